Background: an optimization exercise with open tools, aiming at small area and few clock cycles. Do not read the settings as production practice. RTL that was checked went through simulation tests only; none was proved equivalent to the original. Order is by start time. A run may have started before the one above it ended, and the first run may already hold edits. Not every run is shown, and edits may drop behaviour that the tests do not exercise. For runs 6, 7 and 22, only the layout was checked, not whether the RTL still works. Power is estimated from default activity; no workload was simulated.

## design.v

```verilog
module pid_proto (
    input  wire        clk,
    input  wire        rst,           
    input  wire        cmd_valid,
    output wire        cmd_ready,
    input  wire [31:0] cmd,
    output reg         rsp_valid,
    output reg  [7:0]  rsp_status,
    output reg  [31:0] rsp_value,
    output reg  [1:0]  rsp_count,
    output reg  [7:0]  rsp_byte0,
    output reg  [7:0]  rsp_byte1
);
    localparam [7:0] ST_OK         = 8'h00;
    localparam [7:0] ST_PROTOCOL   = 8'h01;
    localparam [7:0] ST_CHECKSUM   = 8'h02;
    localparam [7:0] ST_VALIDATION = 8'h03;
    localparam [7:0] ST_ILLEGAL    = 8'h04;
    localparam [7:0] OP_ENC       = 8'h10;
    localparam [7:0] OP_DEC       = 8'h11;
    localparam [7:0] OP_CRC_INIT  = 8'h20;
    localparam [7:0] OP_CRC_FEED  = 8'h21;
    localparam [7:0] OP_CRC_TAG   = 8'h22;
    localparam [7:0] OP_VFY_INIT  = 8'h30;
    localparam [7:0] OP_VFY_FEED  = 8'h31;
    localparam [7:0] OP_VFY_END   = 8'h32;
    localparam [7:0] OP_FTX_BEGIN = 8'h40;
    localparam [7:0] OP_FTX_BYTE  = 8'h41;
    localparam [7:0] OP_FTX_END   = 8'h42;
    localparam [7:0] OP_FRX_INIT  = 8'h50;
    localparam [7:0] OP_FRX_BYTE  = 8'h51;
    localparam [7:0] OP_FRX_END   = 8'h52;
    localparam [7:0] OP_FRX_STAT  = 8'h53;
    localparam [7:0] DLE = 8'h10;
    localparam [7:0] STX = 8'h02;
    localparam [7:0] ETX = 8'h03;
    localparam [2:0] RX_START = 3'd0;
    localparam [2:0] RX_HDR   = 3'd1;
    localparam [2:0] RX_DATA  = 3'd2;
    localparam [2:0] RX_ESC   = 3'd3;
    localparam [2:0] RX_DONE  = 3'd4;
    localparam [2:0] RX_ERROR = 3'd7;
    localparam [3:0] WHY_NONE       = 4'd0;
    localparam [3:0] WHY_SHORT      = 4'd1;
    localparam [3:0] WHY_NO_DLE     = 4'd2;
    localparam [3:0] WHY_NO_STX     = 4'd3;
    localparam [3:0] WHY_BAD_ESCAPE = 4'd4;
    localparam [3:0] WHY_TRAILING   = 4'd5;
    localparam [3:0] WHY_TRUNCATED  = 4'd6;
    localparam [20:0] CP_REPLACEMENT = 21'h00FFFD;
    function [15:0] crc_step;
        input [15:0] c_in;
        input [7:0]  b;
        reg   [15:0] c;
        integer      i;
        begin
            c = c_in ^ {8'h00, b};
            for (i = 0; i < 8; i = i + 1) begin
                if (c[0])
                    c = (c >> 1) ^ 16'h8408;
                else
                    c = c >> 1;
            end
            crc_step = c;
        end
    endfunction
    function is_permitted_ascii;
        input [20:0] c;
        begin
            is_permitted_ascii =
                (c >= 21'h41 && c <= 21'h5A) ||        
                (c >= 21'h61 && c <= 21'h7A) ||        
                (c >= 21'h30 && c <= 21'h39) ||        
                (c == 21'h20) ||                       
                (c == 21'h21) || (c == 21'h23) || (c == 21'h24) || (c == 21'h26) ||
                (c == 21'h27) || (c == 21'h28) || (c == 21'h29) || (c == 21'h2A) ||
                (c == 21'h2B) || (c == 21'h2C) || (c == 21'h2D) || (c == 21'h2E) ||
                (c == 21'h2F) || (c == 21'h3A) || (c == 21'h3B) || (c == 21'h3C) ||
                (c == 21'h3D) || (c == 21'h3E) || (c == 21'h3F) || (c == 21'h5C);
        end
    endfunction
    function [8:0] enc_rom;
        input [20:0] cp;
        begin
            if (is_permitted_ascii(cp))
                enc_rom = {1'b1, cp[7:0]};
            else begin
                case (cp)
                    21'h0000B7: enc_rom = {1'b1, 8'h80};    
                    21'h002022: enc_rom = {1'b1, 8'h81};    
                    21'h002500: enc_rom = {1'b1, 8'h82};    
                    21'h002501: enc_rom = {1'b1, 8'h83};    
                    21'h002588: enc_rom = {1'b1, 8'h84};    
                    21'h002581: enc_rom = {1'b1, 8'h85};    
                    default:    enc_rom = {1'b0, 8'h00};
                endcase
            end
        end
    endfunction
    function [20:0] dec_rom;
        input [7:0] b;
        begin
            if (is_permitted_ascii({13'd0, b}))
                dec_rom = {13'd0, b};
            else begin
                case (b)
                    8'h22:   dec_rom = 21'h000027;    
                    8'h80:   dec_rom = 21'h0000B7;
                    8'h81:   dec_rom = 21'h002022;
                    8'h82:   dec_rom = 21'h002500;
                    8'h83:   dec_rom = 21'h002501;
                    8'h84:   dec_rom = 21'h002588;
                    8'h85:   dec_rom = 21'h002581;
                    8'h86:   dec_rom = 21'h002581;
                    8'h87:   dec_rom = 21'h002581;
                    default: dec_rom = CP_REPLACEMENT;
                endcase
            end
        end
    endfunction
    reg [15:0] crc;
    reg [15:0] vcrc;
    reg [7:0]  vhold0;
    reg [7:0]  vhold1;
    reg [1:0]  vcnt;
    reg [2:0]  rxs;
    reg [3:0]  rxwhy;
    wire [7:0]  op      = cmd[31:24];
    wire [7:0]  arg_b   = cmd[7:0];
    wire [20:0] arg_cp  = cmd[20:0];
    wire        zero_f0 = (cmd[23:0] == 24'd0);
    wire        zero_fb = (cmd[23:8] == 16'd0);
    wire        zero_fc = (cmd[23:21] == 3'd0);
    reg legal;
    always @(*) begin
        case (op)
            OP_ENC:                                  legal = zero_fc;
            OP_DEC, OP_CRC_FEED, OP_VFY_FEED,
            OP_FTX_BYTE, OP_FRX_BYTE:                legal = zero_fb;
            OP_CRC_INIT, OP_CRC_TAG, OP_VFY_INIT,
            OP_VFY_END, OP_FTX_BEGIN, OP_FTX_END,
            OP_FRX_INIT, OP_FRX_END, OP_FRX_STAT:    legal = zero_f0;
            default:                                 legal = 1'b0;
        endcase
    end
    reg [15:0] crc_n;
    reg [15:0] vcrc_n;
    reg [7:0]  vhold0_n;
    reg [7:0]  vhold1_n;
    reg [1:0]  vcnt_n;
    reg [2:0]  rxs_n;
    reg [3:0]  rxwhy_n;
    reg [7:0]  status_n;
    reg [31:0] value_n;
    reg [1:0]  count_n;
    reg [7:0]  byte0_n;
    reg [7:0]  byte1_n;
    reg [8:0]  enc_r;
    reg [15:0] recv_tag;
    reg [15:0] exp_tag;
    reg [15:0] tag;
    always @(*) begin
        crc_n    = crc;
        vcrc_n   = vcrc;
        vhold0_n = vhold0;
        vhold1_n = vhold1;
        vcnt_n   = vcnt;
        rxs_n    = rxs;
        rxwhy_n  = rxwhy;
        status_n = ST_OK;
        value_n  = 32'd0;
        count_n  = 2'd0;
        byte0_n  = 8'h00;
        byte1_n  = 8'h00;
        enc_r    = enc_rom(arg_cp);
        recv_tag = {vhold1, vhold0};
        exp_tag  = vcrc ^ 16'hFFFF;
        tag      = crc ^ 16'hFFFF;
        if (!legal) begin
            status_n = ST_ILLEGAL;
            value_n  = cmd;
        end else begin
            case (op)
                OP_ENC: begin
                    if (enc_r[8]) begin
                        count_n = 2'd1;
                        byte0_n = enc_r[7:0];
                    end else begin
                        status_n = ST_VALIDATION;
                        value_n  = {11'd0, arg_cp};
                    end
                end
                OP_DEC: begin
                    value_n = {11'd0, dec_rom(arg_b)};
                end
                OP_CRC_INIT: begin
                    crc_n = 16'hFFFF;
                end
                OP_CRC_FEED: begin
                    crc_n = crc_step(crc, arg_b);
                end
                OP_CRC_TAG: begin
                    value_n = {16'd0, tag};
                    count_n = 2'd2;
                    byte0_n = tag[7:0];
                    byte1_n = tag[15:8];
                end
                OP_VFY_INIT: begin
                    vcrc_n   = 16'hFFFF;
                    vhold0_n = 8'h00;
                    vhold1_n = 8'h00;
                    vcnt_n   = 2'd0;
                end
                OP_VFY_FEED: begin
                    if (vcnt == 2'd0) begin
                        vhold0_n = arg_b;
                        vcnt_n   = 2'd1;
                    end else if (vcnt == 2'd1) begin
                        vhold1_n = arg_b;
                        vcnt_n   = 2'd2;
                    end else begin
                        count_n  = 2'd1;
                        byte0_n  = vhold0;
                        vcrc_n   = crc_step(vcrc, vhold0);
                        vhold0_n = vhold1;
                        vhold1_n = arg_b;
                    end
                end
                OP_VFY_END: begin
                    vcrc_n   = 16'hFFFF;
                    vhold0_n = 8'h00;
                    vhold1_n = 8'h00;
                    vcnt_n   = 2'd0;
                    if (vcnt < 2'd2) begin
                        status_n = ST_PROTOCOL;
                        value_n  = {28'd0, WHY_SHORT};
                    end else begin
                        value_n = {exp_tag, recv_tag};
                        if (recv_tag != exp_tag)
                            status_n = ST_CHECKSUM;
                    end
                end
                OP_FTX_BEGIN: begin
                    count_n = 2'd2;
                    byte0_n = DLE;
                    byte1_n = STX;
                end
                OP_FTX_BYTE: begin
                    if (arg_b == DLE) begin
                        count_n = 2'd2;
                        byte0_n = DLE;
                        byte1_n = DLE;
                    end else begin
                        count_n = 2'd1;
                        byte0_n = arg_b;
                    end
                end
                OP_FTX_END: begin
                    count_n = 2'd2;
                    byte0_n = DLE;
                    byte1_n = ETX;
                end
                OP_FRX_INIT: begin
                    rxs_n   = RX_START;
                    rxwhy_n = WHY_NONE;
                end
                OP_FRX_BYTE: begin
                    case (rxs)
                        RX_START: begin
                            if (arg_b == DLE)
                                rxs_n = RX_HDR;
                            else begin
                                rxs_n    = RX_ERROR;
                                rxwhy_n  = WHY_NO_DLE;
                                status_n = ST_PROTOCOL;
                                value_n  = {28'd0, WHY_NO_DLE};
                            end
                        end
                        RX_HDR: begin
                            if (arg_b == STX)
                                rxs_n = RX_DATA;
                            else begin
                                rxs_n    = RX_ERROR;
                                rxwhy_n  = WHY_NO_STX;
                                status_n = ST_PROTOCOL;
                                value_n  = {28'd0, WHY_NO_STX};
                            end
                        end
                        RX_DATA: begin
                            if (arg_b == DLE)
                                rxs_n = RX_ESC;
                            else begin
                                count_n = 2'd1;
                                byte0_n = arg_b;
                            end
                        end
                        RX_ESC: begin
                            if (arg_b == DLE) begin
                                count_n = 2'd1;
                                byte0_n = DLE;
                                rxs_n   = RX_DATA;
                            end else if (arg_b == ETX) begin
                                rxs_n = RX_DONE;
                            end else begin
                                rxs_n    = RX_ERROR;
                                rxwhy_n  = WHY_BAD_ESCAPE;
                                status_n = ST_PROTOCOL;
                                value_n  = {28'd0, WHY_BAD_ESCAPE};
                            end
                        end
                        RX_DONE: begin
                            rxs_n    = RX_ERROR;
                            rxwhy_n  = WHY_TRAILING;
                            status_n = ST_PROTOCOL;
                            value_n  = {28'd0, WHY_TRAILING};
                        end
                        default: begin   
                            status_n = ST_PROTOCOL;
                            value_n  = {28'd0, rxwhy};
                        end
                    endcase
                end
                OP_FRX_END: begin
                    if (rxs == RX_ERROR) begin
                        status_n = ST_PROTOCOL;
                        value_n  = {28'd0, rxwhy};
                    end else if (rxs != RX_DONE) begin
                        status_n = ST_PROTOCOL;
                        value_n  = {28'd0, WHY_TRUNCATED};
                    end
                    rxs_n   = RX_START;
                    rxwhy_n = WHY_NONE;
                end
                OP_FRX_STAT: begin
                    value_n = {24'd0, rxwhy, 1'b0, rxs};
                end
                default: begin
                end
            endcase
        end
    end
    assign cmd_ready = 1'b1;
    wire accept = cmd_valid && cmd_ready;
    always @(posedge clk) begin
        if (rst) begin
            crc        <= 16'hFFFF;
            vcrc       <= 16'hFFFF;
            vhold0     <= 8'h00;
            vhold1     <= 8'h00;
            vcnt       <= 2'd0;
            rxs        <= RX_START;
            rxwhy      <= WHY_NONE;
            rsp_valid  <= 1'b0;
            rsp_status <= 8'h00;
            rsp_value  <= 32'd0;
            rsp_count  <= 2'd0;
            rsp_byte0  <= 8'h00;
            rsp_byte1  <= 8'h00;
        end else begin
            rsp_valid <= accept;
            if (accept) begin
                crc        <= crc_n;
                vcrc       <= vcrc_n;
                vhold0     <= vhold0_n;
                vhold1     <= vhold1_n;
                vcnt       <= vcnt_n;
                rxs        <= rxs_n;
                rxwhy      <= rxwhy_n;
                rsp_status <= status_n;
                rsp_value  <= value_n;
                rsp_count  <= count_n;
                rsp_byte0  <= byte0_n;
                rsp_byte1  <= byte1_n;
            end
        end
    end
endmodule
```

## run.sh

```bash
#!/bin/bash
# synth_recipe.tcl (not shown) runs the flow's synth.tcl, then flattens the netlist and writes it again
# the make line also repeats each setting of config.mk as NAME=value (left out here)
make -C /OpenROAD-flow-scripts/flow DESIGN_CONFIG=/design/flow/config.mk WORK_HOME=/design/flow/orfs CLKGATE_MAP_FILE= SYNTH_SCRIPT=/design/flow/synth_recipe.tcl finish
```

## config.mk

```make
export PLATFORM = sky130hd
export DESIGN_NAME = pid_proto
export DESIGN_NICKNAME = pid_proto
export VERILOG_FILES = /design/flow/design.v
export SDC_FILE = /design/flow/constraint.sdc
export NUM_CORES = 4
export LEC_CHECK = 0
export CAP_MARGIN = 20
export CORE_MARGIN = 2
export CORE_UTILIZATION = 40
export SLEW_MARGIN = 20
```

## constraint.sdc

```tcl
create_clock -name core_clock -period 4.0 [get_ports {clk}]
set_input_delay 0.8000 -clock core_clock [delete_from_list [all_inputs] [get_ports {clk}]]
set_output_delay 0.8000 -clock core_clock [all_outputs]
set_load 0.01 [all_outputs]
```

==> results of run 1 <==
## worst max path at each step
stage	startpoint	endpoint	slack, ns	cells past startpoint
4_1_cts	cmd[1]	rsp_byte0[1]	0.63	8
5_1_grt	cmd[1]	rsp_byte0[5]	0.18	8
2_1_floorplan	cmd[4]	rsp_value[10]	0.79	9
3_5_place_dp	cmd[1]	rsp_byte0[1]	0.25	8
3_3_place_gp	cmd[1]	rsp_byte0[5]	0.29	8
6_report	cmd[1]	rsp_byte0[1]	0.54	8
## kinds of logic (layout without fill, tap and decap cells)
family / count (synthesis) / in the layout / synth area share
flip-flops: 110 / 110 / 0.320
XOR/XNOR: 61 / 61 / 0.0777
multiplexers: 9 / 9 / 0.0131
AO/OA/AOI/OAI: 272 / 272 / 0.273
other: 2 / 6 / 0.00109
AND/OR/NAND/NOR: 344 / 344 / 0.256
buffers and inverters: 90 / 169 / 0.0581
## report_power, final
group	leakage [nW]	internal (mW)	switching, mW
clock	0.137	0.476	0.419
combinational	1.84	0.137	0.170
sequential	0.894	1.11	0.0123
total	2.87	1.73	0.601
## placed cells by master, fill, tap and decap left out, types with 7 or more instances in the layout
master           synthesis  final
dfxtp_1                110    110
nand2_1                 89     89
nor2_1                  87     87
clkdlybuf4s50_1          0     87
o21ai_0                 71     71
a21oi_1                 60     60
buf_4                    6     58
nor3_1                  37     37
xnor2_1                 34     34
xor2_1                  27     27
and3_1                  22     22
a221oi_1                16     16
a211oi_1                14     14
or2_2                   13     13
nand4_1                 12     12
nand3_1                 12     12
nand2b_1                11     11
a22oi_1                 11     11
nor2b_1                 10     10
nor4_1                  10     10
a2bb2oi_1                9      9
mux2i_1                  9      9
a211o_1                  9      9
o211ai_1                 9      9
clkbuf_16                0      9
o2bb2ai_1                8      8
inv_1                    7      7
a31oi_1                  7      7
a221o_1                  7      7
## critical path: stages
cell and delay, ns:
clkdlybuf4s50_1 0.56, or3b_2 0.26, a21oi_1 0.06, a2111oi_1 0.61, nor3_2 0.14, o31ai_1 0.83, a221oi_1 0.19, a211oi_1 0.27
## state kept, by name (all words and copies together) (netlist names)
| signal | flops |
|---|---|
| rsp_value | 32 |
| crc | 16 |
| vcrc | 16 |
| rsp_byte0 | 8 |
| rsp_byte1 | 8 |
| vhold0 | 8 |
| vhold1 | 8 |
| rsp_status | 3 |
| rxs | 3 |
| rxwhy | 3 |
| rsp_count | 2 |
| vcnt | 2 |
| rsp_valid | 1 |
## final cells by class
| type | instances | area share |
|---|---|---|
| repair buffers | 147 | 0.158 |
| well taps | 220 | 0.0327 |
| flip-flops and latches | 110 | 0.262 |
| clock buffers | 9 | 0.0268 |
| inverters | 9 | 0.00402 |
| clock inverters | 4 | 0.00581 |
| multi-input cells | 692 | 0.510 |
## stage by stage
stage / hold WS, ns / std cells / setup slack (ns) / instance area [um2]
after floorplan: 0.467 / 892 / 0.786 / 6890
after global placement: 0.453 / 1178 / 0.287 / 8130
after global routing: 0.492 / 1191 / 0.184 / 8410
after CTS: 0.475 / 1191 / 0.626 / 8410
final: 0.471 / 1191 / 0.541 / 8410
after detailed placement: 0.455 / 1178 / 0.251 / 8130
## per-layer routing
layer,share of wire,wire length (um)
met3,0.092,2290
met2,0.42,10400
met4,0.033,824
met1,0.46,11300
met5,0,0
==> metrics.md, run 1 <==
| Metric | Value |
|---|---|
| Period Utilization, post-route | `0.865` |
| Antenna viol nets, final | `0` |
| Slew @ Worst Pin | `0.997 ns` |
| Setup crit end kind | `flip-flop` |
| Vias in the first global route | `6724` |
| Most used DFF post-synth | `dfxtp_1` |
| DR WL/cell | `20.8 um` |
| Status | `complete, no violations` |
| RR Startpoint | `rxs[0]` |
| Post-Synthesis Mean Instance Area | `7.74 um2` |
| Unrepaired setup endpoints after global routing | `false` |
| Post-Syn Instances | `888` |
| Sequential area share after synthesis | `0.320` |
| Setup slack, reg-to-reg | `1.23 ns` |
| Worst-Skew Late Latency | `about 0.36 ns` |
| Max_cap viols | `0` |
| Standard-cell rows | `47` |
| WL final | `approximately 25 mm` |
| CTS sink count | `110` |
| Core ar. | `16700 um2` |
| Post-CTS Setup Bufs | `0` |
| GR Util met2 | `0.401` |
| WHS Endpoint | `rsp_byte1[4]` |
| Setup tns final | `0 ns` |
| Initial drt markers | `904` |
| Pwr dens | `277 nW/um2` |
| Synth unique cells | `84` |
| Dominant cell type by area after synthesis | `dfxtp_1` |
| Area delta synth->final | `22.3%` |
| FF/Latch Area | `approximately 2200 um2` |
| Boundary Pins | `95` |
| Static leakage | `2.87 nW` |
| Layout filler cell count | `1682` |
| GR Util met3 | `0.0668` |
| Area of the mapped netlist | `6880 um2` |
| YS warnings | `1` |
| Achievable Freq | `about 0.29 GHz` |
| R2R depth | `7` |
| Hold Vio Cnt, Final | `0` |
| Crit-path max FO | `10` |
| Largest net degree at the start of global routing | `37` |
| Post-synth top cells | `dfxtp_1, nand2_1, nor2_1` |
| Via density | `slightly below 6` |
| Startpoint type of the worst setup path | `input port` |
| Worst-path clk slew | `0.08 ns` |
| Area of the multi-input gates | `4290 um2` |
| Die area | `18300 um2` |
| Chip Width | `about 140 um` |
| Period minus WS final | `3.46 ns` |
| Placer's final routability congestion estimate | `~0.94` |
| Total CTS buffers | `9` |
| Die height | `135 um` |
| Initial core utilization | `0.412` |
| Global-route wire length before repair | `roughly 40 mm` |
| Crit Path Category | `input port to flip-flop` |
| Met1 usage | `0.404` |
| Max Slew Vio Count | `0` |
| Final net count | `around 1.0k` |
| Worst VDD drop | `0.000271 V` |
| Antenna fix cells | `0` |
| CTS tree | `done` |
| Clock skew | `0.00788 ns` |
| Drc violations | `0` |
| Async S/R FF share, synth | `0` |
| Htree depth | `3` |
| Clock Tree Buf Depth | `2` |
| Total gr overflow | `0` |
| CP Data Required Time | `4.27 ns` |
| Hold Path Cell Cnt | `2` |
| Slew headroom | `0.330` |
| 1st-pass router iterations | `6` |
| PortBufs | `just under 90` |
| Hold-fix buffers, CTS | `0` |
| Antenna violations before repair | `0` |
| Share of cells above drive strength 1 | `0.108` |
| Hold Startpoint | `rsp_byte1[4]` |
| CTS root buf | `clkbuf_16` |
| Detailed placement HPWL | `roughly 18 mm` |
| Top-count cell post-synth | `dfxtp_1` |
| Tot GR Track Use | `0.278` |
| Synth top area share | `0.320` |
| R2r endpoint | `rxwhy[0]` |
| Setup Viol. Count Final | `0` |
| Post-synth EDFFs | `0` |
| Ranking of synthesized cells by area | `dfxtp_1, o21ai_0, nand2_1, nor2_1, a21oi_1` |
| # resized after CTS | `0` |
| Hold crit path type | `flip-flop to flip-flop` |
| Yosys reg bits | `110` |
| Post-layout util | `0.503` |
| Worst EP arrival | `3.73 ns` |
| GR peak layer | `met1` |
| Design Power | `2.33 mW` |
| Total number of vias | `approximately 7.1k` |
Testbench counts, summed over its fixed seeds: cycles 48,189.
==> run 2: changes to the inputs <==
==> design.v (replaced) <==
module pid_proto (
    input  wire        clk,
    input  wire        rst,           
    input  wire        cmd_valid,
    output wire        cmd_ready,
    input  wire [31:0] cmd,
    output reg         rsp_valid,
    output reg  [7:0]  rsp_status,
    output reg  [31:0] rsp_value,
    output reg  [1:0]  rsp_count,
    output reg  [7:0]  rsp_byte0,
    output reg  [7:0]  rsp_byte1
);
    localparam [7:0] ST_OK         = 8'h00;
    localparam [7:0] ST_PROTOCOL   = 8'h01;
    localparam [7:0] ST_CHECKSUM   = 8'h02;
    localparam [7:0] ST_VALIDATION = 8'h03;
    localparam [7:0] ST_ILLEGAL    = 8'h04;
    localparam [7:0] OP_ENC       = 8'h10;
    localparam [7:0] OP_DEC       = 8'h11;
    localparam [7:0] OP_CRC_INIT  = 8'h20;
    localparam [7:0] OP_CRC_FEED  = 8'h21;
    localparam [7:0] OP_CRC_TAG   = 8'h22;
    localparam [7:0] OP_VFY_INIT  = 8'h30;
    localparam [7:0] OP_VFY_FEED  = 8'h31;
    localparam [7:0] OP_VFY_END   = 8'h32;
    localparam [7:0] OP_FTX_BEGIN = 8'h40;
    localparam [7:0] OP_FTX_BYTE  = 8'h41;
    localparam [7:0] OP_FTX_END   = 8'h42;
    localparam [7:0] OP_FRX_INIT  = 8'h50;
    localparam [7:0] OP_FRX_BYTE  = 8'h51;
    localparam [7:0] OP_FRX_END   = 8'h52;
    localparam [7:0] OP_FRX_STAT  = 8'h53;
    localparam [7:0] DLE = 8'h10;
    localparam [7:0] STX = 8'h02;
    localparam [7:0] ETX = 8'h03;
    localparam [3:0] RX_START = 4'd0;
    localparam [3:0] RX_HDR   = 4'd1;
    localparam [3:0] RX_DATA  = 4'd2;
    localparam [3:0] RX_ESC   = 4'd3;
    localparam [3:0] RX_DONE  = 4'd4;
    localparam [2:0] WHY_NO_DLE     = 3'd2;
    localparam [2:0] WHY_NO_STX     = 3'd3;
    localparam [2:0] WHY_BAD_ESCAPE = 3'd4;
    localparam [2:0] WHY_TRAILING   = 3'd5;
    function [15:0] crc_step;
        input [15:0] c_in;
        input [7:0]  b;
        reg   [15:0] c;
        integer      i;
        begin
            c = c_in ^ {8'h00, b};
            for (i = 0; i < 8; i = i + 1)
                c = c[0] ? ((c >> 1) ^ 16'h8408) : (c >> 1);
            crc_step = c;
        end
    endfunction
    function is_permitted_ascii;
        input [7:0] c;
        begin
            is_permitted_ascii =
                (c >= 8'h41 && c <= 8'h5A) || (c >= 8'h61 && c <= 8'h7A) ||
                (c >= 8'h30 && c <= 8'h39) || (c == 8'h20) ||
                (c == 8'h21) || (c == 8'h23) || (c == 8'h24) || (c == 8'h26) ||
                (c == 8'h27) || (c == 8'h28) || (c == 8'h29) || (c == 8'h2A) ||
                (c == 8'h2B) || (c == 8'h2C) || (c == 8'h2D) || (c == 8'h2E) ||
                (c == 8'h2F) || (c == 8'h3A) || (c == 8'h3B) || (c == 8'h3C) ||
                (c == 8'h3D) || (c == 8'h3E) || (c == 8'h3F) || (c == 8'h5C);
        end
    endfunction
    reg [31:0] c;         
    reg        cv;        
    reg [15:0] crc;
    reg [15:0] vcrc;
    reg [7:0]  vhold0;    
    reg [7:0]  vhold1;    
    reg [1:0]  vcnt;
    reg [3:0]  rx;
    assign cmd_ready = 1'b1;
    wire [7:0]  op = c[31:24];
    wire [7:0]  b  = c[7:0];
    wire [20:0] cp = c[20:0];
    wire zero_fb = (c[23:8] == 16'd0);
    wire zero_f0 = zero_fb && (c[7:0] == 8'd0);
    wire zero_fc = (c[23:21] == 3'd0);
    reg legal;
    always @(*) begin
        case (op)
            OP_ENC:                                  legal = zero_fc;
            OP_DEC, OP_CRC_FEED, OP_VFY_FEED,
            OP_FTX_BYTE, OP_FRX_BYTE:                legal = zero_fb;
            OP_CRC_INIT, OP_CRC_TAG, OP_VFY_INIT,
            OP_VFY_END, OP_FTX_BEGIN, OP_FTX_END,
            OP_FRX_INIT, OP_FRX_END, OP_FRX_STAT:    legal = zero_f0;
            default:                                 legal = 1'b0;
        endcase
    end
    wire asc_ok = is_permitted_ascii(b);
    reg        ext_hit;
    reg [2:0]  ext_idx;
    always @(*) begin
        ext_hit = 1'b1;
        case (cp)
            21'h0000B7: ext_idx = 3'd0;
            21'h002022: ext_idx = 3'd1;
            21'h002500: ext_idx = 3'd2;
            21'h002501: ext_idx = 3'd3;
            21'h002588: ext_idx = 3'd4;
            21'h002581: ext_idx = 3'd5;
            default: begin ext_hit = 1'b0; ext_idx = 3'bxxx; end
        endcase
    end
    wire enc_hit = (asc_ok && cp[20:8] == 13'd0) || ext_hit;
    reg [20:0] dec_cp;
    always @(*) begin
        if (asc_ok)
            dec_cp = {13'd0, b};
        else begin
            case (b)
                8'h22:   dec_cp = 21'h000027;
                8'h80:   dec_cp = 21'h0000B7;
                8'h81:   dec_cp = 21'h002022;
                8'h82:   dec_cp = 21'h002500;
                8'h83:   dec_cp = 21'h002501;
                8'h84:   dec_cp = 21'h002588;
                8'h85, 8'h86, 8'h87:
                         dec_cp = 21'h002581;
                default: dec_cp = 21'h00FFFD;
            endcase
        end
    end
    wire [15:0] tag  = ~crc;
    wire [15:0] exp_tag = ~vcrc;
    wire [15:0] recv = {vhold1, vhold0};
    reg [15:0] crc_n;
    reg [15:0] vcrc_n;
    reg        vshift;
    reg [1:0]  vcnt_n;
    reg [3:0]  rx_n;
    always @(*) begin
        crc_n  = crc;
        vcrc_n = vcrc;
        vshift = 1'b0;
        vcnt_n = vcnt;
        rx_n   = rx;
        rsp_status = ST_OK;
        rsp_value  = 32'd0;
        rsp_count  = 2'd0;
        rsp_byte0  = b;           
        rsp_byte1  = DLE;
        if (!legal) begin
            rsp_status = ST_ILLEGAL;
            rsp_value  = c;
        end else begin
            case (op)
                OP_ENC: begin
                    if (enc_hit) begin
                        rsp_count = 2'd1;
                        if (ext_hit) rsp_byte0 = {5'b10000, ext_idx};
                    end else begin
                        rsp_status = ST_VALIDATION;
                        rsp_value  = {11'd0, cp};
                    end
                end
                OP_DEC: rsp_value = {11'd0, dec_cp};
                OP_CRC_INIT: crc_n = 16'hFFFF;
                OP_CRC_FEED: crc_n = crc_step(crc, b);
                OP_CRC_TAG: begin
                    rsp_value = {16'd0, tag};
                    rsp_count = 2'd2;
                    rsp_byte0 = tag[7:0];
                    rsp_byte1 = tag[15:8];
                end
                OP_VFY_INIT: begin
                    vcrc_n = 16'hFFFF;
                    vcnt_n = 2'd0;
                end
                OP_VFY_FEED: begin
                    vshift = 1'b1;
                    if (vcnt[1]) begin
                        rsp_count = 2'd1;
                        rsp_byte0 = vhold0;
                        vcrc_n    = crc_step(vcrc, vhold0);
                    end else
                        vcnt_n = {vcnt[0], ~vcnt[0]};
                end
                OP_VFY_END: begin
                    vcrc_n = 16'hFFFF;
                    vcnt_n = 2'd0;
                    if (!vcnt[1]) begin
                        rsp_status = ST_PROTOCOL;
                        rsp_value  = 32'd1;
                    end else begin
                        rsp_value = {exp_tag, recv};
                        if (recv != exp_tag) rsp_status = ST_CHECKSUM;
                    end
                end
                OP_FTX_BEGIN: begin
                    rsp_count = 2'd2;
                    rsp_byte0 = DLE;
                    rsp_byte1 = STX;
                end
                OP_FTX_BYTE: rsp_count = (b == DLE) ? 2'd2 : 2'd1;
                OP_FTX_END: begin
                    rsp_count = 2'd2;
                    rsp_byte0 = DLE;
                    rsp_byte1 = ETX;
                end
                OP_FRX_INIT: rx_n = RX_START;
                OP_FRX_BYTE: begin
                    if (rx[3]) begin
                        rsp_status = ST_PROTOCOL;
                        rsp_value  = {29'd0, rx[2:0]};
                    end else begin
                        case (rx[2:0])
                            3'd0: begin
                                if (b == DLE) rx_n = RX_HDR;
                                else begin
                                    rx_n = {1'b1, WHY_NO_DLE};
                                    rsp_status = ST_PROTOCOL;
                                    rsp_value  = {29'd0, WHY_NO_DLE};
                                end
                            end
                            3'd1: begin
                                if (b == STX) rx_n = RX_DATA;
                                else begin
                                    rx_n = {1'b1, WHY_NO_STX};
                                    rsp_status = ST_PROTOCOL;
                                    rsp_value  = {29'd0, WHY_NO_STX};
                                end
                            end
                            3'd2: begin
                                if (b == DLE) rx_n = RX_ESC;
                                else rsp_count = 2'd1;
                            end
                            3'd3: begin
                                if (b == DLE) begin
                                    rsp_count = 2'd1;
                                    rx_n = RX_DATA;
                                end else if (b == ETX)
                                    rx_n = RX_DONE;
                                else begin
                                    rx_n = {1'b1, WHY_BAD_ESCAPE};
                                    rsp_status = ST_PROTOCOL;
                                    rsp_value  = {29'd0, WHY_BAD_ESCAPE};
                                end
                            end
                            default: begin   
                                rx_n = {1'b1, WHY_TRAILING};
                                rsp_status = ST_PROTOCOL;
                                rsp_value  = {29'd0, WHY_TRAILING};
                            end
                        endcase
                    end
                end
                OP_FRX_END: begin
                    if (rx[3]) begin
                        rsp_status = ST_PROTOCOL;
                        rsp_value  = {29'd0, rx[2:0]};
                    end else if (rx[2:0] != 3'd4) begin
                        rsp_status = ST_PROTOCOL;
                        rsp_value  = 32'd6;
                    end
                    rx_n = RX_START;
                end
                OP_FRX_STAT: begin
                    if (rx[3]) rsp_value = {25'd0, rx[2:0], 4'b0111};
                    else       rsp_value = {29'd0, rx[2:0]};
                end
                default: ;
            endcase
        end
    end
    always @(*) rsp_valid = cv;
    always @(posedge clk) begin
        c <= cmd;
        if (rst) begin
            cv   <= 1'b0;
            crc  <= 16'hFFFF;
            vcrc <= 16'hFFFF;
            vcnt <= 2'd0;
            rx   <= RX_START;
        end else begin
            cv <= cmd_valid;
            if (cv) begin
                crc  <= crc_n;
                vcrc <= vcrc_n;
                vcnt <= vcnt_n;
                rx   <= rx_n;
            end
        end
        if (cv && vshift) begin
            vhold1 <= b;
            vhold0 <= vhold1;
        end
    end
endmodule
==> metrics.md, run 2 <==
| Metric | Value |
|---|---|
| WL final | `20.9 mm (-16%)` |
| Antenna fix cells | `0 (unchanged)` |
| YS warnings | `1 (unchanged)` |
| DR WL/cell | `21.9 um (+5.0%)` |
| Htree depth | `3 (unchanged)` |
| Yosys reg bits | `87 (-21%)` |
| Top-count cell post-synth | `dfxtp_1` |
| Post-synth top cells | `dfxtp_1, nor2_1, nor3_1` |
| Max FFs per register | `32 (unchanged)` |
| Crit-path max FO | `14 (+4)` |
| Detailed placement HPWL | `15.8 mm (-13%)` |
| Boundary Pins | `95 (unchanged)` |
| Synth top area share | `0.261 (-0.0591)` |
| Setup slack at placement | `0.146 ns (-0.105 ns)` |
| Antenna violations before repair | `0 (unchanged)` |
| Initial drt markers | `546 (-40%)` |
| Most used DFF post-synth | `dfxtp_1` |
| Vias in the first global route | `5328 (-21%)` |
| Largest net degree at the start of global routing | `33 (-11%)` |
| R2r endpoint | `vcrc[5]` |
| CTS sink count | `87 (-21%)` |
| CTS tree | `done` |
| Static leakage | `2.77 nW (-3.5%)` |
| Worst EP arrival | `3.11 ns (-0.62 ns)` |
| Total gr overflow | `0 (unchanged)` |
| Post-Synthesis Mean Instance Area | `8.37 um2 (+8.1%)` |
| Placer's final routability congestion estimate | `1.01 (+6.6%)` |
| Setup Viol. Count Final | `0 (unchanged)` |
| Dominant cell type by area after synthesis | `dfxtp_1` |
| Largest Register | `c` |
| Logic pwr share | `0.133 (about the same)` |
| Design Power | `2.01 mW (-14%)` |
| Hold slack | `0.509 ns (+0.0372 ns)` |
| Async S/R FF share, synth | `0 (unchanged)` |
| Post-Syn Instances | `650 (-27%)` |
| Via density | `5.91 (-0.92%)` |
| Total CTS buffers | `9 (unchanged)` |
| Period Utilization, post-route | `0.977 (+0.113)` |
| Area of the multi-input gates | `3410 um2 (-20%)` |
| 1st-pass router iterations | `5 (-1)` |
| Initial core utilization | `0.411 (-0.000674)` |
| Hold Vio Cnt, Final | `0 (unchanged)` |
| Setup tns final | `0 ns (unchanged)` |
| PortBufs | `88 (unchanged)` |
| Reg power frac | `0.460 (-0.023)` |
| Hold Startpoint | `vcnt[0]` |
| Routed wl met2 | `9.84 mm (-5.0%)` |
| CTS root buf | `clkbuf_16` |
| Max_cap viols | `0 (unchanged)` |
| Final worst-path setup slack | `0.0903 ns (-0.450 ns)` |
| Chip Width | `121 um (-11%)` |
| Core ar. | `13200 um2 (-21%)` |
| Die area | `14600 um2 (-20%)` |
| Most frequent cells in the layout | `buf_4, dfxtp_1, nor2_1` |
| Startpoint type of the worst setup path | `flip-flop` |
| Commonest non-fill, non-tap cell in the layout | `buf_4` |
| Synth unique cells | `73 (-13%)` |
| Worst VDD drop | `0.000268 V (-1.2%)` |
| Slew headroom | `0.320 (-0.00935)` |
| Pwr dens | `275 nW/um2 (-0.82%)` |
| Clock Tree Buf Depth | `2 (unchanged)` |
| Sequential area share after synthesis | `0.349 (+0.0291)` |
| Total number of vias | `5647 (-21%)` |
| Worst-path clk slew | `0.07 ns (about the same)` |
| Layout filler cell count | `1273 (-24%)` |
| Achievable Freq | `0.256 GHz (-12%)` |
| Internal power | `1.48 mW (-15%)` |
| Area of the mapped netlist | `5440 um2 (-21%)` |
| R2R depth | `10 (+3)` |
| Hold crit path type | `flip-flop to flip-flop` |
| CP Data Required Time | `3.20 ns (-1.07 ns)` |
| Setup crit end kind | `output pin` |
| Routed length on met1 | `9.06 mm (-20%)` |
| Top flop regs | `c x32, crc x16, vcrc x16` |
| Max layer used | `met4` |
| Clock skew | `0.00716 ns (-0.000724 ns)` |
| Setup slack, reg-to-reg | `1.11 ns (-0.12 ns)` |
| Crit Path Category | `flip-flop to output pin` |
| Switch share | `0.267 (+0.00862)` |
| Ranking of synthesized cells by area | `dfxtp_1, edfxtp_1, xnor2_1, nor2_1, nor3_1` |
| Drc violations | `0 (unchanged)` |
| WHS Endpoint | `vcnt[1]` |
| Period minus WS final | `3.91 ns (+0.450 ns)` |
| FF/Latch Area | `1910 um2 (-13%)` |
| Area delta synth->final | `34.7%` |
| Standard-cell rows | `42 (-11%)` |
| Hold Path Cell Cnt | `2 (unchanged)` |
| Global-route wire length before repair | `31.3 mm (-20%)` |
| Post-synth EDFFs | `16 (+16)` |
| Share of cells above drive strength 1 | `0.177 (+0.0690)` |
| Final net count | `809 (-19%)` |
| Antenna viol nets, final | `0 (unchanged)` |
| Tot GR Track Use | `0.286 (+0.00812)` |
| Worst-Skew Late Latency | `0.36 ns (about the same)` |
| Met3 WL | `1.43 mm (-38%)` |
| Switching power | `537 uW (-11%)` |
| Proportion of power drawn by the clock network | `0.407 (+0.022)` |
| Die height | `121 um (-11%)` |
| RR Startpoint | `c[16]` |
| Slew @ Worst Pin | `1.02 ns (+0.0188 ns)` |
| Max Slew Vio Count | `0 (unchanged)` |
| Status | `complete, no violations` |
-- run 2: changes by cell type after synthesis, sizes merged, moves of 16 or more --
| cell | change |
|---|---|
| nor2 | -20 |
| dfxtp | -39 |
| edfxtp | +16 |
| o21bai | +25 |
| clkbuf | -18 |
| nand2 | -59 |
| a21oi | -28 |
| o21ai | -36 |
-- run 2: worst max path at each step --
stage	from	endpoint	slack (ns)	depth (start not counted)
2_1_floorplan	c[26]	rsp_value[16]	0.51	10
3_3_place_gp	c[16]	rsp_byte0[7]	0.15	9
3_5_place_dp	c[25]	rsp_value[0]	0.15	8
4_1_cts	c[25]	rsp_value[26]	0.006	7
5_1_grt	c[25]	rsp_byte0[6]	-0.02	9
6_report	c[24]	rsp_value[1]	0.09	6
-- run 2: cells by family after synthesis --
| family | count (synthesis) | synth area share |
|---|---|---|
| other | 2 | 0.00138 |
| AO/OA/AOI/OAI | 192 | 0.252 |
| multiplexers | 6 | 0.0122 |
| flip-flops | 87 | 0.349 |
| AND/OR/NAND/NOR | 237 | 0.232 |
| buffers and inverters | 63 | 0.0517 |
| XOR/XNOR | 63 | 0.101 |
-- run 2: power groups by stage --
stage               logic (mW)  clock network (mW)  registers [mW]
floorplan                0.137                   0           0.939
global placement         0.260                   0           0.944
detailed placement       0.262                   0           0.945
CTS                      0.266               0.822           0.926
global route             0.286               0.865           0.929
finish                   0.268               0.819           0.927
-- run 2: final cells by class --
| cell class | instances | share of cell area |
|---|---|---|
| clock inverter | 6 | 0.00683 |
| inverter | 10 | 0.00512 |
| timing repair buffer | 161 | 0.201 |
| clock buffer | 10 | 0.0312 |
| multi-input combinational | 505 | 0.466 |
| tap | 176 | 0.0300 |
| sequential | 87 | 0.260 |
-- run 2: per-stage QoR --
stage / utilization / cells / cell area (um2)
final: 0.554 / 955 / 7330
after global routing: 0.554 / 955 / 7330
after CTS: 0.541 / 946 / 7170
after detailed placement: 0.510 / 923 / 6760
after global placement: 0.510 / 923 / 6760
after floorplan: - / 654 / 5460
-- run 2: what timing repair did --
item	in CTS	in global routing
hold buffers	0	0
resized for setup	23	32
pin swaps	6	6
endpoints found under the setup margin	37	37
gates cloned	1	0
setup buffers	6	9
-- run 2: critical path, stage by stage, from the launching register on --
cell and delay, ns:
dfxtp_2 0.34, buf_4 0.16, or4b_2 0.93, o32ai_1 0.43
a221oi_1 0.14, o2bb2ai_1 0.20, clkdlybuf4s50_1 0.55
-- run 2: metal layers --
metal | vias up | GRT usage
met1 | 2724 | 0.381
met3 | 38 | 0.0538
met5 | - | 0
met4 | 0 | 0.0865
met2 | 240 | 0.469
li1 | 2645 | -
Testbench counts for the RTL of run 2, summed over its fixed seeds: cycles 48,189.
==> run 3: changes to the inputs <==
==> design.v (replaced) <==
module pid_proto (
    input  wire        clk,
    input  wire        rst,           
    input  wire        cmd_valid,
    output wire        cmd_ready,
    input  wire [31:0] cmd,
    output wire        rsp_valid,
    output wire [7:0]  rsp_status,
    output wire [31:0] rsp_value,
    output wire [1:0]  rsp_count,
    output wire [7:0]  rsp_byte0,
    output wire [7:0]  rsp_byte1
);
    function [15:0] crc_step;
        input [15:0] c_in;
        input [7:0]  b;
        reg   [15:0] c;
        integer      i;
        begin
            c = c_in ^ {8'h00, b};
            for (i = 0; i < 8; i = i + 1)
                c = c[0] ? ((c >> 1) ^ 16'h8408) : (c >> 1);
            crc_step = c;
        end
    endfunction
    reg [31:0] c;         
    reg        cv;        
    reg [15:0] ncrc;      
    reg [15:0] nvcrc;     
    reg [7:0]  vhold0;    
    reg [7:0]  vhold1;    
    reg [1:0]  vcnt;
    reg [3:0]  rx;
    assign cmd_ready = 1'b1;
    assign rsp_valid = cv;
    wire [7:0]  b   = c[7:0];
    wire        zfc = ~|c[23:21];
    wire        zfb = zfc & ~|c[20:8];
    wire        zf0 = zfb & ~|c[7:0];
    wire hi0   = c[27:26] == 2'b00;   
    wire g1    = hi0 & c[31:28] == 4'h1;
    wire g2    = hi0 & c[31:28] == 4'h2;
    wire g3    = hi0 & c[31:28] == 4'h3;
    wire g4    = hi0 & c[31:28] == 4'h4;
    wire g5    = hi0 & c[31:28] == 4'h5;
    wire [1:0] lo = c[25:24];
    wire s_enc   = g1 & lo == 2'd0 & zfc;
    wire s_dec   = g1 & lo == 2'd1 & zfb;
    wire s_cinit = g2 & lo == 2'd0 & zf0;
    wire s_cfeed = g2 & lo == 2'd1 & zfb;
    wire s_ctag  = g2 & lo == 2'd2 & zf0;
    wire s_vinit = g3 & lo == 2'd0 & zf0;
    wire s_vfeed = g3 & lo == 2'd1 & zfb;
    wire s_vend  = g3 & lo == 2'd2 & zf0;
    wire s_fbe   = g4 & ~lo[0] & lo != 2'd3 & zf0;   
    wire s_fbyte = g4 & lo == 2'd1 & zfb;
    wire s_rinit = g5 & lo == 2'd0 & zf0;
    wire s_rbyte = g5 & lo == 2'd1 & zfb;
    wire s_rend  = g5 & lo == 2'd2 & zf0;
    wire s_rstat = g5 & lo == 2'd3 & zf0;
    wire legal = s_enc | s_dec | s_cinit | s_cfeed | s_ctag | s_vinit | s_vfeed |
                 s_vend | s_fbe | s_fbyte | s_rinit | s_rbyte | s_rend | s_rstat;
    wire asc_ok =
        (b >= 8'h41 && b <= 8'h5A) || (b >= 8'h61 && b <= 8'h7A) ||
        (b >= 8'h30 && b <= 8'h39) || (b == 8'h20) ||
        (b == 8'h21) || (b == 8'h23) || (b == 8'h24) || (b == 8'h26) ||
        (b == 8'h27) || (b == 8'h28) || (b == 8'h29) || (b == 8'h2A) ||
        (b == 8'h2B) || (b == 8'h2C) || (b == 8'h2D) || (b == 8'h2E) ||
        (b == 8'h2F) || (b == 8'h3A) || (b == 8'h3B) || (b == 8'h3C) ||
        (b == 8'h3D) || (b == 8'h3E) || (b == 8'h3F) || (b == 8'h5C);
    reg        ext_hit;
    reg [2:0]  ext_idx;
    always @(*) begin
        ext_hit = 1'b1;
        ext_idx = 3'd0;
        case (c[20:0])
            21'h0000B7: ext_idx = 3'd0;
            21'h002022: ext_idx = 3'd1;
            21'h002500: ext_idx = 3'd2;
            21'h002501: ext_idx = 3'd3;
            21'h002588: ext_idx = 3'd4;
            21'h002581: ext_idx = 3'd5;
            default:    ext_hit = 1'b0;
        endcase
    end
    wire asc_hit = asc_ok & ~|c[20:8];
    wire enc_hit = asc_hit | ext_hit;
    reg [15:0] dec_x;
    always @(*) begin
        case (b)
            8'h22:   dec_x = 16'h0027;
            8'h80:   dec_x = 16'h00B7;
            8'h81:   dec_x = 16'h2022;
            8'h82:   dec_x = 16'h2500;
            8'h83:   dec_x = 16'h2501;
            8'h84:   dec_x = 16'h2588;
            8'h85, 8'h86, 8'h87:
                     dec_x = 16'h2581;
            default: dec_x = 16'hFFFD;
        endcase
    end
    wire [15:0] recv  = {vhold1, vhold0};
    wire        vfull = vcnt[1];
    wire        v_ok  = s_vend & vfull;
    wire        v_bad = recv != nvcrc;
    wire rx_err   = rx[3];
    wire b_dle    = b == 8'h10;
    wire b_stx    = b == 8'h02;
    wire b_etx    = b == 8'h03;
    wire rx_start = ~rx[3] & rx[2:0] == 3'd0;
    wire rx_hdr   = ~rx[3] & rx[2:0] == 3'd1;
    wire rx_data  = ~rx[3] & rx[2:0] == 3'd2;
    wire rx_esc   = ~rx[3] & rx[2:0] == 3'd3;
    wire rx_done  = ~rx[3] & rx[2];
    reg [2:0] why_n;
    always @(*) begin
        why_n = 3'd0;
        if (rx_start & ~b_dle)              why_n = 3'd2;
        if (rx_hdr & ~b_stx)                why_n = 3'd3;
        if (rx_esc & ~b_dle & ~b_etx)       why_n = 3'd4;
        if (rx_done)                        why_n = 3'd5;
    end
    wire rb_err = s_rbyte & (rx_err | why_n != 3'd0);
    wire re_err = s_rend & ~rx_done;
    wire s_val = s_enc & ~enc_hit;
    wire s_raw = ~legal | s_val | (s_dec & asc_ok);   
    wire s_decx = s_dec & ~asc_ok;
    wire s_prot = (s_vend & ~vfull) | rb_err | re_err;
    assign rsp_status = {5'd0, ~legal, (v_ok & v_bad) | s_val, s_prot | s_val};
    wire [3:0] sval =
        ({4{s_vend & ~vfull}} & 4'd1) |
        ({4{rb_err}} & (rx_err ? {1'b0, rx[2:0]} : {1'b0, why_n})) |
        ({4{re_err}} & (rx_err ? {1'b0, rx[2:0]} : 4'd6)) |
        ({4{s_rstat}} & {1'b0, rx_err | rx[2], rx_err | rx[1], rx_err | rx[0]});
    assign rsp_value[31:24] = ({8{~legal}} & c[31:24]) | ({8{v_ok}} & nvcrc[15:8]);
    assign rsp_value[23:16] = ({8{s_raw}} & c[23:16]) | ({8{v_ok}} & nvcrc[7:0]);
    assign rsp_value[15:8]  = ({8{s_raw}} & c[15:8]) | ({8{s_decx}} & dec_x[15:8]) |
                              ({8{s_ctag}} & ncrc[15:8]) | ({8{v_ok}} & recv[15:8]);
    assign rsp_value[7:4]   = ({4{s_raw}} & c[7:4]) | ({4{s_decx}} & dec_x[7:4]) |
                              ({4{s_ctag}} & ncrc[7:4]) | ({4{v_ok}} & recv[7:4]) |
                              ({4{s_rstat & rx_err}} & {1'b0, rx[2:0]});
    assign rsp_value[3:0]   = ({4{s_raw}} & c[3:0]) | ({4{s_decx}} & dec_x[3:0]) |
                              ({4{s_ctag}} & ncrc[3:0]) | ({4{v_ok}} & recv[3:0]) | sval;
    assign rsp_count[1] = s_ctag | s_fbe | (s_fbyte & b_dle);
    assign rsp_count[0] = (s_enc & enc_hit) | (s_vfeed & vfull) | (s_fbyte & ~b_dle) |
                          (s_rbyte & ((rx_data & ~b_dle) | (rx_esc & b_dle)));
    wire [1:0] grp = c[29:28];
    assign rsp_byte0 =
        (grp == 2'd2) ? ncrc[7:0] :
        (grp == 2'd3) ? vhold0 :
        (~c[30] & ext_hit) ? {5'b10000, ext_idx} :
        (c[30] & ~c[24]) ? 8'h10 : b;
    assign rsp_byte1 =
        (grp == 2'd2) ? ncrc[15:8] :
        c[24] ? 8'h10 : {7'd1, c[25]};
    wire [15:0] crc_f  = ~crc_step(~ncrc, b);
    wire [15:0] vcrc_f = ~crc_step(~nvcrc, vhold0);
    wire        vshift = cv & s_vfeed;
    always @(posedge clk) begin
        c <= cmd;
        if (rst) begin
            cv    <= 1'b0;
            ncrc  <= 16'h0000;
            nvcrc <= 16'h0000;
            vcnt  <= 2'd0;
            rx    <= 4'd0;
        end else begin
            cv <= cmd_valid;
            if (cv) begin
                if (s_cinit)      ncrc <= 16'h0000;
                else if (s_cfeed) ncrc <= crc_f;
                if (s_vinit | s_vend) begin
                    nvcrc <= 16'h0000;
                    vcnt  <= 2'd0;
                end else if (s_vfeed) begin
                    if (vfull) nvcrc <= vcrc_f;
                    else       vcnt  <= {vcnt[0], ~vcnt[0]};
                end
                if (s_rinit | s_rend)
                    rx <= 4'd0;
                else if (s_rbyte & ~rx_err) begin
                    if (why_n != 3'd0)
                        rx <= {1'b1, why_n};
                    else if (rx_start)
                        rx <= 4'd1;
                    else if (rx_hdr)
                        rx <= 4'd2;
                    else if (rx_data)
                        rx <= b_dle ? 4'd3 : 4'd2;
                    else   
                        rx <= b_dle ? 4'd2 : 4'd4;
                end
            end
        end
        if (vshift) begin
            vhold1 <= b;
            vhold0 <= vhold1;
        end
    end
endmodule
==> metrics.md, run 3 <==
| Metric | Value |
|---|---|
| Worst-Skew Late Latency | `0.35 ns (about the same)` |
| Worst-path clk slew | `0.06 ns (about the same)` |
| Boundary Pins | `95 (unchanged)` |
| Detailed placement HPWL | `12.8 mm (-19%)` |
| Period Utilization, post-route | `0.977 (about the same)` |
| Final net count | `723 (-11%)` |
| Clock skew | `0.0119 ns (+0.00476 ns)` |
| Total gr overflow | `0 (unchanged)` |
| Max Slew Vio Count | `0 (unchanged)` |
| Standard-cell rows | `40 (-4.8%)` |
| Crit-path max FO | `10 (-4)` |
| Top flop regs | `c x32, ncrc x16, nvcrc x16` |
| CP Data Required Time | `3.20 ns (about the same)` |
| Clock Tree Buf Depth | `2 (unchanged)` |
| Largest Register | `c` |
| Chip Width | `115 um (-4.3%)` |
| 1st-pass router iterations | `5 (unchanged)` |
| Status | `complete, no violations` |
| Slew headroom | `0.570 (+0.250)` |
| Placer's final routability congestion estimate | `0.949 (-5.8%)` |
| Dominant cell type by area after synthesis | `dfxtp_1` |
| Synth unique cells | `62 (-15%)` |
| Max FFs per register | `32 (unchanged)` |
| Design Power | `2.04 mW (+1.2%)` |
| Setup slack at placement | `0.174 ns (+0.0276 ns)` |
| Max_cap viols | `0 (unchanged)` |
| Htree depth | `3 (unchanged)` |
| Achievable Freq | `0.256 GHz (about the same)` |
| Largest net degree at the start of global routing | `33 (unchanged)` |
| Post-Syn Instances | `593 (-8.8%)` |
| Antenna viol nets, final | `0 (unchanged)` |
| Global-route wire length before repair | `26.2 mm (-16%)` |
| YS warnings | `1 (unchanged)` |
| Most used DFF post-synth | `dfxtp_1` |
| Area delta synth->final | `33.0%` |
| Worst EP arrival | `3.11 ns (about the same)` |
| Top-count cell post-synth | `dfxtp_1` |
| Total CTS buffers | `9 (unchanged)` |
| Most frequent cells in the layout | `clkdlybuf4s50_1, dfxtp_1, nand2_1` |
| Pwr dens | `308 nW/um2 (+12%)` |
| Core ar. | `12100 um2 (-8.9%)` |
| Vias in the first global route | `4549 (-15%)` |
| Share of cells above drive strength 1 | `0.133 (-0.0444)` |
| PortBufs | `88 (unchanged)` |
| Post-synth EDFFs | `16 (unchanged)` |
| Crit Path Category | `flip-flop to output pin` |
| Hold-fix buffers, CTS | `0 (unchanged)` |
| Tot GR Track Use | `0.258 (-0.0274)` |
| Initial drt markers | `465 (-15%)` |
| Die height | `115 um (-4.3%)` |
| Post-Synthesis Mean Instance Area | `8.37 um2 (about the same)` |
| Setup crit end kind | `output pin` |
| Worst VDD drop | `0.000299 V (+12%)` |
| Antenna violations before repair | `0 (unchanged)` |
| Async S/R FF share, synth | `0 (unchanged)` |
| Antenna fix cells | `0 (unchanged)` |
| DR WL/cell | `19.7 um (-10%)` |
| CTS sink count | `87 (unchanged)` |
| Hold crit path type | `flip-flop to flip-flop` |
| Via density | `5.62 (-4.9%)` |
| Area of the multi-input gates | `2930 um2 (-14%)` |
| FF/Latch Area | `1910 um2 (unchanged)` |
| Sequential area share after synthesis | `0.383 (+0.0336)` |
| Total number of vias | `4842 (-14%)` |
| CTS root buf | `clkbuf_16` |
| Commonest non-fill, non-tap cell in the layout | `clkdlybuf4s50_1` |
| Hold Vio Cnt, Final | `0 (unchanged)` |
| Layout filler cell count | `1113 (-13%)` |
| Setup Viol. Count Final | `0 (unchanged)` |
| Period minus WS final | `3.91 ns (-0.00280 ns)` |
| Startpoint type of the worst setup path | `flip-flop` |
| Drc violations | `0 (unchanged)` |
| Die area | `13300 um2 (-8.5%)` |
| Area of the mapped netlist | `4960 um2 (-8.8%)` |
| Final worst-path setup slack | `0.0931 ns (+0.00280 ns)` |
| Yosys reg bits | `87 (unchanged)` |
| Post-synth top cells | `dfxtp_1, nand2_1, nor2_1` |
| Initial core utilization | `0.412 (+0.000621)` |
| Static leakage | `2.53 nW (-8.7%)` |
| WL final | `17.0 mm (-19%)` |
| Slew @ Worst Pin | `0.645 ns (-0.371 ns)` |
| Synth top area share | `0.286 (+0.0251)` |
| CTS tree | `done` |
| Ranking of synthesized cells by area | `dfxtp_1, edfxtp_1, xnor2_1, nand2_1, nor2_1` |
[run 3: kinds of logic (layout without fill, tap and decap cells)]
group                     after synthesis  in the layout  share of synthesized area
xor gates and xnor gates               60             60                      0.106
muxes                                  12             12                     0.0242
DFF                                    87             87                      0.383
and+or+nand+nor                       243            243                      0.254
other                                   2              6                    0.00151
buffers and inverters                  59            155                     0.0557
AOI/OAI and AO/OA                     130            130                      0.176
[run 3: critical path: stages, from the launching register on]
cell             delay (ns)
dfxtp_1                0.35
buf_4                  0.19
nor4b_4                0.34
nor4_1                 0.09
a211oi_1               0.25
buf_4                  0.19
nand4_1                0.25
buf_4                  0.24
o221ai_1               0.16
nand3b_1               0.15
clkdlybuf4s50_1        0.55
[run 3: per-layer routing]
metal	up-vias	track usage	routed length (um)
met1	2267	0.357	7740
met3	34	0.0397	1130
met2	241	0.405	7630
met5	-	0	0
li1	2300	-	-
met4	0	0.105	449
[run 3: cell type report]
type,instances,share of cell area
well taps,168,0.0318
clock buffers,10,0.0347
multi-input cells,451,0.444
clock inverters,6,0.0104
repair buffers,132,0.187
inverters,7,0.00398
flip-flops and latches,87,0.289
[run 3: power by group]
group / total [mW] / internal (mW) / leakage (nW) / switching (mW)
clock: 0.864 / 0.490 / 0.149 / 0.374
combinational: 0.240 / 0.126 / 1.65 / 0.114
sequential: 0.933 / 0.908 / 0.728 / 0.0250
[run 3: through the flow]
stage | std cells | instance area, um2 | setup TNS, ns | util | hold WS (ns)
floorplan | 597 | 4980 | 0 | - | 0.403
global placement | 838 | 6120 | 0 | 0.507 | 0.494
detailed placement | 838 | 6120 | 0 | 0.507 | 0.490
CTS | 855 | 6460 | 0 | 0.536 | 0.508
global route | 861 | 6610 | -0.156 | 0.548 | 0.534
finish | 861 | 6610 | 0 | 0.548 | 0.508
[run 3: path summary, 6_finish.rpt]
check | cells past startpoint | endpoint | slack, ns | from
worst max-delay path | 10 | rsp_value[0] | 0.09 | c[0]
worst min register to register | 2 | nvcrc[1] | 0.51 | nvcrc[1]
worst min-delay path | 2 | nvcrc[1] | 0.51 | nvcrc[1]
worst max register to register | 6 | rx[2] | 1.52 | c[5]
[run 3: repair_timing]
action | CTS | global route
gates resized for setup | 8 | 24
setup buffers | 1 | 6
gates cloned | 0 | 0
endpoints found under the setup margin | 36 | 38
pin swaps | 0 | 5
Testbench counts for the RTL of run 3, summed over its fixed seeds: cycles 48,189.
==> run 4: changes to the inputs <==
==> flow/run.sh (new file) <==
#!/bin/bash
# Standard ORFS layout, with the port buffers made as sky130_fd_sc_hd__buf_1
# and a clock tree without dummy loads. Each step's full output goes to
# its own log in this folder (ORFS also keeps per-stage logs under orfs/logs).
set -euo pipefail
export BUFFER_PORTS_ARGS="-buffer_cell sky130_fd_sc_hd__buf_1"
export CTS_ARGS="-sink_clustering_enable -repair_clock_nets -dont_use_dummy_load -buf_list sky130_fd_sc_hd__clkbuf_8"
bash standard.sh synth > synth.log 2>&1
bash standard.sh finish > layout.log 2>&1
==> standard.sh (new file) <==
#!/bin/bash
# synth_recipe.tcl (not shown) runs the flow's synth.tcl, then flattens the netlist and writes it again
# the make line also repeats each setting of config.mk as NAME=value (left out here)
make -C /OpenROAD-flow-scripts/flow DESIGN_CONFIG=/design/flow/config.mk WORK_HOME=/design/flow/orfs CLKGATE_MAP_FILE= SYNTH_SCRIPT=/design/flow/synth_recipe.tcl "${@:-finish}"
removed: run.sh
==> metrics.md, run 4 <==
| Metric | Value |
|---|---|
| Top-count cell post-synth | `dfxtp_1` |
| Layout filler cell count | `1242 (+12%)` |
| Design area | `5590 um2 (-15%)` |
| Post-Syn Instances | `593 (unchanged)` |
| Setup crit end kind | `output pin` |
| Achievable Freq | `0.258 GHz (+0.72%)` |
| Hold crit path type | `input port to flip-flop` |
| Total CTS buffers | `9 (unchanged)` |
| Sequential area share after synthesis | `0.383 (unchanged)` |
| CP Data Required Time | `3.20 ns (about the same)` |
| Detailed placement HPWL | `12.1 mm (-5.0%)` |
| Synth top area share | `0.286 (unchanged)` |
| Crit-path max FO | `11 (+1)` |
| Placer's final routability congestion estimate | `0.960 (+1.1%)` |
| Top flop regs | `c x32, ncrc x16, nvcrc x16` |
| Dominant cell type by area after synthesis | `dfxtp_1` |
| Ranking of synthesized cells by area | `dfxtp_1, edfxtp_1, xnor2_1, nand2_1, nor2_1` |
| Pwr dens | `284 nW/um2 (-8.1%)` |
| Htree depth | `3 (unchanged)` |
| Max FFs per register | `32 (unchanged)` |
| Antenna viol nets, final | `0 (unchanged)` |
| Unrepaired setup endpoints after global routing | `false` |
| Final net count | `699 (-3.3%)` |
| Worst VDD drop | `0.000269 V (-10%)` |
| Startpoint type of the worst setup path | `flip-flop` |
| Top cell by count, worst path | `nand2_1` |
| Largest net degree at the start of global routing | `33 (unchanged)` |
| Global-route wire length before repair | `25.1 mm (-4.3%)` |
| Worst-path clk slew | `0.10 ns (+0.04 ns)` |
| YS warnings | `1 (unchanged)` |
| Max Slew Vio Count | `0 (unchanged)` |
| Crit path largest cell delay | `0.49 ns (-0.06 ns)` |
| Boundary Pins | `95 (unchanged)` |
| DR WL/cell | `19.4 um (-1.4%)` |
| Total number of vias | `4675 (-3.4%)` |
| DP Area | `5420 um2 (-11%)` |
| Synth unique cells | `62 (unchanged)` |
| Most used DFF post-synth | `dfxtp_1` |
| Post-synth EDFFs | `16 (unchanged)` |
| PortBufs | `88 (unchanged)` |
| Setup tns final | `0 ns (unchanged)` |
| CTS sink count | `87 (unchanged)` |
| Slew @ Worst Pin | `0.998 ns (+0.353 ns)` |
| CTS root buf | `clkbuf_8` |
| Clock Tree Buf Depth | `2 (unchanged)` |
| Die height | `115 um (unchanged)` |
| Worst-Skew Late Latency | `0.39 ns (+0.04 ns)` |
| WL final | `16.1 mm (-5.0%)` |
| Hold Vio Cnt, Final | `0 (unchanged)` |
| Core ar. | `12100 um2 (unchanged)` |
| Post-Synthesis Mean Instance Area | `8.37 um2 (unchanged)` |
| Status | `complete, no violations` |
| Crit Path Category | `flip-flop to output pin` |
| Cell Count, Final, Fillers Out | `830 (-3.6%)` |
| Total gr overflow | `0 (unchanged)` |
| Standard-cell rows | `40 (unchanged)` |
| Yosys reg bits | `87 (unchanged)` |
| Most frequent cells in the layout | `buf_1, dfxtp_1, nand2_1` |
| Largest Register | `c` |
| Vias in the first global route | `4262 (-6.3%)` |
| Post-synth top cells | `dfxtp_1, nand2_1, nor2_1` |
| Share of cells above drive strength 1 | `0.0680 (-0.0648)` |
| Period minus WS final | `3.88 ns (-0.0279 ns)` |
| Async S/R FF share, synth | `0 (unchanged)` |
| Drc violations | `0 (unchanged)` |
| Slowest stage cell, crit path | `a211o_1` |
| Initial core utilization | `0.412 (unchanged)` |
| Slew headroom | `0.332 (-0.238)` |
| Final worst-path setup slack | `0.121 ns (+0.0279 ns)` |
| CTS tree | `done` |
| Area delta synth->final | `12.5%` |
| Clock skew | `0.0412 ns (+0.0293 ns)` |
| Static leakage | `2.04 nW (-19%)` |
| Initial drt markers | `585 (+26%)` |
| Period Utilization, post-route | `0.970 (-0.00698)` |
| 1st-pass router iterations | `7 (+2)` |
| Crit-path cells | `nor4_2, and4_2, nand2_1, o2111a_1, a211o_1, nand2_1, nand3b_1, buf_1` |
| Die area | `13300 um2 (unchanged)` |
| Max_cap viols | `0 (unchanged)` |
| Via density | `5.63 (+0.16%)` |
| Setup Viol. Count Final | `0 (unchanged)` |
| Antenna violations before repair | `0 (unchanged)` |
| Commonest non-fill, non-tap cell in the layout | `buf_1` |
| Design Power | `1.58 mW (-22%)` |
| Inst Count DP | `820 (-2.1%)` |
| Setup slack at placement | `0.512 ns (+0.338 ns)` |
| Area of the mapped netlist | `4960 um2 (unchanged)` |
| Chip Width | `115 um (unchanged)` |
| Worst EP arrival | `3.08 ns (-0.03 ns)` |
| Tot GR Track Use | `0.250 (-0.00859)` |
| Antenna fix cells | `0 (unchanged)` |
run 4: cell type report:
class | count | area, um2 | area share
multi-input cells | 451 | 2840 | 0.509
flip-flops and latches | 87 | 1900 | 0.340
repair buffers | 108 | 480 | 0.0860
well taps | 168 | 210 | 0.0376
clock buffers | 9 | 124 | 0.0222
inverters | 7 | 26.3 | 0.00470
run 4: path summary, 6_finish.rpt:
kind	startpoint	to	slack, ns	cells past startpoint
hold / removal	cmd[18]	c[18]	0.49	1
setup / recovery	c[8]	rsp_value[0]	0.12	8
setup reg to reg	c[8]	ncrc[5]	1.40	7
hold reg to reg	vcnt[0]	vcnt[0]	0.50	2
run 4: logic make-up (layout without fill, tap and decap cells):
group                  after synthesis  count (layout)  share of synthesized area
AND/OR/NAND/NOR                    243             243                      0.254
AO/OA/AOI/OAI                      130             130                      0.176
XOR/XNOR                            60              60                      0.106
flip-flops                          87              87                      0.383
multiplexers                        12              12                     0.0242
other                                2               6                    0.00151
buffers and inverters               59             124                     0.0557
run 4: critical path: cells and delay by family (launching register included):
family                 cells  cell delay [ns]
and+or+nand+nor            5             1.31
buffers and inverters      1             0.15
DFF                        1             0.34
AOI/OAI and AO/OA          2             0.90
run 4: timing repair:
item                       CTS  global route
gates resized for setup      0             7
hold buffers                 0             0
setup endpoints to repair    0            33
setup buffers                0             1
run 4: per-stage QoR:
step / hold slack [ns] / util
global route: 0.462 / 0.463
finish: 0.492 / 0.463
global placement: 0.480 / 0.449
floorplan: 0.403 / -
detailed placement: 0.483 / 0.449
CTS: 0.469 / 0.460
run 4: routing by layer:
layer	share of wire	vias to the layer above	global-route usage
met5	0	-	0
met4	0.031	0	0.0811
met3	0.087	32	0.0591
met2	0.41	255	0.355
met1	0.47	2146	0.372
li1	-	2242	-
run 4: report_power, final:
group          total, mW  switching, mW  internal (mW)
logic              0.179          0.111         0.0673
registers          0.929         0.0215          0.907
clock network      0.477          0.275          0.201
==> run 5: changes to the inputs <==
==> flow/run.sh (replaced) <==
#!/bin/bash
# Layout flow: the standard ORFS flow (standard.sh) with three changes.
#  - Synthesis is the standard flow's own script (synth_recipe.tcl) with only the ABC
#    mapping script swapped for flow/abc_area.script: ORFS's speed script
#    with the delay relaxed (&nf -R 1000) and without ABC's buffering and
#    up-sizing passes. Registers are untouched (ABC maps only the logic).
#  - The port buffers are sky130_fd_sc_hd__buf_1.
#  - Clock tree: sky130_fd_sc_hd__clkbuf_8 buffers, no dummy loads.
# Each run's full output goes to a log file of its own in this folder.
set -euo pipefail
here=$(pwd)
{
  head -n 1 synth_recipe.tcl
  cat <<TCL
proc abc {args} {
  set i [lsearch -exact \$args -script]
  if { \$i >= 0 } { lset args [expr {\$i + 1}] $here/flow/abc_area.script }
  yosys abc {*}\$args
}
TCL
  tail -n +2 synth_recipe.tcl
} > my_synth.tcl
sed "s|SYNTH_SCRIPT=[^ ]*|SYNTH_SCRIPT=$here/my_synth.tcl|" standard.sh > my_standard.sh
grep -q "SYNTH_SCRIPT=$here/my_synth.tcl" my_standard.sh
export BUFFER_PORTS_ARGS="-buffer_cell sky130_fd_sc_hd__buf_1"
export CTS_ARGS="-sink_clustering_enable -repair_clock_nets -dont_use_dummy_load -buf_list sky130_fd_sc_hd__clkbuf_8"
bash my_standard.sh synth > synth.log 2>&1
bash my_standard.sh finish > layout.log 2>&1
==> flow/abc_area.script (new file) <==
&get -n
&st
&dch
&nf -R 1000
&st
&syn2
&if -g -K 6
&synch2
&nf -R 1000
&st
&syn2
&if -g -K 6
&synch2
&nf -R 1000
&st
&syn2
&if -g -K 6
&synch2
&nf -R 1000
&st
&syn2
&if -g -K 6
&synch2
&nf -R 1000
&st
&syn2
&if -g -K 6
&synch2
&nf -R 1000
&put
topo
stime -c
dnsize -c
==> metrics.md, run 5 <==
| Metric | Value |
|---|---|
| Status | `complete, no violations` |
| Ranking of synthesized cells by area | `dfxtp_1, edfxtp_1, xnor2_1, nand2_1, nor2_1` |
| Worst-Skew Late Latency | `0.37 ns (-0.02 ns)` |
| Max_cap viols | `0 (unchanged)` |
| Post-Syn Instances | `542 (-8.6%)` |
| Setup crit end kind | `output pin` |
| Clock Tree Buf Depth | `2 (unchanged)` |
| WL final | `15.8 mm (-2.1%)` |
| Area of the mapped netlist | `4620 um2 (-7.0%)` |
| Standard-cell rows | `39 (-2.5%)` |
| Total CTS buffers | `9 (unchanged)` |
| Sequential area share after synthesis | `0.412 (+0.0290)` |
| Unrepaired setup endpoints after global routing | `false` |
| 1st-pass router iterations | `5 (-2)` |
| CTS root buf | `clkbuf_8` |
| Yosys reg bits | `87 (unchanged)` |
| Initial drt markers | `444 (-24%)` |
| Initial core utilization | `0.408 (-0.00390)` |
| Async S/R FF share, synth | `0 (unchanged)` |
| Most used DFF post-synth | `dfxtp_1` |
| Slew @ Worst Pin | `0.995 ns (-0.00273 ns)` |
| Top-count cell post-synth | `nand2_1` |
| Synth top area share | `0.308 (+0.0217)` |
| Tot GR Track Use | `0.255 (+0.00497)` |
| Chip Width | `111 um (-3.5%)` |
| Total gr overflow | `0 (unchanged)` |
| Core ar. | `11300 um2 (-6.1%)` |
| Area delta synth->final | `18.9%` |
| Top flop regs | `c x32, ncrc x16, nvcrc x16` |
| Htree depth | `3 (unchanged)` |
| Pwr dens | `289 nW/um2 (+1.7%)` |
| Share of cells above drive strength 1 | `0.0753 (+0.00733)` |
| CP Data Required Time | `3.20 ns (about the same)` |
| Antenna violations before repair | `0 (unchanged)` |
| Vias in the first global route | `4404 (+3.3%)` |
| Achievable Freq | `0.258 GHz (+0.12%)` |
| Crit Path Category | `flip-flop to output pin` |
| Startpoint type of the worst setup path | `flip-flop` |
| Post-layout util | `0.485 (+0.0215)` |
| Layout filler cell count | `1117 (-10%)` |
| PortBufs | `88 (unchanged)` |
| Post-synth top cells | `nand2_1, dfxtp_1, nor2_1` |
| Antenna viol nets, final | `0 (unchanged)` |
| Commonest non-fill, non-tap cell in the layout | `buf_1` |
| Setup Viol. Count Final | `0 (unchanged)` |
| Global-route wire length before repair | `24.7 mm (-1.7%)` |
| Synth unique cells | `43 (-31%)` |
| Placer's final routability congestion estimate | `0.965 (+0.49%)` |
| Final net count | `701 (+0.29%)` |
| Worst VDD drop | `0.000212 V (-21%)` |
| Total number of vias | `4725 (+1.1%)` |
| CTS sink count | `87 (unchanged)` |
| Worst EP arrival | `3.07 ns (about the same)` |
| Setup tns final | `0 ns (unchanged)` |
| Crit-path max FO | `17 (+6)` |
| Detailed placement HPWL | `12.1 mm (-0.64%)` |
| Post-synth EDFFs | `16 (unchanged)` |
| DP Area | `5300 um2 (-2.1%)` |
| Clock skew | `0.0203 ns (-0.0209 ns)` |
| Post-Synthesis Mean Instance Area | `8.52 um2 (+1.7%)` |
| Worst-path clk slew | `0.08 ns (-0.02 ns)` |
| Slew headroom | `0.334 (+0.00183)` |
| Period minus WS final | `3.87 ns (-0.00483 ns)` |
| Most frequent cells in the layout | `buf_1, nand2_1, dfxtp_1` |
| Die height | `111 um (-3.5%)` |
| Die area | `12400 um2 (-6.8%)` |
| Drc violations | `0 (unchanged)` |
| Hold Vio Cnt, Final | `0 (unchanged)` |
| Max Slew Vio Count | `0 (unchanged)` |
| Period Utilization, post-route | `0.969 (-0.00121)` |
| Design area | `5490 um2 (-1.8%)` |
| Antenna fix cells | `0 (unchanged)` |
| Largest Register | `c` |
| DR WL/cell | `19.6 um (+0.73%)` |
| Hold crit path type | `flip-flop to flip-flop` |
| Via density | `5.86 (+4.0%)` |
| Largest net degree at the start of global routing | `33 (unchanged)` |
| Max FFs per register | `32 (unchanged)` |
| CTS tree | `done` |
| YS warnings | `1 (unchanged)` |
| Dominant cell type by area after synthesis | `dfxtp_1` |
| Static leakage | `1.99 nW (-2.4%)` |
| Boundary Pins | `95 (unchanged)` |
run 5: changes by cell type in the layout (fill, tap and decap cells not counted), sizes merged, moves of 4 or more:
cell / before / now
buf: 108 / 113
clkinv: 0 / 6
inv: 7 / 0
mux2: 0 / 8
mux2i: 12 / 3
nand2: 68 / 75
nor2: 51 / 57
o21ai: 33 / 37
run 5: layout make-up:
type / instances / area, um2 / area share
Clock buffer: 9 / 124 / 0.0226
Tap cell: 143 / 179 / 0.0326
Timing Repair Buffer: 115 / 539 / 0.0983
Sequential cell: 87 / 1910 / 0.348
Inverter: 6 / 22.5 / 0.00410
Multi-Input combinational cell: 447 / 2710 / 0.494
run 5: power by group:
part           switching, mW  internal, mW  total [mW]
clock network          0.288         0.202       0.490
logic                 0.0952        0.0624       0.158
registers             0.0289         0.907       0.936
total                  0.412          1.17        1.58
run 5: path summary, 6_finish.rpt:
| kind | from | end | slack (ns) | cells after the start |
|---|---|---|---|---|
| max | c[16] | rsp_value[0] | 0.13 | 12 |
| min | nvcrc[7] | nvcrc[7] | 0.50 | 2 |
| max reg2reg | c[16] | rx[0] | 1.12 | 10 |
| min reg2reg | nvcrc[7] | nvcrc[7] | 0.50 | 2 |
run 5: critical path, cell delays in order, from the launching register on:
cell and delay (ns):
dfxtp_1 0.31, or4_1 0.53, nor2_2 0.14, nand4b_1 0.11, buf_4 0.18, or2_1 0.31, nor4b_4 0.31, buf_4 0.28
a221oi_1 0.13, o221ai_1 0.11, a21oi_1 0.06, nand2_1 0.09, buf_1 0.15
run 5: through the flow:
stage          hold slack [ns]  total power, mW  instances  setup WS [ns]
3_5_place_dp             0.489             1.11        796          0.271
2_1_floorplan            0.464             1.04        546          0.166
5_1_grt                  0.495             1.65        807        0.00257
6_report                 0.498             1.58        807          0.126
3_3_place_gp             0.488             1.11        796          0.377
4_1_cts                  0.498             1.60        805         0.0381
run 5: metal layers:
metal,track usage,share of wire,vias to the layer above
li1,-,-,2211
met1,0.349,0.43,2229
met2,0.401,0.46,255
met3,0.0550,0.088,30
met4,0.0881,0.022,0
met5,0,0,-
run 5: cell families (layout without fill, tap and decap cells):
group | after synthesis | in the layout | synth area share
compound gates | 121 | 121 | 0.170
xor+xnor | 60 | 60 | 0.114
buf+inv | 12 | 130 | 0.0146
flops | 87 | 87 | 0.412
mux | 11 | 11 | 0.0260
other cells | 2 | 6 | 0.00163
simple gates | 249 | 249 | 0.262
run 5: what timing repair did:
item,CTS,global route
hold buffers,0,0
pin swaps,0,3
setup endpoints to repair,11,36
gates resized for setup,5,11
setup buffers,0,2
==> run 6: changes to the inputs <==
--- a/design.v
+++ b/design.v
@@ -150,5 +150,5 @@
         (grp == 2'd3) ? vhold0 :
         (~c[30] & ext_hit) ? {5'b10000, ext_idx} :
-        (c[30] & ~c[24]) ? 8'h10 : b;
+        (b | {3'd0, c[30] & ~c[24], 4'd0});   
     assign rsp_byte1 =
         (grp == 2'd2) ? ncrc[15:8] :
@@ -157,10 +157,16 @@
     wire [15:0] vcrc_f = ~crc_step(~nvcrc, vhold0);
     wire        vshift = cv & s_vfeed;
+    wire        c_ld   = cv & s_cfeed & ~rst;
+    wire        c_hold = ~rst & ~(cv & (s_cinit | s_cfeed));
+    wire        v_ld   = cv & s_vfeed & vfull & ~rst;
+    wire        v_hold = ~rst & ~(cv & (s_vinit | s_vend | (s_vfeed & vfull)));
+    wire [15:0] ncrc_d  = ({16{c_ld}} & crc_f)  | ({16{c_hold}} & ncrc);
+    wire [15:0] nvcrc_d = ({16{v_ld}} & vcrc_f) | ({16{v_hold}} & nvcrc);
     always @(posedge clk) begin
-        c <= cmd;
+        c     <= cmd;
+        ncrc  <= ncrc_d;
+        nvcrc <= nvcrc_d;
         if (rst) begin
             cv    <= 1'b0;
-            ncrc  <= 16'h0000;
-            nvcrc <= 16'h0000;
             vcnt  <= 2'd0;
             rx    <= 4'd0;
@@ -168,13 +174,8 @@
             cv <= cmd_valid;
             if (cv) begin
-                if (s_cinit)      ncrc <= 16'h0000;
-                else if (s_cfeed) ncrc <= crc_f;
-                if (s_vinit | s_vend) begin
-                    nvcrc <= 16'h0000;
-                    vcnt  <= 2'd0;
-                end else if (s_vfeed) begin
-                    if (vfull) nvcrc <= vcrc_f;
-                    else       vcnt  <= {vcnt[0], ~vcnt[0]};
-                end
+                if (s_vinit | s_vend)
+                    vcnt <= 2'd0;
+                else if (s_vfeed & ~vfull)
+                    vcnt <= {vcnt[0], ~vcnt[0]};
                 if (s_rinit | s_rend)
                     rx <= 4'd0;
==> metrics.md, run 6 <==
| Metric | Value |
|---|---|
| Post-synth top cells | `nand2_1, dfxtp_1, o21ai_0` |
| DP Area | `5220 um2 (-1.7%)` |
| Die height | `110 um (-0.95%)` |
| Vias in the first global route | `4199 (-4.7%)` |
| GR Util met2 | `0.406 (+0.00497)` |
| Hold crit path type | `flip-flop to flip-flop` |
| Initial core utilization | `0.414 (+0.00613)` |
| Max_cap viols | `0 (unchanged)` |
| Via density | `5.66 (-3.3%)` |
| Worst VDD drop | `0.000224 V (+5.8%)` |
| Setup crit end kind | `output pin` |
| Clock skew | `0.0302 ns (+0.00984 ns)` |
| CP Data Required Time | `3.20 ns (about the same)` |
| Worst-path clk slew | `0.09 ns (about the same)` |
| Tot GR Track Use | `0.256 (+0.000934)` |
| Htree depth | `3 (unchanged)` |
| Drc violations | `0 (unchanged)` |
| Total gr overflow | `0 (unchanged)` |
| Crit-path max FO | `4 (-13)` |
| Initial drt markers | `348 (-22%)` |
| Chip Width | `110 um (-0.95%)` |
| Slew headroom | `0.597 (+0.263)` |
| Async S/R FF share, synth | `0 (unchanged)` |
| DR WL/cell | `18.8 um (-3.9%)` |
| Post-synthesis compound-gate area fraction | `0.211 (+0.0410)` |
| Largest net degree at the start of global routing | `22 (-33%)` |
| Dominant cell type by area after synthesis | `dfxtp_1` |
| Area delta synth->final | `23.5%` |
| Max Slew Vio Count | `0 (unchanged)` |
| Setup tns final | `0 ns (unchanged)` |
| Static leakage | `2.07 nW (+3.9%)` |
| Multiplexer share of the synthesized area | `0.0180 (-0.00805)` |
| Worst EP arrival | `3.12 ns (+0.05 ns)` |
| Startpoint type of the worst setup path | `flip-flop` |
| Achievable Freq | `0.255 GHz (-1.2%)` |
| Largest family of logic cells by synthesized area | `simple AND/OR/NAND/NOR gates` |
| Worst-Skew Late Latency | `0.37 ns (about the same)` |
| Most frequent cells in the layout | `nand2_1, buf_1, dfxtp_1` |
| Post-synth EDFFs | `16 (unchanged)` |
| Total CTS buffers | `9 (unchanged)` |
| CTS root buf | `clkbuf_8` |
| Antenna fix cells | `0 (unchanged)` |
| Met1 usage | `0.355 (+0.00647)` |
| CTS tree | `done` |
| Unrepaired setup endpoints after global routing | `true` |
| GR Util met3 | `0.0482 (-0.00677)` |
| Total number of vias | `4507 (-4.6%)` |
| CTS sink count | `87 (unchanged)` |
| Post-synthesis simple-gate area fraction | `0.219 (-0.0426)` |
| Sequential area share after synthesis | `0.420 (+0.00820)` |
| Top flop regs | `c x32, ncrc x16, nvcrc x16` |
| Antenna viol nets, final | `0 (unchanged)` |
| Adder-cell share of the synthesized area | `0 (unchanged)` |
| Ranking of synthesized cells by area | `dfxtp_1, edfxtp_1, nand2_1, xnor2_1, o21ai_0` |
| 1st-pass router iterations | `5 (unchanged)` |
| Synth unique cells | `44 (+2.3%)` |
| Clock Tree Buf Depth | `2 (unchanged)` |
| Most used DFF post-synth | `dfxtp_1` |
| Die area | `12200 um2 (-1.9%)` |
| Largest Register | `c` |
| Post-Syn Instances | `527 (-2.8%)` |
| GR peak layer | `met2` |
| Commonest non-fill, non-tap cell in the layout | `nand2_1` |
| Post-Synthesis Mean Instance Area | `8.59 um2 (+0.84%)` |
| Slew @ Worst Pin | `0.602 ns (-0.393 ns)` |
| Post-synthesis xor/xnor area fraction | `0.114 (+0.000331)` |
| Design area | `5590 um2 (+1.9%)` |
| Standard-cell rows | `38 (-2.6%)` |
| Setup Viol. Count Final | `0 (unchanged)` |
| Period minus WS final | `3.92 ns (+0.0483 ns)` |
| Detailed placement HPWL | `11.4 mm (-5.4%)` |
| Synth top area share | `0.314 (+0.00613)` |
| Share of cells above drive strength 1 | `0.127 (+0.0512)` |
| Top-count cell post-synth | `nand2_1` |
| Global-route wire length before repair | `23.2 mm (-6.0%)` |
| Status | `complete, no violations` |
| Antenna violations before repair | `0 (unchanged)` |
| Yosys reg bits | `87 (unchanged)` |
| PortBufs | `88 (unchanged)` |
| Final net count | `693 (-1.1%)` |
| Crit Path Category | `flip-flop to output pin` |
| Max FFs per register | `32 (unchanged)` |
| Setup slack at placement | `0.190 ns (-0.0818 ns)` |
| WL final | `15.0 mm (-5.2%)` |
| YS warnings | `1 (unchanged)` |
| Period Utilization, post-route | `0.981 (+0.0121)` |
| Placer's final routability congestion estimate | `0.941 (-2.5%)` |
| Hold-fix buffers, CTS | `0 (unchanged)` |
| Area of the mapped netlist | `4530 um2 (-2.0%)` |
| Pwr dens | `281 nW/um2 (-2.5%)` |
| Hold Vio Cnt, Final | `0 (unchanged)` |
| Boundary Pins | `95 (unchanged)` |
| Final worst-path setup slack | `0.0776 ns (-0.0483 ns)` |
| Core ar. | `10900 um2 (-3.4%)` |
run 6: cell types whose count changed in the layout (fill, tap and decap cells not counted), moves of 8 or more:
cell,delta
nand2_1,+13
a221oi_1,-9
nor2_1,-31
nor3_1,-18
xnor2_1,-8
buf_1,-10
buf_2,+9
o21ai_0,+9
run 6: cell families (layout without fill, tap and decap cells):
logic type / after synthesis / count (layout)
other: 2 / 6
and+or+nand+nor: 209 / 209
buffers and inverters: 13 / 138
DFF: 87 / 87
xor gates and xnor gates: 59 / 59
muxes: 8 / 8
AOI/OAI and AO/OA: 149 / 149
run 6: routing by layer:
metal / vias to the layer above / wire length [um]
li1: 2180 / -
met1: 2138 / 6890
met2: 172 / 6810
met3: 17 / 1020
met4: 0 / 234
met5: - / 0
run 6: timing repair:
action | 4_1_cts | 5_1_grt
endpoints found under the setup margin | 16 | 21
pin swaps | 4 | 9
gates resized for setup | 27 | 32
cloned | 0 | 1
setup buffers | 0 | 6
run 6: metrics by stage:
step | std cells | power [mW] | hold slack (ns) | utilization
final | 796 | 1.57 | 0.504 | 0.511
after CTS | 789 | 1.58 | 0.493 | 0.495
after global placement | 780 | 1.11 | 0.464 | 0.477
after detailed placement | 780 | 1.11 | 0.481 | 0.477
after global routing | 796 | 1.63 | 0.503 | 0.511
after floorplan | 531 | 1.04 | 0.443 | -
run 6: path summary, 6_finish.rpt:
check / startpoint / cells past startpoint / to / slack (ns)
worst max-delay path: c[12] / 12 / rsp_value[10] / 0.08
worst min-delay path: vcnt[0] / 1 / vcnt[0] / 0.50
worst max register to register: c[12] / 8 / nvcrc[3] / 1.17
worst min register to register: vcnt[0] / 1 / vcnt[0] / 0.50
run 6: final cells by class:
cell class | instances | area (um2)
Sequential cell | 87 | 1910
Clock buffer | 9 | 124
Inverter | 7 | 26.3
Fill cell | 1108 | 5350
Multi-Input combinational cell | 431 | 2710
Timing Repair Buffer | 122 | 648
Tap cell | 140 | 175
run 6: power breakdown:
group | switching (mW) | total, mW | internal [mW]
combinational | 0.0934 | 0.156 | 0.0630
clock | 0.276 | 0.478 | 0.202
sequential | 0.0313 | 0.939 | 0.908
total | 0.401 | 1.57 | 1.17
run 6: critical path, stage by stage, from the launching register on:
cell and delay (ns):
dfxtp_2 0.33, or4_4 0.54, nor3_4 0.15, buf_6 0.14, nand3_4 0.06, or3_4 0.35, or3_4 0.37, or2_4 0.27
nor2_4 0.13, buf_6 0.12, a221oi_2 0.03, nand2_1 0.11, buf_2 0.14
==> run 7: changes to the inputs <==
--- a/design.v
+++ b/design.v
@@ -32,11 +32,45 @@
     reg [1:0]  vcnt;
     reg [3:0]  rx;
+    reg        legal;     
+    reg        hit;       
     assign cmd_ready = 1'b1;
     assign rsp_valid = cv;
+    function is_permitted_ascii;
+        input [7:0] x;
+        begin
+            is_permitted_ascii =
+                (x >= 8'h41 && x <= 8'h5A) || (x >= 8'h61 && x <= 8'h7A) ||
+                (x >= 8'h30 && x <= 8'h39) || (x == 8'h20) ||
+                (x == 8'h21) || (x == 8'h23) || (x == 8'h24) || (x == 8'h26) ||
+                (x == 8'h27) || (x == 8'h28) || (x == 8'h29) || (x == 8'h2A) ||
+                (x == 8'h2B) || (x == 8'h2C) || (x == 8'h2D) || (x == 8'h2E) ||
+                (x == 8'h2F) || (x == 8'h3A) || (x == 8'h3B) || (x == 8'h3C) ||
+                (x == 8'h3D) || (x == 8'h3E) || (x == 8'h3F) || (x == 8'h5C);
+        end
+    endfunction
+    wire in_zfc = ~|cmd[23:21];
+    wire in_zfb = in_zfc & ~|cmd[20:8];
+    wire in_zf0 = in_zfb & ~|cmd[7:0];
+    reg  in_legal;
+    always @(*) begin
+        case (cmd[31:24])
+            8'h10:                              in_legal = in_zfc;
+            8'h11, 8'h21, 8'h31, 8'h41, 8'h51:  in_legal = in_zfb;
+            8'h20, 8'h22, 8'h30, 8'h32, 8'h40, 8'h42,
+            8'h50, 8'h52, 8'h53:                in_legal = in_zf0;
+            default:                            in_legal = 1'b0;
+        endcase
+    end
+    reg  in_ext;
+    always @(*) begin
+        case (cmd[20:0])
+            21'h0000B7, 21'h002022, 21'h002500, 21'h002501, 21'h002588, 21'h002581:
+                     in_ext = 1'b1;
+            default: in_ext = 1'b0;
+        endcase
+    end
+    wire in_hit = (is_permitted_ascii(cmd[7:0]) & ~|cmd[20:8]) | in_ext;
     wire [7:0]  b   = c[7:0];
-    wire        zfc = ~|c[23:21];
-    wire        zfb = zfc & ~|c[20:8];
-    wire        zf0 = zfb & ~|c[7:0];
-    wire hi0   = c[27:26] == 2'b00;   
+    wire hi0   = legal & (c[27:26] == 2'b00);
     wire g1    = hi0 & c[31:28] == 4'h1;
     wire g2    = hi0 & c[31:28] == 4'h2;
@@ -45,45 +79,22 @@
     wire g5    = hi0 & c[31:28] == 4'h5;
     wire [1:0] lo = c[25:24];
-    wire s_enc   = g1 & lo == 2'd0 & zfc;
-    wire s_dec   = g1 & lo == 2'd1 & zfb;
-    wire s_cinit = g2 & lo == 2'd0 & zf0;
-    wire s_cfeed = g2 & lo == 2'd1 & zfb;
-    wire s_ctag  = g2 & lo == 2'd2 & zf0;
-    wire s_vinit = g3 & lo == 2'd0 & zf0;
-    wire s_vfeed = g3 & lo == 2'd1 & zfb;
-    wire s_vend  = g3 & lo == 2'd2 & zf0;
-    wire s_fbe   = g4 & ~lo[0] & lo != 2'd3 & zf0;   
-    wire s_fbyte = g4 & lo == 2'd1 & zfb;
-    wire s_rinit = g5 & lo == 2'd0 & zf0;
-    wire s_rbyte = g5 & lo == 2'd1 & zfb;
-    wire s_rend  = g5 & lo == 2'd2 & zf0;
-    wire s_rstat = g5 & lo == 2'd3 & zf0;
-    wire legal = s_enc | s_dec | s_cinit | s_cfeed | s_ctag | s_vinit | s_vfeed |
-                 s_vend | s_fbe | s_fbyte | s_rinit | s_rbyte | s_rend | s_rstat;
-    wire asc_ok =
-        (b >= 8'h41 && b <= 8'h5A) || (b >= 8'h61 && b <= 8'h7A) ||
-        (b >= 8'h30 && b <= 8'h39) || (b == 8'h20) ||
-        (b == 8'h21) || (b == 8'h23) || (b == 8'h24) || (b == 8'h26) ||
-        (b == 8'h27) || (b == 8'h28) || (b == 8'h29) || (b == 8'h2A) ||
-        (b == 8'h2B) || (b == 8'h2C) || (b == 8'h2D) || (b == 8'h2E) ||
-        (b == 8'h2F) || (b == 8'h3A) || (b == 8'h3B) || (b == 8'h3C) ||
-        (b == 8'h3D) || (b == 8'h3E) || (b == 8'h3F) || (b == 8'h5C);
-    reg        ext_hit;
-    reg [2:0]  ext_idx;
-    always @(*) begin
-        ext_hit = 1'b1;
-        ext_idx = 3'd0;
-        case (c[20:0])
-            21'h0000B7: ext_idx = 3'd0;
-            21'h002022: ext_idx = 3'd1;
-            21'h002500: ext_idx = 3'd2;
-            21'h002501: ext_idx = 3'd3;
-            21'h002588: ext_idx = 3'd4;
-            21'h002581: ext_idx = 3'd5;
-            default:    ext_hit = 1'b0;
-        endcase
-    end
-    wire asc_hit = asc_ok & ~|c[20:8];
-    wire enc_hit = asc_hit | ext_hit;
+    wire s_enc   = g1 & lo == 2'd0;
+    wire s_dec   = g1 & lo == 2'd1;
+    wire s_cinit = g2 & lo == 2'd0;
+    wire s_cfeed = g2 & lo == 2'd1;
+    wire s_ctag  = g2 & lo == 2'd2;
+    wire s_vinit = g3 & lo == 2'd0;
+    wire s_vfeed = g3 & lo == 2'd1;
+    wire s_vend  = g3 & lo == 2'd2;
+    wire s_fbe   = g4 & ~lo[0];               
+    wire s_fbyte = g4 & lo == 2'd1;
+    wire s_rinit = g5 & lo == 2'd0;
+    wire s_rbyte = g5 & lo == 2'd1;
+    wire s_rend  = g5 & lo == 2'd2;
+    wire s_rstat = g5 & lo == 2'd3;
+    wire asc_ok  = is_permitted_ascii(b);
+    wire enc_hit = hit;
+    wire ext_hit = hit & (c[13] | c[7]);
+    wire [2:0] ext_idx = ~c[13] ? 3'd0 : ~c[10] ? 3'd1 : {c[7], ~c[7], c[0]};
     reg [15:0] dec_x;
     always @(*) begin
@@ -165,4 +176,6 @@
     always @(posedge clk) begin
         c     <= cmd;
+        legal <= in_legal;
+        hit   <= in_hit;
         ncrc  <= ncrc_d;
         nvcrc <= nvcrc_d;
==> metrics.md, run 7 <==
| Metric | Value |
|---|---|
| Final worst-path setup slack | `0.298 ns (+0.220 ns)` |
| Multiplexer share of the synthesized area | `0.0172 (-0.000808)` |
| Drc violations | `0 (unchanged)` |
| Status | `complete, no violations` |
| Post-synthesis simple-gate area fraction | `0.211 (-0.00819)` |
| Most frequent cells in the layout | `buf_1, nand2_1, dfxtp_1` |
| Clock Tree Buf Depth | `2 (unchanged)` |
| PortBufs | `88 (unchanged)` |
| Boundary Pins | `95 (unchanged)` |
| Setup Viol. Count Final | `0 (unchanged)` |
| Share of cells above drive strength 1 | `0.0461 (-0.0804)` |
| Slowest stage cell, crit path | `or4_1` |
| Post-Syn Instances | `539 (+2.3%)` |
| Via density | `5.85 (+3.3%)` |
| CTS tree | `done` |
| Largest Register | `c` |
| Design Power | `1.62 mW (+3.0%)` |
| Top-count cell post-synth | `nand2_1` |
| Hold crit path type | `flip-flop to flip-flop` |
| Period minus WS final | `3.70 ns (-0.220 ns)` |
| DR WL/cell | `19.7 um (+4.6%)` |
| Die height | `112 um (+1.5%)` |
| Post-synth EDFFs | `16 (unchanged)` |
| Worst-path clk slew | `0.09 ns (about the same)` |
| Setup slack at placement | `0.584 ns (+0.394 ns)` |
| Antenna fix cells | `0 (unchanged)` |
| Worst VDD drop | `0.000215 V (-4.3%)` |
| Standard-cell rows | `39 (+2.6%)` |
| Antenna viol nets, final | `0 (unchanged)` |
| Largest net degree at the start of global routing | `19 (-14%)` |
| Initial core utilization | `0.409 (-0.00523)` |
| CTS root buf | `clkbuf_8` |
| CTS sink count | `89 (+2.3%)` |
| Setup tns final | `0 ns (unchanged)` |
| Setup crit end kind | `output pin` |
| Initial drt markers | `410 (+18%)` |
| Sequential area share after synthesis | `0.416 (-0.00404)` |
| Chip Width | `112 um (+1.5%)` |
| Most used DFF post-synth | `dfxtp_1` |
| Yosys reg bits | `89 (+2.3%)` |
| Slew headroom | `0.325 (-0.273)` |
| Largest family of logic cells by synthesized area | `compound AO/OA/AOI/OAI gates` |
| Unrepaired setup endpoints after global routing | `false` |
| Total number of vias | `4645 (+3.1%)` |
| Antenna violations before repair | `0 (unchanged)` |
| Startpoint type of the worst setup path | `flip-flop` |
| Post-synth top cells | `nand2_1, dfxtp_1, o21ai_0` |
| Crit path largest cell delay | `0.54 ns (about the same)` |
| Hold Vio Cnt, Final | `0 (unchanged)` |
| 1st-pass router iterations | `5 (unchanged)` |
| Crit-path max FO | `13 (+9)` |
| Worst EP arrival | `2.90 ns (-0.22 ns)` |
| Worst-Skew Late Latency | `0.37 ns (about the same)` |
| YS warnings | `1 (unchanged)` |
| Htree depth | `3 (unchanged)` |
| Pwr dens | `299 nW/um2 (+6.4%)` |
| Synth top area share | `0.313 (-0.000852)` |
| Top flop regs | `c x32, ncrc x16, nvcrc x16` |
| Detailed placement HPWL | `11.9 mm (+4.2%)` |
| Tot GR Track Use | `0.248 (-0.00754)` |
| Vias in the first global route | `4335 (+3.2%)` |
| Placer's final routability congestion estimate | `0.965 (+2.6%)` |
| Area delta synth->final | `16.0%` |
| Crit Path Category | `flip-flop to output pin` |
| Commonest non-fill, non-tap cell in the layout | `buf_1` |
| Die area | `12500 um2 (+3.0%)` |
| Period Utilization, post-route | `0.926 (-0.0550)` |
| Post-synthesis compound-gate area fraction | `0.223 (+0.0116)` |
| Total CTS buffers | `9 (unchanged)` |
| Dominant cell type by area after synthesis | `dfxtp_1` |
| Final net count | `688 (-0.72%)` |
| WL final | `15.6 mm (+4.3%)` |
| Async S/R FF share, synth | `0 (unchanged)` |
| Adder-cell share of the synthesized area | `0.00215 (+0.00215)` |
| Area of the mapped netlist | `4670 um2 (+3.1%)` |
| Total gr overflow | `0 (unchanged)` |
| Achievable Freq | `0.270 GHz (+5.9%)` |
| Global-route wire length before repair | `24.1 mm (+4.1%)` |
| Static leakage | `1.91 nW (-7.5%)` |
| Max FFs per register | `32 (unchanged)` |
| Crit-path cells | `clkinv_1, nor4_2, nand2_1, or4_1, o211ai_1, buf_4, nand2_1, o211ai_1, buf_1` |
| Core ar. | `11400 um2 (+4.4%)` |
| CP Data Required Time | `3.20 ns (about the same)` |
| Max_cap viols | `0 (unchanged)` |
| Max Slew Vio Count | `0 (unchanged)` |
| Ranking of synthesized cells by area | `dfxtp_1, edfxtp_1, o21ai_0, nand2_1, xnor2_1` |
| Clock skew | `0.0189 ns (-0.0113 ns)` |
| Post-synthesis xor/xnor area fraction | `0.111 (-0.00343)` |
| Synth unique cells | `44 (unchanged)` |
| Slew @ Worst Pin | `1.01 ns (+0.407 ns)` |
| Hold-fix buffers, CTS | `0 (unchanged)` |
| Post-Synthesis Mean Instance Area | `8.66 um2 (+0.80%)` |
[run 7: where the power goes]
group / switching [mW] / internal [mW] / leakage (nW) / total, mW
Clock: 0.291 / 0.202 / 0.0647 / 0.492
Sequential: 0.0279 / 0.927 / 0.744 / 0.955
Combinational: 0.106 / 0.0671 / 1.10 / 0.173
[run 7: metal layers]
layer | global-route usage | vias to the layer above | share of wire
met5 | 0 | - | 0
met4 | 0.103 | 0 | 0.029
met3 | 0.0408 | 35 | 0.082
met2 | 0.378 | 237 | 0.44
met1 | 0.350 | 2166 | 0.45
li1 | - | 2207 | -
[run 7: worst paths after layout]
check                              from       endpoint  slack, ns  cells after the start
worst max-delay path              legal  rsp_value[10]       0.30                      9
worst min-delay path            vcnt[0]        vcnt[0]       0.50                      2
worst max register to register    legal          rx[2]       1.40                      9
worst min register to register  vcnt[0]        vcnt[0]       0.50                      2
[run 7: cell families (layout without fill, tap and decap cells)]
group | Yosys count | after routing
AND/OR/NAND/NOR | 204 | 204
AO/OA/AOI/OAI | 159 | 159
flip-flops | 89 | 89
XOR/XNOR | 59 | 59
buffers and inverters | 17 | 125
multiplexers | 8 | 8
other | 2 | 6
adder cells (fa/ha/maj) | 1 | 1
[run 7: what timing repair did]
item | CTS | global route
setup endpoints to repair | 0 | 11
gates resized for setup | 0 | 3
setup buffers | 0 | 0
[run 7: per-stage QoR]
stage           util  instance area, um2  hold WS [ns]  instances
2_1_floorplan      -                4680         0.439        543
3_3_place_gp   0.462                5280         0.461        785
3_5_place_dp   0.462                5280         0.489        785
4_1_cts        0.473                5400         0.501        794
5_1_grt        0.474                5410         0.516        794
6_report       0.474                5410         0.497        794
[run 7: critical path: cells and delay by family (launching register included)]
family                 cells  cell delay (ns)
DFF                        1             0.34
AOI/OAI and AO/OA          2             0.40
buffers and inverters      3             0.61
and+or+nand+nor            4             1.16
[run 7: final cells by class]
class | count | area (um2)
multi-input combinational | 437 | 2670
tap | 143 | 179
inverter | 11 | 41.3
timing repair buffer | 105 | 458
clock buffer | 9 | 124
fill | 1159 | 6010
sequential | 89 | 1940
==> run 8: changes to the inputs <==
--- a/design.v
+++ b/design.v
@@ -32,45 +32,13 @@
     reg [1:0]  vcnt;
     reg [3:0]  rx;
-    reg        legal;     
-    reg        hit;       
+    reg        z_mid;     
+    reg        z_lo;      
     assign cmd_ready = 1'b1;
     assign rsp_valid = cv;
-    function is_permitted_ascii;
-        input [7:0] x;
-        begin
-            is_permitted_ascii =
-                (x >= 8'h41 && x <= 8'h5A) || (x >= 8'h61 && x <= 8'h7A) ||
-                (x >= 8'h30 && x <= 8'h39) || (x == 8'h20) ||
-                (x == 8'h21) || (x == 8'h23) || (x == 8'h24) || (x == 8'h26) ||
-                (x == 8'h27) || (x == 8'h28) || (x == 8'h29) || (x == 8'h2A) ||
-                (x == 8'h2B) || (x == 8'h2C) || (x == 8'h2D) || (x == 8'h2E) ||
-                (x == 8'h2F) || (x == 8'h3A) || (x == 8'h3B) || (x == 8'h3C) ||
-                (x == 8'h3D) || (x == 8'h3E) || (x == 8'h3F) || (x == 8'h5C);
-        end
-    endfunction
-    wire in_zfc = ~|cmd[23:21];
-    wire in_zfb = in_zfc & ~|cmd[20:8];
-    wire in_zf0 = in_zfb & ~|cmd[7:0];
-    reg  in_legal;
-    always @(*) begin
-        case (cmd[31:24])
-            8'h10:                              in_legal = in_zfc;
-            8'h11, 8'h21, 8'h31, 8'h41, 8'h51:  in_legal = in_zfb;
-            8'h20, 8'h22, 8'h30, 8'h32, 8'h40, 8'h42,
-            8'h50, 8'h52, 8'h53:                in_legal = in_zf0;
-            default:                            in_legal = 1'b0;
-        endcase
-    end
-    reg  in_ext;
-    always @(*) begin
-        case (cmd[20:0])
-            21'h0000B7, 21'h002022, 21'h002500, 21'h002501, 21'h002588, 21'h002581:
-                     in_ext = 1'b1;
-            default: in_ext = 1'b0;
-        endcase
-    end
-    wire in_hit = (is_permitted_ascii(cmd[7:0]) & ~|cmd[20:8]) | in_ext;
     wire [7:0]  b   = c[7:0];
-    wire hi0   = legal & (c[27:26] == 2'b00);
+    wire        zfc = ~|c[23:21];
+    wire        zfb = zfc & z_mid;
+    wire        zf0 = zfb & z_lo;
+    wire hi0   = c[27:26] == 2'b00;   
     wire g1    = hi0 & c[31:28] == 4'h1;
     wire g2    = hi0 & c[31:28] == 4'h2;
@@ -79,22 +47,45 @@
     wire g5    = hi0 & c[31:28] == 4'h5;
     wire [1:0] lo = c[25:24];
-    wire s_enc   = g1 & lo == 2'd0;
-    wire s_dec   = g1 & lo == 2'd1;
-    wire s_cinit = g2 & lo == 2'd0;
-    wire s_cfeed = g2 & lo == 2'd1;
-    wire s_ctag  = g2 & lo == 2'd2;
-    wire s_vinit = g3 & lo == 2'd0;
-    wire s_vfeed = g3 & lo == 2'd1;
-    wire s_vend  = g3 & lo == 2'd2;
-    wire s_fbe   = g4 & ~lo[0];               
-    wire s_fbyte = g4 & lo == 2'd1;
-    wire s_rinit = g5 & lo == 2'd0;
-    wire s_rbyte = g5 & lo == 2'd1;
-    wire s_rend  = g5 & lo == 2'd2;
-    wire s_rstat = g5 & lo == 2'd3;
-    wire asc_ok  = is_permitted_ascii(b);
-    wire enc_hit = hit;
-    wire ext_hit = hit & (c[13] | c[7]);
-    wire [2:0] ext_idx = ~c[13] ? 3'd0 : ~c[10] ? 3'd1 : {c[7], ~c[7], c[0]};
+    wire s_enc   = g1 & lo == 2'd0 & zfc;
+    wire s_dec   = g1 & lo == 2'd1 & zfb;
+    wire s_cinit = g2 & lo == 2'd0 & zf0;
+    wire s_cfeed = g2 & lo == 2'd1 & zfb;
+    wire s_ctag  = g2 & lo == 2'd2 & zf0;
+    wire s_vinit = g3 & lo == 2'd0 & zf0;
+    wire s_vfeed = g3 & lo == 2'd1 & zfb;
+    wire s_vend  = g3 & lo == 2'd2 & zf0;
+    wire s_fbe   = g4 & ~lo[0] & lo != 2'd3 & zf0;   
+    wire s_fbyte = g4 & lo == 2'd1 & zfb;
+    wire s_rinit = g5 & lo == 2'd0 & zf0;
+    wire s_rbyte = g5 & lo == 2'd1 & zfb;
+    wire s_rend  = g5 & lo == 2'd2 & zf0;
+    wire s_rstat = g5 & lo == 2'd3 & zf0;
+    wire legal = s_enc | s_dec | s_cinit | s_cfeed | s_ctag | s_vinit | s_vfeed |
+                 s_vend | s_fbe | s_fbyte | s_rinit | s_rbyte | s_rend | s_rstat;
+    wire asc_ok =
+        (b >= 8'h41 && b <= 8'h5A) || (b >= 8'h61 && b <= 8'h7A) ||
+        (b >= 8'h30 && b <= 8'h39) || (b == 8'h20) ||
+        (b == 8'h21) || (b == 8'h23) || (b == 8'h24) || (b == 8'h26) ||
+        (b == 8'h27) || (b == 8'h28) || (b == 8'h29) || (b == 8'h2A) ||
+        (b == 8'h2B) || (b == 8'h2C) || (b == 8'h2D) || (b == 8'h2E) ||
+        (b == 8'h2F) || (b == 8'h3A) || (b == 8'h3B) || (b == 8'h3C) ||
+        (b == 8'h3D) || (b == 8'h3E) || (b == 8'h3F) || (b == 8'h5C);
+    reg        ext_hit;
+    reg [2:0]  ext_idx;
+    always @(*) begin
+        ext_hit = 1'b1;
+        ext_idx = 3'd0;
+        case (c[20:0])
+            21'h0000B7: ext_idx = 3'd0;
+            21'h002022: ext_idx = 3'd1;
+            21'h002500: ext_idx = 3'd2;
+            21'h002501: ext_idx = 3'd3;
+            21'h002588: ext_idx = 3'd4;
+            21'h002581: ext_idx = 3'd5;
+            default:    ext_hit = 1'b0;
+        endcase
+    end
+    wire asc_hit = asc_ok & z_mid;
+    wire enc_hit = asc_hit | ext_hit;
     reg [15:0] dec_x;
     always @(*) begin
@@ -176,6 +167,6 @@
     always @(posedge clk) begin
         c     <= cmd;
-        legal <= in_legal;
-        hit   <= in_hit;
+        z_mid <= ~|cmd[20:8];
+        z_lo  <= ~|cmd[7:0];
         ncrc  <= ncrc_d;
         nvcrc <= nvcrc_d;
==> metrics.md, run 8 <==
| Metric | Value |
|---|---|
| Status | `complete, no violations` |
| Die height | `112 um (-0.14%)` |
| Design Power | `1.61 mW (-0.48%)` |
| Post-Synthesis Mean Instance Area | `8.58 um2 (-0.85%)` |
| Final worst-path setup slack | `0.153 ns (-0.144 ns)` |
| Slew @ Worst Pin | `0.715 ns (-0.294 ns)` |
| Dominant cell type by area after synthesis | `dfxtp_1` |
| Vias in the first global route | `4497 (+3.7%)` |
| Global-route wire length before repair | `24.3 mm (+0.83%)` |
| Clock skew | `0.0181 ns (-0.000716 ns)` |
| Hold-fix buffers, CTS | `0 (unchanged)` |
| Crit Path Category | `flip-flop to output pin` |
| CTS root buf | `clkbuf_8` |
| Slowest stage cell, crit path | `or4_1` |
| Standard-cell rows | `39 (unchanged)` |
| Yosys reg bits | `89 (unchanged)` |
| Setup tns final | `0 ns (unchanged)` |
| Delay-heaviest family, CP | `simple AND/OR/NAND/NOR gates` |
| Worst-path clk slew | `0.09 ns (about the same)` |
| Total gr overflow | `0 (unchanged)` |
| Setup crit end kind | `output pin` |
| Total CTS buffers | `9 (unchanged)` |
| Most frequent cells in the layout | `buf_1, nand2_1, dfxtp_1` |
| Achievable Freq | `0.260 GHz (-3.8%)` |
| Hold Startpoint | `nvcrc[6]` |
| FF/Latch Area | `1940 um2 (about the same)` |
| Area of the mapped netlist | `4650 um2 (-0.29%)` |
| Post-synth top cells | `nand2_1, dfxtp_1, o21ai_0` |
| Period Utilization, post-route | `0.962 (+0.0361)` |
| Post-Syn Instances | `542 (+0.56%)` |
| Period minus WS final | `3.85 ns (+0.144 ns)` |
| DR WL/cell | `19.3 um (-1.5%)` |
| Drc violations | `0 (unchanged)` |
| Setup slack at placement | `0.106 ns (-0.478 ns)` |
| Synth unique cells | `49 (+11%)` |
| Pwr dens | `295 nW/um2 (-1.3%)` |
| WP buf/inv | `3 (unchanged)` |
| Hold Vio Cnt, Final | `0 (unchanged)` |
| Boundary Pins | `95 (unchanged)` |
| Chip Width | `112 um (-0.14%)` |
| CTS sink count | `89 (unchanged)` |
| Via density | `5.80 (-0.81%)` |
| RR Startpoint | `c[22]` |
| Crit-path cells | `or4_1, nor4_1, buf_4, nand3b_1, nor2_1, a41oi_2, nand3_2, nand3b_1, buf_6, a22o_1, buf_1` |
| Placer's final routability congestion estimate | `0.979 (+1.4%)` |
| Antenna violations before repair | `0 (unchanged)` |
| Top flop regs | `c x32, ncrc x16, nvcrc x16` |
| Worst-Skew Late Latency | `0.38 ns (about the same)` |
| Sequential area share after synthesis | `0.417 (+0.00123)` |
| Inst Count DP | `791 (+0.76%)` |
| Hold crit path type | `flip-flop to flip-flop` |
| Slew headroom | `0.523 (+0.199)` |
| Detailed placement HPWL | `11.8 mm (-1.2%)` |
| Hold slack | `0.512 ns (+0.0146 ns)` |
| Max_cap viols | `0 (unchanged)` |
| Static leakage | `1.92 nW (+0.42%)` |
| Crit path largest cell delay | `0.52 ns (-0.02 ns)` |
| Layout filler cell count | `1134 (-2.2%)` |
| Area of the multi-input gates | `2690 um2 (+0.75%)` |
| Setup slack, reg-to-reg | `1.62 ns (+0.22 ns)` |
| Largest Register | `c` |
| Largest net degree at the start of global routing | `33 (+14)` |
| Clock Tree Buf Depth | `2 (unchanged)` |
| WL final | `15.5 mm (-0.56%)` |
| Top cell by count, worst path | `nand3b_1` |
| Antenna viol nets, final | `0 (unchanged)` |
| Ranking of synthesized cells by area | `dfxtp_1, edfxtp_1, nand2_1, xnor2_1, o21ai_0` |
| Most used DFF post-synth | `dfxtp_1` |
| Cell Count, Final, Fillers Out | `802 (+1.0%)` |
| Crit-path max FO | `17 (+4)` |
| Commonest non-fill, non-tap cell in the layout | `buf_1` |
| Top-count cell post-synth | `nand2_1` |
| Hold Path Cell Cnt | `2 (unchanged)` |
| Initial drt markers | `582 (+42%)` |
| Unrepaired setup endpoints after global routing | `true` |
| Area delta synth->final | `17.4%` |
| Antenna fix cells | `0 (unchanged)` |
| CP Data Required Time | `3.20 ns (about the same)` |
| Core ar. | `11400 um2 (-0.43%)` |
| Async S/R FF share, synth | `0 (unchanged)` |
| WHS Endpoint | `nvcrc[6]` |
| Post-synth EDFFs | `16 (unchanged)` |
| Max Slew Vio Count | `0 (unchanged)` |
| R2R depth | `8 (-1)` |
| Max FFs per register | `32 (unchanged)` |
| Worst VDD drop | `0.000278 V (+29%)` |
| Share of cells above drive strength 1 | `0.0577 (+0.0116)` |
| PortBufs | `88 (unchanged)` |
| Synth top area share | `0.314 (+0.000927)` |
| Htree depth | `3 (unchanged)` |
| Worst EP arrival | `3.05 ns (+0.15 ns)` |
| Initial core utilization | `0.409 (+0.000543)` |
| YS warnings | `1 (unchanged)` |
| Total number of vias | `4654 (+0.19%)` |
| CTS tree | `done` |
| 1st-pass router iterations | `7 (+2)` |
| Setup Viol. Count Final | `0 (unchanged)` |
| Tot GR Track Use | `0.250 (+0.00200)` |
| Final net count | `696 (+1.2%)` |
| Startpoint type of the worst setup path | `flip-flop` |
| Die area | `12500 um2 (-0.29%)` |
| R2r endpoint | `rx[2]` |
[run 8: power by group]
group          switching (mW)  internal [mW]
logic                  0.0962         0.0639
registers              0.0299          0.927
clock network           0.294          0.202
[run 8: kinds of logic (layout without fill, tap and decap cells)]
| kind of cell | Yosys count | in the layout | share of synthesized area |
|---|---|---|---|
| buffers and inverters | 13 | 126 | 0.0153 |
| xor gates and xnor gates | 59 | 59 | 0.111 |
| other | 2 | 6 | 0.00161 |
| AOI/OAI and AO/OA | 139 | 139 | 0.191 |
| muxes | 10 | 10 | 0.0231 |
| DFF | 89 | 89 | 0.417 |
| and+or+nand+nor | 230 | 230 | 0.240 |
[run 8: worst min-delay path, cell delays in order, from the launching register on]
cell and delay (ns):
dfxtp_1 0.35, nand2_1 0.06, o21ai_0 0.06
[run 8: stage by stage]
stage | cell area [um2] | utilization
after floorplan | 4670 | -
after global placement | 5290 | 0.466
after detailed placement | 5290 | 0.466
after CTS | 5430 | 0.478
after global routing | 5460 | 0.480
final | 5460 | 0.480
[run 8: worst max-delay path by stage]
stage,start,end,slack [ns],cells past startpoint
2_1_floorplan,c[22],rsp_value[16],0.57,8
3_3_place_gp,c[1],rsp_value[3],0.1,11
3_5_place_dp,c[1],rsp_value[3],0.11,11
4_1_cts,c[14],rsp_byte0[0],0.006,11
5_1_grt,c[14],rsp_byte0[0],-0.003,11
6_report,c[14],rsp_value[20],0.15,11
[run 8: layout make-up]
class,instances,share of cell area
multi-input combinational,444,0.492
sequential,89,0.356
timing repair buffer,110,0.0914
tap,143,0.0328
clock buffer,9,0.0227
inverter,7,0.00481
[run 8: routing by layer]
metal,part of all wire,vias to the layer above,GRT usage
met3,0.071,40,0.0680
met2,0.47,227,0.406
met4,0.030,0,0.0774
li1,-,2205,-
met5,0,-,0
met1,0.43,2182,0.326
[run 8: timing repair]
action,in CTS,in global routing
setup buffers,0,2
setup endpoints to repair,24,21
resized for setup,3,4
pin swaps,0,1
Testbench counts for the RTL of run 8, summed over its fixed seeds: cycles 48,189.
==> run 9: changes to the inputs <==
--- a/config.mk
+++ b/config.mk
@@ -9,3 +9,4 @@
 export CORE_MARGIN = 2
 export CORE_UTILIZATION = 40
+export GPL_TIMING_DRIVEN = 0
 export SLEW_MARGIN = 20
==> metrics.md, run 9 <==
| Metric | Value |
|---|---|
| Post-Synthesis Mean Instance Area | `8.58 um2 (unchanged)` |
| Status | `complete, no violations` |
| Antenna fix cells | `0 (unchanged)` |
| Async S/R FF share, synth | `0 (unchanged)` |
| 1st-pass router iterations | `6 (-1)` |
| Dominant cell type by area after synthesis | `dfxtp_1` |
| PortBufs | `88 (unchanged)` |
| Synth unique cells | `49 (unchanged)` |
| Switch share | `0.264 (+0.00339)` |
| Vias in the first global route | `4383 (-2.5%)` |
| Tot GR Track Use | `0.242 (-0.00774)` |
| CP Data Required Time | `3.20 ns (about the same)` |
| Yosys reg bits | `89 (unchanged)` |
| Top flop regs | `c x32, ncrc x16, nvcrc x16` |
| Switching power | `428 uW (+1.9%)` |
| Drc violations | `0 (unchanged)` |
| Period minus WS final | `3.84 ns (-0.00347 ns)` |
| CTS sink count | `89 (unchanged)` |
| Max_cap viols | `0 (unchanged)` |
| Period Utilization, post-route | `0.961 (about the same)` |
| Initial core utilization | `0.409 (unchanged)` |
| Detailed placement HPWL | `11.0 mm (-6.2%)` |
| Slew headroom | `0.402 (-0.122)` |
| Clock skew | `0.0263 ns (+0.00815 ns)` |
| Total gr overflow | `0 (unchanged)` |
| Hold slack | `0.506 ns (-0.00651 ns)` |
| CTS tree | `done` |
| Area delta synth->final | `19.6%` |
| Max FFs per register | `32 (unchanged)` |
| Inst Count DP | `779 (-1.5%)` |
| Placer's final routability congestion estimate | `0.959 (-2.0%)` |
| Hold crit path type | `flip-flop to flip-flop` |
| Worst EP arrival | `3.04 ns (about the same)` |
| Die height | `112 um (unchanged)` |
| WL final | `15.4 mm (-1.1%)` |
| Cell Count, Final, Fillers Out | `800 (-0.25%)` |
| Worst-path clk slew | `0.08 ns (about the same)` |
| Setup Viol. Count Final | `0 (unchanged)` |
| Boundary Pins | `95 (unchanged)` |
| Via density | `5.89 (+1.5%)` |
| Total CTS buffers | `9 (unchanged)` |
| Top-count cell post-synth | `nand2_1` |
| Startpoint type of the worst setup path | `flip-flop` |
| Logic pwr share | `0.092 (-0.007)` |
| Chip Width | `112 um (unchanged)` |
| Sequential area share after synthesis | `0.417 (unchanged)` |
| Htree depth | `3 (unchanged)` |
| Ranking of synthesized cells by area | `dfxtp_1, edfxtp_1, nand2_1, xnor2_1, o21ai_0` |
| Largest Register | `c` |
| Synth top area share | `0.314 (unchanged)` |
| CTS root buf | `clkbuf_8` |
| Most used DFF post-synth | `dfxtp_1` |
| Reg power frac | `0.599 (+0.005)` |
| Post-synth EDFFs | `16 (unchanged)` |
| Setup crit end kind | `output pin` |
| Clock Tree Buf Depth | `2 (unchanged)` |
| Achievable Freq | `0.260 GHz (about the same)` |
| Static leakage | `1.92 nW (+0.35%)` |
| Slew @ Worst Pin | `0.897 ns (+0.183 ns)` |
| Post-Syn Instances | `542 (unchanged)` |
| Antenna violations before repair | `0 (unchanged)` |
| Standard-cell rows | `39 (unchanged)` |
| Die area | `12500 um2 (unchanged)` |
| Hold Vio Cnt, Final | `0 (unchanged)` |
| Core ar. | `11400 um2 (unchanged)` |
| Proportion of power drawn by the clock network | `0.308 (about the same)` |
| Total number of vias | `4714 (+1.3%)` |
| Worst-Skew Late Latency | `0.39 ns (about the same)` |
| Share of cells above drive strength 1 | `0.0822 (+0.0245)` |
| Most frequent cells in the layout | `buf_1, nand2_1, dfxtp_1` |
| Initial drt markers | `472 (-19%)` |
| Crit-path max FO | `25 (+8)` |
| Max Slew Vio Count | `0 (unchanged)` |
| Final net count | `694 (-0.29%)` |
| Area of the mapped netlist | `4650 um2 (unchanged)` |
| YS warnings | `1 (unchanged)` |
| Antenna viol nets, final | `0 (unchanged)` |
| Post-synth top cells | `nand2_1, dfxtp_1, o21ai_0` |
| Worst VDD drop | `0.000254 V (-8.7%)` |
| Internal power | `1.19 mW (+0.11%)` |
| Commonest non-fill, non-tap cell in the layout | `buf_1` |
| Global-route wire length before repair | `23.5 mm (-3.3%)` |
| Largest net degree at the start of global routing | `26 (-21%)` |
| Pwr dens | `292 nW/um2 (-1.3%)` |
| DR WL/cell | `19.2 um (-0.80%)` |
| Crit Path Category | `flip-flop to output pin` |
## run 9: cell counts after synthesis
No cell type changed its count.
## run 9: cells by family after synthesis
logic type                Yosys count  share of synthesized area
xor gates and xnor gates           59                      0.111
muxes                              10                     0.0231
and+or+nand+nor                   230                      0.240
other                               2                    0.00161
buffers and inverters              13                     0.0153
DFF                                89                      0.417
AOI/OAI and AO/OA                 139                      0.191
## run 9: what timing repair did
action / 4_1_cts / 5_1_grt
resized for setup: 15 / 14
setup buffers: 3 / 8
cloned: 1 / 0
pin swaps: 2 / 4
setup endpoints to repair: 27 / 24
hold buffers: 0 / 0
## run 9: routing by layer
layer  GRT usage  share of wire
met3      0.0615          0.075
met2       0.386           0.47
met5           0              0
met4       0.100          0.029
met1       0.314           0.43
## run 9: worst paths after layout
check           start            to  slack [ns]  depth (start not counted)
max reg2reg     c[24]      nvcrc[2]        0.84                          5
min reg2reg  nvcrc[5]      nvcrc[5]        0.51                          2
min          nvcrc[5]      nvcrc[5]        0.51                          2
max             c[29]  rsp_value[3]        0.16                         11
## run 9: layout make-up
cell class                 instances  area [um2]
inverter                           7        26.3
multi-input combinational        445        2780
timing repair buffer             101         452
tap                              143         179
clock buffer                       9         124
buffer                             6        45.0
fill                            1124        5810
sequential                        89        1950
## run 9: stage by stage
step / util / setup TNS (ns) / total power, mW / setup WS (ns) / instance area, um2
3_5_place_dp: 0.459 / -8.29 / 1.13 / -0.472 / 5220
2_1_floorplan: - / 0 / 1.06 / 0.571 / 4670
6_report: 0.489 / 0 / 1.62 / 0.157 / 5560
3_3_place_gp: 0.456 / -10.18 / 1.13 / -0.518 / 5180
4_1_cts: 0.478 / 0 / 1.62 / 0.0142 / 5440
5_1_grt: 0.489 / -0.0116 / 1.68 / -0.0116 / 5560
## run 9: worst max-delay path: stages (launching register included)
cell	delay (ns)
dfxtp_2	0.64
nor2b_1	0.15
nand3_1	0.23
nor3_2	0.12
nor2_1	0.15
o21ai_0	0.12
a21oi_2	0.38
nand3b_1	0.19
buf_4	0.22
nor2_1	0.07
o21ai_0	0.20
buf_1	0.18
## run 9: power by group through the flow
stage / sequential (mW) / clock, mW / combinational (mW)
finish: 0.972 / 0.500 / 0.149
global route: 0.975 / 0.540 / 0.165
CTS: 0.970 / 0.507 / 0.146
detailed placement: 0.989 / 0 / 0.143
global placement: 0.989 / 0 / 0.140
floorplan: 0.972 / 0 / 0.0920
==> run 10: changes to the inputs <==
--- a/design.v
+++ b/design.v
@@ -32,13 +32,47 @@
     reg [1:0]  vcnt;
     reg [3:0]  rx;
-    reg        z_mid;     
-    reg        z_lo;      
+    reg        legal;     
+    reg        hit;       
+    reg        asc;       
     assign cmd_ready = 1'b1;
     assign rsp_valid = cv;
+    function is_permitted_ascii;
+        input [7:0] x;
+        begin
+            is_permitted_ascii =
+                (x >= 8'h41 && x <= 8'h5A) || (x >= 8'h61 && x <= 8'h7A) ||
+                (x >= 8'h30 && x <= 8'h39) || (x == 8'h20) ||
+                (x == 8'h21) || (x == 8'h23) || (x == 8'h24) || (x == 8'h26) ||
+                (x == 8'h27) || (x == 8'h28) || (x == 8'h29) || (x == 8'h2A) ||
+                (x == 8'h2B) || (x == 8'h2C) || (x == 8'h2D) || (x == 8'h2E) ||
+                (x == 8'h2F) || (x == 8'h3A) || (x == 8'h3B) || (x == 8'h3C) ||
+                (x == 8'h3D) || (x == 8'h3E) || (x == 8'h3F) || (x == 8'h5C);
+        end
+    endfunction
+    wire in_zfc = ~|cmd[23:21];
+    wire in_zfb = in_zfc & ~|cmd[20:8];
+    wire in_zf0 = in_zfb & ~|cmd[7:0];
+    reg  in_legal;
+    always @(*) begin
+        case (cmd[31:24])
+            8'h10:                              in_legal = in_zfc;
+            8'h11, 8'h21, 8'h31, 8'h41, 8'h51:  in_legal = in_zfb;
+            8'h20, 8'h22, 8'h30, 8'h32, 8'h40, 8'h42,
+            8'h50, 8'h52, 8'h53:                in_legal = in_zf0;
+            default:                            in_legal = 1'b0;
+        endcase
+    end
+    reg  in_ext;
+    always @(*) begin
+        case (cmd[20:0])
+            21'h0000B7, 21'h002022, 21'h002500, 21'h002501, 21'h002588, 21'h002581:
+                     in_ext = 1'b1;
+            default: in_ext = 1'b0;
+        endcase
+    end
+    wire in_asc = is_permitted_ascii(cmd[7:0]);
+    wire in_hit = (in_asc & ~|cmd[20:8]) | in_ext;
     wire [7:0]  b   = c[7:0];
-    wire        zfc = ~|c[23:21];
-    wire        zfb = zfc & z_mid;
-    wire        zf0 = zfb & z_lo;
-    wire hi0   = c[27:26] == 2'b00;   
+    wire hi0   = legal & (c[27:26] == 2'b00);
     wire g1    = hi0 & c[31:28] == 4'h1;
     wire g2    = hi0 & c[31:28] == 4'h2;
@@ -47,45 +81,22 @@
     wire g5    = hi0 & c[31:28] == 4'h5;
     wire [1:0] lo = c[25:24];
-    wire s_enc   = g1 & lo == 2'd0 & zfc;
-    wire s_dec   = g1 & lo == 2'd1 & zfb;
-    wire s_cinit = g2 & lo == 2'd0 & zf0;
-    wire s_cfeed = g2 & lo == 2'd1 & zfb;
-    wire s_ctag  = g2 & lo == 2'd2 & zf0;
-    wire s_vinit = g3 & lo == 2'd0 & zf0;
-    wire s_vfeed = g3 & lo == 2'd1 & zfb;
-    wire s_vend  = g3 & lo == 2'd2 & zf0;
-    wire s_fbe   = g4 & ~lo[0] & lo != 2'd3 & zf0;   
-    wire s_fbyte = g4 & lo == 2'd1 & zfb;
-    wire s_rinit = g5 & lo == 2'd0 & zf0;
-    wire s_rbyte = g5 & lo == 2'd1 & zfb;
-    wire s_rend  = g5 & lo == 2'd2 & zf0;
-    wire s_rstat = g5 & lo == 2'd3 & zf0;
-    wire legal = s_enc | s_dec | s_cinit | s_cfeed | s_ctag | s_vinit | s_vfeed |
-                 s_vend | s_fbe | s_fbyte | s_rinit | s_rbyte | s_rend | s_rstat;
-    wire asc_ok =
-        (b >= 8'h41 && b <= 8'h5A) || (b >= 8'h61 && b <= 8'h7A) ||
-        (b >= 8'h30 && b <= 8'h39) || (b == 8'h20) ||
-        (b == 8'h21) || (b == 8'h23) || (b == 8'h24) || (b == 8'h26) ||
-        (b == 8'h27) || (b == 8'h28) || (b == 8'h29) || (b == 8'h2A) ||
-        (b == 8'h2B) || (b == 8'h2C) || (b == 8'h2D) || (b == 8'h2E) ||
-        (b == 8'h2F) || (b == 8'h3A) || (b == 8'h3B) || (b == 8'h3C) ||
-        (b == 8'h3D) || (b == 8'h3E) || (b == 8'h3F) || (b == 8'h5C);
-    reg        ext_hit;
-    reg [2:0]  ext_idx;
-    always @(*) begin
-        ext_hit = 1'b1;
-        ext_idx = 3'd0;
-        case (c[20:0])
-            21'h0000B7: ext_idx = 3'd0;
-            21'h002022: ext_idx = 3'd1;
-            21'h002500: ext_idx = 3'd2;
-            21'h002501: ext_idx = 3'd3;
-            21'h002588: ext_idx = 3'd4;
-            21'h002581: ext_idx = 3'd5;
-            default:    ext_hit = 1'b0;
-        endcase
-    end
-    wire asc_hit = asc_ok & z_mid;
-    wire enc_hit = asc_hit | ext_hit;
+    wire s_enc   = g1 & lo == 2'd0;
+    wire s_dec   = g1 & lo == 2'd1;
+    wire s_cinit = g2 & lo == 2'd0;
+    wire s_cfeed = g2 & lo == 2'd1;
+    wire s_ctag  = g2 & lo == 2'd2;
+    wire s_vinit = g3 & lo == 2'd0;
+    wire s_vfeed = g3 & lo == 2'd1;
+    wire s_vend  = g3 & lo == 2'd2;
+    wire s_fbe   = g4 & ~lo[0];               
+    wire s_fbyte = g4 & lo == 2'd1;
+    wire s_rinit = g5 & lo == 2'd0;
+    wire s_rbyte = g5 & lo == 2'd1;
+    wire s_rend  = g5 & lo == 2'd2;
+    wire s_rstat = g5 & lo == 2'd3;
+    wire asc_ok  = asc;
+    wire enc_hit = hit;
+    wire ext_hit = hit & (c[13] | c[7]);
+    wire [2:0] ext_idx = ~c[13] ? 3'd0 : ~c[10] ? 3'd1 : {c[7], ~c[7], c[0]};
     reg [15:0] dec_x;
     always @(*) begin
@@ -167,6 +178,7 @@
     always @(posedge clk) begin
         c     <= cmd;
-        z_mid <= ~|cmd[20:8];
-        z_lo  <= ~|cmd[7:0];
+        legal <= in_legal;
+        hit   <= in_hit;
+        asc   <= in_asc;
         ncrc  <= ncrc_d;
         nvcrc <= nvcrc_d;
--- a/config.mk
+++ b/config.mk
@@ -9,4 +9,3 @@
 export CORE_MARGIN = 2
 export CORE_UTILIZATION = 40
-export GPL_TIMING_DRIVEN = 0
 export SLEW_MARGIN = 20
==> metrics.md, run 10 <==
| Metric | Value |
|---|---|
| Post-layout util | `0.480 (-0.00875)` |
| Max FFs per register | `32 (unchanged)` |
| Post-synthesis compound-gate area fraction | `0.202 (+0.0112)` |
| 1st-pass router iterations | `5 (-1)` |
| Largest Register | `c` |
| Hold-fix buffers, CTS | `0 (unchanged)` |
| DR WL/cell | `19.4 um (+1.0%)` |
| Dominant cell type by area after synthesis | `dfxtp_1` |
| Max_cap viols | `0 (unchanged)` |
| Slew @ Worst Pin | `0.840 ns (-0.0579 ns)` |
| Multiplexer share of the synthesized area | `0.0190 (-0.00412)` |
| Switch share | `0.255 (-0.00867)` |
| Post-Syn Instances | `510 (-5.9%)` |
| Post-synth EDFFs | `16 (unchanged)` |
| Async S/R FF share, synth | `0 (unchanged)` |
| Startpoint type of the worst setup path | `flip-flop` |
| Share of cells above drive strength 1 | `0.0421 (-0.0401)` |
| Area delta synth->final | `16.2%` |
| Pwr dens | `305 nW/um2 (+4.7%)` |
| Global-route wire length before repair | `22.9 mm (-2.7%)` |
| Final net count | `655 (-5.6%)` |
| Total gr overflow | `0 (unchanged)` |
| Initial drt markers | `452 (-4.2%)` |
| Yosys reg bits | `90 (+1.1%)` |
| Final worst-path setup slack | `0.143 ns (-0.0134 ns)` |
| Crit-path max FO | `20 (-20%)` |
| Hold slack | `0.491 ns (-0.0149 ns)` |
| Proportion of power drawn by the clock network | `0.302 (-0.006)` |
| Die area | `12200 um2 (-2.3%)` |
| Max Slew Vio Count | `0 (unchanged)` |
| Chip Width | `111 um (-1.1%)` |
| Logic pwr share | `0.097 (+0.005)` |
| Total CTS buffers | `9 (unchanged)` |
| Period Utilization, post-route | `0.964 (+0.00335)` |
| CP Data Required Time | `3.20 ns (about the same)` |
| Design Power | `1.61 mW (-0.69%)` |
| Design area | `5280 um2 (-5.1%)` |
| Worst VDD drop | `0.000129 V (-49%)` |
| Post-synthesis xor/xnor area fraction | `0.112 (+0.000765)` |
| Detailed placement HPWL | `11.2 mm (+1.6%)` |
| Post-Synthesis Mean Instance Area | `8.91 um2 (+3.8%)` |
| Hold crit path type | `flip-flop to flip-flop` |
| Internal power | `1.20 mW (+0.48%)` |
| Worst-Skew Late Latency | `0.36 ns (-0.03 ns)` |
| Via density | `5.88 (-0.19%)` |
| Top flop regs | `c x32, ncrc x16, nvcrc x16` |
| WL final | `14.7 mm (-4.3%)` |
| Slew headroom | `0.438 (+0.0361)` |
| Boundary Pins | `95 (unchanged)` |
| Setup Viol. Count Final | `0 (unchanged)` |
| CTS tree | `done` |
| Hold Vio Cnt, Final | `0 (unchanged)` |
| Adder-cell share of the synthesized area | `0.00441 (+0.00441)` |
| Post-synth top cells | `nand2_1, dfxtp_1, nor2_1, o21ai_0, xnor2_1` |
| Drc violations | `0 (unchanged)` |
| YS warnings | `1 (unchanged)` |
| Synth top area share | `0.326 (+0.0120)` |
| Post-synthesis simple-gate area fraction | `0.210 (-0.0305)` |
| Largest net degree at the start of global routing | `23 (-12%)` |
| Htree depth | `3 (unchanged)` |
| Clock Tree Buf Depth | `2 (unchanged)` |
| Worst-path clk slew | `0.07 ns (about the same)` |
| Achievable Freq | `0.259 GHz (-0.35%)` |
| Die height | `111 um (-1.1%)` |
| Period minus WS final | `3.86 ns (+0.0134 ns)` |
| CTS sink count | `90 (+1.1%)` |
| Tot GR Track Use | `0.237 (-0.00563)` |
| Synth unique cells | `48 (-2.0%)` |
| Setup crit end kind | `output pin` |
| Most used DFF post-synth | `dfxtp_1` |
| Reg power frac | `0.601 (+0.002)` |
| DP Area | `5140 um2 (-1.6%)` |
| Ranking of synthesized cells by area | `dfxtp_1, edfxtp_1, xnor2_1, nand2_1, a22o_1` |
| Inst Count DP | `749 (-3.9%)` |
| Setup slack, reg-to-reg | `1.03 ns (+0.19 ns)` |
| Antenna fix cells | `0 (unchanged)` |
| PortBufs | `88 (unchanged)` |
| Largest family of logic cells by synthesized area | `simple AND/OR/NAND/NOR gates` |
| Setup tns final | `0 ns (unchanged)` |
| CTS root buf | `clkbuf_8` |
| Commonest non-fill, non-tap cell in the layout | `buf_1` |
| Clock skew | `0.0215 ns (-0.00475 ns)` |
| Crit Path Category | `flip-flop to output pin` |
| Antenna viol nets, final | `0 (unchanged)` |
| Most frequent cells in the layout | `buf_1, nand2_1, dfxtp_1` |
| Standard-cell rows | `38 (-2.6%)` |
| Worst EP arrival | `3.06 ns (+0.02 ns)` |
| Status | `complete, no violations` |
| Switching power | `411 uW (-4.0%)` |
| Sequential area share after synthesis | `0.432 (+0.0145)` |
| Placer's final routability congestion estimate | `0.919 (-4.1%)` |
| Cell Count, Final, Fillers Out | `758 (-5.3%)` |
| Antenna violations before repair | `0 (unchanged)` |
| Total number of vias | `4458 (-5.4%)` |
| Top-count cell post-synth | `nand2_1` |
| Vias in the first global route | `4095 (-6.6%)` |
| Static leakage | `1.87 nW (-2.7%)` |
| Setup slack at placement | `0.364 ns (+0.836 ns)` |
| Core ar. | `11000 um2 (-3.4%)` |
| Initial core utilization | `0.414 (+0.00438)` |
| Unrepaired setup endpoints after global routing | `false` |
| Area of the mapped netlist | `4540 um2 (-2.4%)` |
==> run 10: final timing paths <==
check / from / cells past startpoint / end
hold / removal: vcnt[0] / 2 / vcnt[0]
hold reg to reg: vcnt[0] / 2 / vcnt[0]
setup / recovery: legal / 9 / rsp_value[2]
setup reg to reg: legal / 7 / ncrc[0]
==> run 10: area by class of cell <==
cell class / instances / area [um2]
fillers: 1108 / 5710
flip-flops and latches: 90 / 1960
repair buffers: 101 / 440
well taps: 140 / 175
clock buffers: 9 / 124
inverters: 11 / 42.5
multi-input cells: 407 / 2530
==> run 10: power by group through the flow <==
| stage | clock network (mW) | registers (mW) | logic, mW |
|---|---|---|---|
| after floorplan | 0 | 0.978 | 0.0933 |
| after global placement | 0 | 0.988 | 0.154 |
| after detailed placement | 0 | 0.988 | 0.155 |
| after CTS | 0.499 | 0.966 | 0.156 |
| after global routing | 0.530 | 0.970 | 0.173 |
| final | 0.486 | 0.967 | 0.157 |
==> run 10: routing by layer <==
layer	vias up	wire length (um)	track usage
li1	2098	-	-
met1	2123	6380	0.319
met2	212	6930	0.386
met3	25	1070	0.0362
met4	0	307	0.0850
met5	-	0	0
==> run 10: kinds of logic after synthesis <==
group                      after synthesis
xor gates and xnor gates                58
other                                    2
DFF                                     90
AOI/OAI and AO/OA                      133
adders and majority gates                2
muxes                                    8
buffers and inverters                   17
and+or+nand+nor                        200
==> run 10: timing repair <==
item | CTS | global route
hold endpoints to repair | 0 | 0
resized for setup | 2 | 1
setup buffers | 0 | 0
endpoints found under the setup margin | 1 | 8
==> run 10: worst max-delay path, stage by stage, from the launching register on <==
cell	delay, ns
dfxtp_2	0.39
clkinv_2	0.11
or4_1	0.59
or2_0	0.25
or3_1	0.43
o21ai_4	0.27
buf_12	0.20
a221o_1	0.17
a221o_1	0.13
buf_1	0.16
Testbench counts for the RTL of run 10, summed over its fixed seeds: cycles 48,189.
==> run 11: changes to the inputs <==
--- a/flow/run.sh
+++ b/flow/run.sh
@@ -24,5 +24,5 @@
 grep -q "SYNTH_SCRIPT=$here/my_synth.tcl" my_standard.sh
 export BUFFER_PORTS_ARGS="-buffer_cell sky130_fd_sc_hd__buf_1"
-export CTS_ARGS="-sink_clustering_enable -repair_clock_nets -dont_use_dummy_load -buf_list sky130_fd_sc_hd__clkbuf_8"
+export CTS_ARGS="-sink_clustering_enable -repair_clock_nets -dont_use_dummy_load -root_buf sky130_fd_sc_hd__clkbuf_8 -buf_list \"sky130_fd_sc_hd__clkbuf_4 sky130_fd_sc_hd__clkbuf_8\""
 bash my_standard.sh synth > synth.log 2>&1
 bash my_standard.sh finish > layout.log 2>&1
==> metrics.md, run 11 <==
| Metric | Value |
|---|---|
| Status | `complete, no violations` |
| Ranking of synthesized cells by area | `dfxtp_1, edfxtp_1, xnor2_1, nand2_1, a22o_1` |
| Hold Vio Cnt, Final | `0 (unchanged)` |
| WL final | `14.7 mm (unchanged)` |
| Setup slack at placement | `0.364 ns (unchanged)` |
| Max_cap viols | `0 (unchanged)` |
| Inst Count DP | `749 (unchanged)` |
| Initial drt markers | `452 (unchanged)` |
| Clock skew | `0.0215 ns (unchanged)` |
| CTS root buf | `clkbuf_8` |
| Final worst-path setup slack | `0.143 ns (unchanged)` |
| Standard-cell rows | `38 (unchanged)` |
| Antenna viol nets, final | `0 (unchanged)` |
| Sequential area share after synthesis | `0.432 (unchanged)` |
| Clock Tree Buf Depth | `2 (unchanged)` |
| Post-synth EDFFs | `16 (unchanged)` |
| Unrepaired setup endpoints after global routing | `false` |
| YS warnings | `1 (unchanged)` |
| Hold Startpoint | `vcnt[0]` |
| Async S/R FF share, synth | `0 (unchanged)` |
| Achievable Freq | `0.259 GHz (unchanged)` |
| Final net count | `655 (unchanged)` |
| R2R depth | `7 (unchanged)` |
| Worst VDD drop | `0.000129 V (unchanged)` |
| Tot GR Track Use | `0.237 (unchanged)` |
| 1st-pass router iterations | `5 (unchanged)` |
| Startpoint type of the worst setup path | `flip-flop` |
| Htree depth | `3 (unchanged)` |
| CTS sink count | `90 (unchanged)` |
| Placer's final routability congestion estimate | `0.919 (unchanged)` |
| Area of the mapped netlist | `4540 um2 (unchanged)` |
| R2r endpoint | `ncrc[0]` |
| Max Slew Vio Count | `0 (unchanged)` |
| Global-route wire length before repair | `22.9 mm (unchanged)` |
| Antenna violations before repair | `0 (unchanged)` |
| Pwr dens | `305 nW/um2 (unchanged)` |
| Chip Width | `111 um (unchanged)` |
| Largest Register | `c` |
| CTS tree | `done` |
| Post-CTS Setup Bufs | `0 (unchanged)` |
| Worst EP arrival | `3.06 ns (about the same)` |
| Detailed placement HPWL | `11.2 mm (unchanged)` |
| PortBufs | `88 (unchanged)` |
| WHS Endpoint | `vcnt[0]` |
| Die area | `12200 um2 (unchanged)` |
| Slew @ Worst Pin | `0.840 ns (unchanged)` |
| Post-synth top cells | `nand2_1, dfxtp_1, nor2_1, o21ai_0, xnor2_1` |
| Crit Path Category | `flip-flop to output pin` |
| Period minus WS final | `3.86 ns (unchanged)` |
| Design Power | `1.61 mW (unchanged)` |
| Post-Syn Instances | `510 (unchanged)` |
| Core ar. | `11000 um2 (unchanged)` |
| Drc violations | `0 (unchanged)` |
| Top flop regs | `c x32, ncrc x16, nvcrc x16` |
| Synth top area share | `0.326 (unchanged)` |
| Setup Viol. Count Final | `0 (unchanged)` |
| Worst-path clk slew | `0.07 ns (about the same)` |
| Via density | `5.88 (unchanged)` |
| Hold-fix buffers, CTS | `0 (unchanged)` |
| RR Startpoint | `legal` |
| Hold Path Cell Cnt | `2 (unchanged)` |
| Slew headroom | `0.438 (unchanged)` |
| Largest net degree at the start of global routing | `23 (unchanged)` |
| Total number of vias | `4458 (unchanged)` |
| Setup tns final | `0 ns (unchanged)` |
| Max FFs per register | `32 (unchanged)` |
| Post-Synthesis Mean Instance Area | `8.91 um2 (unchanged)` |
| Most used DFF post-synth | `dfxtp_1` |
| Most frequent cells in the layout | `buf_1, nand2_1, dfxtp_1` |
| Antenna fix cells | `0 (unchanged)` |
| Dominant cell type by area after synthesis | `dfxtp_1` |
| Share of cells above drive strength 1 | `0.0421 (unchanged)` |
| Worst-Skew Late Latency | `0.36 ns (about the same)` |
| Crit-path max FO | `20 (unchanged)` |
| Cell Count, Final, Fillers Out | `758 (unchanged)` |
| Total CTS buffers | `9 (unchanged)` |
| Hold crit path type | `flip-flop to flip-flop` |
| Total gr overflow | `0 (unchanged)` |
| Synth unique cells | `48 (unchanged)` |
| DR WL/cell | `19.4 um (unchanged)` |
| Area delta synth->final | `16.2% (unchanged)` |
| Setup crit end kind | `output pin` |
| Yosys reg bits | `90 (unchanged)` |
| Commonest non-fill, non-tap cell in the layout | `buf_1` |
| Vias in the first global route | `4095 (unchanged)` |
| CP Data Required Time | `3.20 ns (about the same)` |
| Die height | `111 um (unchanged)` |
| Static leakage | `1.87 nW (unchanged)` |
| Boundary Pins | `95 (unchanged)` |
| Period Utilization, post-route | `0.964 (unchanged)` |
| Top-count cell post-synth | `nand2_1` |
| Setup slack, reg-to-reg | `1.03 ns (about the same)` |
| Initial core utilization | `0.414 (unchanged)` |
[run 11: cell counts after synthesis]
No cell type changed its count.
[run 11: timing repair]
item,CTS,global route
pin swaps,0,0
gates resized for setup,2,1
endpoints found under the setup margin,1,8
endpoints found under the hold margin,0,0
[run 11: critical path: stages, from the launching register on]
cell	delay (ns)
dfxtp_2	0.39
clkinv_2	0.11
or4_1	0.59
or2_0	0.25
or3_1	0.43
o21ai_4	0.27
buf_12	0.20
a221o_1	0.17
a221o_1	0.13
buf_1	0.16
[run 11: cells by family after synthesis]
logic type / synth area share
and+or+nand+nor: 0.210
AOI/OAI and AO/OA: 0.202
DFF: 0.432
xor gates and xnor gates: 0.112
buffers and inverters: 0.0190
muxes: 0.0190
adders and majority gates: 0.00441
other: 0.00165
[run 11: how the worst max path moves through the flow]
stage | start | to | slack (ns) | cells past startpoint
2_1_floorplan | legal | rsp_value[1] | 0.19 | 7
3_3_place_gp | legal | rsp_value[2] | 0.49 | 9
3_5_place_dp | legal | rsp_value[2] | 0.36 | 9
4_1_cts | legal | rsp_value[2] | 0.05 | 9
5_1_grt | legal | rsp_value[2] | 0.01 | 9
6_report | legal | rsp_value[2] | 0.14 | 9
[run 11: routing by layer]
| metal | GRT usage | vias up | part of all wire | wire length [um] |
|---|---|---|---|---|
| met5 | 0 | - | 0 | 0 |
| li1 | - | 2098 | - | - |
| met4 | 0.0850 | 0 | 0.021 | 307 |
| met1 | 0.319 | 2123 | 0.43 | 6380 |
| met2 | 0.386 | 212 | 0.47 | 6930 |
| met3 | 0.0362 | 25 | 0.073 | 1070 |
[run 11: layout make-up]
type | instances | area, um2
well taps | 140 | 175
multi-input cells | 407 | 2530
inverters | 11 | 42.5
repair buffers | 101 | 440
fillers | 1108 | 5710
clock buffers | 9 | 124
flip-flops and latches | 90 | 1960
[run 11: where the power goes]
group / total [mW] / leakage, nW / switching [mW] / internal (mW)
Combinational: 0.157 / 1.05 / 0.0964 / 0.0603
Clock: 0.486 / 0.0647 / 0.284 / 0.202
Sequential: 0.967 / 0.753 / 0.0300 / 0.938
[run 11: stage by stage]
step | hold slack [ns] | instance area, um2 | util
5_1_grt | 0.554 | 5280 | 0.480
2_1_floorplan | 0.447 | 4560 | -
3_3_place_gp | 0.473 | 5140 | 0.468
6_report | 0.491 | 5280 | 0.480
4_1_cts | 0.493 | 5280 | 0.480
3_5_place_dp | 0.483 | 5140 | 0.468
==> run 12: changes to the inputs <==
--- a/flow/run.sh
+++ b/flow/run.sh
@@ -23,6 +23,7 @@
 sed "s|SYNTH_SCRIPT=[^ ]*|SYNTH_SCRIPT=$here/my_synth.tcl|" standard.sh > my_standard.sh
 grep -q "SYNTH_SCRIPT=$here/my_synth.tcl" my_standard.sh
+export GPL_KEEP_OVERFLOW=0
 export BUFFER_PORTS_ARGS="-buffer_cell sky130_fd_sc_hd__buf_1"
-export CTS_ARGS="-sink_clustering_enable -repair_clock_nets -dont_use_dummy_load -root_buf sky130_fd_sc_hd__clkbuf_8 -buf_list \"sky130_fd_sc_hd__clkbuf_4 sky130_fd_sc_hd__clkbuf_8\""
+export CTS_ARGS="-sink_clustering_enable -repair_clock_nets -dont_use_dummy_load -buf_list sky130_fd_sc_hd__clkbuf_8"
 bash my_standard.sh synth > synth.log 2>&1
 bash my_standard.sh finish > layout.log 2>&1
==> metrics.md, run 12 <==
| Metric | Value |
|---|---|
| Max_cap viols | `0 (unchanged)` |
| Startpoint type of the worst setup path | `flip-flop` |
| Post-Syn Instances | `510 (unchanged)` |
| Placer's final routability congestion estimate | `0.917 (-0.20%)` |
| Yosys reg bits | `90 (unchanged)` |
| Detailed placement HPWL | `11.0 mm (-2.1%)` |
| Clock Tree Buf Depth | `2 (unchanged)` |
| Commonest non-fill, non-tap cell in the layout | `buf_1` |
| Die area | `12200 um2 (unchanged)` |
| DR WL/cell | `19.3 um (-0.50%)` |
| Htree depth | `3 (unchanged)` |
| Antenna violations before repair | `0 (unchanged)` |
| WP buf/inv | `3 (unchanged)` |
| Area delta synth->final | `16.1% (about the same)` |
| WL final | `14.5 mm (-1.6%)` |
| Synth top area share | `0.326 (unchanged)` |
| Synth unique cells | `48 (unchanged)` |
| Worst VDD drop | `0.000144 V (+12%)` |
| CTS root buf | `clkbuf_8` |
| Top-count cell post-synth | `nand2_1` |
| Total number of vias | `4406 (-1.2%)` |
| Top flop regs | `c x32, ncrc x16, nvcrc x16` |
| Most used DFF post-synth | `dfxtp_1` |
| Final net count | `647 (-1.2%)` |
| Total CTS buffers | `9 (unchanged)` |
| Vias in the first global route | `4152 (+1.4%)` |
| Drc violations | `0 (unchanged)` |
| Delay-heaviest family, CP | `simple AND/OR/NAND/NOR gates` |
| Slew @ Worst Pin | `0.825 ns (-0.0148 ns)` |
| Tot GR Track Use | `0.235 (-0.00217)` |
| Unrepaired setup endpoints after global routing | `false` |
| Post-synth EDFFs | `16 (unchanged)` |
| Cell Count, Final, Fillers Out | `750 (-1.1%)` |
| Period Utilization, post-route | `0.964 (about the same)` |
| Hold-fix buffers, CTS | `0 (unchanged)` |
| Post-synth top cells | `nand2_1, dfxtp_1, nor2_1, o21ai_0, xnor2_1` |
| Slew headroom | `0.448 (+0.00991)` |
| YS warnings | `1 (unchanged)` |
| Hold crit path type | `flip-flop to flip-flop` |
| Initial drt markers | `511 (+13%)` |
| 1st-pass router iterations | `7 (+2)` |
| Sequential area share after synthesis | `0.432 (unchanged)` |
| Worst EP arrival | `3.05 ns (about the same)` |
| Chip Width | `111 um (unchanged)` |
| CP Data Required Time | `3.20 ns (about the same)` |
| Hold Vio Cnt, Final | `0 (unchanged)` |
| Inst Count DP | `738 (-1.5%)` |
| Worst-path clk slew | `0.07 ns (about the same)` |
| Post-Synthesis Mean Instance Area | `8.91 um2 (unchanged)` |
| Design Power | `1.61 mW (about the same)` |
| Ranking of synthesized cells by area | `dfxtp_1, edfxtp_1, xnor2_1, nand2_1, a22o_1` |
| Largest net degree at the start of global routing | `23 (unchanged)` |
| Standard-cell rows | `38 (unchanged)` |
| Antenna viol nets, final | `0 (unchanged)` |
| PortBufs | `88 (unchanged)` |
| Slowest stage cell, crit path | `or4_1` |
| CTS tree | `done` |
| Area of the mapped netlist | `4540 um2 (unchanged)` |
| Setup Viol. Count Final | `0 (unchanged)` |
| Clock skew | `0.0199 ns (-0.00167 ns)` |
| Hold slack | `0.509 ns (+0.0183 ns)` |
| Max Slew Vio Count | `0 (unchanged)` |
| Dominant cell type by area after synthesis | `dfxtp_1` |
| Die height | `111 um (unchanged)` |
| Static leakage | `1.84 nW (-1.9%)` |
| Top cell by count, worst path | `a221o_1` |
| Achievable Freq | `0.259 GHz (about the same)` |
| Crit-path cells | `inv_2, or4_1, or2_0, or3_1, o21ai_4, buf_8, a221o_1, a221o_1, buf_1` |
| Max FFs per register | `32 (unchanged)` |
| Largest Register | `c` |
| Crit path largest cell delay | `0.59 ns (about the same)` |
| Setup tns final | `0 ns (unchanged)` |
| Global-route wire length before repair | `22.7 mm (-0.63%)` |
| Total gr overflow | `0 (unchanged)` |
| Setup crit end kind | `output pin` |
| Core ar. | `11000 um2 (unchanged)` |
| Via density | `5.87 (-0.11%)` |
| Worst-Skew Late Latency | `0.37 ns (about the same)` |
| Share of cells above drive strength 1 | `0.0426 (+0.000552)` |
| Boundary Pins | `95 (unchanged)` |
| Post-layout util | `0.480 (about the same)` |
| Status | `complete, no violations` |
| Most frequent cells in the layout | `buf_1, nand2_1, dfxtp_1` |
| CTS sink count | `90 (unchanged)` |
| Antenna fix cells | `0 (unchanged)` |
| Pwr dens | `305 nW/um2 (about the same)` |
| Async S/R FF share, synth | `0 (unchanged)` |
| Period minus WS final | `3.85 ns (-0.00258 ns)` |
| Initial core utilization | `0.414 (unchanged)` |
| Crit-path max FO | `13 (-35%)` |
| Crit Path Category | `flip-flop to output pin` |
run 12: what timing repair did:
item / CTS / global route
gates resized for setup: 4 / 5
pin swaps: 3 / 0
setup buffers: 2 / 0
endpoints found under the setup margin: 17 / 18
run 12: routing by layer:
layer / GRT usage / share of wire / up-vias
met5: 0 / 0 / -
met4: 0.105 / 0.029 / 0
met3: 0.0307 / 0.072 / 32
met2: 0.373 / 0.47 / 214
met1: 0.319 / 0.43 / 2089
li1: - / - / 2071
run 12: cells by family (layout without fill, tap and decap cells):
logic type / count (synthesis) / count (layout) / synth area share
AOI/OAI and AO/OA: 133 / 133 / 0.202
and+or+nand+nor: 200 / 200 / 0.210
adders and majority gates: 2 / 2 / 0.00441
buffers and inverters: 17 / 113 / 0.0190
muxes: 8 / 8 / 0.0190
other: 2 / 6 / 0.00165
DFF: 90 / 90 / 0.432
xor gates and xnor gates: 58 / 58 / 0.112
run 12: layout make-up:
class | count | area (um2)
fillers | 1101 | 5710
multi-input cells | 407 | 2570
flip-flops and latches | 90 | 1960
repair buffers | 93 | 395
well taps | 140 | 175
clock buffers | 9 | 124
inverters | 11 | 41.3
run 12: report_power, final:
part / internal (mW) / switching (mW) / leakage, nW
combinational: 0.0576 / 0.0931 / 1.02
clock: 0.202 / 0.285 / 0.0647
sequential: 0.938 / 0.0340 / 0.752
run 12: path summary, 6_finish.rpt:
path                start            to  slack [ns]  depth (start not counted)
setup / recovery    legal  rsp_value[2]        0.15                          9
hold / removal    vcnt[0]       vcnt[0]        0.51                          2
hold reg to reg   vcnt[0]       vcnt[0]        0.51                          2
setup reg to reg    legal       ncrc[9]        0.97                          7
run 12: metrics by stage:
stage / setup slack (ns) / area (um2)
2_1_floorplan: 0.186 / 4560
5_1_grt: 0.0212 / 5270
4_1_cts: 0.0155 / 5250
6_report: 0.146 / 5270
3_5_place_dp: 0.0593 / 5090
3_3_place_gp: -0.722 / 5020
run 12: worst min-delay path: stages (launching register included):
cell and delay [ns]:
dfxtp_1 0.32, o21ai_0 0.08, a21oi_1 0.07
==> run 13: changes to the inputs <==
--- a/flow/run.sh
+++ b/flow/run.sh
@@ -23,5 +23,4 @@
 sed "s|SYNTH_SCRIPT=[^ ]*|SYNTH_SCRIPT=$here/my_synth.tcl|" standard.sh > my_standard.sh
 grep -q "SYNTH_SCRIPT=$here/my_synth.tcl" my_standard.sh
-export GPL_KEEP_OVERFLOW=0
 export BUFFER_PORTS_ARGS="-buffer_cell sky130_fd_sc_hd__buf_1"
 export CTS_ARGS="-sink_clustering_enable -repair_clock_nets -dont_use_dummy_load -buf_list sky130_fd_sc_hd__clkbuf_8"
--- a/config.mk
+++ b/config.mk
@@ -9,3 +9,4 @@
 export CORE_MARGIN = 2
 export CORE_UTILIZATION = 40
+export GPL_TIMING_DRIVEN = 0
 export SLEW_MARGIN = 20
==> metrics.md, run 13 <==
| Metric | Value |
|---|---|
| Status | `complete, no violations` |
| Final worst-path setup slack | `0.138 ns (-0.00817 ns)` |
| Antenna viol nets, final | `0 (unchanged)` |
| Post-synth top cells | `nand2_1, dfxtp_1, nor2_1, o21ai_0, xnor2_1` |
| CTS tree | `done` |
| Final net count | `656 (+1.4%)` |
| Largest net degree at the start of global routing | `23 (unchanged)` |
| Vias in the first global route | `4208 (+1.3%)` |
| Crit-path cells | `clkinvlp_4, or4_4, or2_0, or3_4, o21ai_4, buf_12, a221o_1, a221o_1, buf_1` |
| Startpoint type of the worst setup path | `flip-flop` |
| Worst EP arrival | `3.06 ns (about the same)` |
| Slowest stage cell, crit path | `or4_4` |
| Hold Startpoint | `vcnt[0]` |
| CP Data Required Time | `3.20 ns (about the same)` |
| Setup crit end kind | `output pin` |
| YS warnings | `1 (unchanged)` |
| Clock skew | `0.0183 ns (-0.00158 ns)` |
| Die height | `111 um (unchanged)` |
| Chip Width | `111 um (unchanged)` |
| Global-route wire length before repair | `22.4 mm (-1.4%)` |
| Boundary Pins | `95 (unchanged)` |
| Design Power | `1.62 mW (+0.93%)` |
| Top flop regs | `c x32, ncrc x16, nvcrc x16` |
| Drc violations | `0 (unchanged)` |
| Hold slack | `0.493 ns (-0.0156 ns)` |
| Area of the mapped netlist | `4540 um2 (unchanged)` |
| Async S/R FF share, synth | `0 (unchanged)` |
| Yosys reg bits | `90 (unchanged)` |
| Placer's final routability congestion estimate | `0.921 (+0.39%)` |
| Worst VDD drop | `0.000130 V (-9.6%)` |
| Via density | `5.92 (+0.72%)` |
| Total CTS buffers | `9 (unchanged)` |
| Detailed placement HPWL | `10.8 mm (-1.2%)` |
| Antenna fix cells | `0 (unchanged)` |
| Synth top area share | `0.326 (unchanged)` |
| Setup slack at placement | `0.00350 ns (-0.0558 ns)` |
| Hold crit path type | `flip-flop to flip-flop` |
| Hold Vio Cnt, Final | `0 (unchanged)` |
| Standard-cell rows | `38 (unchanged)` |
| Worst-path clk slew | `0.08 ns (about the same)` |
| Synth unique cells | `48 (unchanged)` |
| CTS sink count | `90 (unchanged)` |
| Most frequent cells in the layout | `buf_1, nand2_1, dfxtp_1` |
| PortBufs | `88 (unchanged)` |
| Largest Register | `c` |
| Crit. Startpoint | `legal` |
| Period Utilization, post-route | `0.966 (+0.00204)` |
| Area delta synth->final | `18.0%` |
| Crit-path max FO | `17 (+4)` |
| 1st-pass router iterations | `5 (-2)` |
| Slew @ Worst Pin | `1.09 ns (+0.263 ns)` |
| WP buf/inv | `3 (unchanged)` |
| Htree depth | `3 (unchanged)` |
| Commonest non-fill, non-tap cell in the layout | `buf_1` |
| Initial core utilization | `0.414 (unchanged)` |
| Post-Syn Instances | `510 (unchanged)` |
| WL final | `14.6 mm (+0.82%)` |
| Ranking of synthesized cells by area | `dfxtp_1, edfxtp_1, xnor2_1, nand2_1, a22o_1` |
| Setup Viol. Count Final | `0 (unchanged)` |
| Pwr dens | `303 nW/um2 (-0.69%)` |
| Share of cells above drive strength 1 | `0.0598 (+0.0172)` |
| Max Slew Vio Count | `0 (unchanged)` |
| Total number of vias | `4491 (+1.9%)` |
| Achievable Freq | `0.259 GHz (-0.21%)` |
| Sequential area share after synthesis | `0.432 (unchanged)` |
| RR Startpoint | `legal` |
| Period minus WS final | `3.86 ns (+0.00817 ns)` |
| Die area | `12200 um2 (unchanged)` |
| Tot GR Track Use | `0.232 (-0.00276)` |
| Antenna violations before repair | `1 (+1)` |
| Max_cap viols | `0 (unchanged)` |
| Top-count cell post-synth | `nand2_1` |
| Dominant cell type by area after synthesis | `dfxtp_1` |
| Crit Path Category | `flip-flop to output pin` |
| Unrepaired setup endpoints after global routing | `false` |
| DR WL/cell | `19.2 um (-0.37%)` |
| CTS root buf | `clkbuf_8` |
| Clock Tree Buf Depth | `2 (unchanged)` |
| Crit path largest cell delay | `0.60 ns (about the same)` |
| Hold-fix buffers, CTS | `0 (unchanged)` |
| Top cell by count, worst path | `a221o_1` |
| Static leakage | `1.89 nW (+3.0%)` |
| Post-synth EDFFs | `16 (unchanged)` |
| Max FFs per register | `32 (unchanged)` |
| Initial drt markers | `311 (-39%)` |
| Post-layout util | `0.488 (+0.00786)` |
| Worst-Skew Late Latency | `0.37 ns (about the same)` |
| Slew headroom | `0.272 (-0.175)` |
| Delay-heaviest family, CP | `simple AND/OR/NAND/NOR gates` |
| Total gr overflow | `0 (unchanged)` |
| Post-Synthesis Mean Instance Area | `8.91 um2 (unchanged)` |
| Most used DFF post-synth | `dfxtp_1` |
| Core ar. | `11000 um2 (unchanged)` |
[run 13: cell type report]
cell class	count	area, um2
fill	1114	5630
clock buffer	9	124
inverter	11	45.0
buffer	6	45.0
multi-input combinational	407	2580
timing repair buffer	96	423
tap	140	175
sequential	90	1970
[run 13: repair_timing]
item	in CTS	in global routing
pin swaps	2	1
endpoints found under the setup margin	24	18
setup buffers	2	4
resized for setup	5	8
endpoints found under the hold margin	0	0
[run 13: per-layer routing]
metal	share of wire	GRT usage	wire, um	vias to the layer above
met1	0.42	0.302	6200	2151
met5	0.00089	0	13	-
met2	0.46	0.369	6720	210
met4	0.028	0.0850	410	2
met3	0.085	0.0642	1240	39
li1	-	-	-	2089
[run 13: worst paths after layout]
check / slack (ns) / cells past startpoint / to
max: 0.14 / 9 / rsp_value[2]
min: 0.49 / 2 / vcnt[0]
max reg2reg: 0.82 / 7 / nvcrc[13]
min reg2reg: 0.49 / 2 / vcnt[0]
[run 13: tightest hold or removal path, stage by stage, from the launching register on]
cell     delay [ns]
dfxtp_1        0.32
o21ai_0        0.07
a21oi_1        0.06
[run 13: logic make-up after synthesis]
group | count (synthesis) | share of synthesized area
AND/OR/NAND/NOR | 200 | 0.210
AO/OA/AOI/OAI | 133 | 0.202
adder cells (fa/ha/maj) | 2 | 0.00441
buffers and inverters | 17 | 0.0190
flip-flops | 90 | 0.432
XOR/XNOR | 58 | 0.112
multiplexers | 8 | 0.0190
other | 2 | 0.00165
[run 13: per-stage QoR]
stage	instance area, um2	instances	TNS, ns
floorplan	4560	514	0
global placement	5070	742	-23.32
detailed placement	5130	744	0
CTS	5290	755	0
global route	5360	759	0
finish	5360	759	0
[run 13: where the power goes]
group | switching, mW | internal (mW)
combinational | 0.0950 | 0.0615
sequential | 0.0320 | 0.937
clock | 0.297 | 0.202
==> run 14: changes to the inputs <==
--- a/flow/run.sh
+++ b/flow/run.sh
@@ -23,4 +23,5 @@
 sed "s|SYNTH_SCRIPT=[^ ]*|SYNTH_SCRIPT=$here/my_synth.tcl|" standard.sh > my_standard.sh
 grep -q "SYNTH_SCRIPT=$here/my_synth.tcl" my_standard.sh
+export GPL_KEEP_OVERFLOW=0
 export BUFFER_PORTS_ARGS="-buffer_cell sky130_fd_sc_hd__buf_1"
 export CTS_ARGS="-sink_clustering_enable -repair_clock_nets -dont_use_dummy_load -buf_list sky130_fd_sc_hd__clkbuf_8"
--- a/config.mk
+++ b/config.mk
@@ -8,5 +8,4 @@
 export CAP_MARGIN = 20
 export CORE_MARGIN = 2
-export CORE_UTILIZATION = 40
-export GPL_TIMING_DRIVEN = 0
+export CORE_UTILIZATION = 60
 export SLEW_MARGIN = 20
==> metrics.md, run 14 <==
| Metric | Value |
|---|---|
| Status | `complete, no violations` |
| CTS root buf | `clkbuf_8` |
| CP Data Required Time | `3.20 ns (about the same)` |
| Standard-cell rows | `31 (-18%)` |
| Largest net degree at the start of global routing | `23 (unchanged)` |
| Crit-path max FO | `22 (+5)` |
| Final net count | `647 (-1.4%)` |
| Vias in the first global route | `3968 (-5.7%)` |
| RR Startpoint | `c[29]` |
| Crit. Startpoint | `c[29]` |
| Largest Register | `c` |
| Synth top area share | `0.326 (unchanged)` |
| Post-synth top cells | `nand2_1, dfxtp_1, nor2_1, o21ai_0, xnor2_1` |
| Area of the mapped netlist | `4540 um2 (unchanged)` |
| Boundary Pins | `95 (unchanged)` |
| Commonest non-fill, non-tap cell in the layout | `buf_1` |
| Drc violations | `0 (unchanged)` |
| Design area | `5200 um2 (-3.0%)` |
| Htree depth | `3 (unchanged)` |
| Placer's final routability congestion estimate | `0.984 (+6.9%)` |
| Total gr overflow | `0 (unchanged)` |
| Static leakage | `1.83 nW (-3.0%)` |
| Final worst-path setup slack | `0.111 ns (-0.0262 ns)` |
| Share of cells above drive strength 1 | `0.0393 (-0.0204)` |
| Achievable Freq | `0.257 GHz (-0.68%)` |
| Synth unique cells | `48 (unchanged)` |
| CTS sink count | `90 (unchanged)` |
| Tot GR Track Use | `0.331 (+0.0990)` |
| Design Power | `1.61 mW (-1.1%)` |
| DR WL/cell | `19.3 um (+0.20%)` |
| Clock Tree Buf Depth | `2 (unchanged)` |
| Antenna violations before repair | `0 (-1)` |
| 1st-pass router iterations | `5 (unchanged)` |
| Crit path to | `rsp_value[2]` |
| Via density | `6.21 (+4.9%)` |
| Period Utilization, post-route | `0.972 (+0.00656)` |
| Setup crit end kind | `output pin` |
| Detailed placement HPWL | `10.2 mm (-5.9%)` |
| Total CTS buffers | `9 (unchanged)` |
| PortBufs | `88 (unchanged)` |
| DP Area | `5020 um2 (-2.1%)` |
| Startpoint type of the worst setup path | `flip-flop` |
| Chip Width | `91.0 um (-18%)` |
| Max_cap viols | `0 (unchanged)` |
| Period minus WS final | `3.89 ns (+0.0262 ns)` |
| Most frequent cells in the layout | `buf_1, nand2_1, dfxtp_1` |
| Max FFs per register | `32 (unchanged)` |
| Core ar. | `7290 um2 (-34%)` |
| Crit Path Category | `flip-flop to output pin` |
| Worst-path clk slew | `0.07 ns (about the same)` |
| Max Slew Vio Count | `0 (unchanged)` |
| Clock skew | `0.0455 ns (+0.0272 ns)` |
| Slew headroom | `0.292 (+0.0200)` |
| Area delta synth->final | `14.4%` |
| WL final | `13.7 mm (-6.4%)` |
| Area of the multi-input gates | `2560 um2 (-0.53%)` |
| Antenna fix cells | `0 (unchanged)` |
| Setup slack at placement | `0.00908 ns (+0.00558 ns)` |
| Total number of vias | `4400 (-2.0%)` |
| Yosys reg bits | `90 (unchanged)` |
| Hold-fix buffers, CTS | `0 (unchanged)` |
| Top-count cell post-synth | `nand2_1` |
| Slew @ Worst Pin | `1.06 ns (-0.0299 ns)` |
| Die height | `91.0 um (-18%)` |
| CTS tree | `done` |
| YS warnings | `1 (unchanged)` |
| Unrepaired setup endpoints after global routing | `false` |
| FF/Latch Area | `1960 um2 (-0.19%)` |
| Most used DFF post-synth | `dfxtp_1` |
| Post-synth EDFFs | `16 (unchanged)` |
| Post-Syn Instances | `510 (unchanged)` |
| R2r endpoint | `ncrc[0]` |
| Setup Viol. Count Final | `0 (unchanged)` |
| Initial core utilization | `0.623 (+0.209)` |
| Worst EP arrival | `3.09 ns (+0.03 ns)` |
| Ranking of synthesized cells by area | `dfxtp_1, edfxtp_1, xnor2_1, nand2_1, a22o_1` |
| Post-layout util | `0.713 (+0.225)` |
| Antenna viol nets, final | `0 (unchanged)` |
| Layout filler cell count | `589 (-47%)` |
| Hold crit path type | `flip-flop to flip-flop` |
| Dominant cell type by area after synthesis | `dfxtp_1` |
| Setup slack, reg-to-reg | `0.87 ns (+0.05 ns)` |
| Sequential area share after synthesis | `0.432 (unchanged)` |
| Worst-Skew Late Latency | `0.37 ns (about the same)` |
| Die area | `8280 um2 (-32%)` |
| Worst VDD drop | `0.000219 V (+69%)` |
| Pwr dens | `309 nW/um2 (+2.0%)` |
| Initial drt markers | `340 (+9.3%)` |
| R2R depth | `5 (-2)` |
| Hold slack | `0.499 ns (+0.00611 ns)` |
| Async S/R FF share, synth | `0 (unchanged)` |
| Hold Vio Cnt, Final | `0 (unchanged)` |
| Global-route wire length before repair | `21.2 mm (-5.4%)` |
| Post-Synthesis Mean Instance Area | `8.91 um2 (unchanged)` |
| Top flop regs | `c x32, ncrc x16, nvcrc x16` |
[run 14: metal layers]
layer	track usage	vias up	routed length, um	share of wire
li1	-	2071	-	-
met1	0.439	2078	5810	0.43
met2	0.520	216	6370	0.47
met3	0.0805	35	1010	0.074
met4	0.133	0	465	0.034
met5	0	-	0	0
[run 14: worst min-delay path by stage]
stage,slack (ns),start,depth (start not counted),endpoint
CTS,0.50,vhold1[1],0,vhold0[1]
finish,0.50,vhold1[1],0,vhold0[1]
detailed placement,0.50,vcnt[0],2,vcnt[0]
global placement,0.46,vcnt[0],2,vcnt[0]
global route,0.50,vhold1[1],0,vhold0[1]
floorplan,0.45,vcnt[0],2,vcnt[0]
[run 14: cell families (layout without fill, tap and decap cells)]
logic type | after synthesis | count (layout) | synth area share
AND/OR/NAND/NOR | 200 | 200 | 0.210
AO/OA/AOI/OAI | 133 | 133 | 0.202
flip-flops | 90 | 90 | 0.432
XOR/XNOR | 58 | 58 | 0.112
buffers and inverters | 17 | 113 | 0.0190
multiplexers | 8 | 8 | 0.0190
adder cells (fa/ha/maj) | 2 | 2 | 0.00441
other | 2 | 6 | 0.00165
[run 14: power by group]
| part | switching, mW | leakage [nW] | internal [mW] |
|---|---|---|---|
| sequential | 0.0341 | 0.753 | 0.938 |
| combinational | 0.0906 | 1.02 | 0.0581 |
| clock | 0.284 | 0.0647 | 0.202 |
| total | 0.409 | 1.83 | 1.20 |
[run 14: cell type report]
| type | instances | area share |
|---|---|---|
| flip-flops and latches | 90 | 0.378 |
| well taps | 99 | 0.0238 |
| multi-input cells | 407 | 0.494 |
| repair buffers | 93 | 0.0730 |
| clock buffers | 9 | 0.0238 |
| inverters | 11 | 0.00795 |
[run 14: critical path, stage by stage, from the launching register on]
cell and delay [ns]:
dfxtp_1 0.85, nor2b_4 0.48, nand2_1 0.18, nor2_2 0.61
a221o_1 0.33, a221o_1 0.12, buf_1 0.15
[run 14: metrics by stage]
step,TNS (ns),instances
CTS,0,709
floorplan,0,514
detailed placement,0,697
global placement,-10.0,695
global route,0,709
finish,0,709
[run 14: what timing repair did]
item / 4_1_cts / 5_1_grt
gates resized for setup: 4 / 2
pin swaps: 2 / 1
endpoints found under the setup margin: 25 / 26
setup buffers: 3 / 0
==> run 15: changes to the inputs <==
--- a/config.mk
+++ b/config.mk
@@ -8,4 +8,4 @@
 export CAP_MARGIN = 20
 export CORE_MARGIN = 2
-export CORE_UTILIZATION = 60
+export CORE_UTILIZATION = 50
 export SLEW_MARGIN = 20
==> metrics.md, run 15 <==
| Metric | Value |
|---|---|
| Yosys reg bits | `90 (unchanged)` |
| Pwr dens | `306 nW/um2 (-0.99%)` |
| Ranking of synthesized cells by area | `dfxtp_1, edfxtp_1, xnor2_1, nand2_1, a22o_1` |
| DP Area | `5060 um2 (+0.70%)` |
| Switch share | `0.256 (+0.000854)` |
| Worst VDD drop | `0.000214 V (-2.6%)` |
| Initial core utilization | `0.518 (-0.105)` |
| Async S/R FF share, synth | `0 (unchanged)` |
| Largest net degree at the start of global routing | `23 (unchanged)` |
| Core ar. | `8760 um2 (+20%)` |
| YS warnings | `1 (unchanged)` |
| DR WL/cell | `20.0 um (+3.6%)` |
| Max Slew Vio Count | `0 (unchanged)` |
| Most used DFF post-synth | `dfxtp_1` |
| Post-synth top cells | `nand2_1, dfxtp_1, nor2_1, o21ai_0, xnor2_1` |
| CTS sink count | `90 (unchanged)` |
| Slew @ Worst Pin | `1.07 ns (+0.0128 ns)` |
| Synth top area share | `0.326 (unchanged)` |
| Total number of vias | `4413 (+0.30%)` |
| Reg power frac | `0.605 (about the same)` |
| Hold-fix buffers, CTS | `0 (unchanged)` |
| CTS root buf | `clkbuf_8` |
| Htree depth | `3 (unchanged)` |
| Tot GR Track Use | `0.294 (-0.0365)` |
| Hold Vio Cnt, Final | `0 (unchanged)` |
| Setup slack, reg-to-reg | `0.80 ns (-0.07 ns)` |
| Startpoint type of the worst setup path | `flip-flop` |
| Post-synth EDFFs | `16 (unchanged)` |
| Period Utilization, post-route | `0.957 (-0.0154)` |
| CP Data Required Time | `3.20 ns (about the same)` |
| Final net count | `651 (+0.62%)` |
| Commonest non-fill, non-tap cell in the layout | `buf_1` |
| PortBufs | `88 (unchanged)` |
| Die height | `99.3 um (+9.1%)` |
| Max_cap viols | `0 (unchanged)` |
| Crit Path Category | `flip-flop to output pin` |
| WL final | `14.4 mm (+5.5%)` |
| 1st-pass router iterations | `6 (+1)` |
| Clock Tree Buf Depth | `2 (unchanged)` |
| Top-count cell post-synth | `nand2_1` |
| Antenna viol nets, final | `0 (unchanged)` |
| Hold slack | `0.488 ns (-0.0115 ns)` |
| Period minus WS final | `3.83 ns (-0.0615 ns)` |
| Sequential area share after synthesis | `0.432 (unchanged)` |
| Most frequent cells in the layout | `buf_1, nand2_1, dfxtp_1` |
| Antenna violations before repair | `0 (unchanged)` |
| Post-Syn Instances | `510 (unchanged)` |
| Worst-path clk slew | `0.07 ns (about the same)` |
| Design area | `5260 um2 (+1.2%)` |
| Global-route wire length before repair | `22.4 mm (+5.6%)` |
| Layout filler cell count | `814 (+38%)` |
| GR Util met2 | `0.479 (-0.0417)` |
| Unrepaired setup endpoints after global routing | `false` |
| Proportion of power drawn by the clock network | `0.302 (about the same)` |
| Die area | `9860 um2 (+19%)` |
| CTS tree | `done` |
| Clock skew | `0.0318 ns (-0.0137 ns)` |
| Setup Viol. Count Final | `0 (unchanged)` |
| Setup slack at placement | `0.0521 ns (+0.0430 ns)` |
| Worst EP arrival | `3.03 ns (-0.06 ns)` |
| Top flop regs | `c x32, ncrc x16, nvcrc x16` |
| Standard-cell rows | `34 (+9.7%)` |
| Status | `complete, no violations` |
| Largest Register | `c` |
| Drc violations | `0 (unchanged)` |
| Area of the mapped netlist | `4540 um2 (unchanged)` |
| Slew headroom | `0.284 (-0.00859)` |
| Dominant cell type by area after synthesis | `dfxtp_1` |
| Achievable Freq | `0.261 GHz (+1.6%)` |
| Placer's final routability congestion estimate | `0.946 (-3.9%)` |
| Met1 usage | `0.383 (-0.0564)` |
| Logic pwr share | `0.093 (about the same)` |
| GR peak layer | `met2` |
| Synth unique cells | `48 (unchanged)` |
| Final worst-path setup slack | `0.173 ns (+0.0615 ns)` |
| Hold crit path type | `flip-flop to flip-flop` |
| Total CTS buffers | `9 (unchanged)` |
| Worst-Skew Late Latency | `0.37 ns (about the same)` |
| Chip Width | `99.3 um (+9.1%)` |
| Crit-path max FO | `9 (-59%)` |
| GR Util met3 | `0.0766 (-0.00390)` |
| Total gr overflow | `0 (unchanged)` |
| Internal power | `1.20 mW (about the same)` |
| Max FFs per register | `32 (unchanged)` |
| Post-Synthesis Mean Instance Area | `8.91 um2 (unchanged)` |
| Via density | `6.11 (-1.5%)` |
| Antenna fix cells | `0 (unchanged)` |
| Vias in the first global route | `4114 (+3.7%)` |
| Area delta synth->final | `15.7%` |
| Boundary Pins | `95 (unchanged)` |
| Share of cells above drive strength 1 | `0.0456 (+0.00626)` |
| Switching power | `411 uW (+0.49%)` |
| Static leakage | `1.85 nW (+1.0%)` |
| Initial drt markers | `351 (+3.2%)` |
| Detailed placement HPWL | `10.7 mm (+4.9%)` |
| Setup crit end kind | `output pin` |
[run 15: cell counts after synthesis]
Identical to the previous run, type by type.
[run 15: layer usage]
| layer | vias up | part of all wire |
|---|---|---|
| met2 | 219 | 0.46 |
| met1 | 2074 | 0.43 |
| met4 | 0 | 0.032 |
| met3 | 37 | 0.078 |
| li1 | 2083 | - |
| met5 | - | 0 |
[run 15: kinds of logic after synthesis]
| group | Yosys count | synth area share |
|---|---|---|
| multiplexers | 8 | 0.0190 |
| XOR/XNOR | 58 | 0.112 |
| AO/OA/AOI/OAI | 133 | 0.202 |
| buffers and inverters | 17 | 0.0190 |
| other | 2 | 0.00165 |
| adder cells (fa/ha/maj) | 2 | 0.00441 |
| flip-flops | 90 | 0.432 |
| AND/OR/NAND/NOR | 200 | 0.210 |
[run 15: area by class of cell]
type	instances	area, um2	share of cell area
multi-input combinational	407	2570	0.488
sequential	90	1960	0.373
timing repair buffer	97	425	0.0809
tap	108	135	0.0257
clock buffer	9	124	0.0236
inverter	11	41.3	0.00786
[run 15: stage by stage]
step           power, mW  setup TNS [ns]  std cells  utilization
2_1_floorplan       1.07               0        514            -
5_1_grt             1.66               0        722        0.600
3_3_place_gp        1.13          -13.14        704        0.569
4_1_cts             1.61               0        722        0.599
6_report            1.61               0        722        0.600
3_5_place_dp        1.14               0        707        0.577
[run 15: critical path, stage by stage (launching register included)]
cell,delay [ns]
dfxtp_1,0.43
inv_2,0.10
or4_1,0.58
or2_0,0.28
or3_1,0.45
o21ai_4,0.16
buf_4,0.19
a221o_1,0.21
a221o_1,0.14
buf_1,0.15
[run 15: path summary, 6_finish.rpt]
check | depth (start not counted) | to | start
setup reg to reg | 7 | ncrc[1] | legal
setup / recovery | 9 | rsp_value[2] | legal
hold reg to reg | 2 | vcnt[0] | vcnt[0]
hold / removal | 2 | vcnt[0] | vcnt[0]
[run 15: what timing repair did]
| action | 4_1_cts | 5_1_grt |
|---|---|---|
| setup buffers | 6 | 0 |
| pin swaps | 2 | 0 |
| setup endpoints to repair | 25 | 17 |
| hold endpoints to repair | 0 | 0 |
| resized for setup | 4 | 4 |
[run 15: power by group through the flow]
stage          Clock [mW]  Sequential, mW  Combinational [mW]
2_1_floorplan           0           0.978              0.0933
3_3_place_gp            0           0.991               0.142
3_5_place_dp            0           0.991               0.147
4_1_cts             0.493           0.971               0.149
5_1_grt             0.520           0.975               0.165
6_report            0.486           0.973               0.150
==> run 16: changes to the inputs <==
--- a/flow/run.sh
+++ b/flow/run.sh
@@ -24,4 +24,5 @@
 grep -q "SYNTH_SCRIPT=$here/my_synth.tcl" my_standard.sh
 export GPL_KEEP_OVERFLOW=0
+export RECOVER_POWER=100
 export BUFFER_PORTS_ARGS="-buffer_cell sky130_fd_sc_hd__buf_1"
 export CTS_ARGS="-sink_clustering_enable -repair_clock_nets -dont_use_dummy_load -buf_list sky130_fd_sc_hd__clkbuf_8"
--- a/config.mk
+++ b/config.mk
@@ -8,4 +8,4 @@
 export CAP_MARGIN = 20
 export CORE_MARGIN = 2
-export CORE_UTILIZATION = 50
+export CORE_UTILIZATION = 60
 export SLEW_MARGIN = 20
==> metrics.md, run 16 <==
| Metric | Value |
|---|---|
| Slowest stage cell, crit path | `dfxtp_1` |
| Worst EP arrival | `3.10 ns (+0.07 ns)` |
| Cell Count, Final, Fillers Out | `709 (-1.8%)` |
| Chip Width | `91.0 um (-8.4%)` |
| Inst Count DP | `697 (-1.4%)` |
| Antenna violations before repair | `0 (unchanged)` |
| Max Slew Vio Count | `0 (unchanged)` |
| Commonest non-fill, non-tap cell in the layout | `buf_1` |
| Multiplexer share of the synthesized area | `0.0190 (unchanged)` |
| Area delta synth->final | `14.0%` |
| Placer's final routability congestion estimate | `0.984 (+4.1%)` |
| Antenna fix cells | `0 (unchanged)` |
| Max FFs per register | `32 (unchanged)` |
| Status | `complete, no violations` |
| Slew @ Worst Pin | `1.23 ns (+0.164 ns)` |
| Top-count cell post-synth | `nand2_1` |
| Die height | `91.0 um (-8.4%)` |
| 1st-pass router iterations | `6 (unchanged)` |
| Clock skew | `0.0453 ns (+0.0135 ns)` |
| Tot GR Track Use | `0.331 (+0.0365)` |
| Setup Viol. Count Final | `0 (unchanged)` |
| Adder-cell share of the synthesized area | `0.00441 (unchanged)` |
| Total gr overflow | `0 (unchanged)` |
| WL final | `13.7 mm (-4.8%)` |
| Post-Synthesis Mean Instance Area | `8.91 um2 (unchanged)` |
| Share of cells above drive strength 1 | `0.0344 (-0.0112)` |
| Yosys reg bits | `90 (unchanged)` |
| PortBufs | `88 (unchanged)` |
| Most frequent cells in the layout | `buf_1, nand2_1, dfxtp_1` |
| Pwr dens | `310 nW/um2 (+1.3%)` |
| Slew headroom | `0.174 (-0.109)` |
| Period Utilization, post-route | `0.975 (+0.0183)` |
| Crit path largest cell delay | `0.84 ns (+0.26 ns)` |
| Worst VDD drop | `0.000219 V (+2.8%)` |
| CP Data Required Time | `3.20 ns (about the same)` |
| Post-synth top cells | `nand2_1, dfxtp_1, nor2_1, o21ai_0, xnor2_1` |
| Initial drt markers | `417 (+19%)` |
| Largest Register | `c` |
| Final net count | `647 (-0.61%)` |
| Ranking of synthesized cells by area | `dfxtp_1, edfxtp_1, xnor2_1, nand2_1, a22o_1` |
| Setup tns final | `0 ns (unchanged)` |
| Core ar. | `7290 um2 (-17%)` |
| Most used DFF post-synth | `dfxtp_1` |
| Unrepaired setup endpoints after global routing | `false` |
| YS warnings | `1 (unchanged)` |
| Max_cap viols | `0 (unchanged)` |
| Synth unique cells | `48 (unchanged)` |
| CTS root buf | `clkbuf_8` |
| CTS sink count | `90 (unchanged)` |
| Top flop regs | `c x32, ncrc x16, nvcrc x16` |
| Top cell by count, worst path | `a221o_1` |
| Static leakage | `1.82 nW (-1.8%)` |
| Delay-heaviest family, CP | `simple AND/OR/NAND/NOR gates` |
| Dominant cell type by area after synthesis | `dfxtp_1` |
| Crit-path cells | `nor2b_4, nand2_1, nor2_2, a221o_1, a221o_1, buf_1` |
| Boundary Pins | `95 (unchanged)` |
| Async S/R FF share, synth | `0 (unchanged)` |
| Hold crit path type | `flip-flop to flip-flop` |
| Total number of vias | `4451 (+0.86%)` |
| Post-layout util | `0.710 (+0.111)` |
| Crit-path max FO | `22 (+13)` |
| Post-synth EDFFs | `16 (unchanged)` |
| Total CTS buffers | `9 (unchanged)` |
| Die area | `8280 um2 (-16%)` |
| Hold Vio Cnt, Final | `0 (unchanged)` |
| Achievable Freq | `0.256 GHz (-1.9%)` |
| Period minus WS final | `3.90 ns (+0.0731 ns)` |
| Post-Syn Instances | `510 (unchanged)` |
| Largest net degree at the start of global routing | `23 (unchanged)` |
| Worst-Skew Late Latency | `0.37 ns (about the same)` |
| Post-synthesis compound-gate area fraction | `0.202 (unchanged)` |
| Htree depth | `3 (unchanged)` |
| DR WL/cell | `19.3 um (-3.1%)` |
| Post-synthesis xor/xnor area fraction | `0.112 (unchanged)` |
| Synth top area share | `0.326 (unchanged)` |
| Sequential area share after synthesis | `0.432 (unchanged)` |
| Hold-fix buffers, CTS | `0 (unchanged)` |
| Vias in the first global route | `3968 (-3.5%)` |
| Area of the mapped netlist | `4540 um2 (unchanged)` |
| Largest family of logic cells by synthesized area | `simple AND/OR/NAND/NOR gates` |
| Global-route wire length before repair | `21.2 mm (-5.3%)` |
| Clock Tree Buf Depth | `2 (unchanged)` |
| Via density | `6.28 (+2.7%)` |
| Post-synthesis simple-gate area fraction | `0.210 (unchanged)` |
| Worst-path clk slew | `0.08 ns (about the same)` |
| Antenna viol nets, final | `0 (unchanged)` |
| Standard-cell rows | `31 (-8.8%)` |
| Drc violations | `0 (unchanged)` |
| CTS tree | `done` |
| Initial core utilization | `0.623 (+0.105)` |
| Setup crit end kind | `output pin` |
| WP buf/inv | `1 (-2)` |
| Detailed placement HPWL | `10.2 mm (-4.6%)` |
| Startpoint type of the worst setup path | `flip-flop` |
| Crit Path Category | `flip-flop to output pin` |
-- run 16: cells by family (layout without fill, tap and decap cells) --
| family | after synthesis | after routing |
|---|---|---|
| compound gates | 133 | 133 |
| xor+xnor | 58 | 58 |
| fa+ha+maj | 2 | 2 |
| buf+inv | 17 | 113 |
| flops | 90 | 90 |
| mux | 8 | 8 |
| other cells | 2 | 6 |
| simple gates | 200 | 200 |
-- run 16: layout make-up --
| type | count | area (um2) |
|---|---|---|
| Multi-Input combinational cell | 407 | 2550 |
| Timing Repair Buffer | 93 | 377 |
| Clock buffer | 9 | 124 |
| Fill cell | 592 | 2110 |
| Sequential cell | 90 | 1960 |
| Tap cell | 99 | 124 |
| Inverter | 11 | 41.3 |
-- run 16: worst reg2reg max path: stages (launching register included) --
cell	delay [ns]
dfxtp_1	0.84
nor2b_4	0.48
nand2_1	0.18
nor3_1	0.68
clkinv_1	0.54
o21ai_0	0.30
-- run 16: what timing repair did --
action	4_1_cts	5_1_grt
resized for setup	4	2
gates cloned	0	0
setup buffers	3	0
pin swaps	2	1
setup endpoints to repair	25	26
hold endpoints to repair	0	0
-- run 16: worst paths after layout --
path             start           end  slack (ns)  cells after the start
max              c[29]  rsp_value[2]         0.1                      6
min          vhold1[1]     vhold0[1]        0.49                      0
min reg2reg  vhold1[1]     vhold0[1]        0.49                      0
max reg2reg      c[29]       ncrc[9]        0.89                      5
-- run 16: where the power goes --
group	switching [mW]	total (mW)	internal, mW
logic	0.0903	0.148	0.0581
clock network	0.285	0.487	0.202
registers	0.0339	0.972	0.938
-- run 16: layer usage --
metal	global-route usage	wire, um	up-vias
li1	-	-	2072
met5	0	0	-
met2	0.520	6340	240
met3	0.0805	1180	38
met4	0.133	477	0
met1	0.439	5720	2101
-- run 16: through the flow --
stage	worst slack, ns	power, mW	hold WS [ns]	cell area (um2)
after floorplan	0.186	1.07	0.447	4560
after detailed placement	0.00908	1.14	0.498	5020
after CTS	0.00343	1.61	0.496	5190
final	0.0997	1.61	0.493	5180
after global routing	0.000867	1.67	0.503	5180
after global placement	-0.613	1.13	0.463	4970
==> run 17: changes to the inputs <==
--- a/flow/run.sh
+++ b/flow/run.sh
@@ -1,11 +1,15 @@
 #!/bin/bash
-# Layout flow: the standard ORFS flow (standard.sh) with three changes.
+# Layout flow: the standard ORFS flow (standard.sh), with these changes.
 #  - Synthesis is the standard flow's own script (synth_recipe.tcl) with only the ABC
 #    mapping script swapped for flow/abc_area.script: ORFS's speed script
 #    with the delay relaxed (&nf -R 1000) and without ABC's buffering and
 #    up-sizing passes. Registers are untouched (ABC maps only the logic).
-#  - The port buffers are sky130_fd_sc_hd__buf_1.
+#  - The port buffers are sky130_fd_sc_hd__buf_1 (one per port, as usual).
 #  - Clock tree: sky130_fd_sc_hd__clkbuf_8 buffers, no dummy loads.
-# Each run's full output goes to a log file of its own in this folder.
+#  - Timing-driven global placement keeps no resizer changes
+#    (GPL_KEEP_OVERFLOW=0), and after global routing ORFS's power
+#    recovery down-sizes gates off the critical paths (RECOVER_POWER=100).
+# Each run's full output goes to a log file of its own in this folder
+# (synth.log, layout.log); ORFS also keeps per-step logs under orfs/logs.
 set -euo pipefail
 here=$(pwd)
==> metrics.md, run 17 <==
| Metric | Value |
|---|---|
| Post-Synthesis Mean Instance Area | `8.91 um2 (unchanged)` |
| Detailed placement HPWL | `10.2 mm (unchanged)` |
| Antenna violations before repair | `0 (unchanged)` |
| Achievable Freq | `0.256 GHz (unchanged)` |
| Worst EP arrival | `3.10 ns (about the same)` |
| Adder-cell share of the synthesized area | `0.00441 (unchanged)` |
| DP Area | `5020 um2 (unchanged)` |
| Largest net degree at the start of global routing | `23 (unchanged)` |
| Htree depth | `3 (unchanged)` |
| Setup Viol. Count Final | `0 (unchanged)` |
| Switch share | `0.255 (unchanged)` |
| Post-synthesis xor/xnor area fraction | `0.112 (unchanged)` |
| Clock skew | `0.0453 ns (unchanged)` |
| Post-synth top cells | `nand2_1, dfxtp_1, nor2_1, o21ai_0, xnor2_1` |
| 1st-pass router iterations | `6 (unchanged)` |
| Post-synthesis simple-gate area fraction | `0.210 (unchanged)` |
| Reg power frac | `0.605 (about the same)` |
| Slowest stage cell, crit path | `dfxtp_1` |
| R2R depth | `5 (unchanged)` |
| Yosys reg bits | `90 (unchanged)` |
| Dominant cell type by area after synthesis | `dfxtp_1` |
| Boundary Pins | `95 (unchanged)` |
| Crit Path Category | `flip-flop to output pin` |
| Slew headroom | `0.174 (unchanged)` |
| Ranking of synthesized cells by area | `dfxtp_1, edfxtp_1, xnor2_1, nand2_1, a22o_1` |
| Async S/R FF share, synth | `0 (unchanged)` |
| Inst Count DP | `697 (unchanged)` |
| Post-Syn Instances | `510 (unchanged)` |
| CTS sink count | `90 (unchanged)` |
| Antenna viol nets, final | `0 (unchanged)` |
| Hold Path Cell Cnt | `0 (unchanged)` |
| Logic pwr share | `0.092 (about the same)` |
| Proportion of power drawn by the clock network | `0.303 (about the same)` |
| Total gr overflow | `0 (unchanged)` |
| Hold crit path type | `flip-flop to flip-flop` |
| Delay-heaviest family, CP | `simple AND/OR/NAND/NOR gates` |
| Multiplexer share of the synthesized area | `0.0190 (unchanged)` |
| Setup slack at placement | `0.00908 ns (unchanged)` |
| Commonest non-fill, non-tap cell in the layout | `buf_1` |
| Pwr dens | `310 nW/um2 (unchanged)` |
| CTS tree | `done` |
| Setup crit end kind | `output pin` |
| Initial drt markers | `417 (unchanged)` |
| CP Data Required Time | `3.20 ns (about the same)` |
| CTS root buf | `clkbuf_8` |
| Total number of vias | `4451 (unchanged)` |
| Worst VDD drop | `0.000219 V (unchanged)` |
| Most frequent cells in the layout | `buf_1, nand2_1, dfxtp_1` |
| Status | `complete, no violations` |
| Period Utilization, post-route | `0.975 (unchanged)` |
| Unrepaired setup endpoints after global routing | `false` |
| Hold Vio Cnt, Final | `0 (unchanged)` |
| PortBufs | `88 (unchanged)` |
| WHS Endpoint | `vhold0[1]` |
| Top-count cell post-synth | `nand2_1` |
| Hold-fix buffers, CTS | `0 (unchanged)` |
| Startpoint type of the worst setup path | `flip-flop` |
| Initial core utilization | `0.623 (unchanged)` |
| Drc violations | `0 (unchanged)` |
| Global-route wire length before repair | `21.2 mm (unchanged)` |
| Top cell by count, worst path | `a221o_1` |
| Die height | `91.0 um (unchanged)` |
| Crit-path cells | `nor2b_4, nand2_1, nor2_2, a221o_1, a221o_1, buf_1` |
| Via density | `6.28 (unchanged)` |
| Antenna fix cells | `0 (unchanged)` |
| Internal power | `1.20 mW (unchanged)` |
| Placer's final routability congestion estimate | `0.984 (unchanged)` |
| Share of cells above drive strength 1 | `0.0344 (unchanged)` |
| R2r endpoint | `ncrc[9]` |
| Most used DFF post-synth | `dfxtp_1` |
| Core ar. | `7290 um2 (unchanged)` |
| Setup tns final | `0 ns (unchanged)` |
| Design area | `5180 um2 (unchanged)` |
| Top flop regs | `c x32, ncrc x16, nvcrc x16` |
| Crit-path max FO | `22 (unchanged)` |
| Synth unique cells | `48 (unchanged)` |
| Area delta synth->final | `14.0% (unchanged)` |
| Max Slew Vio Count | `0 (unchanged)` |
| Post-synth EDFFs | `16 (unchanged)` |
| Clock Tree Buf Depth | `2 (unchanged)` |
| Chip Width | `91.0 um (unchanged)` |
| Max_cap viols | `0 (unchanged)` |
| Final worst-path setup slack | `0.0997 ns (unchanged)` |
| Largest family of logic cells by synthesized area | `simple AND/OR/NAND/NOR gates` |
| Final net count | `647 (unchanged)` |
| WL final | `13.7 mm (unchanged)` |
| Hold Startpoint | `vhold1[1]` |
| DR WL/cell | `19.3 um (unchanged)` |
| Layout filler cell count | `592 (unchanged)` |
| Standard-cell rows | `31 (unchanged)` |
| Max FFs per register | `32 (unchanged)` |
| Switching power | `409 uW (unchanged)` |
| Period minus WS final | `3.90 ns (unchanged)` |
| Setup slack, reg-to-reg | `0.89 ns (about the same)` |
| Worst-path clk slew | `0.08 ns (about the same)` |
| Sequential area share after synthesis | `0.432 (unchanged)` |
| Static leakage | `1.82 nW (unchanged)` |
| WP buf/inv | `1 (unchanged)` |
| Worst-Skew Late Latency | `0.37 ns (about the same)` |
| YS warnings | `1 (unchanged)` |
| Post-synthesis compound-gate area fraction | `0.202 (unchanged)` |
| Slew @ Worst Pin | `1.23 ns (unchanged)` |
| Die area | `8280 um2 (unchanged)` |
| Vias in the first global route | `3968 (unchanged)` |
| Largest Register | `c` |
| Tot GR Track Use | `0.331 (unchanged)` |
| Total CTS buffers | `9 (unchanged)` |
| Synth top area share | `0.326 (unchanged)` |
| Cell Count, Final, Fillers Out | `709 (unchanged)` |
| Area of the mapped netlist | `4540 um2 (unchanged)` |
| Crit path largest cell delay | `0.84 ns (about the same)` |
| RR Startpoint | `c[29]` |
[run 17: cell counts in the layout (fill, tap and decap cells not counted)]
No cell type changed its count.
[run 17: cell families after synthesis]
kind of cell / Yosys count
xor gates and xnor gates: 58
AOI/OAI and AO/OA: 133
muxes: 8
DFF: 90
other: 2
and+or+nand+nor: 200
adders and majority gates: 2
buffers and inverters: 17
[run 17: repair_timing]
action | 4_1_cts | 5_1_grt
pin swaps | 2 | 1
gates cloned | 0 | 0
setup buffers | 3 | 0
setup endpoints to repair | 25 | 26
resized for setup | 4 | 2
[run 17: final cells by class]
class | count | area (um2) | share of cell area
repair buffers | 93 | 377 | 0.0727
inverters | 11 | 41.3 | 0.00797
clock buffers | 9 | 124 | 0.0239
flip-flops and latches | 90 | 1960 | 0.379
well taps | 99 | 124 | 0.0239
multi-input cells | 407 | 2550 | 0.493
[run 17: routing by layer]
layer / part of all wire / up-vias / global-route usage
li1: - / 2072 / -
met1: 0.42 / 2101 / 0.439
met2: 0.46 / 240 / 0.520
met3: 0.086 / 38 / 0.0805
met4: 0.035 / 0 / 0.133
met5: 0 / - / 0
[run 17: worst max-delay path by stage]
stage           from             to  slack, ns  cells past startpoint
2_1_floorplan  legal   rsp_value[1]       0.19                      7
4_1_cts        legal  rsp_value[13]      0.003                     10
5_1_grt        c[29]   rsp_value[2]     0.0009                      6
3_3_place_gp   legal   rsp_value[1]      -0.61                      8
6_report       c[29]   rsp_value[2]        0.1                      6
3_5_place_dp   c[29]   rsp_value[2]      0.009                      6
[run 17: metrics by stage]
step           hold WS, ns  total power [mW]   util
3_3_place_gp         0.463              1.13  0.682
3_5_place_dp         0.498              1.14  0.689
4_1_cts              0.496              1.61  0.712
2_1_floorplan        0.447              1.07      -
6_report             0.493              1.61  0.710
5_1_grt              0.503              1.67  0.710
[run 17: power by group through the flow]
stage               Sequential [mW]  Clock [mW]  Combinational [mW]
floorplan                     0.978           0              0.0933
global placement              0.991           0               0.141
detailed placement            0.991           0               0.146
CTS                           0.971       0.491               0.148
global route                  0.974       0.528               0.163
finish                        0.972       0.487               0.148
==> run 18: changes to the inputs <==
--- a/design.v
+++ b/design.v
@@ -74,21 +74,21 @@
     wire in_hit = (in_asc & ~|cmd[20:8]) | in_ext;
     wire [7:0]  b   = c[7:0];
-    wire hi0   = legal & (c[27:26] == 2'b00);
-    wire g1    = hi0 & c[31:28] == 4'h1;
-    wire g2    = hi0 & c[31:28] == 4'h2;
-    wire g3    = hi0 & c[31:28] == 4'h3;
-    wire g4    = hi0 & c[31:28] == 4'h4;
-    wire g5    = hi0 & c[31:28] == 4'h5;
+    wire [2:0] gp = c[30:28];
+    wire g1    = legal & ~gp[2] & ~gp[1] &  gp[0];
+    wire g2    = legal & ~gp[2] &  gp[1] & ~gp[0];
+    wire g3    = legal &  gp[1] &  gp[0];
+    wire g4    = legal &  gp[2] & ~gp[0];
+    wire g5    = legal &  gp[2] &  gp[0];
     wire [1:0] lo = c[25:24];
-    wire s_enc   = g1 & lo == 2'd0;
-    wire s_dec   = g1 & lo == 2'd1;
-    wire s_cinit = g2 & lo == 2'd0;
-    wire s_cfeed = g2 & lo == 2'd1;
-    wire s_ctag  = g2 & lo == 2'd2;
-    wire s_vinit = g3 & lo == 2'd0;
-    wire s_vfeed = g3 & lo == 2'd1;
-    wire s_vend  = g3 & lo == 2'd2;
+    wire s_enc   = g1 & ~lo[0];
+    wire s_dec   = g1 &  lo[0];
+    wire s_cinit = g2 & ~lo[1] & ~lo[0];
+    wire s_cfeed = g2 &  lo[0];
+    wire s_ctag  = g2 &  lo[1];
+    wire s_vinit = g3 & ~lo[1] & ~lo[0];
+    wire s_vfeed = g3 &  lo[0];
+    wire s_vend  = g3 &  lo[1];
     wire s_fbe   = g4 & ~lo[0];               
-    wire s_fbyte = g4 & lo == 2'd1;
+    wire s_fbyte = g4 &  lo[0];
     wire s_rinit = g5 & lo == 2'd0;
     wire s_rbyte = g5 & lo == 2'd1;
==> metrics.md, run 18 <==
| Metric | Value |
|---|---|
| Design Power | `1.60 mW (-0.24%)` |
| Max_cap viols | `3 (+3)` |
| Max layer used | `met4` |
| Crit Path Category | `flip-flop to output pin` |
| Final worst-path setup slack | `0.199 ns (+0.0988 ns)` |
| Hold Path Cell Cnt | `2 (+2)` |
| Post-synth top cells | `dfxtp_1, nand2_1, xnor2_1` |
| Period Utilization, post-route | `0.950 (-0.0247)` |
| Antenna fix cells | `0 (unchanged)` |
| Setup Viol. Count Final | `0 (unchanged)` |
| Total CTS buffers | `9 (unchanged)` |
| Async S/R FF share, synth | `0 (unchanged)` |
| CTS root buf | `clkbuf_8` |
| Post-Syn Instances | `495 (-2.9%)` |
| Htree depth | `3 (unchanged)` |
| Ranking of synthesized cells by area | `dfxtp_1, edfxtp_1, xnor2_1, a22o_1, nand2_1` |
| Sequential area share after synthesis | `0.434 (+0.00167)` |
| Post-Synthesis Mean Instance Area | `9.14 um2 (+2.6%)` |
| Core ar. | `7290 um2 (unchanged)` |
| Slew @ Worst Pin | `1.57 ns (+0.340 ns)` |
| Post-synth EDFFs | `16 (unchanged)` |
| Commonest non-fill, non-tap cell in the layout | `buf_1` |
| R2r endpoint | `nvcrc[13]` |
| Worst EP arrival | `3.00 ns (-0.10 ns)` |
| YS warnings | `1 (unchanged)` |
| Area of the mapped netlist | `4520 um2 (-0.39%)` |
| Total number of vias | `4424 (-0.61%)` |
| Via density | `6.41 (+2.1%)` |
| Setup slack, reg-to-reg | `1.00 ns (+0.11 ns)` |
| Max Slew Vio Count | `17 (+17)` |
| Hold Vio Cnt, Final | `0 (unchanged)` |
| Top flop regs | `c x32, ncrc x16, nvcrc x16` |
| Top-count cell post-synth | `dfxtp_1` |
| Die area | `8250 um2 (-0.37%)` |
| R2R depth | `5 (unchanged)` |
| Startpoint type of the worst setup path | `flip-flop` |
| Static leakage | `1.77 nW (-3.0%)` |
| Chip Width | `90.8 um (-0.19%)` |
| Largest Register | `c` |
| WHS Endpoint | `ncrc[15]` |
| Tot GR Track Use | `0.328 (-0.00320)` |
| Total gr overflow | `0 (unchanged)` |
| Standard-cell rows | `31 (unchanged)` |
| Boundary Pins | `95 (unchanged)` |
| CTS sink count | `90 (unchanged)` |
| DR WL/cell | `19.5 um (+0.75%)` |
| Initial drt markers | `599 (+44%)` |
| Global-route wire length before repair | `21.4 mm (+0.88%)` |
| Drc violations | `0 (unchanged)` |
| Hold crit path type | `flip-flop to flip-flop` |
| Hold Startpoint | `ncrc[15]` |
| Setup slack at placement | `0.0219 ns (+0.0128 ns)` |
| Blocking Checks | `max-capacitance violations, max-slew violations` |
| Placer's final routability congestion estimate | `0.981 (-0.34%)` |
| Crit-path max FO | `30 (+36%)` |
| Pwr dens | `313 nW/um2 (+0.81%)` |
| Initial core utilization | `0.620 (-0.00240)` |
| Unrepaired setup endpoints after global routing | `false` |
| CP Data Required Time | `3.20 ns (about the same)` |
| Yosys reg bits | `90 (unchanged)` |
| Slew headroom | `-0.0546 (-0.229)` |
| Vias in the first global route | `4040 (+1.8%)` |
| Layout filler cell count | `608 (+2.7%)` |
| Status | `complete, but fails checks` |
| Period minus WS final | `3.80 ns (-0.0988 ns)` |
| Share of cells above drive strength 1 | `0.0271 (-0.00735)` |
| 1st-pass router iterations | `6 (unchanged)` |
| RR Startpoint | `c[24]` |
| Antenna violations before repair | `0 (unchanged)` |
| Routed length on met1 | `5.64 mm (-1.4%)` |
| Synth top area share | `0.327 (+0.00126)` |
| Largest net degree at the start of global routing | `31 (+35%)` |
| Most frequent cells in the layout | `buf_1, dfxtp_1, nand2_1` |
| CTS tree | `done` |
| Met3 WL | `1.35 mm (+14%)` |
| Area of the multi-input gates | `2540 um2 (-0.44%)` |
| Routed wl met2 | `6.02 mm (-5.0%)` |
| Worst-path clk slew | `0.08 ns (about the same)` |
| Worst-Skew Late Latency | `0.36 ns (about the same)` |
| Dominant cell type by area after synthesis | `dfxtp_1` |
| WL final | `13.4 mm (-1.9%)` |
| Antenna viol nets, final | `0 (unchanged)` |
| Synth unique cells | `45 (-6.3%)` |
| Area delta synth->final | `13.3%` |
| Achievable Freq | `0.263 GHz (+2.6%)` |
| Detailed placement HPWL | `9.95 mm (-2.4%)` |
| PortBufs | `88 (unchanged)` |
| Worst VDD drop | `0.000216 V (-1.6%)` |
| Post-CTS Setup Bufs | `0 (-3)` |
| Most used DFF post-synth | `dfxtp_1` |
| Max FFs per register | `32 (unchanged)` |
| Die height | `90.8 um (-0.19%)` |
| FF/Latch Area | `1960 um2 (unchanged)` |
| Setup crit end kind | `output pin` |
| Clock Tree Buf Depth | `2 (unchanged)` |
| Final net count | `628 (-2.9%)` |
| Clock skew | `0.0241 ns (-0.0212 ns)` |
[run 18: changes by cell type after synthesis, moves of 4 or more]
cell,delta
nand4_1,-11
nand2_1,-13
a222oi_1,+9
nor3_1,+4
or3_1,-5
[run 18: per-layer routing]
layer / up-vias / GRT usage
li1: 2045 / -
met1: 2061 / 0.446
met2: 281 / 0.511
met3: 37 / 0.0651
met4: 0 / 0.138
met5: - / 0
[run 18: critical path, cell delays in order (launching register included)]
cell and delay (ns):
dfxtp_1 0.79, and3_1 0.40, nand2_1 0.17, nor2_4 0.59, a22oi_1 0.21, nand2_1 0.12
a2111oi_0 0.07, o21ai_0 0.13, buf_1 0.18
[run 18: kinds of logic (layout without fill, tap and decap cells)]
family,count (synthesis),after routing,synth area share
fa+ha+maj,2,2,0.00442
other cells,2,6,0.00166
mux,8,8,0.0191
simple gates,180,180,0.189
flops,90,90,0.434
xor+xnor,60,60,0.116
compound gates,138,138,0.219
buf+inv,15,107,0.0174
[run 18: through the flow]
step	setup TNS (ns)	std cells	util	hold WS, ns	area, um2
finish	0	690	0.703	0.523	5130
global route	0	690	0.703	0.532	5130
CTS	0	690	0.704	0.523	5130
detailed placement	0	681	0.686	0.515	5000
global placement	-3.34	680	0.680	0.497	4960
floorplan	0	499	-	0.471	4550
[run 18: how the worst max path moves through the flow]
stage,startpoint,depth (start not counted),to
after global routing,c[29],8,rsp_value[2]
after CTS,c[28],6,rsp_value[12]
after global placement,c[28],8,rsp_value[2]
after detailed placement,c[29],6,rsp_value[2]
final,c[29],8,rsp_value[2]
after floorplan,c[28],7,rsp_value[2]
[run 18: where the power goes]
group	leakage (nW)	total, mW	switching, mW	internal, mW
logic	0.948	0.152	0.0933	0.0583
registers	0.752	0.971	0.0333	0.938
clock network	0.0647	0.480	0.279	0.202
[run 18: repair_timing]
item                       in CTS  in global routing
pin swaps                       0                  0
gates cloned                    0                  0
setup endpoints to repair      17                 16
hold endpoints to repair        0                  0
resized for setup               3                  3
hold buffers                    0                  0
[run 18: area by class of cell]
| type | instances | share of cell area |
|---|---|---|
| Multi-Input combinational cell | 394 | 0.495 |
| Sequential cell | 90 | 0.383 |
| Timing Repair Buffer | 89 | 0.0666 |
| Clock buffer | 9 | 0.0242 |
| Tap cell | 99 | 0.0242 |
| Inverter | 9 | 0.00659 |
Testbench counts for the RTL of run 18, summed over its fixed seeds: cycles 48,189.
==> run 19: changes to the inputs <==
--- a/flow/run.sh
+++ b/flow/run.sh
@@ -8,6 +8,5 @@
 #  - Clock tree: sky130_fd_sc_hd__clkbuf_8 buffers, no dummy loads.
 #  - Timing-driven global placement keeps no resizer changes
-#    (GPL_KEEP_OVERFLOW=0), and after global routing ORFS's power
-#    recovery down-sizes gates off the critical paths (RECOVER_POWER=100).
+#    (GPL_KEEP_OVERFLOW=0).
 # Each run's full output goes to a log file of its own in this folder
 # (synth.log, layout.log); ORFS also keeps per-step logs under orfs/logs.
@@ -28,5 +27,4 @@
 grep -q "SYNTH_SCRIPT=$here/my_synth.tcl" my_standard.sh
 export GPL_KEEP_OVERFLOW=0
-export RECOVER_POWER=100
 export BUFFER_PORTS_ARGS="-buffer_cell sky130_fd_sc_hd__buf_1"
 export CTS_ARGS="-sink_clustering_enable -repair_clock_nets -dont_use_dummy_load -buf_list sky130_fd_sc_hd__clkbuf_8"
==> metrics.md, run 19 <==
| Metric | Value |
|---|---|
| Period Utilization, post-route | `0.958 (+0.00755)` |
| CTS root buf | `clkbuf_8` |
| WHS Endpoint | `ncrc[15]` |
| Post-synth EDFFs | `16 (unchanged)` |
| Crit-path max FO | `30 (unchanged)` |
| Crit-path cells | `and3_1, nand2_1, nor2_4, a22oi_1, nand2_1, a2111oi_0, o21ai_0, buf_1` |
| Most used DFF post-synth | `dfxtp_1` |
| Max_cap viols | `0 (-3)` |
| Crit Path Category | `flip-flop to output pin` |
| WL final | `13.4 mm (-0.16%)` |
| Global-route wire length before repair | `21.4 mm (unchanged)` |
| Initial core utilization | `0.620 (unchanged)` |
| Htree depth | `3 (unchanged)` |
| CTS tree | `done` |
| Crit path largest cell delay | `0.77 ns (-0.02 ns)` |
| Ranking of synthesized cells by area | `dfxtp_1, edfxtp_1, xnor2_1, a22o_1, nand2_1` |
| Area delta synth->final | `13.6%` |
| Slew headroom | `0.273 (+0.328)` |
| Tot GR Track Use | `0.328 (unchanged)` |
| Async S/R FF share, synth | `0 (unchanged)` |
| Status | `complete, no violations` |
| Pwr dens | `313 nW/um2 (about the same)` |
| Clock Tree Buf Depth | `2 (unchanged)` |
| Hold crit path type | `flip-flop to flip-flop` |
| CP Data Required Time | `3.20 ns (about the same)` |
| PortBufs | `88 (unchanged)` |
| Commonest non-fill, non-tap cell in the layout | `buf_1` |
| Top flop regs | `c x32, ncrc x16, nvcrc x16` |
| Crit. Startpoint | `c[29]` |
| Core ar. | `7290 um2 (unchanged)` |
| Largest net degree at the start of global routing | `31 (unchanged)` |
| Antenna violations before repair | `0 (unchanged)` |
| Standard-cell rows | `31 (unchanged)` |
| Post-CTS Setup Bufs | `0 (unchanged)` |
| Top cell by count, worst path | `nand2_1` |
| Static leakage | `1.77 nW (about the same)` |
| Detailed placement HPWL | `9.95 mm (unchanged)` |
| Vias in the first global route | `4040 (unchanged)` |
| Chip Width | `90.8 um (unchanged)` |
| Final net count | `628 (unchanged)` |
| Via density | `6.41 (about the same)` |
| Largest Register | `c` |
| Hold Path Cell Cnt | `2 (unchanged)` |
| Placer's final routability congestion estimate | `0.981 (unchanged)` |
| Worst EP arrival | `3.03 ns (+0.03 ns)` |
| Worst-Skew Late Latency | `0.37 ns (about the same)` |
| YS warnings | `1 (unchanged)` |
| Post-synth top cells | `dfxtp_1, nand2_1, xnor2_1` |
| Period minus WS final | `3.83 ns (+0.0302 ns)` |
| Setup slack, reg-to-reg | `1.07 ns (+0.07 ns)` |
| Hold Startpoint | `ncrc[15]` |
| Die height | `90.8 um (unchanged)` |
| Worst-path clk slew | `0.08 ns (about the same)` |
| Sequential area share after synthesis | `0.434 (unchanged)` |
| Slew @ Worst Pin | `1.09 ns (-0.488 ns)` |
| Most frequent cells in the layout | `buf_1, dfxtp_1, nand2_1` |
| R2r endpoint | `ncrc[6]` |
| Total CTS buffers | `9 (unchanged)` |
| R2R depth | `5 (unchanged)` |
| 1st-pass router iterations | `5 (-1)` |
| Share of cells above drive strength 1 | `0.0321 (+0.00508)` |
| Dominant cell type by area after synthesis | `dfxtp_1` |
| Clock skew | `0.0242 ns (+0.0000750 ns)` |
| Top-count cell post-synth | `dfxtp_1` |
| Design Power | `1.61 mW (+0.24%)` |
| Drc violations | `0 (unchanged)` |
| Achievable Freq | `0.261 GHz (-0.79%)` |
| Post-Syn Instances | `495 (unchanged)` |
| Post-layout util | `0.705 (+0.00206)` |
| Antenna fix cells | `0 (unchanged)` |
| Antenna viol nets, final | `0 (unchanged)` |
| Max FFs per register | `32 (unchanged)` |
| Area of the mapped netlist | `4520 um2 (unchanged)` |
| Total number of vias | `4420 (-0.090%)` |
| Slowest stage cell, crit path | `dfxtp_1` |
| Setup slack at placement | `0.0219 ns (unchanged)` |
| Boundary Pins | `95 (unchanged)` |
| # resized after CTS | `3 (unchanged)` |
| Setup crit end kind | `output pin` |
| Initial drt markers | `612 (+2.2%)` |
| Die area | `8250 um2 (unchanged)` |
| Final worst-path setup slack | `0.168 ns (-0.0302 ns)` |
| Max Slew Vio Count | `0 (-17)` |
| Post-Synthesis Mean Instance Area | `9.14 um2 (unchanged)` |
| Synth top area share | `0.327 (unchanged)` |
| Hold Vio Cnt, Final | `0 (unchanged)` |
| Total gr overflow | `0 (unchanged)` |
| Startpoint type of the worst setup path | `flip-flop` |
| CTS sink count | `90 (unchanged)` |
| Synth unique cells | `45 (unchanged)` |
| DR WL/cell | `19.5 um (-0.16%)` |
| Hold-fix buffers, CTS | `0 (unchanged)` |
| Worst VDD drop | `0.000215 V (-0.30%)` |
| Yosys reg bits | `90 (unchanged)` |
| Setup Viol. Count Final | `0 (unchanged)` |
| RR Startpoint | `c[29]` |
| Unrepaired setup endpoints after global routing | `false` |
-- run 19: cell counts after synthesis --
Identical to the previous run, type by type.
-- run 19: kinds of logic (layout without fill, tap and decap cells) --
group,after synthesis,in the layout,synth area share
AO/OA/AOI/OAI,138,138,0.219
adder cells (fa/ha/maj),2,2,0.00442
AND/OR/NAND/NOR,180,180,0.189
multiplexers,8,8,0.0191
other,2,6,0.00166
flip-flops,90,90,0.434
XOR/XNOR,60,60,0.116
buffers and inverters,15,107,0.0174
-- run 19: metrics by stage --
step                setup TNS [ns]  hold WS [ns]  area (um2)  cells
floorplan                        0         0.471        4550    499
global placement             -3.34         0.497        4960    680
detailed placement               0         0.515        5000    681
CTS                              0         0.523        5130    690
global route                     0         0.532        5140    690
finish                           0         0.523        5140    690
-- run 19: routing by layer --
layer  part of all wire  track usage  up-vias  wire, um
met1               0.41        0.446     2034      5480
met2               0.45        0.511      302      6030
li1                   -            -     2038         -
met3               0.10       0.0651       46      1410
met4              0.038        0.138        0       513
met5                  0            0        -         0
-- run 19: how the worst max path moves through the flow --
stage / depth (start not counted) / end / slack [ns]
final: 8 / rsp_value[2] / 0.17
after floorplan: 7 / rsp_value[2] / 0.69
after CTS: 6 / rsp_value[12] / 0.06
after detailed placement: 6 / rsp_value[2] / 0.02
after global routing: 8 / rsp_value[2] / 0.03
after global placement: 8 / rsp_value[2] / -0.41
-- run 19: report_power, final --
part	switching, mW	internal [mW]
logic	0.0936	0.0587
registers	0.0334	0.938
clock network	0.282	0.202
-- run 19: critical path, delay by kind of cell, from the launching register on --
kind / cells / cell delay, ns
simple gates: 4 / 1.33
compound gates: 3 / 0.41
buf+inv: 1 / 0.17
flops: 1 / 0.77
-- run 19: cell type report --
type	count	area [um2]
Clock buffer	9	124
Fill cell	603	2150
Inverter	9	33.8
Multi-Input combinational cell	394	2550
Sequential cell	90	1960
Tap cell	99	124
Timing Repair Buffer	89	342
==> run 20: changes to the inputs <==
--- a/design.v
+++ b/design.v
@@ -30,5 +30,5 @@
     reg [7:0]  vhold0;    
     reg [7:0]  vhold1;    
-    reg [1:0]  vcnt;
+    reg [1:0]  vcnt;      
     reg [3:0]  rx;
     reg        legal;     
@@ -193,5 +193,5 @@
                     vcnt <= 2'd0;
                 else if (s_vfeed & ~vfull)
-                    vcnt <= {vcnt[0], ~vcnt[0]};
+                    vcnt <= {vcnt[0], 1'b1};
                 if (s_rinit | s_rend)
                     rx <= 4'd0;
==> metrics.md, run 20 <==
| Metric | Value |
|---|---|
| Status | `complete, no violations` |
| Ranking of synthesized cells by area | `dfxtp_1, edfxtp_1, xnor2_1, a22o_1, nand2_1` |
| YS warnings | `1 (unchanged)` |
| Hold Startpoint | `ncrc[8]` |
| Hold Vio Cnt, Final | `0 (unchanged)` |
| Initial core utilization | `0.617 (-0.00358)` |
| Die height | `90.4 um (-0.53%)` |
| Async S/R FF share, synth | `0 (unchanged)` |
| Post-Syn Instances | `477 (-3.6%)` |
| Chip Width | `90.4 um (-0.53%)` |
| Worst EP arrival | `3.02 ns (about the same)` |
| Boundary Pins | `95 (unchanged)` |
| Setup crit end kind | `output pin` |
| WP buf/inv | `2 (+1)` |
| Setup tns final | `0 ns (unchanged)` |
| R2r endpoint | `vhold0[6]` |
| Met1 usage | `0.454 (+0.00746)` |
| Slew @ Worst Pin | `1.07 ns (-0.0200 ns)` |
| Yosys reg bits | `90 (unchanged)` |
| DP Area | `4980 um2 (-0.45%)` |
| Period minus WS final | `3.82 ns (-0.0135 ns)` |
| Antenna violations before repair | `0 (unchanged)` |
| Hold Path Cell Cnt | `2 (unchanged)` |
| Startpoint type of the worst setup path | `flip-flop` |
| DR WL/cell | `20.1 um (+3.3%)` |
| Die area | `8160 um2 (-1.1%)` |
| Total number of vias | `4342 (-1.8%)` |
| Detailed placement HPWL | `10.2 mm (+2.0%)` |
| Vias in the first global route | `3954 (-2.1%)` |
| Design area | `5120 um2 (-0.46%)` |
| Synth top area share | `0.331 (+0.00366)` |
| Static leakage | `1.76 nW (-0.18%)` |
| Worst-Skew Late Latency | `0.37 ns (about the same)` |
| Delay-heaviest family, CP | `simple AND/OR/NAND/NOR gates` |
| Cell Count, Final, Fillers Out | `677 (-1.9%)` |
| Area delta synth->final | `14.4%` |
| GR peak layer | `met2` |
| WL final | `13.6 mm (+1.3%)` |
| Max Slew Vio Count | `0 (unchanged)` |
| Pwr dens | `316 nW/um2 (+1.1%)` |
| PortBufs | `88 (unchanged)` |
| Commonest non-fill, non-tap cell in the layout | `buf_1` |
| Slowest stage cell, crit path | `dfxtp_1` |
| Post-Synthesis Mean Instance Area | `9.38 um2 (+2.6%)` |
| Core ar. | `7250 um2 (-0.53%)` |
| Standard-cell rows | `31 (unchanged)` |
| CTS tree | `done` |
| Sequential area share after synthesis | `0.438 (+0.00485)` |
| Max FFs per register | `32 (unchanged)` |
| Period Utilization, post-route | `0.955 (-0.00339)` |
| Htree depth | `3 (unchanged)` |
| Worst VDD drop | `0.000183 V (-15%)` |
| Share of cells above drive strength 1 | `0.0398 (+0.00764)` |
| Setup Viol. Count Final | `0 (unchanged)` |
| Achievable Freq | `0.262 GHz (+0.35%)` |
| Total CTS buffers | `9 (unchanged)` |
| Total gr overflow | `0 (unchanged)` |
| Antenna viol nets, final | `0 (unchanged)` |
| Via density | `6.41 (+0.12%)` |
| Tot GR Track Use | `0.336 (+0.00813)` |
| 1st-pass router iterations | `8 (+3)` |
| CTS sink count | `90 (unchanged)` |
| Crit. Startpoint | `c[24]` |
| GR Util met3 | `0.0751 (+0.0100)` |
| Unrepaired setup endpoints after global routing | `false` |
| Global-route wire length before repair | `21.5 mm (+0.45%)` |
| Post-layout util | `0.706 (about the same)` |
| Top-count cell post-synth | `dfxtp_1` |
| Post-synth EDFFs | `16 (unchanged)` |
| Dominant cell type by area after synthesis | `dfxtp_1` |
| Crit path largest cell delay | `0.76 ns (about the same)` |
| Clock skew | `0.0224 ns (-0.00174 ns)` |
| Most used DFF post-synth | `dfxtp_1` |
| WHS Endpoint | `ncrc[8]` |
| Top flop regs | `c x32, ncrc x16, nvcrc x16` |
| Post-synth top cells | `dfxtp_1, nand2_1, xnor2_1` |
| Largest Register | `c` |
| CTS root buf | `clkbuf_8` |
| CP Data Required Time | `3.20 ns (about the same)` |
| Setup slack, reg-to-reg | `1.20 ns (+0.13 ns)` |
| Most frequent cells in the layout | `buf_1, dfxtp_1, nand2_1` |
| Drc violations | `0 (unchanged)` |
| Synth unique cells | `50 (+11%)` |
| Area of the mapped netlist | `4470 um2 (-1.1%)` |
| Initial drt markers | `544 (-11%)` |
| Placer's final routability congestion estimate | `0.955 (-2.7%)` |
| RR Startpoint | `legal` |
| R2R depth | `4 (-1)` |
| Crit-path max FO | `19 (-37%)` |
| Final net count | `615 (-2.1%)` |
| Crit-path cells | `clkinv_1, nor3_2, nand3_1, o311ai_0, buf_1` |
| Clock Tree Buf Depth | `2 (unchanged)` |
| Worst-path clk slew | `0.09 ns (about the same)` |
| Largest net degree at the start of global routing | `23 (-26%)` |
| Crit Path Category | `flip-flop to output pin` |
| Hold crit path type | `flip-flop to flip-flop` |
| Max_cap viols | `0 (unchanged)` |
| Antenna fix cells | `0 (unchanged)` |
| Inst Count DP | `668 (-1.9%)` |
| Layout filler cell count | `626 (+3.8%)` |
| Slew headroom | `0.289 (+0.0156)` |
| Design Power | `1.62 mW (+0.60%)` |
| GR Util met2 | `0.528 (+0.0176)` |
run 20: cell count changes after synthesis, moves of 3 or more:
cell      delta
nor3_1       +6
nand4_1      +5
a222oi_1     +3
o21ai_0      -3
nor4_1       -3
a22oi_1      -5
nor2_1       -7
nand2b_1     +3
nand2_1     -10
nor3b_1      -3
run 20: logic make-up (layout without fill, tap and decap cells):
logic type,count (synthesis),count (layout),synth area share
flip-flops,90,90,0.438
buffers and inverters,14,111,0.0168
other,2,6,0.00168
XOR/XNOR,60,60,0.117
AND/OR/NAND/NOR,170,170,0.185
adder cells (fa/ha/maj),2,2,0.00447
multiplexers,9,9,0.0218
AO/OA/AOI/OAI,130,130,0.214
run 20: cell type report:
type / instances / area, um2 / area share
inverters: 8 / 30.0 / 0.00587
multi-input cells: 377 / 2490 / 0.486
repair buffers: 94 / 390 / 0.0763
flip-flops and latches: 90 / 1960 / 0.384
well taps: 99 / 124 / 0.0242
clock buffers: 9 / 124 / 0.0242
run 20: how the worst max path moves through the flow:
stage	end	slack, ns	cells after the start
2_1_floorplan	rsp_value[3]	0.02	5
3_3_place_gp	rsp_value[3]	-1.48	6
3_5_place_dp	rsp_value[3]	0.08	6
4_1_cts	rsp_value[3]	0.02	6
5_1_grt	rsp_value[1]	0.09	8
6_report	rsp_value[3]	0.18	5
run 20: tightest hold or removal path, cell delays in order (launching register included):
cell	delay, ns
dfxtp_1	0.35
nand2_1	0.06
o21ai_0	0.06
run 20: through the flow:
stage | hold slack, ns | setup WS, ns
6_report | 0.516 | 0.182
5_1_grt | 0.533 | 0.0920
4_1_cts | 0.521 | 0.0156
3_5_place_dp | 0.508 | 0.0836
3_3_place_gp | 0.503 | -1.48
2_1_floorplan | 0.471 | 0.0215
run 20: what timing repair did:
item,in CTS,in global routing
setup buffers,0,0
resized for setup,1,2
endpoints found under the setup margin,9,8
hold buffers,0,0
run 20: routing by layer:
layer  part of all wire  up-vias
li1                   -     2008
met1               0.42     2038
met2               0.46      264
met3              0.094       32
met4              0.027        0
met5                  0        -
run 20: report_power, final:
| part | internal [mW] | switching, mW | total (mW) |
|---|---|---|---|
| logic | 0.0592 | 0.0902 | 0.149 |
| clock network | 0.202 | 0.295 | 0.497 |
| registers | 0.938 | 0.0327 | 0.970 |
| total | 1.20 | 0.418 | 1.62 |
Testbench counts for the RTL of run 20, summed over its fixed seeds: cycles 48,189.
==> run 21: changes to the inputs <==
--- a/design.v
+++ b/design.v
@@ -121,9 +121,9 @@
     wire b_stx    = b == 8'h02;
     wire b_etx    = b == 8'h03;
-    wire rx_start = ~rx[3] & rx[2:0] == 3'd0;
-    wire rx_hdr   = ~rx[3] & rx[2:0] == 3'd1;
-    wire rx_data  = ~rx[3] & rx[2:0] == 3'd2;
-    wire rx_esc   = ~rx[3] & rx[2:0] == 3'd3;
-    wire rx_done  = ~rx[3] & rx[2];
+    wire rx_start = ~rx[3] & ~rx[2] & ~rx[1] & ~rx[0];
+    wire rx_hdr   = ~rx[3] & ~rx[1] &  rx[0];
+    wire rx_data  = ~rx[3] &  rx[1] & ~rx[0];
+    wire rx_esc   = ~rx[3] &  rx[1] &  rx[0];
+    wire rx_done  = ~rx[3] &  rx[2];
     reg [2:0] why_n;
     always @(*) begin
==> metrics.md, run 21 <==
| Metric | Value |
|---|---|
| WHS Endpoint | `ncrc[7]` |
| Total number of vias | `4376 (+0.78%)` |
| # resized after CTS | `2 (+1)` |
| Largest net degree at the start of global routing | `32 (+39%)` |
| Top flop regs | `c x32, ncrc x16, nvcrc x16` |
| CTS tree | `done` |
| Most frequent cells in the layout | `buf_1, dfxtp_1, nand2_1` |
| YS warnings | `1 (unchanged)` |
| Initial core utilization | `0.619 (+0.00193)` |
| Period Utilization, post-route | `0.965 (+0.0110)` |
| Synth top area share | `0.332 (+0.000742)` |
| Post-synth top cells | `dfxtp_1, nand2_1, o21ai_0` |
| Share of cells above drive strength 1 | `0.0378 (-0.00199)` |
| Hold crit path type | `flip-flop to flip-flop` |
| Synth unique cells | `45 (-10%)` |
| Worst-Skew Late Latency | `0.36 ns (about the same)` |
| Antenna viol nets, final | `0 (unchanged)` |
| Slew headroom | `0.209 (-0.0797)` |
| Async S/R FF share, synth | `0 (unchanged)` |
| Chip Width | `90.3 um (-0.11%)` |
| Drc violations | `0 (unchanged)` |
| Antenna fix cells | `0 (unchanged)` |
| Clock skew | `0.0279 ns (+0.00550 ns)` |
| Htree depth | `3 (unchanged)` |
| Startpoint type of the worst setup path | `flip-flop` |
| Post-Syn Instances | `485 (+1.7%)` |
| Crit-path max FO | `17 (-2)` |
| Area of the mapped netlist | `4460 um2 (-0.22%)` |
| Post-synth EDFFs | `16 (unchanged)` |
| DR WL/cell | `20.3 um (+1.1%)` |
| Delay-heaviest family, CP | `simple AND/OR/NAND/NOR gates` |
| Crit-path cells | `clkinv_1, nor2_2, and3_2, a222oi_1, nand3_1, buf_1` |
| Crit path largest cell delay | `0.78 ns (+0.02 ns)` |
| Sequential area share after synthesis | `0.439 (+0.000983)` |
| Die area | `8150 um2 (-0.21%)` |
| Worst EP arrival | `3.06 ns (+0.04 ns)` |
| Pwr dens | `316 nW/um2 (-0.10%)` |
| Max Slew Vio Count | `0 (unchanged)` |
| Tot GR Track Use | `0.332 (-0.00381)` |
| Setup tns final | `0 ns (unchanged)` |
| Ranking of synthesized cells by area | `dfxtp_1, edfxtp_1, xnor2_1, a22o_1, o21ai_0` |
| Dominant cell type by area after synthesis | `dfxtp_1` |
| Achievable Freq | `0.259 GHz (-1.1%)` |
| Global-route wire length before repair | `21.1 mm (-1.7%)` |
| Post-CTS Setup Bufs | `0 (unchanged)` |
| Period minus WS final | `3.86 ns (+0.0439 ns)` |
| Slowest stage cell, crit path | `dfxtp_1` |
| Hold Vio Cnt, Final | `0 (unchanged)` |
| CTS sink count | `90 (unchanged)` |
| Total gr overflow | `0 (unchanged)` |
| Worst VDD drop | `0.000228 V (+24%)` |
| RR Startpoint | `c[29]` |
| Post-Synthesis Mean Instance Area | `9.20 um2 (-1.9%)` |
| Max_cap viols | `0 (unchanged)` |
| Hold Startpoint | `ncrc[7]` |
| 1st-pass router iterations | `8 (unchanged)` |
| Boundary Pins | `95 (unchanged)` |
| Total CTS buffers | `9 (unchanged)` |
| Hold Path Cell Cnt | `2 (unchanged)` |
| Worst-path clk slew | `0.09 ns (about the same)` |
| Largest Register | `c` |
| Max FFs per register | `32 (unchanged)` |
| Via density | `6.43 (+0.19%)` |
| Setup Viol. Count Final | `0 (unchanged)` |
| Unrepaired setup endpoints after global routing | `false` |
| Antenna violations before repair | `0 (unchanged)` |
| CP Data Required Time | `3.20 ns (about the same)` |
| Detailed placement HPWL | `10.1 mm (-0.20%)` |
| Hold-fix buffers, CTS | `0 (unchanged)` |
| Core ar. | `7210 um2 (-0.53%)` |
| Final net count | `619 (+0.65%)` |
| Crit Path Category | `flip-flop to output pin` |
| Clock Tree Buf Depth | `2 (unchanged)` |
| Setup slack, reg-to-reg | `1.31 ns (+0.11 ns)` |
| CTS root buf | `clkbuf_8` |
| Status | `complete, no violations` |
| Commonest non-fill, non-tap cell in the layout | `buf_1` |
| Slew @ Worst Pin | `1.19 ns (+0.119 ns)` |
| Standard-cell rows | `31 (unchanged)` |
| Placer's final routability congestion estimate | `0.955 (unchanged)` |
| Static leakage | `1.75 nW (-0.74%)` |
| Vias in the first global route | `3852 (-2.6%)` |
| Setup crit end kind | `output pin` |
| Die height | `90.3 um (-0.11%)` |
| R2R depth | `4 (unchanged)` |
| R2r endpoint | `ncrc[12]` |
| Area delta synth->final | `14.0%` |
| Most used DFF post-synth | `dfxtp_1` |
| Top-count cell post-synth | `dfxtp_1` |
| Initial drt markers | `515 (-5.3%)` |
| PortBufs | `88 (unchanged)` |
| Stages on worst setup path | `6 (+1)` |
| Design Power | `1.61 mW (-0.69%)` |
| WL final | `13.8 mm (+1.7%)` |
| Yosys reg bits | `90 (unchanged)` |
| WP buf/inv | `2 (unchanged)` |
==> run 21: changes by cell type in the layout (fill, tap and decap cells not counted), moves of 5 or more <==
cell / delta
a22o_1: -5
and2_0: -5
and3_1: +5
mux2_1: -6
mux2i_1: +6
nand2_1: +5
nor3_1: -9
o21ai_0: +18
==> run 21: worst register-to-register path: cells and delay by family, from the launching register on <==
kind	cells	cell delay [ns]
compound gates	1	0.33
buf+inv	1	0.51
flops	1	0.78
simple gates	2	0.98
==> run 21: final cells by class <==
type	count	area [um2]
clock buffers	9	124
fillers	612	2130
inverters	12	48.8
multi-input cells	381	2480
flip-flops and latches	90	1960
well taps	99	124
repair buffers	90	349
==> run 21: cells by family (layout without fill, tap and decap cells) <==
kind of cell	after synthesis	count (layout)	share of synthesized area
buffers and inverters	18	111	0.0202
other	2	6	0.00168
xor gates and xnor gates	60	60	0.118
and+or+nand+nor	163	163	0.175
muxes	9	9	0.0202
DFF	90	90	0.439
AOI/OAI and AO/OA	143	143	0.226
==> run 21: metrics by stage <==
| stage | cell area (um2) | std cells | util | worst slack (ns) | hold slack, ns |
|---|---|---|---|---|---|
| after floorplan | 4490 | 489 | - | 0.521 | 0.471 |
| after global placement | 4900 | 670 | 0.679 | -0.915 | 0.491 |
| after detailed placement | 4940 | 672 | 0.685 | 0.124 | 0.497 |
| after CTS | 5070 | 681 | 0.702 | 0.0366 | 0.510 |
| after global routing | 5090 | 681 | 0.705 | 0.0151 | 0.545 |
| final | 5090 | 681 | 0.705 | 0.138 | 0.511 |
==> run 21: metal layers <==
layer / vias up / part of all wire / track usage / wire length (um)
met4: 0 / 0.026 / 0.106 / 356
met3: 40 / 0.10 / 0.0684 / 1450
met1: 2034 / 0.41 / 0.471 / 5680
met5: - / 0 / 0 / 0
met2: 282 / 0.46 / 0.511 / 6350
li1: 2020 / - / - / -
==> run 21: worst max path at each step <==
stage,endpoint,from,slack (ns)
after floorplan,rsp_value[0],c[28],0.52
after detailed placement,rsp_value[1],c[28],0.12
after global routing,rsp_value[13],c[29],0.02
after CTS,rsp_value[15],legal,0.04
final,rsp_value[7],c[29],0.14
after global placement,rsp_value[0],c[28],-0.92
==> run 21: power breakdown <==
group	internal, mW	switching, mW
clock network	0.202	0.279
registers	0.938	0.0333
logic	0.0580	0.0954
Testbench counts for the RTL of run 21, summed over its fixed seeds: cycles 48,189.
==> run 22: changes to the inputs <==
--- a/design.v
+++ b/design.v
@@ -33,6 +33,5 @@
     reg [3:0]  rx;
     reg        legal;     
-    reg        hit;       
-    reg        asc;       
+    reg        cok;
     assign cmd_ready = 1'b1;
     assign rsp_valid = cv;
@@ -73,4 +72,5 @@
     wire in_asc = is_permitted_ascii(cmd[7:0]);
     wire in_hit = (in_asc & ~|cmd[20:8]) | in_ext;
+    wire in_cok = cmd[24] ? in_asc : in_hit;
     wire [7:0]  b   = c[7:0];
     wire [2:0] gp = c[30:28];
@@ -95,7 +95,7 @@
     wire s_rend  = g5 & lo == 2'd2;
     wire s_rstat = g5 & lo == 2'd3;
-    wire asc_ok  = asc;
-    wire enc_hit = hit;
-    wire ext_hit = hit & (c[13] | c[7]);
+    wire asc_ok  = cok;    
+    wire enc_hit = cok;    
+    wire ext_hit = c[13] | c[7];
     wire [2:0] ext_idx = ~c[13] ? 3'd0 : ~c[10] ? 3'd1 : {c[7], ~c[7], c[0]};
     reg [15:0] dec_x;
@@ -179,6 +179,5 @@
         c     <= cmd;
         legal <= in_legal;
-        hit   <= in_hit;
-        asc   <= in_asc;
+        cok   <= in_cok;
         ncrc  <= ncrc_d;
         nvcrc <= nvcrc_d;
==> metrics.md, run 22 <==
| Metric | Value |
|---|---|
| Status | `complete, no violations` |
| Crit-path max FO | `9 (-8)` |
| Tot GR Track Use | `0.338 (+0.00607)` |
| Synth unique cells | `52 (+16%)` |
| Total CTS buffers | `9 (unchanged)` |
| Antenna violations before repair | `0 (unchanged)` |
| Largest net degree at the start of global routing | `31 (-3.1%)` |
| CTS sink count | `89 (-1.1%)` |
| Crit Path Category | `flip-flop to output pin` |
| Chip Width | `90.5 um (+0.28%)` |
| Share of cells above drive strength 1 | `0.0330 (-0.00476)` |
| Max_cap viols | `0 (unchanged)` |
| Area delta synth->final | `13.7%` |
| Clock skew | `0.0289 ns (+0.000995 ns)` |
| Largest family of logic cells by synthesized area | `compound AO/OA/AOI/OAI gates` |
| Global-route wire length before repair | `21.8 mm (+3.3%)` |
| Die height | `90.5 um (+0.28%)` |
| Synth top area share | `0.325 (-0.00640)` |
| Post-synthesis simple-gate area fraction | `0.183 (+0.00733)` |
| Post-synthesis compound-gate area fraction | `0.225 (-0.000763)` |
| Core ar. | `7250 um2 (+0.54%)` |
| Pwr dens | `315 nW/um2 (-0.23%)` |
| Post-synth EDFFs | `16 (unchanged)` |
| Achievable Freq | `0.265 GHz (+2.2%)` |
| Final worst-path setup slack | `0.221 ns (+0.0825 ns)` |
| Boundary Pins | `95 (unchanged)` |
| 1st-pass router iterations | `6 (-2)` |
| Top-count cell post-synth | `dfxtp_1` |
| Commonest non-fill, non-tap cell in the layout | `buf_1` |
| Sequential area share after synthesis | `0.432 (-0.00703)` |
| Post-synth top cells | `dfxtp_1, nand2_1, xnor2_1` |
| FF/Latch Area | `1940 um2 (-1.0%)` |
| DR WL/cell | `20.6 um (+1.5%)` |
| Setup Viol. Count Final | `0 (unchanged)` |
| Layout filler cell count | `606 (-0.98%)` |
| Dominant cell type by area after synthesis | `dfxtp_1` |
| Yosys reg bits | `89 (-1.1%)` |
| WL final | `13.9 mm (+0.51%)` |
| Worst VDD drop | `0.000239 V (+4.5%)` |
| YS warnings | `1 (unchanged)` |
| Startpoint type of the worst setup path | `flip-flop` |
| Proportion of power drawn by the clock network | `0.304 (+0.004)` |
| Adder-cell share of the synthesized area | `0.00223 (+0.00223)` |
| Drc violations | `0 (unchanged)` |
| Placer's final routability congestion estimate | `0.997 (+4.4%)` |
| Period Utilization, post-route | `0.945 (-0.0206)` |
| Die area | `8190 um2 (+0.55%)` |
| Hold slack | `0.513 ns (+0.00190 ns)` |
| Standard-cell rows | `31 (unchanged)` |
| Post-Syn Instances | `478 (-1.4%)` |
| Post-synthesis xor/xnor area fraction | `0.121 (+0.00321)` |
| Clock Tree Buf Depth | `2 (unchanged)` |
| Slew headroom | `0.269 (+0.0603)` |
| PortBufs | `88 (unchanged)` |
| Most frequent cells in the layout | `buf_1, dfxtp_1, nand2_1` |
| Vias in the first global route | `4104 (+6.5%)` |
| Antenna fix cells | `0 (unchanged)` |
| Initial core utilization | `0.619 (about the same)` |
| Most used DFF post-synth | `dfxtp_1` |
| Htree depth | `3 (unchanged)` |
| Setup crit end kind | `output pin` |
| Async S/R FF share, synth | `0 (unchanged)` |
| Setup tns final | `0 ns (unchanged)` |
| Worst EP arrival | `2.98 ns (-0.08 ns)` |
| Top cell by count, worst path | `nor2_1` |
| Switch share | `0.259 (+0.00544)` |
| Worst-path clk slew | `0.09 ns (about the same)` |
| Stages on worst setup path | `8 (+2)` |
| Inst Count DP | `665 (-1.0%)` |
| Worst-Skew Late Latency | `0.36 ns (about the same)` |
| Internal power | `1.19 mW (-0.60%)` |
| Static leakage | `1.78 nW (+1.6%)` |
| Hold Path Cell Cnt | `0 (-2)` |
| CTS root buf | `clkbuf_8` |
| Final net count | `612 (-1.1%)` |
| Multiplexer share of the synthesized area | `0.0195 (-0.000675)` |
| Logic pwr share | `0.096 (about the same)` |
| Hold Vio Cnt, Final | `0 (unchanged)` |
| Via density | `6.64 (+3.4%)` |
| Detailed placement HPWL | `10.2 mm (+0.45%)` |
| Switching power | `417 uW (+2.3%)` |
| Crit path largest cell delay | `0.66 ns (-0.12 ns)` |
| Reg power frac | `0.600 (-0.005)` |
| Total gr overflow | `0 (unchanged)` |
| Setup slack at placement | `-0.116 ns (-0.240 ns)` |
| Crit-path cells | `clkinv_1, or4_1, nor2_1, nand2_1, nor2_1, o21ai_0, nand4_1, buf_1` |
| Slowest stage cell, crit path | `or4_1` |
| Post-Synthesis Mean Instance Area | `9.39 um2 (+2.1%)` |
| Slew @ Worst Pin | `1.09 ns (-0.0938 ns)` |
| Max FFs per register | `32 (unchanged)` |
| Hold crit path type | `flip-flop to flip-flop` |
| CP Data Required Time | `3.20 ns (about the same)` |
| Area of the multi-input gates | `2530 um2 (+2.3%)` |
| CTS tree | `done` |
| Area of the mapped netlist | `4490 um2 (+0.59%)` |
| Delay-heaviest family, CP | `simple AND/OR/NAND/NOR gates` |
| WP buf/inv | `2 (unchanged)` |
| Period minus WS final | `3.78 ns (-0.0825 ns)` |
| R2R depth | `5 (+1)` |
| Ranking of synthesized cells by area | `dfxtp_1, edfxtp_1, xnor2_1, a22o_1, nand2_1` |
| Design Power | `1.61 mW (+0.13%)` |
| Antenna viol nets, final | `0 (unchanged)` |
| Unrepaired setup endpoints after global routing | `false` |
| Hold-fix buffers, CTS | `0 (unchanged)` |
| Largest Register | `c` |
| Top flop regs | `c x32, ncrc x16, nvcrc x16` |
| Initial drt markers | `562 (+9.1%)` |
| Cell Count, Final, Fillers Out | `674 (-1.0%)` |
| Total number of vias | `4478 (+2.3%)` |
| Max Slew Vio Count | `0 (unchanged)` |
-- run 22: cell types whose count changed after synthesis, moves of 6 or more --
| cell | delta |
|---|---|
| mux2i_1 | -7 |
| mux2_1 | +6 |
| o21ai_0 | -13 |
| a222oi_1 | -8 |
| a22o_1 | +7 |
| and3_1 | -6 |
| nand2_1 | -6 |
-- run 22: logic make-up after synthesis --
group	after synthesis
compound gates	139
xor+xnor	62
fa+ha+maj	1
buf+inv	13
flops	89
mux	8
other cells	2
simple gates	164
-- run 22: per-layer routing --
metal | routed length [um] | GRT usage | vias to the layer above
met3 | 1510 | 0.0618 | 46
met4 | 388 | 0.106 | 0
met5 | 0 | 0 | -
met2 | 6330 | 0.538 | 326
met1 | 5680 | 0.469 | 2109
li1 | - | - | 1997
-- run 22: area by class of cell --
type / count / share of cell area
well taps: 99 / 0.0243
inverters: 7 / 0.00515
flip-flops and latches: 89 / 0.381
repair buffers: 90 / 0.0691
clock buffers: 9 / 0.0243
multi-input cells: 380 / 0.496
-- run 22: repair_timing --
item	4_1_cts	5_1_grt
resized for setup	3	2
pin swaps	0	0
setup endpoints to repair	17	15
setup buffers	0	0
endpoints found under the hold margin	0	0
-- run 22: path summary, 6_finish.rpt --
check,start,to,slack [ns]
min,vhold1[7],vhold0[7],0.51
max,legal,rsp_value[7],0.22
max reg2reg,c[29],ncrc[0],1.15
min reg2reg,vhold1[7],vhold0[7],0.51
-- run 22: per-stage QoR --
stage	cell area, um2	utilization
2_1_floorplan	4510	-
3_3_place_gp	4920	0.679
3_5_place_dp	4980	0.686
4_1_cts	5100	0.704
5_1_grt	5110	0.704
6_report	5110	0.704
-- run 22: power groups by stage --
stage	clock network [mW]	registers [mW]	logic [mW]
after floorplan	0	0.968	0.0968
after global placement	0	0.981	0.148
after detailed placement	0	0.982	0.153
after CTS	0.488	0.962	0.154
after global routing	0.520	0.965	0.170
final	0.489	0.964	0.155

[what the ideal ports hide]
The results above use ideal ports. As a check the final layouts listed here were re-extracted and re-timed, cells and wires unchanged.
Step 1 sets driving cells, clkbuf_16 on the clock port and buf_2 on the other inputs (assumed; they add their load-dependent delay and slew).
Step 2 also shifts input and output timing later by t, the mid clock arrival at the registers, as if the neighbouring blocks saw the same clock.
Three values: no drivers, after step 1, after step 2; two values: the first two.
run	t, ns	slack for setup (ns)	hold slack, ns	worst register clock-pin slew, ns
run 1	0.399	0.541 / 0.564 / 0.165	0.471 / 0.471 / 0.471	0.08 / 0.08
run 2	0.397	0.090 / 0.048 / 0.444	0.509 / 0.509 / 0.509	0.07 / 0.07
run 3	0.383	0.093 / 0.057 / 0.440	0.508 / 0.508 / 0.508	0.07 / 0.07
run 4	0.400	0.121 / 0.088 / 0.489	0.492 / 0.481 / 0.496	0.10 / 0.10
run 5	0.395	0.126 / 0.092 / 0.487	0.498 / 0.498 / 0.498	0.09 / 0.09
run 6	0.391	0.078 / 0.043 / 0.434	0.504 / 0.497 / 0.504	0.09 / 0.09
run 7	0.397	0.298 / 0.263 / 0.661	0.497 / 0.497 / 0.497	0.09 / 0.09
run 8	0.402	0.153 / 0.119 / 0.521	0.512 / 0.509 / 0.512	0.09 / 0.09
run 9	0.412	0.157 / 0.121 / 0.534	0.506 / 0.495 / 0.506	0.09 / 0.09
run 10	0.385	0.143 / 0.110 / 0.495	0.491 / 0.491 / 0.491	0.09 / 0.09
run 11	0.385	0.143 / 0.110 / 0.495	0.491 / 0.491 / 0.491	0.09 / 0.09
run 12	0.391	0.146 / 0.113 / 0.504	0.509 / 0.509 / 0.509	0.09 / 0.09
run 13	0.399	0.138 / 0.103 / 0.502	0.493 / 0.493 / 0.493	0.09 / 0.09
run 14	0.384	0.111 / 0.078 / 0.462	0.499 / 0.499 / 0.499	0.10 / 0.10
run 15	0.387	0.173 / 0.139 / 0.526	0.488 / 0.488 / 0.488	0.10 / 0.10
run 16	0.384	0.100 / 0.066 / 0.450	0.493 / 0.493 / 0.493	0.10 / 0.10
run 17	0.384	0.100 / 0.066 / 0.450	0.493 / 0.493 / 0.493	0.10 / 0.10
run 18	0.385	0.199 / 0.166 / 0.550	0.523 / 0.523 / 0.523	0.09 / 0.09
run 19	0.386	0.168 / 0.135 / 0.521	0.523 / 0.523 / 0.523	0.09 / 0.09
run 20	0.394	0.182 / 0.148 / 0.541	0.516 / 0.516 / 0.516	0.09 / 0.09
run 21	0.382	0.138 / 0.105 / 0.486	0.511 / 0.511 / 0.511	0.09 / 0.09
run 22	0.378	0.221 / 0.188 / 0.565	0.513 / 0.513 / 0.513	0.09 / 0.09
For run 1, which loses most, drivers alone change the setup slack by +0.023 ns; drivers and shift together by -0.376 ns.
